Source: an optimization exercise on an open RTL-to-GDS flow (aim: small area and few clock cycles). Production flows keep margins and buffers that such runs may drop.
At most, simulation tests tie the RTL to the original design; equivalence was not proved.
The runs stand in the order in which they began. Some may have run side by side, so a run need not build on the results above it, and the first need not be the original design.
Not every run is shown, and edits may drop behaviour that the tests do not exercise.
No functional check of the RTL was part of runs 1, 4, 5 and 10.
Power and IR drop assume default switching activity.

## config.mk

```make
export PLATFORM = sky130hd
export DESIGN_NAME = snpe
export DESIGN_NICKNAME = snpe
export VERILOG_FILES = /design/flow/design.v
export SDC_FILE = /design/flow/constraint.sdc
export NUM_CORES = 4
export LEC_CHECK = 0
export CAP_MARGIN = 20
export CORE_MARGIN = 2
export CORE_UTILIZATION = 40
export SLEW_MARGIN = 20
```

## run.sh

```bash
#!/bin/bash
# synth_recipe.tcl (not shown) runs the flow's synth.tcl, then flattens the netlist and writes it again
# the make line also repeats each setting of config.mk as NAME=value (left out here)
make -C /OpenROAD-flow-scripts/flow DESIGN_CONFIG=/design/flow/config.mk WORK_HOME=/design/flow/orfs CLKGATE_MAP_FILE= SYNTH_SCRIPT=/design/flow/synth_recipe.tcl finish
```

## constraint.sdc

```tcl
create_clock -name core_clock -period 10.0 [get_ports {clk}]
set_input_delay 2.0000 -clock core_clock [delete_from_list [all_inputs] [get_ports {clk}]]
set_output_delay 2.0000 -clock core_clock [all_outputs]
set_load 0.01 [all_outputs]
```

## design.v

```verilog
module snpe (
    input  wire        clk,
    input  wire        rst,
    input  wire        cmd_valid,
    output wire        cmd_ready,
    input  wire [7:0]  cmd_data,
    input  wire        cmd_last,
    output wire        rsp_valid,
    input  wire        rsp_ready,
    output wire [7:0]  rsp_data,
    output wire        rsp_last,
    input  wire [31:0] now,
    input  wire [15:0] rnd
);
    localparam N_SLOTS = 5;
    localparam [15:0] CK_INIT = 16'h1021;
    localparam [31:0] TTL = 32'd1000;
    localparam [7:0] MAX_PAYLOAD = 8'd29;
    localparam [7:0] OP_SYS_RESET = 8'h00;
    localparam [7:0] OP_CRC_INIT  = 8'h10;
    localparam [7:0] OP_CRC_BYTE  = 8'h11;
    localparam [7:0] OP_CRC_READ  = 8'h12;
    localparam [7:0] OP_CRC_GEN   = 8'h13;
    localparam [7:0] OP_CRC_CHK   = 8'h14;
    localparam [7:0] OP_CAM_REQ   = 8'h30;
    localparam [7:0] OP_CAM_CHK   = 8'h31;
    localparam [7:0] OP_CAM_RD    = 8'h32;
    localparam [7:0] OP_CAM_CNT   = 8'h33;
    localparam [7:0] S_OK      = 8'h00;
    localparam [7:0] S_E_OP    = 8'h01;
    localparam [7:0] S_E_FMT   = 8'h02;
    localparam [7:0] S_E_LEN   = 8'h03;
    localparam [7:0] S_E_CKSUM = 8'h07;
    localparam [7:0] S_E_FULL  = 8'h08;
    localparam [7:0] S_E_MISS  = 8'h09;
    localparam [7:0] S_E_IDX   = 8'h0D;
    localparam [1:0] ST_RECV = 2'd0;
    localparam [1:0] ST_EXEC = 2'd1;
    localparam [1:0] ST_RESP = 2'd2;
    function [15:0] ck_step(input [15:0] acc, input [7:0] b);
        ck_step = {acc[14:0], acc[15]} ^ {8'h00, b};
    endfunction
    reg [15:0] acc;
    reg        slot_valid [0:N_SLOTS-1];
    reg [15:0] slot_chal  [0:N_SLOTS-1];
    reg [15:0] slot_iss   [0:N_SLOTS-1];
    reg [31:0] slot_t     [0:N_SLOTS-1];
    reg [1:0]  state;
    reg [7:0]  op;
    reg [8:0]  cnt;        
    reg [7:0]  b1, b2, b3;
    reg [15:0] tacc;       
    reg [7:0]  rbuf [0:10];
    reg [3:0]  rlen;       
    reg [3:0]  ridx;
    wire cmd_fire = cmd_valid && cmd_ready;
    wire rsp_fire = rsp_valid && rsp_ready;
    assign cmd_ready = (state == ST_RECV);
    assign rsp_valid = (state == ST_RESP);
    assign rsp_data  = rbuf[ridx];
    assign rsp_last  = (ridx == rlen - 4'd1);
    wire [7:0] cur_op   = (cnt == 9'd0) ? cmd_data : op;
    wire [8:0] len_idx  = (cur_op == OP_CRC_CHK) ? 9'd3 : 9'd1;
    always @(posedge clk) begin
        if (rst) begin
            state <= ST_RECV;
            op    <= 8'h00;
            cnt   <= 9'd0;
            b1    <= 8'h00;
            b2    <= 8'h00;
            b3    <= 8'h00;
            tacc  <= CK_INIT;
            ridx  <= 4'd0;
        end else begin
            case (state)
                ST_RECV: if (cmd_fire) begin
                    if (cnt == 9'd0) op <= cmd_data;
                    if (cnt == 9'd1) b1 <= cmd_data;
                    if (cnt == 9'd2) b2 <= cmd_data;
                    if (cnt == 9'd3) b3 <= cmd_data;
                    if (cnt == len_idx)
                        tacc <= ck_step(CK_INIT, cmd_data);
                    else if (cnt > len_idx)
                        tacc <= ck_step(tacc, cmd_data);
                    if (cnt != 9'h1FF) cnt <= cnt + 9'd1;
                    if (cmd_last) state <= ST_EXEC;
                end
                ST_EXEC: begin
                    state <= ST_RESP;
                    ridx  <= 4'd0;
                end
                ST_RESP: if (rsp_fire) begin
                    if (rsp_last) begin
                        state <= ST_RECV;
                        cnt   <= 9'd0;
                    end else begin
                        ridx <= ridx + 4'd1;
                    end
                end
                default: state <= ST_RECV;
            endcase
        end
    end
    wire [8:0] rec_len = cnt;
    reg op_legal, fmt_ok;
    always @(*) begin
        op_legal = 1'b1;
        fmt_ok   = 1'b0;
        case (op)
            OP_SYS_RESET, OP_CRC_INIT, OP_CRC_READ, OP_CAM_CNT:
                fmt_ok = (rec_len == 9'd1);
            OP_CRC_BYTE, OP_CAM_RD:
                fmt_ok = (rec_len == 9'd2);
            OP_CAM_REQ, OP_CAM_CHK:
                fmt_ok = (rec_len == 9'd3);
            OP_CRC_GEN:
                fmt_ok = (rec_len >= 9'd2) && (rec_len == 9'd2 + {1'b0, b1});
            OP_CRC_CHK:
                fmt_ok = (rec_len >= 9'd4) && (rec_len == 9'd4 + {1'b0, b3});
            default:
                op_legal = 1'b0;
        endcase
    end
    wire [15:0] v16 = {b1, b2};
    reg [N_SLOTS-1:0] live;
    reg [N_SLOTS-1:0] chal_match;
    reg [N_SLOTS-1:0] iss_match;
    integer i;
    always @(*) begin
        for (i = 0; i < N_SLOTS; i = i + 1) begin
            live[i]       = slot_valid[i] && ((now - slot_t[i]) < TTL);
            chal_match[i] = live[i] && (slot_chal[i] == v16);
            iss_match[i]  = live[i] && (slot_iss[i] == v16);
        end
    end
    reg        chal_hit, iss_hit, have_free;
    reg [2:0]  chal_idx, iss_idx, free_idx;
    reg [2:0]  live_cnt;
    integer j;
    always @(*) begin
        chal_hit = 1'b0; chal_idx = 3'd0;
        iss_hit  = 1'b0; iss_idx  = 3'd0;
        have_free = 1'b0; free_idx = 3'd0;
        live_cnt = 3'd0;
        for (j = N_SLOTS - 1; j >= 0; j = j - 1) begin
            if (chal_match[j]) begin chal_hit = 1'b1; chal_idx = j[2:0]; end
            if (iss_match[j])  begin iss_hit  = 1'b1; iss_idx  = j[2:0]; end
            if (!live[j])      begin have_free = 1'b1; free_idx = j[2:0]; end
            live_cnt = live_cnt + {2'b00, live[j]};
        end
    end
    wire       rd_ok  = (b1 < N_SLOTS);
    wire [2:0] rd_idx = b1[2:0];
    integer k;
    always @(posedge clk) begin
        if (rst) begin
            acc  <= CK_INIT;
            rlen <= 4'd1;
            for (k = 0; k < N_SLOTS; k = k + 1) begin
                slot_valid[k] <= 1'b0;
                slot_chal[k]  <= 16'h0000;
                slot_iss[k]   <= 16'h0000;
                slot_t[k]     <= 32'h0000_0000;
            end
            for (k = 0; k < 11; k = k + 1) rbuf[k] <= 8'h00;
        end else if (state == ST_EXEC) begin
            for (k = 0; k < 11; k = k + 1) rbuf[k] <= 8'h00;
            rlen <= 4'd1;
            if (!op_legal) begin
                rbuf[0] <= S_E_OP;
            end else if (!fmt_ok) begin
                rbuf[0] <= S_E_FMT;
            end else begin
                rbuf[0] <= S_OK;
                case (op)
                    OP_SYS_RESET: begin
                        acc <= CK_INIT;
                        for (k = 0; k < N_SLOTS; k = k + 1) begin
                            slot_valid[k] <= 1'b0;
                            slot_chal[k]  <= 16'h0000;
                            slot_iss[k]   <= 16'h0000;
                            slot_t[k]     <= 32'h0000_0000;
                        end
                    end
                    OP_CRC_INIT: acc <= CK_INIT;
                    OP_CRC_BYTE: acc <= ck_step(acc, b1);
                    OP_CRC_READ: begin
                        rbuf[1] <= acc[15:8];
                        rbuf[2] <= acc[7:0];
                        rlen    <= 4'd3;
                    end
                    OP_CRC_GEN: begin
                        if (b1 > MAX_PAYLOAD) begin
                            rbuf[0] <= S_E_LEN;
                        end else begin
                            acc     <= tacc;
                            rbuf[1] <= tacc[15:8];
                            rbuf[2] <= tacc[7:0];
                            rlen    <= 4'd3;
                        end
                    end
                    OP_CRC_CHK: begin
                        if (b3 > MAX_PAYLOAD) begin
                            rbuf[0] <= S_E_LEN;
                        end else begin
                            acc     <= tacc;
                            rbuf[0] <= (tacc == {b1, b2}) ? S_OK : S_E_CKSUM;
                            rbuf[1] <= tacc[15:8];
                            rbuf[2] <= tacc[7:0];
                            rlen    <= 4'd3;
                        end
                    end
                    OP_CAM_REQ: begin
                        if (chal_hit) begin
                            rbuf[1] <= 8'h00;
                            rbuf[2] <= slot_iss[chal_idx][15:8];
                            rbuf[3] <= slot_iss[chal_idx][7:0];
                            rbuf[4] <= {5'd0, chal_idx};
                            rlen    <= 4'd5;
                        end else if (have_free) begin
                            slot_valid[free_idx] <= 1'b1;
                            slot_chal[free_idx]  <= v16;
                            slot_iss[free_idx]   <= rnd;
                            slot_t[free_idx]     <= now;
                            rbuf[1] <= 8'h01;
                            rbuf[2] <= rnd[15:8];
                            rbuf[3] <= rnd[7:0];
                            rbuf[4] <= {5'd0, free_idx};
                            rlen    <= 4'd5;
                        end else begin
                            rbuf[0] <= S_E_FULL;
                        end
                    end
                    OP_CAM_CHK: begin
                        if (iss_hit) begin
                            rbuf[1] <= {5'd0, iss_idx};
                            rlen    <= 4'd2;
                        end else begin
                            rbuf[0] <= S_E_MISS;
                        end
                    end
                    OP_CAM_RD: begin
                        if (rd_ok) begin
                            rbuf[1]  <= {7'd0, slot_valid[rd_idx]};
                            rbuf[2]  <= {7'd0, live[rd_idx]};
                            rbuf[3]  <= slot_chal[rd_idx][15:8];
                            rbuf[4]  <= slot_chal[rd_idx][7:0];
                            rbuf[5]  <= slot_iss[rd_idx][15:8];
                            rbuf[6]  <= slot_iss[rd_idx][7:0];
                            rbuf[7]  <= slot_t[rd_idx][31:24];
                            rbuf[8]  <= slot_t[rd_idx][23:16];
                            rbuf[9]  <= slot_t[rd_idx][15:8];
                            rbuf[10] <= slot_t[rd_idx][7:0];
                            rlen     <= 4'd11;
                        end else begin
                            rbuf[0] <= S_E_IDX;
                        end
                    end
                    OP_CAM_CNT: begin
                        rbuf[1] <= {5'd0, live_cnt};
                        rlen    <= 4'd2;
                    end
                    default: ;
                endcase
            end
        end
    end
endmodule
```

==> results of run 1 <==
per-layer routing:
layer	up-vias	share of wire, %	GRT usage [%]
li1	15841	-	-
met1	17448	44	38.5
met2	1596	44	40.2
met3	228	9.0	4.83
met4	6	3.2	8.76
met5	-	0.029	0
power by group through the flow:
stage                     logic [mW]  clock network [mW]  registers, mW
after floorplan                0.816                   0           3.32
after global placement          1.20                   0           3.36
after detailed placement        1.20                   0           3.37
after CTS                       1.20                3.01           3.31
after global routing            1.32                3.11           3.32
final                           1.23                2.97           3.31
flip-flops by register name (all words and copies together) (netlist names), 4 cells and up, named ones only:
signal      flops
ridx            4
b1              8
b2              8
rbuf           84
op              8
acc            16
rlen            4
slot_valid      8
slot_t        256
slot_chal     128
cnt             9
b3              8
tacc           16
slot_iss      128
cells by family after synthesis:
logic type / after synthesis / share of synthesized area, %
XOR/XNOR: 297 / 6.00
other: 1 / 0.00865
AND/OR/NAND/NOR: 1389 / 16.7
buffers and inverters: 465 / 4.37
adder cells (fa/ha/maj): 171 / 4.97
flip-flops: 690 / 43.7
multiplexers: 248 / 9.49
AO/OA/AOI/OAI: 974 / 14.8
cell usage in the layout (no fill, tap or decap), types with 112 or more instances in the layout:
| cell type | instances |
|---|---|
| a21oi_1 | 265 |
| and2_1 | 335 |
| conb_1 | 192 |
| dfxtp_1 | 175 |
| edfxtp_1 | 512 |
| ha_1 | 169 |
| inv_1 | 209 |
| mux2i_1 | 112 |
| mux4_2 | 130 |
| nand2_1 | 336 |
| nor2_1 | 220 |
| o21ai_0 | 197 |
| xnor2_1 | 199 |
path summary, 6_finish.rpt:
kind,slack [ps],endpoint,start,cells after the start
worst min-delay path,350,slot_valid[6],slot_valid[6],0
worst max register to register,3780,slot_t[3][13],slot_t[0][4],18
worst min register to register,350,slot_valid[6],slot_valid[6],0
worst max-delay path,1820,slot_t[3][13],now[3],18
stage by stage:
| step | setup WS (ps) | instance area (um^2) | utilization [%] | power (mW) |
|---|---|---|---|---|
| after CTS | 1930 | 48800 | 45.5 | 7.52 |
| after floorplan | 57.9 | 44100 | - | 4.14 |
| final | 1820 | 48800 | 45.5 | 7.50 |
| after detailed placement | 1240 | 46200 | 43.0 | 4.57 |
| after global routing | 1540 | 48800 | 45.5 | 7.76 |
| after global placement | 1230 | 46200 | 43.0 | 4.56 |
area by class of cell:
cell class,instances,share of cell area [%]
sequential,690,38.8
multi-input combinational,3271,47.9
clock inverter,46,0.981
clock buffer,100,4.40
inverter,209,1.61
antenna,3,0.0154
timing repair buffer,146,2.70
tap,1403,3.59
==> results by group, run 1 <==
Outcome
  – Outcome: timing/DRC/antenna clean

Worst setup path
  – Worst-path fanout max: 48
  – Critical path's largest stage delay: roughly 890 ps
  – Critical path's most frequent cell: buf_4
  – Critical-path top delay cell: clkdlybuf4s50_1
  – Bufs and invs on worst path: 4
  – CP Capture Type: flop
  – Crit path cell chain: clkdlybuf4s50_1, ha_1, a21oi_1, o21ba_2, o21ai_0, a211oi_1, o21bai_1, a21o_1, xor2_1, nor3_1, and4_1, buf_4, a21oi_2, buf_4, nor3b_2, nand4_1, o21ai_4, buf_12
  – Delay-heaviest family, CP: compound AO/OA/AOI/OAI gates
  – Setup crit start kind: primary input
  – Worst Path Arrival: around 8500 ps
  – Kind of critical path: primary input to flop
  – Required time of the critical path: between 10000 and 15000 ps

Floorplanning
  – Boundary Pins: ~70
  – Row count: 120
  – Core area: 107000 um^2
  – Chip height: approximately 330 um
  – Die ar.: between 100000 and 150000 um^2
  – Chip width: roughly 330 um
  – Initial Utilization: between 40% and 50%

Routing
  – DRT Pass-1 Iters: 6
  – Initial drt markers: between 4000 and 5000
  – Drt total wl: 150 mm
  – Vias/cell: 5.98
  – Vias: 35119
  – DRC viols: 0
  – Post-DR wirelength/cell: between 20 and 30 um
  – Post-route ant nets: 0

GRT
  – First-pass GRT wire length: 222 mm
  – Initial antenna violation count: 6
  – Largest net degree at the start of global routing: 87
  – Gr ovfl total: 0
  – Tot GR Track Use: between 20% and 30%
  – Vias in the first global route: approximately 33000

Logic synthesis
  – Mean area per synthesized cell: roughly 10 um^2
  – Most frequent cell after synthesis: edfxtp_1
  – Ys flop type: edfxtp_1
  – Synth Register Bits: 690
  – Post-synth top cells: 512 x edfxtp_1, 337 x nand2_1, 335 x and2_1
  – Netlist cell types: between 100 and 150
  – Largest area contributor in the netlist: edfxtp_1
  – Top-area cell type share of the netlist area: about 35%
  – Top cells by area, synth: edfxtp_1 35%, dfxtp_1 8.2%, mux4_2 6.7%, ha_1 4.9%, and2_1 4.8%
  – FFs w/ async S/R, synth: 0%
  – Register area share after synthesis: 43.7%
  – YS warnings: 2
  – Post-synth EDFFs: around 510
  – Mapped Cells: between 4000 and 5000
  – Syn Std Cell Area: 43400 um^2

Clock network
  – Worst-skew pair later-pin latency: ~680 ps
  – Post-CTS resize count: 0
  – Clock Sinks: 690
  – Total CTS buffers: 80
  – TritonCTS clock tree: done
  – Bufs on Longest Clock Path: 3
  – H-tree levels: 3
  – Clock Root Buffer: clkbuf_16
  – Clock transition at the registers of the reported paths: approximately 60 ps
  – Setup Buffers After CTS: 0
  – CTS hold repair buffers: 0

Pwr
  – P_sw: 2.15 mW
  – Sw frac: ~29%
  – Reg power frac: approximately 44%
  – P_leak: ~18 nW
  – Clk pwr share: 39.5%
  – PD cells: about 150 nW/um^2
  – Internal power: around 5.4 mW
  – VDD IR-drop max: approximately 0.00013 V
  – Combinational Power Share: 16.3%

Timing
  – Slew Limit Fails: 0
  – Final setup viols: 0
  – Setup TNS: 0 ps
  – F_max: between 0.1 and 0.15 GHz
  – Worst Clk Skew: ~47 ps
  – Final Hold Viols: 0
  – RSZ-0062 raised after global routing: no
  – Final critical-path share of the clock period: between 80% and 90%
  – Worst-margin pin slew: between 1000 and 1500 ps
  – Max-slew headroom: 25.3%
  – Hold slack: roughly 350 ps
  – Minimum clock period: slightly above 8000 ps

Finish
  – Reg area: approximately 19000 um^2
  – Nets: 4630
  – Fillers: slightly above 10000
  – Share of cells above drive strength 1: 9.05%
  – Area occupied by multi-input gates: ~23000 um^2
  – Synthesis-to-layout area growth: 12.6%
  – Fin cells: ~6000

Place
  – DP Wirelength: approximately 110 mm
  – Gpl congestion: just under 1
  – Dpl cells: about 5700
  – Port-buffer cells: 71

Worst hold path
  – Hold Path Class: flop to flop

Flow run
  – Max_cap viols: 0
==> run 2: changes to the inputs <==
==> design.v (replaced) <==
module snpe (
    input  wire        clk,
    input  wire        rst,
    input  wire        cmd_valid,
    output wire        cmd_ready,
    input  wire [7:0]  cmd_data,
    input  wire        cmd_last,
    output wire        rsp_valid,
    input  wire        rsp_ready,
    output wire [7:0]  rsp_data,
    output wire        rsp_last,
    input  wire [31:0] now,
    input  wire [15:0] rnd
);
    localparam N_SLOTS = 5;
    localparam [15:0] CK_INIT = 16'h1021;
    localparam [3:0] C_RESET = 4'd0,  C_INIT = 4'd1,  C_BYTE = 4'd2,  C_READ = 4'd3,
                     C_GEN   = 4'd4,  C_CHK  = 4'd5,  C_REQ  = 4'd6,  C_CCHK = 4'd7,
                     C_RD    = 4'd8,  C_CNT  = 4'd9,  C_ILL  = 4'd10, C_GENB = 4'd11,
                     C_CHKB  = 4'd12;
    localparam [3:0] K_OK1  = 4'd0,  K_EOP  = 4'd1,  K_EFMT = 4'd2,  K_ELEN = 4'd3,
                     K_CRC  = 4'd4,  K_REQH = 4'd5,  K_REQN = 4'd6,  K_CKS  = 4'd7,
                     K_EFUL = 4'd8,  K_EMIS = 4'd9,  K_CHKH = 4'd10, K_RD   = 4'd11,
                     K_CNT  = 4'd12, K_EIDX = 4'd13;
    function [15:0] ck_step(input [15:0] a, input [7:0] b);
        ck_step = {a[14:0], a[15]} ^ {8'h00, b};
    endfunction
    reg [15:0] acc;
    reg [N_SLOTS-1:0] slot_valid;
    reg [15:0] slot_chal [0:N_SLOTS-1];
    reg [15:0] slot_iss  [0:N_SLOTS-1];
    reg [31:0] slot_t    [0:N_SLOTS-1];
    reg        rsp;        
    reg        pl;         
    reg [8:0]  cnt;        
    reg [3:0]  cls;        
    reg [7:0]  kh, kl;     
    reg [15:0] tacc;       
    reg [2:0]  sidx;       
    assign cmd_ready = !rsp;
    assign rsp_valid = rsp;
    wire cmd_fire = cmd_valid && !rsp;
    wire rsp_fire = rsp && rsp_ready;
    wire [7:0] d  = cmd_data;
    wire first    = !pl && (cnt == 9'd0);    
    reg  [2:0]  rsel;
    reg         sv;
    reg  [15:0] schal, siss;
    reg  [31:0] st;
    integer i;
    always @(*) begin
        sv = 1'b0; schal = 16'h0000; siss = 16'h0000; st = 32'h0;
        for (i = 0; i < N_SLOTS; i = i + 1)
            if (rsel == i && slot_valid[i]) begin
                sv    = 1'b1;
                schal = schal | slot_chal[i];
                siss  = siss  | slot_iss[i];
                st    = st    | slot_t[i];
            end
    end
    wire [21:0] now_m1 = now[31:10] - 22'd1;
    function is_live(input v, input [31:0] t);
        reg [10:0] dl;
        begin
            dl = {1'b0, now[9:0]} - {1'b0, t[9:0]};
            is_live = v && (dl[9:0] < 10'd1000) &&
                      (dl[10] ? (t[31:10] == now_m1) : (t[31:10] == now[31:10]));
        end
    endfunction
    reg  [1:0] lph;
    reg        lr0, lr1, lr3, lr4;
    wire       live_a = is_live(sv, st);
    wire       live_b = lph[0] ? is_live(slot_valid[4], slot_t[4])
                               : is_live(slot_valid[3], slot_t[3]);
    wire [N_SLOTS-1:0] live = {lr4, lr3, live_a, lr1, lr0};
    always @(*) begin
        case (lph)
            2'd0:    rsel = 3'd0;
            2'd1:    rsel = 3'd1;
            default: rsel = rsp ? sidx : 3'd2;
        endcase
    end
    always @(posedge clk) begin
        if (rst) begin
            lph <= 2'd0;
        end else if ((rsp_fire && rsp_last) || (!rsp && first && !cmd_valid)) begin
            lph <= 2'd0;
        end else if (lph != 2'd2) begin
            lph <= lph + 2'd1;
        end
        if (lph == 2'd0) begin lr0 <= live_a; lr3 <= live_b; end
        if (lph == 2'd1) begin lr1 <= live_a; lr4 <= live_b; end
    end
    reg [N_SLOTS-1:0] chal_m, iss_m;
    wire [15:0] v16 = {kh, d};
    always @(*) begin
        for (i = 0; i < N_SLOTS; i = i + 1) begin
            chal_m[i] = live[i] && (slot_chal[i] == v16);
            iss_m[i]  = live[i] && (slot_iss[i] == v16);
        end
    end
    function [2:0] lowest(input [N_SLOTS-1:0] m);
        integer j;
        begin
            lowest = 3'd0;
            for (j = N_SLOTS - 1; j >= 0; j = j - 1)
                if (m[j]) lowest = j[2:0];
        end
    endfunction
    wire [N_SLOTS-1:0] free = ~live;
    wire [2:0] chal_idx = lowest(chal_m);
    wire [2:0] iss_idx  = lowest(iss_m);
    wire [2:0] free_idx = lowest(free);
    wire [2:0] live_cnt = {2'd0, live[0]} + {2'd0, live[1]} + {2'd0, live[2]} +
                          {2'd0, live[3]} + {2'd0, live[4]};
    reg [3:0] op_cls;
    always @(*) begin
        case (d)
            8'h00: op_cls = C_RESET;
            8'h10: op_cls = C_INIT;
            8'h11: op_cls = C_BYTE;
            8'h12: op_cls = C_READ;
            8'h13: op_cls = C_GEN;
            8'h14: op_cls = C_CHK;
            8'h30: op_cls = C_REQ;
            8'h31: op_cls = C_CCHK;
            8'h32: op_cls = C_RD;
            8'h33: op_cls = C_CNT;
            default: op_cls = C_ILL;
        endcase
    end
    wire [3:0]  c      = first ? op_cls : cls;
    wire [15:0] step_t = ck_step(tacc, d);
    wire [15:0] step_n = ck_step(CK_INIT, d);
    wire        big_n  = (d > 8'd29);
    reg [3:0]  kind;
    reg        wr_slot, acc_init, acc_byte, acc_t, acc_n, clr_slots;
    reg [2:0]  kidx;
    always @(*) begin
        kind = K_EFMT;
        wr_slot = 1'b0; acc_init = 1'b0; acc_byte = 1'b0; acc_t = 1'b0;
        acc_n = 1'b0; clr_slots = 1'b0;
        kidx = 3'd0;
        if (pl) begin
            if (cnt == 9'd1) begin
                if (cls == C_GENB || cls == C_CHKB) begin
                    kind = K_ELEN;
                end else begin
                    acc_t = 1'b1;
                    kind = (cls == C_CHK && step_t != {kh, kl}) ? K_CKS : K_CRC;
                end
            end
        end else begin
            case (c)
                C_RESET: if (cnt == 9'd0) begin kind = K_OK1; acc_init = 1'b1; clr_slots = 1'b1; end
                C_INIT:  if (cnt == 9'd0) begin kind = K_OK1; acc_init = 1'b1; end
                C_READ:  if (cnt == 9'd0) kind = K_CRC;
                C_CNT:   if (cnt == 9'd0) begin kind = K_CNT; kidx = 3'd2; end
                C_BYTE:  if (cnt == 9'd1) begin kind = K_OK1; acc_byte = 1'b1; end
                C_RD:    if (cnt == 9'd1) begin
                             kind = (d < 8'd5) ? K_RD : K_EIDX;
                             kidx = d[2:0];
                         end
                C_REQ:   if (cnt == 9'd2) begin
                             if (|chal_m) begin
                                 kind = K_REQH; kidx = chal_idx;
                             end else if (|free) begin
                                 kind = K_REQN; kidx = free_idx; wr_slot = 1'b1;
                             end else begin
                                 kind = K_EFUL;
                             end
                         end
                C_CCHK:  if (cnt == 9'd2) begin
                             if (|iss_m) begin kind = K_CHKH; kidx = iss_idx; end
                             else kind = K_EMIS;
                         end
                C_GEN:   if (cnt == 9'd1 && d == 8'd0) begin kind = K_CRC; acc_n = 1'b1; end
                C_CHK:   if (cnt == 9'd3 && d == 8'd0) begin
                             acc_n = 1'b1;
                             kind = (step_n != {kh, kl}) ? K_CKS : K_CRC;
                         end
                C_ILL:   kind = K_EOP;
                default: ;
            endcase
        end
    end
    wire done = cmd_fire && cmd_last;
    always @(posedge clk) begin
        if (rst) begin
            rsp <= 1'b0;
            pl  <= 1'b0;
            cnt <= 9'd0;
        end else if (rsp) begin
            if (rsp_ready) begin
                if (rsp_last) begin
                    rsp <= 1'b0;
                    cnt <= 9'd0;
                end else begin
                    cnt <= cnt + 9'd1;
                end
            end
        end else if (cmd_fire) begin
            if (cmd_last) begin
                rsp <= 1'b1;
                pl  <= 1'b0;
                cnt <= 9'd0;
                cls <= kind;
                sidx <= kidx;
            end else begin
                if (first) cls <= op_cls;
                if (pl) begin
                    cnt  <= cnt - 9'd1;
                    tacc <= step_t;
                end else begin
                    cnt <= cnt + 9'd1;
                    if (cnt == 9'd1) kh <= d;
                    if (cnt == 9'd2) kl <= d;
                    if ((c == C_GEN && cnt == 9'd1) || (c == C_CHK && cnt == 9'd3)) begin
                        pl   <= 1'b1;
                        cnt  <= {1'b0, d};
                        tacc <= step_n;
                        if (big_n) cls <= (c == C_GEN) ? C_GENB : C_CHKB;
                    end
                end
            end
        end
    end
    integer k;
    always @(posedge clk) begin
        if (rst) begin
            acc <= CK_INIT;
            slot_valid <= {N_SLOTS{1'b0}};
        end else if (done) begin
            if (acc_init) acc <= CK_INIT;
            if (acc_byte) acc <= ck_step(acc, d);
            if (acc_t)    acc <= step_t;
            if (acc_n)    acc <= step_n;
            if (clr_slots) slot_valid <= {N_SLOTS{1'b0}};
            for (k = 0; k < N_SLOTS; k = k + 1)
                if (wr_slot && kidx == k) slot_valid[k] <= 1'b1;
        end
    end
    always @(posedge clk) begin
        for (k = 0; k < N_SLOTS; k = k + 1)
            if (done && wr_slot && kidx == k) begin
                slot_chal[k] <= v16;
                slot_iss[k]  <= rnd;
                slot_t[k]    <= now;
            end
    end
    reg [3:0] rlen_m1;
    always @(*) begin
        case (cls)
            K_CRC, K_CKS:   rlen_m1 = 4'd2;
            K_REQH, K_REQN: rlen_m1 = 4'd4;
            K_CHKH, K_CNT:  rlen_m1 = 4'd1;
            K_RD:           rlen_m1 = 4'd10;
            default:        rlen_m1 = 4'd0;
        endcase
    end
    assign rsp_last = (cnt[3:0] == rlen_m1);
    reg [7:0] rdata;
    assign rsp_data = rdata;
    always @(*) begin
        rdata = 8'h00;
        if (cnt[3:0] == 4'd0) begin
            case (cls)
                K_EOP, K_EFMT, K_ELEN, K_CKS, K_EFUL, K_EMIS, K_EIDX: rdata = {4'd0, cls};
                default: rdata = 8'h00;
            endcase
        end else begin
            case (cls)
                K_CRC, K_CKS:
                    rdata = (cnt[3:0] == 4'd1) ? acc[15:8] : acc[7:0];
                K_REQH, K_REQN:
                    case (cnt[3:0])
                        4'd1: rdata = {7'd0, cls == K_REQN};
                        4'd2: rdata = siss[15:8];
                        4'd3: rdata = siss[7:0];
                        default: rdata = {5'd0, sidx};
                    endcase
                K_CHKH: rdata = {5'd0, sidx};
                K_CNT:  rdata = {5'd0, live_cnt};
                K_RD:
                    case (cnt[3:0])
                        4'd1:  rdata = {7'd0, sv};
                        4'd2:  rdata = {7'd0, live_a};
                        4'd3:  rdata = schal[15:8];
                        4'd4:  rdata = schal[7:0];
                        4'd5:  rdata = siss[15:8];
                        4'd6:  rdata = siss[7:0];
                        4'd7:  rdata = st[31:24];
                        4'd8:  rdata = st[23:16];
                        4'd9:  rdata = st[15:8];
                        default: rdata = st[7:0];
                    endcase
                default: rdata = 8'h00;
            endcase
        end
    end
endmodule
==> run 2 against run 1 <==
  * Final area shrank 43%
  * Critical path depth grew 10
  * Synthesized area shrank 45%
  * Count of clock-buffer cells in the layout shrank 47
  * Utilization grew 1.6 points
  * Final cell count shrank 46%
  * Clock power shrank 39%
  * Flip-flop and latch count shrank 293
  * Worst setup slack lost 1400 ps
  * Sequential power shrank 44%
  * Die area shrank 45%
  * Highest routed layer is now met4
==> results by group, run 2 <==
Worst setup path
  – Required time of the critical path: roughly 8000 ps
  – Launch point of the worst reg-to-reg path: sidx[1]
  – Worst Path Arrival: 7620 ps
  – RR Endpoint: slot_t[2][24]
  – Critical path's most frequent cell: nand2_1
  – Critical-path top delay cell: or4_1
  – CP Capture Type: primary output
  – Critical path's largest stage delay: roughly 580 ps
  – Setup crit start kind: flop
  – Flop2flop setup slack: 2470 ps
  – Worst-path fanout max: 23
  – Kind of critical path: flop to primary output
  – R2r worst-path depth: 22

Floorplanning
  – Core area: a little under 60000 um^2
  – Chip height: around 250 um
  – Initial Utilization: about two fifths
  – Row count: 89
  – Chip width: ~250 um
  – Boundary Pins: 72
  – Die ar.: 61100 um^2

Logic synthesis
  – Most frequent cell after synthesis: edfxtp_1
  – Register area share after synthesis: between 40 and 50%
  – Top cells by area, synth: edfxtp_1 46%, xnor2_1 7.0%, xor2_1 4.3%, nand2_1 3.1%, dfxtp_1 2.9%
  – Netlist cell types: between 100 and 150
  – Largest area contributor in the netlist: edfxtp_1
  – Post-synth top cells: 363 x edfxtp_1, 196 x nand2_1, 188 x xnor2_1
  – Synth Register Bits: just under 400
  – Mean area per synthesized cell: ~11 um^2
  – Mapped Cells: 2231
  – Syn Std Cell Area: 23700 um^2
  – Top-area cell type share of the netlist area: between 40% and 50%
  – Post-synth EDFFs: ~360
  – YS warnings: 4
  – Ys flop type: edfxtp_1
  – FFs w/ async S/R, synth: 0%

Clock network
  – H-tree levels: 2
  – Worst-skew pair later-pin latency: 620 ps
  – Clock transition at the registers of the reported paths: approximately 60 ps
  – CTS hold repair buffers: 0
  – Bufs on Longest Clock Path: 3
  – Clock Sinks: just under 400
  – Total CTS buffers: between 40 and 50
  – Clock Root Buffer: clkbuf_16
  – TritonCTS clock tree: done

GRT
  – Initial antenna violation count: 0
  – Gr busiest metal: met2
  – Tot GR Track Use: between 20% and 30%
  – First-pass GRT wire length: between 100 and 150 mm
  – Vias in the first global route: approximately 19000
  – Global-route met2 utilization: a little over two fifths
  – GR met1 Demand/Resource: a little over 40%
  – Met3 track demand over resource: 4.91%
  – Largest net degree at the start of global routing: 64
  – Gr ovfl total: 0

Place
  – Port-buffer cells: between 70 and 80
  – DP Wirelength: about 63 mm
  – Gpl congestion: 0.977
  – Pre-CTS setup slack: between 60 and 70 ps

Finish
  – Nets: 2442
  – Largest register FFs: 160
  – Synthesis-to-layout area growth: 17.0%
  – Fillers: about 5400
  – Antenna cells: 0
  – Area occupied by multi-input gates: around 12000 um^2
  – Top reg by flops: slot_t
  – Most frequent cells in the layout: 363 x edfxtp_1, 196 x nand2_1, 188 x xnor2_1
  – Share of cells above drive strength 1: 11.2%
  – Top flop regs: slot_t (160), slot_chal (80), slot_iss (80)
  – Commonest non-fill, non-tap cell in the layout: edfxtp_1
  – Reg area: 11600 um^2

Timing
  – RSZ-0062 raised after global routing: no
  – Worst-margin pin slew: around 1100 ps
  – Final Hold Viols: 0
  – Minimum clock period: 9620 ps
  – Final setup margin: about 380 ps
  – Slew Limit Fails: 0
  – Final setup viols: 0
  – Setup TNS: 0 ps
  – Worst Clk Skew: 39.5 ps
  – Final critical-path share of the clock period: 96.2%
  – F_max: 0.104 GHz
  – Max-slew headroom: 24.4%

Routing
  – Vias/cell: around 6.4
  – Initial drt markers: around 2900
  – Post-DR wirelength/cell: roughly 28 um
  – Drt total wl: a little under 90 mm
  – DRC viols: 0
  – Vias: roughly 20000
  – Post-route ant nets: 0
  – DRT Pass-1 Iters: 7

Worst hold path
  – Hold path depth: 2
  – Hold path startpoint: slot_valid[2]
  – Hold Path Class: flop to flop
  – Hold-critical path endpoint: slot_valid[2]

Pwr
  – Total chip power: approximately 4.3 mW
  – PD cells: 154 nW/um^2
  – VDD IR-drop max: between 0.0001 and 0.00015 V
  – P_leak: around 9 nW

Outcome
  – Outcome: timing/DRC/antenna clean

Flow run
  – Max_cap viols: 0
## run 2: worst max path at each step
stage,from,endpoint,slack (ps),cells past startpoint
floorplan,rsp,slot_valid[4],420,25
CTS,sidx[1],rsp_data[0],100,24
global route,lph[0],rsp_data[2],60,30
finish,sidx[1],rsp_data[2],380,28
detailed placement,now[10],rsp_data[0],70,22
global placement,now[10],rsp_data[0],110,22
## run 2: area by class of cell
class                      count  share of cell area, %
timing repair buffer         191                   6.24
sequential                   397                   41.8
multi-input combinational   1637                   41.6
clock buffer                  53                   4.25
tap                          773                   3.49
clock inverter                33                   1.64
inverter                      68                  0.922
## run 2: per-stage QoR
stage,utilization (%),hold WS (ps),instance area (um^2),std cells
2_1_floorplan,-,425,23700,2231
3_3_place_gp,43.9,449,25800,3056
3_5_place_dp,43.9,445,25800,3056
4_1_cts,46.8,457,27500,3143
5_1_grt,47.1,496,27700,3152
6_report,47.1,457,27700,3152
## run 2: what timing repair did
action	4_1_cts	5_1_grt
pin swaps	0	9
resized for setup	10	22
cloned	0	1
endpoints found under the setup margin	3	3
setup buffers	1	7
## run 2: critical path: cells and delay by family (launching register included)
family          cells  cell delay (ps)
compound gates      9             1860
fa+ha+maj           3              600
buf+inv             5             1180
flops               1              480
simple gates       11             2870
## run 2: power by group
group	internal [mW]	switching [mW]	total (mW)	leakage, nW
combinational	0.211	0.386	0.597	4.63
sequential	1.82	0.0250	1.84	3.54
clock	1.09	0.731	1.82	0.785
total	3.12	1.14	4.26	8.95
## run 2: kinds of logic (layout without fill, tap and decap cells)
family,count (synthesis),after routing,share of synthesized area (%)
AND/OR/NAND/NOR,697,698,15.6
AO/OA/AOI/OAI,576,576,17.8
flip-flops,397,397,48.9
XOR/XNOR,307,307,11.5
buffers and inverters,198,345,3.28
adder cells (fa/ha/maj),40,40,2.18
multiplexers,16,16,0.682
## run 2: metal layers
layer / vias to the layer above / part of all wire [%]
met4: 0 / 3.1
met3: 161 / 9.6
met2: 1144 / 43
met5: - / 0
met1: 10011 / 44
li1: 8808 / -
Testbench counts for the RTL of run 2, summed over its fixed seeds: cycles 39,449.
==> run 3: changes to the inputs <==
--- a/design.v
+++ b/design.v
@@ -37,12 +37,23 @@
     reg [7:0]  kh, kl;     
     reg [15:0] tacc;       
     reg [2:0]  sidx;       
+    localparam [8:0] P0 = 9'h000, P1 = 9'h1FF, P2 = 9'h1FE, P3 = 9'h1FD;
+    reg [8:0] cnt_dec;
+    integer b;
+    always @(*) begin : dec
+        reg z;
+        z = 1'b1;    
+        for (b = 0; b < 9; b = b + 1) begin
+            cnt_dec[b] = cnt[b] ^ z;
+            z = z & ~cnt[b];
+        end
+    end
     assign cmd_ready = !rsp;
     assign rsp_valid = rsp;
     wire cmd_fire = cmd_valid && !rsp;
     wire rsp_fire = rsp && rsp_ready;
     wire [7:0] d  = cmd_data;
-    wire first    = !pl && (cnt == 9'd0);    
+    wire first    = !pl && (cnt == P0);    
     reg  [2:0]  rsel;
     reg         sv;
     reg  [15:0] schal, siss;
@@ -58,20 +69,31 @@
                 st    = st    | slot_t[i];
             end
     end
-    wire [21:0] now_m1 = now[31:10] - 22'd1;
     function is_live(input v, input [31:0] t);
-        reg [10:0] dl;
+        reg [10:0] bw;       
+        reg [9:0]  df;
+        reg [21:0] q;
+        reg        ok;
+        integer    b;
         begin
-            dl = {1'b0, now[9:0]} - {1'b0, t[9:0]};
-            is_live = v && (dl[9:0] < 10'd1000) &&
-                      (dl[10] ? (t[31:10] == now_m1) : (t[31:10] == now[31:10]));
+            bw[0] = 1'b0;
+            for (b = 0; b < 10; b = b + 1) begin
+                df[b]   = now[b] ^ t[b] ^ bw[b];
+                bw[b+1] = (~now[b] & t[b]) | (~(now[b] ^ t[b]) & bw[b]);
+            end
+            q  = t[31:10] ^ now[31:10];
+            ok = (q[0] == bw[10]);
+            for (b = 0; b < 21; b = b + 1)
+                ok = ok & (q[b+1] == (t[10+b] & ~now[10+b]));
+            is_live = v && ok && !(&df[9:5] && (df[4] || df[3]));
         end
     endfunction
     reg  [1:0] lph;
     reg        lr0, lr1, lr3, lr4;
     wire       live_a = is_live(sv, st);
-    wire       live_b = lph[0] ? is_live(slot_valid[4], slot_t[4])
-                               : is_live(slot_valid[3], slot_t[3]);
+    wire        vb     = lph[0] ? slot_valid[4] : slot_valid[3];
+    wire [31:0] tb     = lph[0] ? slot_t[4] : slot_t[3];
+    wire        live_b = is_live(vb, tb);
     wire [N_SLOTS-1:0] live = {lr4, lr3, live_a, lr1, lr0};
     always @(*) begin
         case (lph)
@@ -86,7 +108,7 @@
         end else if ((rsp_fire && rsp_last) || (!rsp && first && !cmd_valid)) begin
             lph <= 2'd0;
         end else if (lph != 2'd2) begin
-            lph <= lph + 2'd1;
+            lph <= {lph[0], ~lph[0]};
         end
         if (lph == 2'd0) begin lr0 <= live_a; lr3 <= live_b; end
         if (lph == 2'd1) begin lr1 <= live_a; lr4 <= live_b; end
@@ -132,7 +154,7 @@
     wire [3:0]  c      = first ? op_cls : cls;
     wire [15:0] step_t = ck_step(tacc, d);
     wire [15:0] step_n = ck_step(CK_INIT, d);
-    wire        big_n  = (d > 8'd29);
+    wire        big_n  = (|d[7:5]) || (&d[4:1]);             
     reg [3:0]  kind;
     reg        wr_slot, acc_init, acc_byte, acc_t, acc_n, clr_slots;
     reg [2:0]  kidx;
@@ -152,16 +174,16 @@
             end
         end else begin
             case (c)
-                C_RESET: if (cnt == 9'd0) begin kind = K_OK1; acc_init = 1'b1; clr_slots = 1'b1; end
-                C_INIT:  if (cnt == 9'd0) begin kind = K_OK1; acc_init = 1'b1; end
-                C_READ:  if (cnt == 9'd0) kind = K_CRC;
-                C_CNT:   if (cnt == 9'd0) begin kind = K_CNT; kidx = 3'd2; end
-                C_BYTE:  if (cnt == 9'd1) begin kind = K_OK1; acc_byte = 1'b1; end
-                C_RD:    if (cnt == 9'd1) begin
-                             kind = (d < 8'd5) ? K_RD : K_EIDX;
+                C_RESET: if (cnt == P0) begin kind = K_OK1; acc_init = 1'b1; clr_slots = 1'b1; end
+                C_INIT:  if (cnt == P0) begin kind = K_OK1; acc_init = 1'b1; end
+                C_READ:  if (cnt == P0) kind = K_CRC;
+                C_CNT:   if (cnt == P0) begin kind = K_CNT; kidx = 3'd2; end
+                C_BYTE:  if (cnt == P1) begin kind = K_OK1; acc_byte = 1'b1; end
+                C_RD:    if (cnt == P1) begin
+                             kind = (!(|d[7:3]) && !(d[2] && |d[1:0])) ? K_RD : K_EIDX;    
                              kidx = d[2:0];
                          end
-                C_REQ:   if (cnt == 9'd2) begin
+                C_REQ:   if (cnt == P2) begin
                              if (|chal_m) begin
                                  kind = K_REQH; kidx = chal_idx;
                              end else if (|free) begin
@@ -170,12 +192,12 @@
                                  kind = K_EFUL;
                              end
                          end
-                C_CCHK:  if (cnt == 9'd2) begin
+                C_CCHK:  if (cnt == P2) begin
                              if (|iss_m) begin kind = K_CHKH; kidx = iss_idx; end
                              else kind = K_EMIS;
                          end
-                C_GEN:   if (cnt == 9'd1 && d == 8'd0) begin kind = K_CRC; acc_n = 1'b1; end
-                C_CHK:   if (cnt == 9'd3 && d == 8'd0) begin
+                C_GEN:   if (cnt == P1 && d == 8'd0) begin kind = K_CRC; acc_n = 1'b1; end
+                C_CHK:   if (cnt == P3 && d == 8'd0) begin
                              acc_n = 1'b1;
                              kind = (step_n != {kh, kl}) ? K_CKS : K_CRC;
                          end
@@ -189,33 +211,28 @@
         if (rst) begin
             rsp <= 1'b0;
             pl  <= 1'b0;
-            cnt <= 9'd0;
+            cnt <= P0;
         end else if (rsp) begin
             if (rsp_ready) begin
-                if (rsp_last) begin
-                    rsp <= 1'b0;
-                    cnt <= 9'd0;
-                end else begin
-                    cnt <= cnt + 9'd1;
-                end
+                if (rsp_last) rsp <= 1'b0;
+                else          cnt <= cnt_dec;
             end
         end else if (cmd_fire) begin
             if (cmd_last) begin
-                rsp <= 1'b1;
-                pl  <= 1'b0;
-                cnt <= 9'd0;
-                cls <= kind;
+                rsp  <= 1'b1;
+                pl   <= 1'b0;
+                cnt  <= {5'd0, rlen_m1(kind)};
+                cls  <= kind;
                 sidx <= kidx;
             end else begin
+                cnt <= cnt_dec;
                 if (first) cls <= op_cls;
                 if (pl) begin
-                    cnt  <= cnt - 9'd1;
                     tacc <= step_t;
                 end else begin
-                    cnt <= cnt + 9'd1;
-                    if (cnt == 9'd1) kh <= d;
-                    if (cnt == 9'd2) kl <= d;
-                    if ((c == C_GEN && cnt == 9'd1) || (c == C_CHK && cnt == 9'd3)) begin
+                    if (cnt == P1) kh <= d;
+                    if (cnt == P2) kl <= d;
+                    if ((c == C_GEN && cnt == P1) || (c == C_CHK && cnt == P3)) begin
                         pl   <= 1'b1;
                         cnt  <= {1'b0, d};
                         tacc <= step_n;
@@ -248,54 +265,55 @@
                 slot_t[k]    <= now;
             end
     end
-    reg [3:0] rlen_m1;
-    always @(*) begin
-        case (cls)
+    function [3:0] rlen_m1(input [3:0] k);
+        case (k)
             K_CRC, K_CKS:   rlen_m1 = 4'd2;
             K_REQH, K_REQN: rlen_m1 = 4'd4;
             K_CHKH, K_CNT:  rlen_m1 = 4'd1;
             K_RD:           rlen_m1 = 4'd10;
             default:        rlen_m1 = 4'd0;
         endcase
-    end
-    assign rsp_last = (cnt[3:0] == rlen_m1);
+    endfunction
+    wire [3:0] r = cnt[3:0];
+    assign rsp_last = (r == 4'd0);
     reg [7:0] rdata;
     assign rsp_data = rdata;
     always @(*) begin
         rdata = 8'h00;
-        if (cnt[3:0] == 4'd0) begin
-            case (cls)
-                K_EOP, K_EFMT, K_ELEN, K_CKS, K_EFUL, K_EMIS, K_EIDX: rdata = {4'd0, cls};
-                default: rdata = 8'h00;
-            endcase
-        end else begin
-            case (cls)
-                K_CRC, K_CKS:
-                    rdata = (cnt[3:0] == 4'd1) ? acc[15:8] : acc[7:0];
-                K_REQH, K_REQN:
-                    case (cnt[3:0])
-                        4'd1: rdata = {7'd0, cls == K_REQN};
-                        4'd2: rdata = siss[15:8];
-                        4'd3: rdata = siss[7:0];
-                        default: rdata = {5'd0, sidx};
-                    endcase
-                K_CHKH: rdata = {5'd0, sidx};
-                K_CNT:  rdata = {5'd0, live_cnt};
-                K_RD:
-                    case (cnt[3:0])
-                        4'd1:  rdata = {7'd0, sv};
-                        4'd2:  rdata = {7'd0, live_a};
-                        4'd3:  rdata = schal[15:8];
-                        4'd4:  rdata = schal[7:0];
-                        4'd5:  rdata = siss[15:8];
-                        4'd6:  rdata = siss[7:0];
-                        4'd7:  rdata = st[31:24];
-                        4'd8:  rdata = st[23:16];
-                        4'd9:  rdata = st[15:8];
-                        default: rdata = st[7:0];
-                    endcase
-                default: rdata = 8'h00;
-            endcase
-        end
+        case (cls)
+            K_EOP, K_EFMT, K_ELEN, K_EFUL, K_EMIS, K_EIDX:
+                rdata = {4'd0, cls};
+            K_CRC, K_CKS:
+                case (r)
+                    4'd2:    rdata = (cls == K_CKS) ? 8'h07 : 8'h00;
+                    4'd1:    rdata = acc[15:8];
+                    default: rdata = acc[7:0];
+                endcase
+            K_REQH, K_REQN:
+                case (r)
+                    4'd3:    rdata = {7'd0, cls == K_REQN};
+                    4'd2:    rdata = siss[15:8];
+                    4'd1:    rdata = siss[7:0];
+                    4'd0:    rdata = {5'd0, sidx};
+                    default: rdata = 8'h00;
+                endcase
+            K_CHKH: rdata = (r == 4'd0) ? {5'd0, sidx} : 8'h00;
+            K_CNT:  rdata = (r == 4'd0) ? {5'd0, live_cnt} : 8'h00;
+            K_RD:
+                case (r)
+                    4'd9:  rdata = {7'd0, sv};
+                    4'd8:  rdata = {7'd0, live_a};
+                    4'd7:  rdata = schal[15:8];
+                    4'd6:  rdata = schal[7:0];
+                    4'd5:  rdata = siss[15:8];
+                    4'd4:  rdata = siss[7:0];
+                    4'd3:  rdata = st[31:24];
+                    4'd2:  rdata = st[23:16];
+                    4'd1:  rdata = st[15:8];
+                    4'd0:  rdata = st[7:0];
+                    default: rdata = 8'h00;
+                endcase
+            default: rdata = 8'h00;
+        endcase
     end
 endmodule
==> run 3 against run 2 <==
  * Maximum frequency decreased by 0.79%
  * Combinational power decreased by 24%
  * Global-route usage decreased by 3.1 points
  * Synthesized cell count decreased by 19%
  * Flip-flop and latch count unchanged
  * Die area decreased by 9.0%
  * Non-clock buffer count decreased by 68
==> results by group, run 3 <==
Worst setup path
  – Flop2flop setup slack: 1650 ps
  – CP Capture Type: primary output
  – Delay-heaviest family, CP: adder cells
  – Worst-path fanout max: 7
  – Worst Path Arrival: around 7700 ps
  – Kind of critical path: flop to primary output
  – Critical-path top delay cell: or4_4
  – Critical path's most frequent cell: fa_2
  – Bufs and invs on worst path: 4
  – Setup crit start kind: flop
  – Critical path's largest stage delay: approximately 560 ps
  – Required time of the critical path: approximately 8000 ps

Timing
  – RSZ-0062 raised after global routing: no
  – Final setup viols: 0
  – Worst Clk Skew: 17.1 ps
  – Setup TNS: 0 ps
  – F_max: slightly above 0.1 GHz
  – Max-slew headroom: approximately 22%
  – Final critical-path share of the clock period: between 90% and 100%
  – Minimum clock period: between 9000 and 10000 ps
  – Slew Limit Fails: 0
  – Hold slack: approximately 480 ps
  – Final Hold Viols: 0
  – Worst-margin pin slew: 1170 ps

Logic synthesis
  – Mean area per synthesized cell: 11.9 um^2
  – Most frequent cell after synthesis: edfxtp_1
  – Top cells by area, synth: edfxtp_1 51%, xor2_1 5.5%, xnor2_1 4.2%, ha_1 3.4%, dfxtp_1 3.2%
  – YS warnings: 4
  – Netlist cell types: 94
  – Register area share after synthesis: a little over half
  – Mapped Cells: 1800
  – Syn Std Cell Area: about 21000 um^2
  – Synth Register Bits: about 400
  – FFs w/ async S/R, synth: 0%
  – Largest area contributor in the netlist: edfxtp_1
  – Post-synth EDFFs: ~360
  – Ys flop type: edfxtp_1
  – Post-synth top cells: 363 x edfxtp_1, 136 x xor2_1, 134 x nand2_1
  – Top-area cell type share of the netlist area: between 50% and 60%

Routing
  – DRC viols: 0
  – Vias/cell: about 6.3
  – Vias: between 15000 and 20000
  – Post-DR wirelength/cell: 27.1 um
  – Initial drt markers: between 2000 and 2500
  – Post-route ant nets: 0
  – Drt total wl: about 70 mm
  – DRT Pass-1 Iters: 9

Clock network
  – Bufs on Longest Clock Path: 3
  – Setup Buffers After CTS: 0
  – TritonCTS clock tree: done
  – Total CTS buffers: 44
  – H-tree levels: 2
  – Clock Sinks: roughly 400
  – Clock Root Buffer: clkbuf_16
  – CTS hold repair buffers: 0
  – Clock transition at the registers of the reported paths: around 60 ps
  – Worst-skew pair later-pin latency: 570 ps

Pwr
  – P_sw: 0.981 mW
  – Sw frac: roughly 25%
  – P_leak: 8.29 nW
  – Combinational Power Share: about 11%
  – Clk pwr share: a little over two fifths
  – PD cells: approximately 160 nW/um^2
  – VDD IR-drop max: roughly 0.00012 V
  – Internal power: 3.00 mW
  – Reg power frac: roughly 46%

Finish
  – Fin area: roughly 25000 um^2
  – Share of cells above drive strength 1: 11.3%
  – Synthesis-to-layout area growth: 15.0%
  – Antenna cells: 0
  – Nets: roughly 2000
  – Top reg by flops: slot_t
  – Fin cells: between 2000 and 3000
  – Most frequent cells in the layout: 363 x edfxtp_1, 136 x xor2_1, 133 x nand2_1
  – Layout Utilization: roughly 47%
  – Top flop regs: slot_t (160), slot_chal (80), slot_iss (80)
  – Largest register FFs: between 150 and 200
  – Commonest non-fill, non-tap cell in the layout: edfxtp_1

GRT
  – Tot GR Track Use: 24.8%
  – First-pass GRT wire length: 104 mm
  – Gr ovfl total: 0
  – Largest net degree at the start of global routing: 66
  – Initial antenna violation count: 2
  – Vias in the first global route: about 16000

Floorplanning
  – Chip height: around 240 um
  – Initial Utilization: 40.7%
  – Die ar.: roughly 56000 um^2
  – Row count: between 80 and 90
  – Core area: 52900 um^2
  – Chip width: ~240 um
  – Boundary Pins: between 70 and 80

Place
  – Port-buffer cells: 71
  – DP Wirelength: 48.2 mm
  – DP Area: roughly 23000 um^2
  – Dpl cells: 2508
  – Gpl congestion: 0.946

Outcome
  – Outcome: timing/DRC/antenna clean

Worst hold path
  – Hold Path Class: flop to flop

Flow run
  – Max_cap viols: 0
## run 3: cell count changes after synthesis, moves of 20 or more
cell and change:
xnor2_1 -84, nand2_1 -62, o21ai_0 -57, nand3_1 -36
a222oi_1 +33, clkbuf_1 -28, a21oi_1 -26, mux2_2 +26
nor2_1 -26, a21o_1 -24, a211oi_1 -23, ha_1 +20
## run 3: worst paths after layout
check	start	to	cells after the start
min	slot_valid[0]	slot_valid[0]	2
max reg2reg	sidx[2]	slot_t[2][25]	30
min reg2reg	slot_valid[0]	slot_valid[0]	2
max	sidx[2]	rsp_data[1]	28
## run 3: cell families (layout without fill, tap and decap cells)
family / count (synthesis) / count (layout) / synth area share (%)
muxes: 39 / 39 / 1.97
DFF: 397 / 397 / 53.9
adders and majority gates: 74 / 74 / 4.87
buffers and inverters: 170 / 271 / 3.24
xor gates and xnor gates: 240 / 240 / 9.78
and+or+nand+nor: 512 / 512 / 12.8
AOI/OAI and AO/OA: 368 / 368 / 13.4
## run 3: layout make-up
type,instances,area [um^2]
inverter,67,251
clock buffer,51,1130
clock inverter,30,372
fill,4784,28100
timing repair buffer,123,1160
sequential,397,11600
tap,688,861
multi-input combinational,1233,9370
## run 3: worst min-delay path: stages (launching register included)
cell and delay, ps:
dfxtp_1 320, nand2_1 60, a21oi_1 50
## run 3: per-stage QoR
step                      total power, mW  setup WS (ps)
final                                3.98            303
after floorplan                      2.14            542
after global routing                 4.11           64.4
after detailed placement             2.31           -516
after global placement               2.31           -458
after CTS                            3.99           54.0
## run 3: power by group through the flow
| stage | combinational [mW] | sequential, mW | clock (mW) |
|---|---|---|---|
| floorplan | 0.280 | 1.86 | 0 |
| global placement | 0.438 | 1.88 | 0 |
| detailed placement | 0.437 | 1.88 | 0 |
| CTS | 0.440 | 1.84 | 1.71 |
| global route | 0.485 | 1.84 | 1.78 |
| finish | 0.452 | 1.84 | 1.69 |
## run 3: metal layers
metal	track usage (%)	vias to the layer above	wire (um)
met2	38.3	850	31400
met1	35.2	8080	30500
met5	0	-	9
met3	4.25	143	5940
met4	8.59	2	2420
li1	-	7120	-
## run 3: what timing repair did
| action | 4_1_cts | 5_1_grt |
|---|---|---|
| pin swaps | 1 | 13 |
| endpoints found under the setup margin | 3 | 3 |
| endpoints found under the hold margin | 0 | 0 |
| gates resized for setup | 13 | 19 |
Testbench counts for the RTL of run 3, summed over its fixed seeds: cycles 39,449.
==> run 4: changes to the inputs <==
--- a/design.v
+++ b/design.v
@@ -152,8 +152,10 @@
         endcase
     end
     wire [3:0]  c      = first ? op_cls : cls;
-    wire [15:0] step_t = ck_step(tacc, d);
-    wire [15:0] step_n = ck_step(CK_INIT, d);
+    wire        byte_op = !pl && (c == C_BYTE);
+    wire [15:0] src     = pl ? tacc : (byte_op ? acc : CK_INIT);
+    wire [15:0] step    = ck_step(src, d);
+    wire        k_eq    = (step == {kh, kl});
     wire        big_n  = (|d[7:5]) || (&d[4:1]);             
     reg [3:0]  kind;
     reg        wr_slot, acc_init, acc_byte, acc_t, acc_n, clr_slots;
@@ -169,7 +171,7 @@
                     kind = K_ELEN;
                 end else begin
                     acc_t = 1'b1;
-                    kind = (cls == C_CHK && step_t != {kh, kl}) ? K_CKS : K_CRC;
+                    kind = (cls == C_CHK && !k_eq) ? K_CKS : K_CRC;
                 end
             end
         end else begin
@@ -199,7 +201,7 @@
                 C_GEN:   if (cnt == P1 && d == 8'd0) begin kind = K_CRC; acc_n = 1'b1; end
                 C_CHK:   if (cnt == P3 && d == 8'd0) begin
                              acc_n = 1'b1;
-                             kind = (step_n != {kh, kl}) ? K_CKS : K_CRC;
+                             kind = k_eq ? K_CRC : K_CKS;
                          end
                 C_ILL:   kind = K_EOP;
                 default: ;
@@ -228,14 +230,14 @@
                 cnt <= cnt_dec;
                 if (first) cls <= op_cls;
                 if (pl) begin
-                    tacc <= step_t;
+                    tacc <= step;
                 end else begin
                     if (cnt == P1) kh <= d;
                     if (cnt == P2) kl <= d;
                     if ((c == C_GEN && cnt == P1) || (c == C_CHK && cnt == P3)) begin
                         pl   <= 1'b1;
                         cnt  <= {1'b0, d};
-                        tacc <= step_n;
+                        tacc <= step;
                         if (big_n) cls <= (c == C_GEN) ? C_GENB : C_CHKB;
                     end
                 end
@@ -249,9 +251,7 @@
             slot_valid <= {N_SLOTS{1'b0}};
         end else if (done) begin
             if (acc_init) acc <= CK_INIT;
-            if (acc_byte) acc <= ck_step(acc, d);
-            if (acc_t)    acc <= step_t;
-            if (acc_n)    acc <= step_n;
+            if (acc_byte || acc_t || acc_n) acc <= step;
             if (clr_slots) slot_valid <= {N_SLOTS{1'b0}};
             for (k = 0; k < N_SLOTS; k = k + 1)
                 if (wr_slot && kidx == k) slot_valid[k] <= 1'b1;
--- a/config.mk
+++ b/config.mk
@@ -8,4 +8,5 @@
 export CAP_MARGIN = 20
 export CORE_MARGIN = 2
 export CORE_UTILIZATION = 40
+export CTS_BUF_LIST = sky130_fd_sc_hd__clkbuf_4 sky130_fd_sc_hd__clkbuf_8
 export SLEW_MARGIN = 20
==> run 4 against run 3 <==
  * Via count hardly changed
  * Synthesized cell count is 1.3% lower
  * Utilization is 0.13 points higher
  * Combinational power hardly changed
  * Maximum frequency is 1.5% lower
  * Critical endpoint unchanged
  * Highest routed layer unchanged
==> results by group, run 4 <==
Finish
  – Top reg by flops: slot_t
  – Area occupied by multi-input gates: a little over 9000 um^2
  – Commonest non-fill, non-tap cell in the layout: edfxtp_1
  – Reg area: around 12000 um^2
  – Most frequent cells in the layout: 363 x edfxtp_1, 149 x xnor2_1, 127 x nand2_1
  – Share of cells above drive strength 1: roughly 15%
  – Fin area: around 25000 um^2
  – Largest register FFs: 160
  – Top flop regs: slot_t (160), slot_chal (80), slot_iss (80)
  – Synthesis-to-layout area growth: 15.9%
  – Fillers: approximately 4800
  – Nets: 2032

Timing
  – RSZ-0062 raised after global routing: yes
  – F_max: 0.102 GHz
  – Worst Clk Skew: 50.9 ps
  – Setup TNS: 0 ps
  – Final critical-path share of the clock period: between 90% and 100%
  – Slew Limit Fails: 0
  – Final Hold Viols: 0
  – Final setup viols: 0
  – Minimum clock period: roughly 9800 ps
  – Max-slew headroom: roughly 29%
  – Hold slack: slightly above 500 ps
  – Worst-margin pin slew: 1070 ps

Place
  – DP Wirelength: between 40 and 50 mm
  – Gpl congestion: between 0.9 and 1
  – DP Area: about 23000 um^2
  – Port-buffer cells: 71

Outcome
  – Outcome: timing/DRC/antenna clean

Worst setup path
  – Worst Path Arrival: 7840 ps
  – Worst-path fanout max: 2
  – Required time of the critical path: about 8000 ps
  – CP Capture Type: primary output
  – Setup crit start kind: primary input
  – Kind of critical path: primary input to primary output

Logic synthesis
  – Ys flop type: edfxtp_1
  – FFs w/ async S/R, synth: 0%
  – Most frequent cell after synthesis: edfxtp_1
  – Top-area cell type share of the netlist area: about half
  – Syn Std Cell Area: roughly 21000 um^2
  – Synth Register Bits: between 300 and 400
  – Post-synth EDFFs: approximately 360
  – Mapped Cells: 1777
  – YS warnings: 4
  – Post-synth top cells: 363 x edfxtp_1, 149 x xnor2_1, 130 x nand2_1
  – Mean area per synthesized cell: around 12 um^2
  – Netlist cell types: between 100 and 150
  – Largest area contributor in the netlist: edfxtp_1
  – Top cells by area, synth: edfxtp_1 51%, xnor2_1 6.1%, a22oi_1 3.4%, ha_1 3.4%, xor2_1 3.2%
  – Register area share after synthesis: 54.3%

Worst hold path
  – Hold Path Class: flop to flop

Routing
  – Vias: between 15000 and 20000
  – DRC viols: 0
  – DRT Pass-1 Iters: 9
  – Vias/cell: ~6.1
  – Post-DR wirelength/cell: around 26 um
  – Initial drt markers: roughly 2100
  – Post-route ant nets: 0
  – Drt total wl: 69.5 mm

Floorplanning
  – Chip height: 235 um
  – Initial Utilization: 40.5%
  – Core area: 52700 um^2
  – Chip width: approximately 230 um
  – Boundary Pins: slightly above 70
  – Row count: between 80 and 90
  – Die ar.: ~55000 um^2

GRT
  – Tot GR Track Use: 24.7%
  – First-pass GRT wire length: 103 mm
  – Initial antenna violation count: 4
  – Vias in the first global route: 15885
  – Met3 track demand over resource: 5.98%
  – Largest net degree at the start of global routing: 55
  – GR met1 Demand/Resource: approximately a third
  – Gr busiest metal: met2
  – Global-route met2 utilization: a little under two fifths
  – Gr ovfl total: 0

Pwr
  – Total chip power: 3.80 mW
  – P_leak: ~8.4 nW
  – PD cells: between 150 and 200 nW/um^2
  – VDD IR-drop max: about 0.000084 V

Clock network
  – Total CTS buffers: 71
  – CTS hold repair buffers: 0
  – H-tree levels: 3
  – Clock Sinks: around 400
  – Worst-skew pair later-pin latency: between 600 and 700 ps
  – Bufs on Longest Clock Path: 3
  – Clock Root Buffer: clkbuf_8
  – TritonCTS clock tree: done
  – Clock transition at the registers of the reported paths: about 60 ps

Flow run
  – Max_cap viols: 0
## run 4: changes by cell type after synthesis, moves of 17 or more
| cell | delta |
|---|---|
| xnor2_1 | +45 |
| a22oi_1 | +23 |
| nor2_1 | -22 |
| xor2_1 | -58 |
| nand3_1 | +17 |
| o21ai_0 | +20 |
## run 4: cells by family after synthesis
family / share of synthesized area, %
compound gates: 14.9
xor+xnor: 9.44
fa+ha+maj: 4.91
buf+inv: 3.47
flops: 54.3
mux: 2.12
simple gates: 10.8
## run 4: timing repair
| action | 4_1_cts | 5_1_grt |
|---|---|---|
| pin swaps | 15 | 26 |
| resized for setup | 27 | 30 |
| setup buffers | 1 | 6 |
| endpoints found under the setup margin | 3 | 3 |
## run 4: worst max-delay path: stages
cell       delay (ps)
clkbuf_2          100
inv_2              70
ha_4              190
a31o_4            220
a21oi_4           150
fa_2              210
inv_2              50
fa_2              380
inv_2              60
fa_2              180
inv_2              40
fa_2              370
fa_2              380
fa_2              400
fa_2              390
xor2_1            160
nand4_1           120
nor4_2            250
buf_4             170
nand2_4            50
a2111oi_4         290
buf_4             170
fa_2              210
ha_4              200
a32oi_1           180
o32ai_1           110
or4_4             570
buf_6             140
## run 4: report_power, final
part	switching (mW)	total, mW	internal [mW]
registers	0.0222	1.84	1.82
logic	0.279	0.451	0.172
clock network	0.703	1.50	0.801
## run 4: through the flow
step / util [%] / worst slack, ps / instances
4_1_cts: 46.6 / 97.8 / 2629
3_3_place_gp: 43.9 / -1120 / 2505
5_1_grt: 46.9 / -98.2 / 2636
3_5_place_dp: 43.9 / -1200 / 2505
2_1_floorplan: - / 209 / 1777
6_report: 46.9 / 157 / 2636
## run 4: worst paths after layout
check | depth (start not counted) | end | start | slack [ps]
max reg2reg | 32 | slot_t[2][27] | sidx[1] | 1960
max | 28 | rsp_data[1] | now[1] | 160
min reg2reg | 2 | slot_valid[0] | slot_valid[0] | 510
min | 2 | slot_valid[0] | slot_valid[0] | 510
## run 4: per-layer routing
metal,wire (um),vias to the layer above,part of all wire (%)
li1,-,7129,-
met1,29300,8075,42
met2,31500,854,45
met3,6500,136,9.4
met4,2050,6,3.0
met5,45,-,0.065
## run 4: final cells by class
type | instances | area share [%]
Clock inverter | 25 | 0.735
Multi-Input combinational cell | 1199 | 37.3
Sequential cell | 397 | 46.9
Tap cell | 688 | 3.49
Timing Repair Buffer | 148 | 5.58
Antenna cell | 1 | 0.0101
Clock buffer | 98 | 4.80
Inverter | 80 | 1.22
==> run 5: changes to the inputs <==
--- a/config.mk
+++ b/config.mk
@@ -9,4 +9,5 @@
 export CORE_MARGIN = 2
 export CORE_UTILIZATION = 40
 export CTS_BUF_LIST = sky130_fd_sc_hd__clkbuf_4 sky130_fd_sc_hd__clkbuf_8
+export GPL_TIMING_DRIVEN = 0
 export SLEW_MARGIN = 20
==> run 5 against run 4 <==
  * The layout now fails its checks (setup timing)
  * Register-to-register slack lost 1000 ps
  * Synthesized cell count is the same
  * Power grew 1.5%
  * First-iteration DRC count grew 39%
  * Critical path type is now flop to primary output
  * Critical endpoint unchanged
==> results by group, run 5 <==
Timing
  – Final Hold Viols: 0
  – Final critical-path share of the clock period: 102%
  – Worst-margin pin slew: about 1300 ps
  – Final setup viols: 2
  – F_max: 0.0983 GHz
  – Final setup margin: -176 ps
  – Slew Limit Fails: 0
  – Minimum clock period: 10180 ps
  – RSZ-0062 raised after global routing: yes
  – Setup TNS: -246 ps
  – Worst Clk Skew: roughly 43 ps
  – Hold slack: just over 500 ps
  – Max-slew headroom: between 10% and 20%

Logic synthesis
  – Top cells by area, synth: edfxtp_1 51%, xnor2_1 6.1%, a22oi_1 3.4%, ha_1 3.4%, xor2_1 3.2%
  – Mapped Cells: 1777
  – Post-synth top cells: 363 x edfxtp_1, 149 x xnor2_1, 130 x nand2_1
  – Most frequent cell after synthesis: edfxtp_1
  – Top-area cell type share of the netlist area: between 50 and 60%
  – Post-synth EDFFs: 363
  – Mean area per synthesized cell: 12.0 um^2
  – YS warnings: 4
  – Largest area contributor in the netlist: edfxtp_1
  – Ys flop type: edfxtp_1
  – Syn Std Cell Area: roughly 21000 um^2
  – Register area share after synthesis: between 50% and 60%
  – FFs w/ async S/R, synth: 0%
  – Netlist cell types: 102
  – Synth Register Bits: approximately 400

Routing
  – Post-DR wirelength/cell: 30.4 um
  – Vias: approximately 17000
  – DRT Pass-1 Iters: 8
  – Vias/cell: approximately 6.4
  – DRC viols: 0
  – Post-route ant nets: 0
  – Initial drt markers: 2923
  – Drt total wl: between 80 and 90 mm

Finish
  – Most frequent cells in the layout: 363 x edfxtp_1, 149 x xnor2_1, 127 x nand2_1
  – Fin cells: approximately 2700
  – Commonest non-fill, non-tap cell in the layout: edfxtp_1
  – Nets: 2106
  – Top flop regs: slot_t (160), slot_chal (80), slot_iss (80)
  – Synthesis-to-layout area growth: 18.5%
  – Fillers: between 4000 and 5000
  – Top reg by flops: slot_t
  – Largest register FFs: 160
  – Share of cells above drive strength 1: around 16%

Clock network
  – H-tree levels: 3
  – TritonCTS clock tree: done
  – Clock Root Buffer: clkbuf_8
  – Clock transition at the registers of the reported paths: about 60 ps
  – Clock Sinks: about 400
  – Worst-skew pair later-pin latency: between 600 and 700 ps
  – Bufs on Longest Clock Path: 3
  – Total CTS buffers: 71

Floorplanning
  – Core area: approximately 53000 um^2
  – Row count: 84
  – Die ar.: 55100 um^2
  – Chip height: 235 um
  – Initial Utilization: 40.5%
  – Chip width: roughly 230 um
  – Boundary Pins: between 70 and 80

Flow run
  – Max_cap viols: 0

Worst setup path
  – Kind of critical path: flop to primary output
  – Required time of the critical path: approximately 8000 ps
  – Critical-path top delay cell: or4_4
  – Worst Path Arrival: 8180 ps
  – Flop2flop setup slack: between 900 and 1000 ps
  – Worst-path fanout max: 5
  – Critical path's most frequent cell: fa_2
  – Setup crit start kind: flop
  – Critical path's largest stage delay: approximately 470 ps
  – Launch point of the worst reg-to-reg path: sidx[1]
  – RR Endpoint: slot_iss[0][10]
  – Crit path from: sidx[1]
  – CP Capture Type: primary output
  – R2r worst-path depth: 35

Worst hold path
  – Hold path startpoint: slot_valid[0]
  – Hold-critical path endpoint: slot_valid[0]
  – Hold Path Class: flop to flop
  – Hold path depth: 2

Place
  – Port-buffer cells: 70
  – Pre-CTS setup slack: -2350 ps
  – Dpl cells: 2551
  – Gpl congestion: approximately 0.97
  – DP Wirelength: between 50 and 60 mm

GRT
  – Gr ovfl total: 0
  – Largest net degree at the start of global routing: 44
  – Vias in the first global route: 16680
  – Initial antenna violation count: 3
  – First-pass GRT wire length: ~120 mm
  – Tot GR Track Use: between 20 and 30%

Pwr
  – P_leak: approximately 8.6 nW
  – PD cells: ~150 nW/um^2
  – Total chip power: about 3.9 mW
  – VDD IR-drop max: roughly 0.00012 V

Outcome
  – Blocking Checks: setup timing
  – Outcome: complete, but fails checks
## run 5: cell count changes in the layout (fill, tap and decap cells not counted), moves of 6 or more
| cell | before | now |
|---|---|---|
| buf_16 | 0 | 6 |
| buf_2 | 2 | 28 |
| clkbuf_1 | 0 | 35 |
| buf_1 | 0 | 16 |
| buf_4 | 67 | 40 |
## run 5: final cells by class
| class | instances | area (um^2) | area share (%) |
|---|---|---|---|
| repair buffers | 124 | 1310 | 5.17 |
| clock buffers | 97 | 1180 | 4.67 |
| multi-input cells | 1199 | 9260 | 36.7 |
| clock inverters | 26 | 203 | 0.803 |
| inverters | 80 | 303 | 1.20 |
| diodes | 1 | 2.50 | 0.00991 |
| flip-flops and latches | 397 | 11600 | 45.9 |
| plain buffers | 98 | 556 | 2.20 |
| well taps | 688 | 861 | 3.41 |
## run 5: worst max-delay path, delay by kind of cell, from the launching register on
| family | cells | cell delay, ps |
|---|---|---|
| adders and majority gates | 10 | 3060 |
| and+or+nand+nor | 9 | 1920 |
| AOI/OAI and AO/OA | 6 | 1240 |
| buffers and inverters | 6 | 640 |
| DFF | 1 | 460 |
| xor gates and xnor gates | 1 | 180 |
## run 5: report_power, final
part           internal [mW]  switching (mW)
Sequential              1.82          0.0178
Clock                  0.801           0.723
Combinational          0.181           0.312
## run 5: metrics by stage
stage	util (%)	instance area [um^2]
floorplan	-	21300
global placement	43.5	22900
detailed placement	44.1	23200
finish	48.0	25300
global route	48.0	25300
CTS	47.4	25000
## run 5: timing repair
action                                  in CTS  in global routing
endpoints found under the setup margin     331                  3
pin swaps                                   14                 35
cloned                                       0                  1
hold buffers                                 0                  0
resized for setup                           86                 38
endpoints found under the hold margin        0                  0
setup buffers                               16                 21
## run 5: logic make-up after synthesis
family                     Yosys count  synth area share (%)
muxes                               40                  2.12
AOI/OAI and AO/OA                  413                  14.9
buffers and inverters              181                  3.47
xor gates and xnor gates           228                  9.44
and+or+nand+nor                    444                  10.8
DFF                                397                  54.3
adders and majority gates           74                  4.91
## run 5: layer usage
layer / wire [um] / up-vias / track usage (%)
met5: 9 / - / 0.173
met4: 3720 / 2 / 12.4
met3: 8900 / 250 / 6.60
met2: 36900 / 1219 / 44.1
met1: 32900 / 8600 / 39.2
li1: - / 7273 / -
## run 5: worst max-delay path by stage
stage                        to  cells past startpoint
2_1_floorplan       rsp_data[1]                     25
3_3_place_gp   slot_chal[1][14]                     31
3_5_place_dp        rsp_data[1]                     32
4_1_cts             rsp_data[1]                     27
5_1_grt             rsp_data[1]                     33
6_report            rsp_data[1]                     32
==> run 6: changes to the inputs <==
==> design.v (replaced) <==
module snpe (
    input  wire        clk,
    input  wire        rst,
    input  wire        cmd_valid,
    output wire        cmd_ready,
    input  wire [7:0]  cmd_data,
    input  wire        cmd_last,
    output wire        rsp_valid,
    input  wire        rsp_ready,
    output wire [7:0]  rsp_data,
    output wire        rsp_last,
    input  wire [31:0] now,
    input  wire [15:0] rnd
);
    localparam N_SLOTS = 5;
    localparam [15:0] CK_INIT = 16'h1021;
    localparam [3:0] C_RESET = 4'd0,  C_INIT = 4'd1,  C_BYTE = 4'd2,  C_READ = 4'd3,
                     C_GEN   = 4'd4,  C_CHK  = 4'd5,  C_REQ  = 4'd6,  C_CCHK = 4'd7,
                     C_RD    = 4'd8,  C_CNT  = 4'd9,  C_ILL  = 4'd10, C_GENB = 4'd11,
                     C_CHKB  = 4'd12;
    localparam [3:0] K_OK1  = 4'd0,  K_EOP  = 4'd1,  K_EFMT = 4'd2,  K_ELEN = 4'd3,
                     K_CRC  = 4'd4,  K_REQH = 4'd5,  K_REQN = 4'd6,  K_CKS  = 4'd7,
                     K_EFUL = 4'd8,  K_EMIS = 4'd9,  K_CHKH = 4'd10, K_RD   = 4'd11,
                     K_CNT  = 4'd12, K_EIDX = 4'd13;
    function [15:0] ck_step(input [15:0] a, input [7:0] b);
        ck_step = {a[14:0], a[15]} ^ {8'h00, b};
    endfunction
    reg [15:0] acc;
    reg [N_SLOTS-1:0] pv;
    reg [15:0] pchal [0:N_SLOTS-1];
    reg [15:0] piss  [0:N_SLOTS-1];
    reg [31:0] pt    [0:N_SLOTS-1];
    reg [N_SLOTS-1:0] zh;      
    reg        rsp;        
    reg        pl;         
    reg [8:0]  cnt;        
    reg [3:0]  cls;        
    reg [7:0]  kh, kl;     
    reg [15:0] tacc;       
    reg [2:0]  sidx;       
    reg        pend;       
    localparam [8:0] P0 = 9'h000, P1 = 9'h1FF, P2 = 9'h1FE, P3 = 9'h1FD;
    reg [8:0] cnt_dec;
    integer b;
    always @(*) begin : dec
        reg z;
        z = 1'b1;    
        for (b = 0; b < 9; b = b + 1) begin
            cnt_dec[b] = cnt[b] ^ z;
            z = z & ~cnt[b];
        end
    end
    assign cmd_ready = !rsp;
    assign rsp_valid = rsp;
    wire cmd_fire = cmd_valid && !rsp;
    wire rsp_fire = rsp && rsp_ready;
    wire [7:0] d  = cmd_data;
    wire first    = !pl && (cnt == P0);    
    integer i, j;
    function [N_SLOTS-1:0] to_log(input [N_SLOTS-1:0] v);
        integer a, c;
        begin
            to_log = {N_SLOTS{1'b0}};
            for (a = 0; a < N_SLOTS; a = a + 1)
                for (c = 0; c < N_SLOTS; c = c + 1)
                    if (zh[c] && v[(c + a) % N_SLOTS]) to_log[a] = 1'b1;
        end
    endfunction
    function [N_SLOTS-1:0] to_pos(input [2:0] s);
        integer a, c;
        begin
            to_pos = {N_SLOTS{1'b0}};
            for (a = 0; a < N_SLOTS; a = a + 1)
                for (c = 0; c < N_SLOTS; c = c + 1)
                    if (zh[c] && s == a) to_pos[(c + a) % N_SLOTS] = 1'b1;
        end
    endfunction
    wire [N_SLOTS-1:0] rsel = to_pos(sidx);
    reg         sv, slive;
    reg  [15:0] schal, siss;
    reg  [31:0] st;
    wire [N_SLOTS-1:0] live;
    always @(*) begin
        sv = 1'b0; slive = 1'b0; schal = 16'h0000; siss = 16'h0000; st = 32'h0;
        for (i = 0; i < N_SLOTS; i = i + 1)
            if (rsel[i] && pv[i]) begin
                sv    = 1'b1;
                slive = slive | live[i];
                schal = schal | pchal[i];
                siss  = siss  | piss[i];
                st    = st    | pt[i];
            end
    end
    function is_live(input v, input [31:0] t);
        reg [10:0] bw;       
        reg [9:0]  df;
        reg [21:0] q;
        reg        ok;
        integer    e;
        begin
            bw[0] = 1'b0;
            for (e = 0; e < 10; e = e + 1) begin
                df[e]   = now[e] ^ t[e] ^ bw[e];
                bw[e+1] = (~now[e] & t[e]) | (~(now[e] ^ t[e]) & bw[e]);
            end
            q  = t[31:10] ^ now[31:10];
            ok = (q[0] == bw[10]);
            for (e = 0; e < 21; e = e + 1)
                ok = ok & (q[e+1] == (t[10+e] & ~now[10+e]));
            is_live = v && ok && !(&df[9:5] && (df[4] || df[3]));
        end
    endfunction
    reg  lv1, lv2, lv4;
    wire live0 = is_live(pv[0], pt[0]);
    wire live3 = is_live(pv[3], pt[3]);
    assign live = {lv4, live3, lv2, lv1, live0};
    always @(posedge clk) begin
        lv1 <= live0;
        lv2 <= lv1;
        lv4 <= live3;
    end
    reg [N_SLOTS-1:0] chal_m, iss_m;
    wire [15:0] v16 = {kh, d};
    always @(*) begin
        for (i = 0; i < N_SLOTS; i = i + 1) begin
            chal_m[i] = live[i] && (pchal[i] == v16);
            iss_m[i]  = live[i] && (piss[i] == v16);
        end
    end
    function [2:0] lowest(input [N_SLOTS-1:0] m);
        integer a;
        begin
            lowest = 3'd0;
            for (a = N_SLOTS - 1; a >= 0; a = a - 1)
                if (m[a]) lowest = a[2:0];
        end
    endfunction
    wire [N_SLOTS-1:0] chal_l = to_log(chal_m);
    wire [N_SLOTS-1:0] iss_l  = to_log(iss_m);
    wire [N_SLOTS-1:0] free_l = to_log(~live);
    wire [2:0] chal_idx = lowest(chal_l);
    wire [2:0] iss_idx  = lowest(iss_l);
    wire [2:0] free_idx = lowest(free_l);
    wire [2:0] live_cnt = {2'd0, live[0]} + {2'd0, live[1]} + {2'd0, live[2]} +
                          {2'd0, live[3]} + {2'd0, live[4]};
    reg [3:0] op_cls;
    always @(*) begin
        case (d)
            8'h00: op_cls = C_RESET;
            8'h10: op_cls = C_INIT;
            8'h11: op_cls = C_BYTE;
            8'h12: op_cls = C_READ;
            8'h13: op_cls = C_GEN;
            8'h14: op_cls = C_CHK;
            8'h30: op_cls = C_REQ;
            8'h31: op_cls = C_CCHK;
            8'h32: op_cls = C_RD;
            8'h33: op_cls = C_CNT;
            default: op_cls = C_ILL;
        endcase
    end
    wire [3:0]  c      = first ? op_cls : cls;
    wire        byte_op = !pl && (c == C_BYTE);
    wire [15:0] src     = pl ? tacc : (byte_op ? acc : CK_INIT);
    wire [15:0] step    = ck_step(src, d);
    wire        k_eq    = (step == {kh, kl});
    wire        big_n   = (|d[7:5]) || (&d[4:1]);             
    reg [3:0]  kind;
    reg        wr_slot, acc_init, acc_step, clr_slots;
    reg [2:0]  kidx;
    always @(*) begin
        kind = K_EFMT;
        wr_slot = 1'b0; acc_init = 1'b0; acc_step = 1'b0; clr_slots = 1'b0;
        kidx = 3'd0;
        if (pl) begin
            if (cnt == 9'd1) begin
                if (cls == C_GENB || cls == C_CHKB) begin
                    kind = K_ELEN;
                end else begin
                    acc_step = 1'b1;
                    kind = (cls == C_CHK && !k_eq) ? K_CKS : K_CRC;
                end
            end
        end else begin
            case (c)
                C_RESET: if (cnt == P0) begin kind = K_OK1; acc_init = 1'b1; clr_slots = 1'b1; end
                C_INIT:  if (cnt == P0) begin kind = K_OK1; acc_init = 1'b1; end
                C_READ:  if (cnt == P0) kind = K_CRC;
                C_CNT:   if (cnt == P0) kind = K_CNT;
                C_BYTE:  if (cnt == P1) begin kind = K_OK1; acc_step = 1'b1; end
                C_RD:    if (cnt == P1) begin
                             kind = (!(|d[7:3]) && !(d[2] && |d[1:0])) ? K_RD : K_EIDX;    
                             kidx = d[2:0];
                         end
                C_REQ:   if (cnt == P2) begin
                             if (|chal_m) begin
                                 kind = K_REQH; kidx = chal_idx;
                             end else if (|free_l) begin
                                 kind = K_REQN; kidx = free_idx; wr_slot = 1'b1;
                             end else begin
                                 kind = K_EFUL;
                             end
                         end
                C_CCHK:  if (cnt == P2) begin
                             if (|iss_m) begin kind = K_CHKH; kidx = iss_idx; end
                             else kind = K_EMIS;
                         end
                C_GEN:   if (cnt == P1 && d == 8'd0) begin kind = K_CRC; acc_step = 1'b1; end
                C_CHK:   if (cnt == P3 && d == 8'd0) begin
                             acc_step = 1'b1;
                             kind = k_eq ? K_CRC : K_CKS;
                         end
                C_ILL:   kind = K_EOP;
                default: ;
            endcase
        end
    end
    wire done = cmd_fire && cmd_last;
    always @(posedge clk) begin
        if (rst) begin
            rsp <= 1'b0;
            pl  <= 1'b0;
            cnt <= P0;
        end else if (rsp) begin
            if (rsp_ready) begin
                if (rsp_last) rsp <= 1'b0;
                else          cnt <= cnt_dec;
            end
        end else if (cmd_fire) begin
            if (cmd_last) begin
                rsp  <= 1'b1;
                pl   <= 1'b0;
                cnt  <= {5'd0, rlen_m1(kind)};
                cls  <= kind;
                sidx <= kidx;
            end else begin
                cnt <= cnt_dec;
                if (first) cls <= op_cls;
                if (pl) begin
                    tacc <= step;
                end else begin
                    if (cnt == P1) kh <= d;
                    if ((c == C_GEN && cnt == P1) || (c == C_CHK && cnt == P3)) begin
                        pl   <= 1'b1;
                        cnt  <= {1'b0, d};
                        tacc <= step;
                        if (big_n) cls <= (c == C_GEN) ? C_GENB : C_CHKB;
                    end
                end
            end
            if (!pl && cnt == P2) kl <= d;
        end
    end
    wire wr_now = pend && rsel[4];    
    always @(posedge clk) begin
        if (rst) begin
            acc  <= CK_INIT;
            pend <= 1'b0;
            zh   <= 5'b00001;
        end else begin
            zh <= {zh[3:0], zh[4]};
            if (done) begin
                if (acc_init) acc <= CK_INIT;
                if (acc_step) acc <= step;
                if (wr_slot)  pend <= 1'b1;
            end
            if (wr_now) pend <= 1'b0;
        end
    end
    always @(posedge clk) begin
        if (rst || (done && clr_slots))
            pv <= {N_SLOTS{1'b0}};
        else
            pv <= {pv[3:0], pv[4] | wr_now};
    end
    integer k;
    always @(posedge clk) begin
        for (k = 1; k < N_SLOTS; k = k + 1) begin
            pchal[k] <= pchal[k-1];
            piss[k]  <= piss[k-1];
            pt[k]    <= pt[k-1];
        end
        if (wr_now) begin
            pchal[0] <= {kh, kl};
            piss[0]  <= rnd;
            pt[0]    <= now;
        end else begin
            pchal[0] <= pchal[N_SLOTS-1];
            piss[0]  <= piss[N_SLOTS-1];
            pt[0]    <= pt[N_SLOTS-1];
        end
    end
    function [3:0] rlen_m1(input [3:0] kd);
        case (kd)
            K_CRC, K_CKS:   rlen_m1 = 4'd2;
            K_REQH, K_REQN: rlen_m1 = 4'd4;
            K_CHKH, K_CNT:  rlen_m1 = 4'd1;
            K_RD:           rlen_m1 = 4'd10;
            default:        rlen_m1 = 4'd0;
        endcase
    endfunction
    wire [3:0] r = cnt[3:0];
    assign rsp_last = (r == 4'd0);
    reg [7:0] rdata;
    assign rsp_data = rdata;
    always @(*) begin
        rdata = 8'h00;
        case (cls)
            K_EOP, K_EFMT, K_ELEN, K_EFUL, K_EMIS, K_EIDX:
                rdata = {4'd0, cls};
            K_CRC, K_CKS:
                case (r)
                    4'd2:    rdata = (cls == K_CKS) ? 8'h07 : 8'h00;
                    4'd1:    rdata = acc[15:8];
                    default: rdata = acc[7:0];
                endcase
            K_REQH:
                case (r)
                    4'd2:    rdata = siss[15:8];
                    4'd1:    rdata = siss[7:0];
                    4'd0:    rdata = {5'd0, sidx};
                    default: rdata = 8'h00;
                endcase
            K_REQN:
                case (r)
                    4'd3:    rdata = 8'h01;
                    4'd2:    rdata = rnd[15:8];
                    4'd1:    rdata = rnd[7:0];
                    4'd0:    rdata = {5'd0, sidx};
                    default: rdata = 8'h00;
                endcase
            K_CHKH: rdata = (r == 4'd0) ? {5'd0, sidx} : 8'h00;
            K_CNT:  rdata = (r == 4'd0) ? {5'd0, live_cnt} : 8'h00;
            K_RD:
                case (r)
                    4'd9:  rdata = {7'd0, sv};
                    4'd8:  rdata = {7'd0, slive};
                    4'd7:  rdata = schal[15:8];
                    4'd6:  rdata = schal[7:0];
                    4'd5:  rdata = siss[15:8];
                    4'd4:  rdata = siss[7:0];
                    4'd3:  rdata = st[31:24];
                    4'd2:  rdata = st[23:16];
                    4'd1:  rdata = st[15:8];
                    4'd0:  rdata = st[7:0];
                    default: rdata = 8'h00;
                endcase
            default: rdata = 8'h00;
        endcase
    end
endmodule
--- a/config.mk
+++ b/config.mk
@@ -8,6 +8,4 @@
 export CAP_MARGIN = 20
 export CORE_MARGIN = 2
 export CORE_UTILIZATION = 40
-export CTS_BUF_LIST = sky130_fd_sc_hd__clkbuf_4 sky130_fd_sc_hd__clkbuf_8
-export GPL_TIMING_DRIVEN = 0
 export SLEW_MARGIN = 20
==> run 6 against run 5 <==
  * Now clean on timing, DRC and antenna
  * First-iteration DRC count down 22%
  * Synthesized cell count up 9.0%
  * Flip-flop and latch count up 3
  * Final area down 14%
  * Critical path type is now primary input to primary output
  * Largest cell class is now multi-input gates
  * Highest routed layer is now met4
==> results by group, run 6 <==
Pwr
  – Combinational Power Share: 9.5%
  – Total chip power: between 3 and 4 mW
  – PD cells: between 150 and 200 nW/um^2
  – VDD IR-drop max: 0.000116 V
  – P_leak: around 8.2 nW
  – P_sw: around 0.93 mW
  – Internal power: between 2 and 3 mW
  – Sw frac: a little over a quarter
  – Reg power frac: between 40% and 50%
  – Clk pwr share: between 40% and 50%

Clock network
  – Bufs on Longest Clock Path: 3
  – Worst-skew pair later-pin latency: around 600 ps
  – Clock Root Buffer: clkbuf_16
  – H-tree levels: 2
  – Clock transition at the registers of the reported paths: 60 ps
  – Total CTS buffers: 43
  – Clock Sinks: 400
  – CTS hold repair buffers: 0
  – TritonCTS clock tree: done

Logic synthesis
  – Syn Std Cell Area: 19100 um^2
  – Register area share after synthesis: about 44%
  – Post-synth top cells: 361 x dfxtp_1, 129 x xor2_1, 105 x nand2_1
  – Most frequent cell after synthesis: dfxtp_1
  – Top cells by area, synth: dfxtp_1 38%, edfxtp_1 6.1%, xor2_1 5.9%, xnor2_1 4.6%, a222oi_1 4.1%
  – FFs w/ async S/R, synth: 0%
  – Synth Register Bits: 400
  – Netlist cell types: 95
  – Ys flop type: dfxtp_1
  – YS warnings: 4
  – Largest area contributor in the netlist: dfxtp_1
  – Mean area per synthesized cell: 9.84 um^2
  – Mapped Cells: around 1900
  – Post-synth EDFFs: 39
  – Top-area cell type share of the netlist area: between 30% and 40%

Worst setup path
  – Launch point of the worst reg-to-reg path: pt[0][1]
  – Required time of the critical path: 8000 ps
  – Worst Path Arrival: approximately 7700 ps
  – Critical path's largest stage delay: 470 ps
  – RR Endpoint: cnt[1]
  – Setup crit start kind: primary input
  – Critical-path top delay cell: or3_4
  – Flop2flop setup slack: roughly 3200 ps
  – Worst-path fanout max: 2
  – Kind of critical path: primary input to primary output
  – CP Capture Type: primary output
  – Critical path's most frequent cell: fa_2
  – R2r worst-path depth: 29

GRT
  – Initial antenna violation count: 0
  – Largest net degree at the start of global routing: 62
  – Tot GR Track Use: a little over a quarter
  – Gr ovfl total: 0
  – First-pass GRT wire length: between 90 and 100 mm
  – Vias in the first global route: 15658

Routing
  – Post-DR wirelength/cell: around 25 um
  – DRC viols: 0
  – Initial drt markers: approximately 2300
  – Vias/cell: between 6 and 7
  – Post-route ant nets: 0
  – Drt total wl: approximately 66 mm
  – DRT Pass-1 Iters: 13
  – Vias: 15955

Timing
  – Final setup viols: 0
  – Final Hold Viols: 0
  – RSZ-0062 raised after global routing: no
  – Max-slew headroom: a little under a third
  – Final critical-path share of the clock period: 97.1%
  – Minimum clock period: between 9000 and 10000 ps
  – Worst-margin pin slew: between 1000 and 1500 ps
  – Worst Clk Skew: 33.5 ps
  – Slew Limit Fails: 0
  – F_max: 0.103 GHz

Floorplanning
  – Die ar.: 49400 um^2
  – Boundary Pins: 72
  – Initial Utilization: between 40 and 50%
  – Chip width: approximately 220 um
  – Core area: 46800 um^2
  – Row count: 79
  – Chip height: between 200 and 250 um

Finish
  – Commonest non-fill, non-tap cell in the layout: dfxtp_1
  – Nets: 2102
  – Most frequent cells in the layout: 361 x dfxtp_1, 128 x xor2_1, 104 x nand2_1
  – Top flop regs: pt (160), pchal (80), piss (80)
  – Synthesis-to-layout area growth: 14.5%
  – Top reg by flops: pt
  – Share of cells above drive strength 1: between 10% and 20%
  – Fillers: around 4400
  – Layout Utilization: between 40% and 50%
  – Largest register FFs: 160

Place
  – Gpl congestion: 0.957
  – DP Wirelength: roughly 47 mm
  – Port-buffer cells: slightly above 70

Worst hold path
  – Hold Path Class: flop to flop
  – Hold-critical path endpoint: pt[3][28]
  – Hold path depth: 0
  – Hold path startpoint: pt[2][28]

Flow run
  – Max_cap viols: 0

Outcome
  – Outcome: timing/DRC/antenna clean
==> run 6: worst max-delay path by stage <==
stage                     slack, ps   start     endpoint
after floorplan                 470  now[1]  rsp_data[1]
after global placement         -880  now[1]  rsp_data[1]
after detailed placement       -960  now[1]  rsp_data[1]
after CTS                         2  now[1]  rsp_data[1]
after global routing             10  now[1]  rsp_data[1]
final                           290  now[1]  rsp_data[1]
==> run 6: what timing repair did <==
| action | 4_1_cts | 5_1_grt |
|---|---|---|
| pin swaps | 18 | 19 |
| endpoints found under the hold margin | 0 | 0 |
| resized for setup | 39 | 13 |
| setup endpoints to repair | 3 | 3 |
| setup buffers | 2 | 1 |
==> run 6: kinds of logic after synthesis <==
kind of cell | Yosys count | synth area share, %
flip-flops | 400 | 44.1
adder cells (fa/ha/maj) | 73 | 5.42
XOR/XNOR | 229 | 10.5
buffers and inverters | 219 | 4.84
AND/OR/NAND/NOR | 457 | 12.7
AO/OA/AOI/OAI | 510 | 19.7
multiplexers | 49 | 2.81
==> run 6: layer usage <==
metal / routed length (um) / vias to the layer above / global-route usage [%]
met1: 29300 / 7821 / 37.4
met5: 0 / - / 0
met3: 5640 / 105 / 4.22
li1: - / 7259 / -
met4: 1860 / 0 / 7.56
met2: 29500 / 770 / 41.0
==> run 6: power groups by stage <==
| stage | combinational [mW] | clock (mW) | sequential, mW |
|---|---|---|---|
| 5_1_grt | 0.367 | 1.66 | 1.65 |
| 3_5_place_dp | 0.329 | 0 | 1.69 |
| 4_1_cts | 0.331 | 1.60 | 1.65 |
| 6_report | 0.340 | 1.59 | 1.65 |
| 3_3_place_gp | 0.328 | 0 | 1.69 |
| 2_1_floorplan | 0.219 | 0 | 1.67 |
==> run 6: through the flow <==
step / setup slack [ps] / hold slack, ps / std cells / instance area, um^2 / setup TNS [ps]
5_1_grt: 10.3 / 344 / 2606 / 21800 / 0
2_1_floorplan: 470 / 331 / 1937 / 19100 / 0
6_report: 289 / 327 / 2607 / 21800 / 0
3_3_place_gp: -880 / 335 / 2527 / 20300 / -2140
4_1_cts: 1.57 / 333 / 2605 / 21700 / 0
3_5_place_dp: -957 / 338 / 2527 / 20300 / -2340
==> run 6: critical path: cells and delay by family <==
kind,cells,cell delay (ps)
xor gates and xnor gates,1,180
adders and majority gates,11,3160
buffers and inverters,9,630
and+or+nand+nor,7,970
AOI/OAI and AO/OA,4,750
==> run 6: cell type report <==
| cell class | count | area (um^2) | share of cell area, % |
|---|---|---|---|
| antenna | 1 | 2.50 | 0.0115 |
| sequential | 400 | 8400 | 38.5 |
| tap | 607 | 759 | 3.48 |
| timing repair buffer | 108 | 971 | 4.45 |
| multi-input combinational | 1318 | 9940 | 45.6 |
| clock buffer | 59 | 1200 | 5.48 |
| clock inverter | 17 | 181 | 0.832 |
| inverter | 97 | 364 | 1.67 |
Testbench counts for the RTL of run 6, summed over its fixed seeds: cycles 39,449.
==> run 7: changes to the inputs <==
--- a/config.mk
+++ b/config.mk
@@ -8,4 +8,7 @@
 export CAP_MARGIN = 20
 export CORE_MARGIN = 2
 export CORE_UTILIZATION = 40
+export CTS_BUF_LIST = sky130_fd_sc_hd__clkbuf_8
+export CTS_CLUSTER_DIAMETER = 60
+export CTS_CLUSTER_SIZE = 16
 export SLEW_MARGIN = 20
==> run 7 against run 6 <==
  * Clock skew increased by 24 ps
  * Highest routed layer unchanged
  * Routed wire length decreased by 0.25%
  * Still clean on timing, DRC and antenna
  * Synthesized cell count unchanged
  * Register-to-register slack got worse by 70 ps
  * First-iteration DRC count decreased by 3.2%
  * Critical path depth unchanged
  * Critical endpoint unchanged
  * Sequential share of layout area increased by 1.2 points
  * Non-clock buffer count decreased by 1
==> results by group, run 7 <==
Clock network
  – Total CTS buffers: 37
  – Bufs on Longest Clock Path: 3
  – Clock Sinks: 400
  – TritonCTS clock tree: done
  – H-tree levels: 2
  – CTS hold repair buffers: 0
  – Clock Root Buffer: clkbuf_8
  – Clock transition at the registers of the reported paths: roughly 100 ps
  – Worst-skew pair later-pin latency: between 600 and 700 ps

Worst setup path
  – Setup crit start kind: primary input
  – Required time of the critical path: 8000 ps
  – R2r worst-path depth: 26
  – Bufs and invs on worst path: 9
  – Critical-path top delay cell: or3_4
  – CP Capture Type: primary output
  – Worst Path Arrival: 7710 ps
  – Delay-heaviest family, CP: adder cells
  – Critical path depth: 32
  – Flop2flop setup slack: roughly 3100 ps
  – Critical path's most frequent cell: fa_2
  – Kind of critical path: primary input to primary output
  – Critical path's largest stage delay: between 400 and 500 ps
  – Worst-path fanout max: 2

Finish
  – Synthesis-to-layout area growth: 11.0%
  – Share of cells above drive strength 1: 10.2%
  – Commonest non-fill, non-tap cell in the layout: dfxtp_1
  – Top reg by flops: pt
  – Most frequent cells in the layout: 361 x dfxtp_1, 128 x xor2_1, 104 x nand2_1
  – Top flop regs: pt (160), pchal (80), piss (80)
  – Largest register FFs: 160
  – Nets: approximately 2100
  – Layout Utilization: 45.2%

Routing
  – DRC viols: 0
  – Drt total wl: ~66 mm
  – Vias/cell: about 6.2
  – Post-DR wirelength/cell: ~26 um
  – Vias: 15999
  – Post-route ant nets: 0
  – DRT Pass-1 Iters: 8
  – Initial drt markers: roughly 2200

Place
  – DP Wirelength: roughly 47 mm
  – Port-buffer cells: around 70
  – Gpl congestion: approximately 0.96

Pwr
  – VDD IR-drop max: 0.0000718 V
  – Reg power frac: between 50 and 60%
  – P_sw: around 0.87 mW
  – PD cells: about 140 nW/um^2
  – Total chip power: ~3.0 mW
  – P_leak: just under 8 nW
  – Internal power: between 2 and 2.5 mW
  – Combinational Power Share: between 10% and 20%
  – Sw frac: between 20% and 30%
  – Clk pwr share: 34.0%

Floorplanning
  – Die ar.: between 40000 and 50000 um^2
  – Initial Utilization: 40.8%
  – Chip height: ~220 um
  – Chip width: approximately 220 um
  – Core area: about 47000 um^2
  – Row count: 79
  – Boundary Pins: 72

Timing
  – Worst Clk Skew: 57.5 ps
  – Setup TNS: 0 ps
  – F_max: a little over 0.1 GHz
  – Final setup viols: 0
  – Worst-margin pin slew: roughly 1200 ps
  – Hold slack: around 330 ps
  – Final Hold Viols: 0
  – Final critical-path share of the clock period: a little under 100%
  – RSZ-0062 raised after global routing: no
  – Minimum clock period: 9710 ps
  – Slew Limit Fails: 0
  – Max-slew headroom: a little over a fifth

Logic synthesis
  – YS warnings: 4
  – Top-area cell type share of the netlist area: 37.9%
  – Mapped Cells: 1937
  – Synth Register Bits: 400
  – Ys flop type: dfxtp_1
  – Post-synth EDFFs: 39
  – Netlist cell types: 95
  – Top cells by area, synth: dfxtp_1 38%, edfxtp_1 6.1%, xor2_1 5.9%, xnor2_1 4.6%, a222oi_1 4.1%
  – Register area share after synthesis: 44.1%
  – Syn Std Cell Area: between 15000 and 20000 um^2
  – Mean area per synthesized cell: roughly 9.8 um^2
  – Post-synth top cells: 361 x dfxtp_1, 129 x xor2_1, 105 x nand2_1
  – Largest area contributor in the netlist: dfxtp_1
  – FFs w/ async S/R, synth: 0%
  – Most frequent cell after synthesis: dfxtp_1

Flow run
  – Max_cap viols: 0

GRT
  – Initial antenna violation count: 1
  – Gr ovfl total: 0
  – Vias in the first global route: 15561
  – First-pass GRT wire length: between 90 and 100 mm
  – Largest net degree at the start of global routing: just over 60
  – Tot GR Track Use: 26.2%

Outcome
  – Outcome: timing/DRC/antenna clean

Worst hold path
  – Hold Path Class: flop to flop
  – Hold path depth: 0
==> run 7: per-layer routing <==
layer	share of wire, %	vias to the layer above	GRT usage (%)
met5	0	-	0
met4	2.7	0	7.32
met3	8.7	110	4.42
met2	44	828	40.8
met1	44	7844	37.3
li1	-	7217	-
==> run 7: power groups by stage <==
stage,Sequential [mW],Clock [mW],Combinational (mW)
global route,1.65,1.09,0.367
global placement,1.69,0,0.328
CTS,1.65,1.04,0.331
detailed placement,1.69,0,0.329
floorplan,1.67,0,0.219
finish,1.65,1.03,0.341
==> run 7: final timing paths <==
path / start / endpoint
max: now[1] / rsp_data[1]
min: pt[2][3] / pt[3][3]
max reg2reg: pt[3][1] / cnt[0]
min reg2reg: pt[2][3] / pt[3][3]
==> run 7: repair_timing <==
action / in CTS / in global routing
gates cloned: 0 / 0
setup buffers: 2 / 0
hold endpoints to repair: 0 / 0
gates resized for setup: 39 / 13
pin swaps: 18 / 19
setup endpoints to repair: 3 / 3
==> run 7: area by class of cell <==
class | instances | area (um^2)
clock buffers | 40 | 551
multi-input cells | 1318 | 9940
fillers | 4438 | 25600
inverters | 97 | 364
diodes | 1 | 2.50
well taps | 607 | 759
flip-flops and latches | 400 | 8400
clock inverters | 20 | 174
repair buffers | 107 | 963
==> run 7: logic make-up after synthesis <==
kind of cell | count (synthesis) | synth area share [%]
AOI/OAI and AO/OA | 510 | 19.7
xor gates and xnor gates | 229 | 10.5
adders and majority gates | 73 | 5.42
buffers and inverters | 219 | 4.84
DFF | 400 | 44.1
muxes | 49 | 2.81
and+or+nand+nor | 457 | 12.7
==> run 7: through the flow <==
step / instances / setup slack (ps) / cell area [um^2]
after floorplan: 1937 / 470 / 19100
after global placement: 2527 / -880 / 20300
after detailed placement: 2527 / -957 / 20300
after CTS: 2589 / 1.38 / 21100
after global routing: 2590 / 30.3 / 21200
final: 2590 / 290 / 21200
==> run 7: worst register-to-register path, cell delays in order (launching register included) <==
cell and delay (ps):
dfxtp_1 340, ha_1 280, nand2_1 60, nor2_1 100, o21ai_0 90, nand2b_1 110, fa_1 190, inv_1 50
fa_1 360, inv_1 80, fa_1 180, inv_1 50, fa_1 380, fa_2 360, fa_1 390, fa_2 530
nand4_1 90, nor3_1 340, nor4_4 110, and4_1 230, nor4_1 890, or3b_1 480, or2_1 280, a31oi_4 260
and3_1 180, nand3_1 110, a221oi_2 270
==> run 8: changes to the inputs <==
==> flow/run.sh (new file) <==
#!/bin/bash
# Layout: the standard flow (standard.sh, unchanged synthesis), with two
# changes to how the layout is made:
#  - each port gets a small buffer (buf_2) rather than the one buffer_ports
#    picks by default (a 10 um2 delay buffer);
#  - clock tree synthesis clusters up to 16 sinks per clkbuf_8 and does not
#    add dummy loads for balancing.
# Each tool's full output is in orfs/logs/... (per ORFS step) and standard.log.
set -euo pipefail
export BUFFER_PORTS_ARGS="-buffer_cell sky130_fd_sc_hd__buf_2"
export CTS_ARGS="-sink_clustering_enable -repair_clock_nets -buf_list sky130_fd_sc_hd__clkbuf_8 -sink_clustering_size 16 -sink_clustering_max_diameter 60 -dont_use_dummy_load"
bash standard.sh > standard.log 2>&1
==> standard.sh (new file) <==
#!/bin/bash
# synth_recipe.tcl (not shown) runs the flow's synth.tcl, then flattens the netlist and writes it again
# the make line also repeats each setting of config.mk as NAME=value (left out here)
make -C /OpenROAD-flow-scripts/flow DESIGN_CONFIG=/design/flow/config.mk WORK_HOME=/design/flow/orfs CLKGATE_MAP_FILE= SYNTH_SCRIPT=/design/flow/synth_recipe.tcl "${@:-finish}"
--- a/config.mk
+++ b/config.mk
@@ -8,7 +8,4 @@
 export CAP_MARGIN = 20
 export CORE_MARGIN = 2
 export CORE_UTILIZATION = 40
-export CTS_BUF_LIST = sky130_fd_sc_hd__clkbuf_8
-export CTS_CLUSTER_DIAMETER = 60
-export CTS_CLUSTER_SIZE = 16
 export SLEW_MARGIN = 20
removed: run.sh
==> run 8 against run 7 <==
  * Still clean
  * Maximum frequency is 1.7% lower
  * Global-route usage is 0.18 points lower
  * Utilization is 1.5 points lower
  * Flip-flop and latch count stayed put
  * Combinational power is 5% lower
  * Count of clock-buffer cells in the layout is 4 lower
==> results by group, run 8 <==
Finish
  – Share of cells above drive strength 1: between 10% and 20%
  – Largest register FFs: 160
  – Most frequent cells in the layout: 361 x dfxtp_1, 128 x xor2_1, 103 x nand2_1
  – Area occupied by multi-input gates: roughly 10000 um^2
  – Fillers: about 4500
  – Reg area: 8400 um^2
  – Commonest non-fill, non-tap cell in the layout: dfxtp_1
  – Top reg by flops: pt
  – Fin cells: about 2600
  – Synthesis-to-layout area growth: 7.22%
  – Nets: between 2000 and 2500
  – Top flop regs: pt (160), pchal (80), piss (80)

GRT
  – Tot GR Track Use: around 26%
  – Largest net degree at the start of global routing: 61
  – First-pass GRT wire length: slightly below 100 mm
  – Gr ovfl total: 0
  – Vias in the first global route: about 15000
  – Initial antenna violation count: 3

Routing
  – Post-DR wirelength/cell: about 26 um
  – Vias: approximately 16000
  – DRT Pass-1 Iters: 10
  – Vias/cell: a little over 6
  – Initial drt markers: 2210
  – Drt total wl: ~65 mm
  – DRC viols: 0
  – Post-route ant nets: 0

Worst setup path
  – Required time of the critical path: 8000 ps
  – Critical-path top delay cell: or3_4
  – Setup crit start kind: primary input
  – Critical path's largest stage delay: around 480 ps
  – Kind of critical path: primary input to primary output
  – CP Capture Type: primary output
  – Critical path's most frequent cell: fa_2
  – Worst Path Arrival: between 7000 and 8000 ps
  – Worst-path fanout max: 2

Logic synthesis
  – Top cells by area, synth: dfxtp_1 38%, edfxtp_1 6.1%, xor2_1 5.9%, xnor2_1 4.6%, a222oi_1 4.1%
  – Post-synth EDFFs: 39
  – Synth Register Bits: 400
  – Syn Std Cell Area: between 15000 and 20000 um^2
  – Most frequent cell after synthesis: dfxtp_1
  – YS warnings: 4
  – Largest area contributor in the netlist: dfxtp_1
  – Mapped Cells: roughly 1900
  – Top-area cell type share of the netlist area: a little under two fifths
  – Ys flop type: dfxtp_1
  – FFs w/ async S/R, synth: 0%
  – Mean area per synthesized cell: 9.84 um^2
  – Post-synth top cells: 361 x dfxtp_1, 129 x xor2_1, 105 x nand2_1
  – Netlist cell types: 95
  – Register area share after synthesis: roughly 44%

Timing
  – Minimum clock period: 9880 ps
  – Setup TNS: 0 ps
  – Worst Clk Skew: ~130 ps
  – Final critical-path share of the clock period: 98.8%
  – Final setup viols: 0
  – Hold slack: about 310 ps
  – Worst-margin pin slew: 1260 ps
  – Final Hold Viols: 0
  – RSZ-0062 raised after global routing: yes
  – Slew Limit Fails: 0
  – Max-slew headroom: around 15%
  – F_max: 0.101 GHz

Worst hold path
  – Hold Path Class: flop to flop

Floorplanning
  – Row count: 79
  – Core area: ~47000 um^2
  – Die ar.: 49400 um^2
  – Boundary Pins: 72
  – Initial Utilization: between 40% and 50%
  – Chip width: 222 um
  – Chip height: ~220 um

Clock network
  – H-tree levels: 2
  – Worst-skew pair later-pin latency: ~650 ps
  – Clock Sinks: 400
  – Bufs on Longest Clock Path: 3
  – Clock Root Buffer: clkbuf_8
  – TritonCTS clock tree: done
  – Clock transition at the registers of the reported paths: 100 ps
  – CTS hold repair buffers: 0
  – Total CTS buffers: 36

Pwr
  – VDD IR-drop max: approximately 0.000068 V
  – Total chip power: around 2.8 mW
  – PD cells: around 140 nW/um^2
  – P_leak: ~7.7 nW

Place
  – Gpl congestion: ~0.94
  – DP Wirelength: 46.8 mm
  – Port-buffer cells: 71
  – Dpl cells: approximately 2500

Outcome
  – Outcome: timing/DRC/antenna clean

Flow run
  – Max_cap viols: 0
[run 8: cell families (layout without fill, tap and decap cells)]
kind of cell	Yosys count	in the layout	synth area share, %
AOI/OAI and AO/OA	510	510	19.7
and+or+nand+nor	457	457	12.7
DFF	400	400	44.1
xor gates and xnor gates	229	229	10.5
buffers and inverters	219	226	4.84
adders and majority gates	73	73	5.42
muxes	49	49	2.81
other	0	1	0
[run 8: final cells by class]
cell class / count / area share [%]
diodes: 1 / 0.0122
flip-flops and latches: 400 / 41.1
well taps: 607 / 3.72
clock buffers: 36 / 2.42
multi-input cells: 1318 / 48.4
inverters: 97 / 1.81
repair buffers: 93 / 2.58
[run 8: critical path: cells and delay by family]
family,cells,cell delay [ps]
fa+ha+maj,11,3290
xor+xnor,1,150
compound gates,4,790
simple gates,7,1010
buf+inv,9,630
[run 8: report_power, final]
part,total [mW],switching (mW),internal (mW)
clock,0.856,0.533,0.323
combinational,0.324,0.215,0.109
sequential,1.65,0.0230,1.63
[run 8: per-stage QoR]
stage	worst slack, ps	utilization [%]	instance area [um^2]
after floorplan	470	-	19100
after global placement	-153	42.4	19800
after detailed placement	-188	42.4	19800
after CTS	32.7	43.5	20300
after global routing	-143	43.7	20400
final	118	43.7	20400
[run 8: path summary, 6_finish.rpt]
path,from,endpoint,slack (ps),depth (start not counted)
worst min-delay path,pt[1][8],pt[2][8],310,0
worst min register to register,pt[1][8],pt[2][8],310,0
worst max register to register,pt[0][1],cnt[0],3250,27
worst max-delay path,now[1],rsp_data[1],120,32
[run 8: metal layers]
layer | routed length (um) | global-route usage (%)
met2 | 28800 | 39.4
met5 | 0 | 0
met3 | 5800 | 5.18
met4 | 1800 | 7.96
met1 | 29000 | 37.1
[run 8: what timing repair did]
action,4_1_cts,5_1_grt
endpoints found under the setup margin,1,3
pin swaps,3,19
gates resized for setup,6,26
cloned,0,0
setup buffers,0,1
==> run 9: changes to the inputs <==
--- a/config.mk
+++ b/config.mk
@@ -7,5 +7,5 @@
 export LEC_CHECK = 0
 export CAP_MARGIN = 20
 export CORE_MARGIN = 2
-export CORE_UTILIZATION = 40
+export CORE_UTILIZATION = 60
 export SLEW_MARGIN = 20
==> run 9 against run 8 <==
  * Utilization rose by 20 points
  * Critical endpoint unchanged
  * Clock power down 2.5%
  * First-iteration DRC count is 6.9% lower
==> results by group, run 9 <==
Worst setup path
  – Kind of critical path: primary input to primary output
  – Setup crit start kind: primary input
  – Critical path's most frequent cell: inv_1
  – CP Capture Type: primary output
  – Critical-path top delay cell: or3_4
  – R2r worst-path depth: 26
  – Worst Path Arrival: just under 8000 ps
  – Worst-path fanout max: 2
  – Critical path's largest stage delay: 470 ps
  – Required time of the critical path: about 8000 ps

Timing
  – Minimum clock period: roughly 9900 ps
  – Max-slew headroom: 23.5%
  – F_max: approximately 0.1 GHz
  – Worst Clk Skew: around 120 ps
  – Final setup viols: 0
  – Slew Limit Fails: 0
  – Hold slack: approximately 290 ps
  – RSZ-0062 raised after global routing: yes
  – Worst-margin pin slew: roughly 1100 ps
  – Final critical-path share of the clock period: a little over nine tenths
  – Final Hold Viols: 0

Worst hold path
  – Hold path depth: 0
  – Hold Path Class: flop to flop

GRT
  – Initial antenna violation count: 3
  – Vias in the first global route: roughly 15000
  – First-pass GRT wire length: around 93 mm
  – Gr ovfl total: 0
  – Tot GR Track Use: between 30% and 40%
  – Largest net degree at the start of global routing: just under 80

Clock network
  – Worst-skew pair later-pin latency: 590 ps
  – Clock Sinks: 400
  – TritonCTS clock tree: done
  – Clock Root Buffer: clkbuf_8
  – CTS hold repair buffers: 0
  – Setup Buffers After CTS: 0
  – Bufs on Longest Clock Path: 3
  – H-tree levels: 2
  – Total CTS buffers: 35
  – Clock transition at the registers of the reported paths: about 100 ps

Routing
  – DRT Pass-1 Iters: 9
  – Vias/cell: roughly 6.8
  – DRC viols: 0
  – Post-route ant nets: 0
  – Drt total wl: about 62 mm
  – Post-DR wirelength/cell: approximately 27 um
  – Vias: 15967
  – Initial drt markers: between 2000 and 2500

Finish
  – Nets: around 2100
  – Share of cells above drive strength 1: 10.9%
  – Fin cells: between 2000 and 2500
  – Largest register FFs: 160
  – Top reg by flops: pt
  – Synthesis-to-layout area growth: 5.29%
  – Top flop regs: pt (160), pchal (80), piss (80)
  – Fin area: around 20000 um^2
  – Most frequent cells in the layout: 361 x dfxtp_1, 129 x xor2_1, 104 x nand2_1
  – Commonest non-fill, non-tap cell in the layout: dfxtp_1

Flow run
  – Max_cap viols: 0

Logic synthesis
  – Post-synth EDFFs: 39
  – FFs w/ async S/R, synth: 0%
  – Synth Register Bits: 400
  – Largest area contributor in the netlist: dfxtp_1
  – Mapped Cells: between 1500 and 2000
  – Mean area per synthesized cell: 9.84 um^2
  – YS warnings: 4
  – Top cells by area, synth: dfxtp_1 38%, edfxtp_1 6.1%, xor2_1 5.9%, xnor2_1 4.6%, a222oi_1 4.1%
  – Netlist cell types: 95
  – Ys flop type: dfxtp_1
  – Top-area cell type share of the netlist area: between 30% and 40%
  – Post-synth top cells: 361 x dfxtp_1, 129 x xor2_1, 105 x nand2_1
  – Most frequent cell after synthesis: dfxtp_1
  – Register area share after synthesis: 44.1%
  – Syn Std Cell Area: 19100 um^2

Pwr
  – Reg power frac: between 50% and 60%
  – Internal power: 2.05 mW
  – Clk pwr share: ~30%
  – Sw frac: between 20% and 30%
  – P_leak: around 7.7 nW
  – VDD IR-drop max: between 0.0001 and 0.00015 V
  – PD cells: about 140 nW/um^2
  – P_sw: about 0.75 mW
  – Combinational Power Share: between 10 and 15%
  – Total chip power: around 2.8 mW

Place
  – Port-buffer cells: 71
  – Gpl congestion: ~1
  – Dpl cells: 2305
  – DP Area: just under 20000 um^2
  – DP Wirelength: 44.7 mm

Floorplanning
  – Chip height: around 180 um
  – Core area: 31400 um^2
  – Chip width: 182 um
  – Row count: 65
  – Die ar.: 33200 um^2
  – Boundary Pins: a little over 70
  – Initial Utilization: 60.7%

Outcome
  – Outcome: timing/DRC/antenna clean
==> run 9: changes by cell type in the layout (fill, tap and decap cells not counted), sizes merged <==
cell	before	now
buf	92	88
clkbuf	37	35
==> run 9: kinds of logic after synthesis <==
| family | after synthesis | synth area share (%) |
|---|---|---|
| XOR/XNOR | 229 | 10.5 |
| multiplexers | 49 | 2.81 |
| adder cells (fa/ha/maj) | 73 | 5.42 |
| AND/OR/NAND/NOR | 457 | 12.7 |
| AO/OA/AOI/OAI | 510 | 19.7 |
| buffers and inverters | 219 | 4.84 |
| flip-flops | 400 | 44.1 |
==> run 9: power by group through the flow <==
| stage | combinational [mW] | clock (mW) | sequential (mW) |
|---|---|---|---|
| 2_1_floorplan | 0.219 | 0 | 1.67 |
| 3_3_place_gp | 0.302 | 0 | 1.69 |
| 6_report | 0.315 | 0.835 | 1.65 |
| 4_1_cts | 0.306 | 0.839 | 1.65 |
| 3_5_place_dp | 0.304 | 0 | 1.69 |
| 5_1_grt | 0.340 | 0.895 | 1.65 |
==> run 9: worst paths after layout <==
path,startpoint,end,slack (ps)
hold reg to reg,piss[2][8],piss[3][8],290
hold / removal,piss[2][8],piss[3][8],290
setup / recovery,now[1],rsp_data[1],130
setup reg to reg,pt[3][1],cnt[0],3260
==> run 9: area by class of cell <==
cell class,count,area [um^2]
diodes,1,2.50
clock buffers,35,482
fillers,2623,11300
inverters,97,364
multi-input cells,1318,9830
flip-flops and latches,400,8400
well taps,402,503
repair buffers,88,483
==> run 9: timing repair <==
action                     in CTS  in global routing
pin swaps                       4                  3
setup endpoints to repair       1                  3
resized for setup               4                 10
==> run 9: critical path, delay by kind of cell <==
family / cells / cell delay (ps)
buf+inv: 9 / 690
compound gates: 4 / 760
simple gates: 7 / 1040
xor+xnor: 1 / 180
fa+ha+maj: 11 / 3210
==> run 9: routing by layer <==
| metal | track usage, % | share of wire [%] | vias up |
|---|---|---|---|
| met4 | 14.0 | 3.9 | 2 |
| li1 | - | - | 7152 |
| met5 | 0.444 | 0.013 | - |
| met3 | 8.46 | 11 | 136 |
| met1 | 52.3 | 43 | 7774 |
| met2 | 54.5 | 43 | 903 |
==> run 9: per-stage QoR <==
step | utilization [%] | setup TNS [ps] | setup slack (ps)
2_1_floorplan | - | 0 | 470
3_3_place_gp | 62.2 | 0 | 32.3
3_5_place_dp | 62.2 | -171 | -171
4_1_cts | 63.8 | 0 | 7.45
5_1_grt | 63.9 | -130 | -130
6_report | 63.9 | 0 | 130
==> run 10: changes to the inputs <==
--- a/design.v
+++ b/design.v
@@ -51,9 +51,8 @@
         end
     end
     assign cmd_ready = !rsp;
-    assign rsp_valid = rsp;
     wire cmd_fire = cmd_valid && !rsp;
-    wire rsp_fire = rsp && rsp_ready;
+    wire rsp_fire = rsp_valid && rsp_ready;
     wire [7:0] d  = cmd_data;
     wire first    = !pl && (cnt == P0);    
     integer i, j;
@@ -76,21 +75,18 @@
         end
     endfunction
     wire [N_SLOTS-1:0] rsel = to_pos(sidx);
-    reg         sv, slive;
-    reg  [15:0] schal, siss;
-    reg  [31:0] st;
     wire [N_SLOTS-1:0] live;
-    always @(*) begin
-        sv = 1'b0; slive = 1'b0; schal = 16'h0000; siss = 16'h0000; st = 32'h0;
-        for (i = 0; i < N_SLOTS; i = i + 1)
-            if (rsel[i] && pv[i]) begin
-                sv    = 1'b1;
-                slive = slive | live[i];
-                schal = schal | pchal[i];
-                siss  = siss  | piss[i];
-                st    = st    | pt[i];
-            end
-    end
+    wire sv    = |(rsel & pv);             
+    wire slive = |(rsel & live);           
+    wire [7:0] tap [0:7];
+    assign tap[0] = pv[0] ? pchal[0][15:8] : 8'h00;
+    assign tap[1] = pv[1] ? pchal[1][7:0]  : 8'h00;
+    assign tap[2] = pv[2] ? piss[2][15:8]  : 8'h00;
+    assign tap[3] = pv[3] ? piss[3][7:0]   : 8'h00;
+    assign tap[4] = pv[4] ? pt[4][31:24]   : 8'h00;
+    assign tap[5] = pv[0] ? pt[0][23:16]   : 8'h00;
+    assign tap[6] = pv[1] ? pt[1][15:8]    : 8'h00;
+    assign tap[7] = pv[2] ? pt[2][7:0]     : 8'h00;
     function is_live(input v, input [31:0] t);
         reg [10:0] bw;       
         reg [9:0]  df;
@@ -222,7 +218,7 @@
             pl  <= 1'b0;
             cnt <= P0;
         end else if (rsp) begin
-            if (rsp_ready) begin
+            if (rsp_fire) begin
                 if (rsp_last) rsp <= 1'b0;
                 else          cnt <= cnt_dec;
             end
@@ -301,6 +297,37 @@
     endfunction
     wire [3:0] r = cnt[3:0];
     assign rsp_last = (r == 4'd0);
+    function       sbyte(input [3:0] kd, input [3:0] rr);
+        sbyte = (kd == K_RD && rr <= 4'd7) || (kd == K_REQH && (rr == 4'd2 || rr == 4'd1));
+    endfunction
+    function [2:0] sfield(input [3:0] kd, input [3:0] rr);
+        sfield = (kd == K_RD) ? 3'd7 - rr[2:0] : 3'd4 - rr[2:0];
+    endfunction
+    reg  [7:0] sb;
+    reg        sbok;       
+    wire       r_sb   = sbyte(cls, r);
+    wire       moving = rsp_fire;
+    wire [3:0] rn     = moving ? r - 4'd1 : r;       
+    wire       need   = moving ? sbyte(cls, rn) : (r_sb && !sbok);
+    wire [2:0] lf     = sfield(cls, rn);
+    reg        at_tap;
+    always @(*) begin
+        case (lf)
+            3'd0, 3'd5: at_tap = rsel[0];
+            3'd1, 3'd6: at_tap = rsel[1];
+            3'd2, 3'd7: at_tap = rsel[2];
+            3'd3:       at_tap = rsel[3];
+            default:    at_tap = rsel[4];
+        endcase
+    end
+    always @(posedge clk) begin
+        if (!rsp || moving) sbok <= 1'b0;
+        if (rsp && need && at_tap) begin
+            sb   <= tap[lf];
+            sbok <= 1'b1;
+        end
+    end
+    assign rsp_valid = rsp && (!r_sb || sbok);
     reg [7:0] rdata;
     assign rsp_data = rdata;
     always @(*) begin
@@ -316,8 +343,7 @@
                 endcase
             K_REQH:
                 case (r)
-                    4'd2:    rdata = siss[15:8];
-                    4'd1:    rdata = siss[7:0];
+                    4'd2, 4'd1: rdata = sb;
                     4'd0:    rdata = {5'd0, sidx};
                     default: rdata = 8'h00;
                 endcase
@@ -333,17 +359,10 @@
             K_CNT:  rdata = (r == 4'd0) ? {5'd0, live_cnt} : 8'h00;
             K_RD:
                 case (r)
+                    4'd10: rdata = 8'h00;
                     4'd9:  rdata = {7'd0, sv};
                     4'd8:  rdata = {7'd0, slive};
-                    4'd7:  rdata = schal[15:8];
-                    4'd6:  rdata = schal[7:0];
-                    4'd5:  rdata = siss[15:8];
-                    4'd4:  rdata = siss[7:0];
-                    4'd3:  rdata = st[31:24];
-                    4'd2:  rdata = st[23:16];
-                    4'd1:  rdata = st[15:8];
-                    4'd0:  rdata = st[7:0];
-                    default: rdata = 8'h00;
+                    default: rdata = sb;
                 endcase
             default: rdata = 8'h00;
         endcase
--- a/config.mk
+++ b/config.mk
@@ -7,5 +7,5 @@
 export LEC_CHECK = 0
 export CAP_MARGIN = 20
 export CORE_MARGIN = 2
-export CORE_UTILIZATION = 60
+export CORE_UTILIZATION = 40
 export SLEW_MARGIN = 20
==> run 10 against run 9 <==
  * The layout now fails its checks (setup timing)
  * First-iteration DRC count decreased by 37%
  * Clock skew decreased by 2.9 ps
  * Worst setup slack got worse by 150 ps
  * Count of clock-buffer cells in the layout increased by 1
  * Final area decreased by 1.5%
  * Global-route usage decreased by 14 points
  * Sequential power increased by 3%
  * Non-clock buffer count increased by 20
  * Critical path type unchanged
  * Largest cell class unchanged
  * Largest power group unchanged
==> results by group, run 10 <==
Pwr
  – VDD IR-drop max: 0.000141 V
  – P_leak: 8.02 nW
  – PD cells: roughly 150 nW/um^2

Worst setup path
  – Kind of critical path: primary input to primary output
  – Worst Path Arrival: ~8000 ps
  – Setup crit start kind: primary input
  – CP Capture Type: primary output
  – Required time of the critical path: roughly 8000 ps
  – Delay-heaviest family, CP: adder cells
  – Critical path's most frequent cell: fa_2
  – Bufs and invs on worst path: 7
  – Critical path's largest stage delay: 430 ps
  – Critical-path top delay cell: fa_1
  – Worst-path fanout max: 3

Clock network
  – Clock transition at the registers of the reported paths: approximately 110 ps
  – Total CTS buffers: 36
  – Worst-skew pair later-pin latency: 640 ps
  – TritonCTS clock tree: done
  – CTS hold repair buffers: 0
  – Clock Sinks: just over 400
  – H-tree levels: 2
  – Clock Root Buffer: clkbuf_8
  – Bufs on Longest Clock Path: 3

GRT
  – First-pass GRT wire length: ~83 mm
  – Initial antenna violation count: 1
  – Gr ovfl total: 0
  – Tot GR Track Use: a little under a quarter
  – Largest net degree at the start of global routing: 90
  – Vias in the first global route: approximately 13000

Flow run
  – Max_cap viols: 0

Finish
  – Largest register FFs: 160
  – Top flop regs: pt (160), pchal (80), piss (80)
  – Top reg by flops: pt
  – Synthesis-to-layout area growth: 8.75%
  – Fin cells: roughly 2400
  – Fin area: roughly 20000 um^2
  – Most frequent cells in the layout: 362 x dfxtp_1, 174 x xor2_1, 121 x nand2_1
  – Commonest non-fill, non-tap cell in the layout: dfxtp_1
  – Share of cells above drive strength 1: between 10% and 20%
  – Nets: 1975
  – Antenna cells: 0

Timing
  – Slew Limit Fails: 0
  – F_max: 0.0998 GHz
  – Minimum clock period: between 10000 and 15000 ps
  – Final setup margin: -21.4 ps
  – Final setup viols: 1
  – Final Hold Viols: 0
  – Worst Clk Skew: 112 ps
  – Final critical-path share of the clock period: 100%
  – Max-slew headroom: between 20% and 30%
  – RSZ-0062 raised after global routing: yes
  – Worst-margin pin slew: roughly 1100 ps

Place
  – Port-buffer cells: 71
  – DP Wirelength: roughly 41 mm
  – Dpl cells: approximately 2400
  – Gpl congestion: 0.919
  – DP Area: 19000 um^2

Outcome
  – Blocking Checks: setup timing
  – Outcome: complete, but fails checks

Routing
  – DRT Pass-1 Iters: 8
  – Post-route ant nets: 0
  – Vias: ~14000
  – Post-DR wirelength/cell: about 23 um
  – DRC viols: 0
  – Drt total wl: 55.1 mm
  – Vias/cell: 5.62
  – Initial drt markers: between 1000 and 1500

Logic synthesis
  – FFs w/ async S/R, synth: 0%
  – Largest area contributor in the netlist: dfxtp_1
  – YS warnings: 4
  – Ys flop type: dfxtp_1
  – Register area share after synthesis: 47.7%
  – Post-synth EDFFs: 47
  – Top cells by area, synth: dfxtp_1 40%, xor2_1 8.4%, edfxtp_1 7.8%, ha_1 4.1%, a22oi_1 2.7%
  – Top-area cell type share of the netlist area: 39.9%
  – Mapped Cells: about 1800
  – Syn Std Cell Area: 18200 um^2
  – Mean area per synthesized cell: roughly 10 um^2
  – Most frequent cell after synthesis: dfxtp_1
  – Netlist cell types: 96
  – Synth Register Bits: around 410
  – Post-synth top cells: 362 x dfxtp_1, 174 x xor2_1, 122 x nand2_1

Floorplanning
  – Chip width: between 200 and 250 um
  – Initial Utilization: between 40% and 50%
  – Die ar.: roughly 47000 um^2
  – Chip height: between 200 and 250 um
  – Row count: 78
  – Boundary Pins: 72
  – Core area: between 40000 and 50000 um^2

Worst hold path
  – Hold Path Class: flop to flop
run 10: cells by family after synthesis:
kind of cell / after synthesis / synth area share (%)
buf+inv: 174 / 3.93
fa+ha+maj: 76 / 5.89
xor+xnor: 230 / 11.1
simple gates: 492 / 14.2
compound gates: 352 / 14.0
flops: 409 / 47.7
mux: 54 / 3.26
run 10: layout make-up:
cell class              instances  area (um^2)
multi-input cells            1204         8920
repair buffers                108          633
well taps                     600          751
flip-flops and latches        409         8660
clock buffers                  36          495
inverters                      79          299
fillers                      4357        25300
run 10: routing by layer:
| layer | part of all wire, % | routed length, um | vias to the layer above | track usage [%] |
|---|---|---|---|---|
| met5 | 0.013 | 7 | - | 0 |
| met2 | 46 | 25200 | 514 | 36.8 |
| met4 | 3.7 | 2040 | 2 | 9.29 |
| li1 | - | - | 6452 | - |
| met3 | 6.6 | 3660 | 103 | 3.72 |
| met1 | 44 | 24200 | 6624 | 31.5 |
run 10: final timing paths:
check | start | endpoint | slack (ps) | cells past startpoint
min | pt[2][7] | pt[3][7] | 300 | 0
max reg2reg | pt[0][1] | cnt[1] | 1540 | 47
max | now[1] | rsp_data[0] | -20 | 31
min reg2reg | pt[2][7] | pt[3][7] | 300 | 0
run 10: where the power goes:
| part | internal [mW] | total, mW | switching [mW] |
|---|---|---|---|
| registers | 1.67 | 1.70 | 0.0267 |
| logic | 0.122 | 0.342 | 0.221 |
| clock network | 0.323 | 0.842 | 0.519 |
| total | 2.11 | 2.88 | 0.767 |
run 10: repair_timing:
item / CTS / global route
endpoints found under the hold margin: 0 / 0
pin swaps: 3 / 8
setup buffers: 18 / 2
gates cloned: 0 / 0
endpoints found under the setup margin: 2 / 6
resized for setup: 5 / 11
run 10: through the flow:
stage | setup TNS (ps) | hold slack [ps] | setup slack, ps | util (%) | power, mW
after detailed placement | -111 | 312 | -111 | 42.2 | 2.07
after floorplan | 0 | 310 | 538 | - | 1.96
after global routing | -632 | 292 | -352 | 43.8 | 3.00
after global placement | 0 | 310 | 6.99 | 42.2 | 2.06
final | -21.4 | 299 | -21.4 | 43.8 | 2.88
after CTS | 0 | 292 | 22.1 | 43.6 | 2.90
==> run 11: changes to the inputs <==
--- a/design.v
+++ b/design.v
@@ -21,7 +21,7 @@
     localparam [3:0] K_OK1  = 4'd0,  K_EOP  = 4'd1,  K_EFMT = 4'd2,  K_ELEN = 4'd3,
                      K_CRC  = 4'd4,  K_REQH = 4'd5,  K_REQN = 4'd6,  K_CKS  = 4'd7,
                      K_EFUL = 4'd8,  K_EMIS = 4'd9,  K_CHKH = 4'd10, K_RD   = 4'd11,
-                     K_CNT  = 4'd12, K_EIDX = 4'd13;
+                     K_CNT  = 4'd12, K_EIDX = 4'd13, K_REQU = 4'd14, K_CHKU = 4'd15;
     function [15:0] ck_step(input [15:0] a, input [7:0] b);
         ck_step = {a[14:0], a[15]} ^ {8'h00, b};
     endfunction
@@ -55,6 +55,7 @@
     wire rsp_fire = rsp_valid && rsp_ready;
     wire [7:0] d  = cmd_data;
     wire first    = !pl && (cnt == P0);    
+    wire undecided;
     integer i, j;
     function [N_SLOTS-1:0] to_log(input [N_SLOTS-1:0] v);
         integer a, c;
@@ -115,14 +116,21 @@
         lv2 <= lv1;
         lv4 <= live3;
     end
-    reg [N_SLOTS-1:0] chal_m, iss_m;
-    wire [15:0] v16 = {kh, d};
+    wire        by_chal = (cls[2:0] == 3'b110);    
+    wire [15:0] vop     = rsp ? {kh, kl} : {kh, d};
+    reg  [N_SLOTS-1:0] cmp;
+    reg  cf1, cf3;
     always @(*) begin
-        for (i = 0; i < N_SLOTS; i = i + 1) begin
-            chal_m[i] = live[i] && (pchal[i] == v16);
-            iss_m[i]  = live[i] && (piss[i] == v16);
-        end
+        cmp = {N_SLOTS{1'b0}};
+        for (i = 0; i < N_SLOTS; i = i + 2)
+            cmp[i] = ((by_chal ? pchal[i] : piss[i]) == vop);
+    end
+    always @(posedge clk) begin
+        cf1 <= cmp[0];
+        cf3 <= cmp[2];
     end
+    wire [N_SLOTS-1:0] key_m = live & {cmp[4], cf3, cmp[2], cf1, cmp[0]};
+    wire               hit   = |key_m;
     function [2:0] lowest(input [N_SLOTS-1:0] m);
         integer a;
         begin
@@ -131,11 +139,8 @@
                 if (m[a]) lowest = a[2:0];
         end
     endfunction
-    wire [N_SLOTS-1:0] chal_l = to_log(chal_m);
-    wire [N_SLOTS-1:0] iss_l  = to_log(iss_m);
     wire [N_SLOTS-1:0] free_l = to_log(~live);
-    wire [2:0] chal_idx = lowest(chal_l);
-    wire [2:0] iss_idx  = lowest(iss_l);
+    wire [2:0] hit_idx  = lowest(to_log(key_m));
     wire [2:0] free_idx = lowest(free_l);
     wire [2:0] live_cnt = {2'd0, live[0]} + {2'd0, live[1]} + {2'd0, live[2]} +
                           {2'd0, live[3]} + {2'd0, live[4]};
@@ -189,18 +194,9 @@
                              kidx = d[2:0];
                          end
                 C_REQ:   if (cnt == P2) begin
-                             if (|chal_m) begin
-                                 kind = K_REQH; kidx = chal_idx;
-                             end else if (|free_l) begin
-                                 kind = K_REQN; kidx = free_idx; wr_slot = 1'b1;
-                             end else begin
-                                 kind = K_EFUL;
-                             end
-                         end
-                C_CCHK:  if (cnt == P2) begin
-                             if (|iss_m) begin kind = K_CHKH; kidx = iss_idx; end
-                             else kind = K_EMIS;
+                             kind = K_REQU; kidx = free_idx; wr_slot = |free_l;
                          end
+                C_CCHK:  if (cnt == P2) kind = K_CHKU;
                 C_GEN:   if (cnt == P1 && d == 8'd0) begin kind = K_CRC; acc_step = 1'b1; end
                 C_CHK:   if (cnt == P3 && d == 8'd0) begin
                              acc_step = 1'b1;
@@ -222,6 +218,17 @@
                 if (rsp_last) rsp <= 1'b0;
                 else          cnt <= cnt_dec;
             end
+            if (undecided) begin
+                if (hit) begin
+                    cls  <= (cls == K_REQU) ? K_REQH : K_CHKH;
+                    sidx <= hit_idx;
+                end else if (cls == K_REQU && pend) begin
+                    cls  <= K_REQN;
+                end else begin
+                    cls  <= (cls == K_REQU) ? K_EFUL : K_EMIS;
+                    cnt  <= P0;
+                end
+            end
         end else if (cmd_fire) begin
             if (cmd_last) begin
                 rsp  <= 1'b1;
@@ -247,7 +254,7 @@
             if (!pl && cnt == P2) kl <= d;
         end
     end
-    wire wr_now = pend && rsel[4];    
+    wire wr_now = pend && rsel[4] && !(cls == K_REQU && hit);
     always @(posedge clk) begin
         if (rst) begin
             acc  <= CK_INIT;
@@ -260,7 +267,7 @@
                 if (acc_step) acc <= step;
                 if (wr_slot)  pend <= 1'b1;
             end
-            if (wr_now) pend <= 1'b0;
+            if (wr_now || (undecided && hit)) pend <= 1'b0;
         end
     end
     always @(posedge clk) begin
@@ -289,14 +296,15 @@
     function [3:0] rlen_m1(input [3:0] kd);
         case (kd)
             K_CRC, K_CKS:   rlen_m1 = 4'd2;
-            K_REQH, K_REQN: rlen_m1 = 4'd4;
-            K_CHKH, K_CNT:  rlen_m1 = 4'd1;
+            K_REQH, K_REQN, K_REQU: rlen_m1 = 4'd4;
+            K_CHKH, K_CNT, K_CHKU:  rlen_m1 = 4'd1;
             K_RD:           rlen_m1 = 4'd10;
             default:        rlen_m1 = 4'd0;
         endcase
     endfunction
     wire [3:0] r = cnt[3:0];
-    assign rsp_last = (r == 4'd0);
+    assign undecided = rsp && (cls == K_REQU || cls == K_CHKU);
+    assign rsp_last = (r == 4'd0) || (undecided && !hit && !(cls == K_REQU && pend));
     function       sbyte(input [3:0] kd, input [3:0] rr);
         sbyte = (kd == K_RD && rr <= 4'd7) || (kd == K_REQH && (rr == 4'd2 || rr == 4'd1));
     endfunction
@@ -356,6 +364,8 @@
                     default: rdata = 8'h00;
                 endcase
             K_CHKH: rdata = (r == 4'd0) ? {5'd0, sidx} : 8'h00;
+            K_REQU: rdata = (hit || pend) ? 8'h00 : 8'h08;
+            K_CHKU: rdata = hit ? 8'h00 : 8'h09;
             K_CNT:  rdata = (r == 4'd0) ? {5'd0, live_cnt} : 8'h00;
             K_RD:
                 case (r)
--- a/config.mk
+++ b/config.mk
@@ -7,5 +7,5 @@
 export LEC_CHECK = 0
 export CAP_MARGIN = 20
 export CORE_MARGIN = 2
-export CORE_UTILIZATION = 40
+export CORE_UTILIZATION = 60
 export SLEW_MARGIN = 20
==> run 11 against run 10 <==
  * The run now finishes clean
  * Worst hold slack worse by 5.1 ps
  * Die area is 35% lower
  * Flip-flop and latch count is 2 higher
  * Global-route usage is 9.0 points higher
  * Sequential share of layout area is 2.5 points higher
  * Routed wire length is 10% lower
  * Largest cell class is now sequential cells
  * Largest power group unchanged
==> results by group, run 11 <==
Outcome
  – Outcome: timing/DRC/antenna clean

Routing
  – Post-DR wirelength/cell: about 24 um
  – Drt total wl: approximately 49 mm
  – Vias: roughly 13000
  – Initial drt markers: around 1200
  – DRC viols: 0
  – Post-route ant nets: 0
  – Vias/cell: approximately 6.2
  – DRT Pass-1 Iters: 6

Logic synthesis
  – Mean area per synthesized cell: 10.6 um^2
  – Top cells by area, synth: dfxtp_1 42%, edfxtp_1 8.1%, ha_1 4.5%, mux2i_1 3.3%, xor2_1 3.1%
  – Post-synth top cells: 364 x dfxtp_1, 108 x nand2_1, 84 x inv_1
  – Ys flop type: dfxtp_1
  – Mapped Cells: around 1700
  – Netlist cell types: 94
  – Most frequent cell after synthesis: dfxtp_1
  – FFs w/ async S/R, synth: 0%
  – Post-synth EDFFs: 47
  – Synth Register Bits: ~410
  – Syn Std Cell Area: between 15000 and 20000 um^2
  – Top-area cell type share of the netlist area: a little over two fifths
  – YS warnings: 4
  – Largest area contributor in the netlist: dfxtp_1
  – Register area share after synthesis: 49.7%

Pwr
  – Reg power frac: ~58%
  – P_sw: roughly 0.80 mW
  – PD cells: ~160 nW/um^2
  – Sw frac: between 20% and 30%
  – VDD IR-drop max: roughly 0.00015 V
  – Clk pwr share: between 20 and 30%
  – P_leak: between 7 and 8 nW
  – Total chip power: around 3.0 mW
  – Internal power: 2.16 mW
  – Combinational Power Share: ~14%

GRT
  – Initial antenna violation count: 0
  – Gr ovfl total: 0
  – First-pass GRT wire length: 75.0 mm
  – Largest net degree at the start of global routing: 67
  – Met3 track demand over resource: slightly above 5%
  – Gr busiest metal: met2
  – GR met1 Demand/Resource: a little over two fifths
  – Tot GR Track Use: about a third
  – Global-route met2 utilization: 52.1%
  – Vias in the first global route: around 13000

Floorplanning
  – Chip width: between 150 and 200 um
  – Initial Utilization: between 60% and 70%
  – Die ar.: 30500 um^2
  – Chip height: ~170 um
  – Boundary Pins: slightly above 70
  – Core area: around 29000 um^2
  – Row count: 62

Worst setup path
  – Launch point of the worst reg-to-reg path: pt[3][1]
  – Flop2flop setup slack: 3310 ps
  – Critical-path top delay cell: or4_4
  – Worst Path Arrival: about 8000 ps
  – Required time of the critical path: around 8000 ps
  – Bufs and invs on worst path: 9
  – Setup crit start kind: primary input
  – Kind of critical path: primary input to primary output
  – Worst-path fanout max: 2
  – CP Capture Type: primary output
  – R2r worst-path depth: 28
  – RR Endpoint: pt[0][7]
  – Delay-heaviest family, CP: adder cells
  – Critical path's most frequent cell: fa_2
  – Critical path's largest stage delay: approximately 460 ps

Clock network
  – Clock Sinks: around 410
  – Setup Buffers After CTS: 0
  – CTS hold repair buffers: 0
  – Worst-skew pair later-pin latency: 570 ps
  – TritonCTS clock tree: done
  – Clock Root Buffer: clkbuf_8
  – Bufs on Longest Clock Path: 3
  – H-tree levels: 2
  – Clock transition at the registers of the reported paths: around 100 ps
  – Total CTS buffers: 35

Timing
  – Slew Limit Fails: 0
  – Minimum clock period: around 9900 ps
  – Max-slew headroom: between 20 and 30%
  – F_max: between 0.1 and 0.15 GHz
  – Final setup viols: 0
  – Final critical-path share of the clock period: 98.6%
  – RSZ-0062 raised after global routing: yes
  – Final Hold Viols: 0
  – Worst Clk Skew: approximately 92 ps
  – Worst-margin pin slew: 1070 ps

Worst hold path
  – Hold path depth: 0
  – Hold-critical path endpoint: pt[4][2]
  – Hold path startpoint: pt[3][2]
  – Hold Path Class: flop to flop

Finish
  – Most frequent cells in the layout: 364 x dfxtp_1, 107 x nand2_1, 78 x inv_1
  – Share of cells above drive strength 1: 13.1%
  – Fin cells: about 2100
  – Top flop regs: pt (160), pchal (80), piss (80)
  – Largest register FFs: 160
  – Commonest non-fill, non-tap cell in the layout: dfxtp_1
  – Top reg by flops: pt
  – Antenna cells: 0
  – Synthesis-to-layout area growth: 7.27%
  – Nets: 1850
  – Fillers: roughly 2400

Place
  – Gpl congestion: 0.934
  – Dpl cells: 2057
  – DP Wirelength: ~37 mm
  – Port-buffer cells: 71

Flow run
  – Max_cap viols: 0
==> run 11: changes by cell type after synthesis, sizes merged, moves of 19 or more <==
cell	before	now
mux2	41	72
mux2i	13	59
nand3	26	51
nor4	62	30
o21ai	83	64
xor2	174	61
==> run 11: cells by family (layout without fill, tap and decap cells) <==
logic type | after synthesis | after routing | share of synthesized area [%]
simple gates | 425 | 425 | 12.8
xor+xnor | 118 | 118 | 5.95
compound gates | 329 | 329 | 12.8
buf+inv | 160 | 212 | 3.93
fa+ha+maj | 79 | 79 | 6.34
flops | 411 | 411 | 49.7
mux | 134 | 134 | 8.47
==> run 11: worst register-to-register path: cells and delay by family (launching register included) <==
kind	cells	cell delay, ps
compound gates	1	80
fa+ha+maj	8	2610
buf+inv	6	1380
flops	1	340
mux	1	490
simple gates	12	1690
==> run 11: power by group through the flow <==
| stage | clock (mW) | sequential, mW | combinational (mW) |
|---|---|---|---|
| global placement | 0 | 1.74 | 0.415 |
| detailed placement | 0 | 1.75 | 0.416 |
| CTS | 0.833 | 1.71 | 0.419 |
| global route | 0.896 | 1.71 | 0.465 |
| finish | 0.823 | 1.71 | 0.430 |
| floorplan | 0 | 1.73 | 0.297 |
==> run 11: cell type report <==
class	count	area (um^2)	share of cell area, %
Multi-Input combinational cell	1085	8260	44.0
Clock buffer	35	482	2.57
Sequential cell	411	8700	46.4
Tap cell	384	480	2.56
Timing Repair Buffer	91	515	2.75
Inverter	86	325	1.73
==> run 11: how the worst max path moves through the flow <==
| stage | from | to | slack (ps) | cells after the start |
|---|---|---|---|---|
| floorplan | now[1] | rsp_data[1] | 390 | 30 |
| finish | now[1] | rsp_data[1] | 140 | 33 |
| detailed placement | now[1] | rsp_data[1] | -340 | 33 |
| global route | now[1] | rsp_data[1] | -70 | 33 |
| global placement | now[1] | rsp_data[1] | -250 | 33 |
| CTS | now[1] | rsp_data[1] | 5 | 33 |
==> run 11: metrics by stage <==
| stage | util [%] | instance area (um^2) | TNS [ps] | hold WS [ps] | setup WS [ps] |
|---|---|---|---|---|---|
| 6_report | 65.4 | 18800 | 0 | 294 | 136 |
| 2_1_floorplan | - | 17500 | 0 | 310 | 388 |
| 3_3_place_gp | 63.3 | 18200 | -291 | 310 | -249 |
| 4_1_cts | 65.0 | 18700 | 0 | 285 | 4.84 |
| 3_5_place_dp | 63.3 | 18200 | -495 | 312 | -340 |
| 5_1_grt | 65.4 | 18800 | -74.0 | 284 | -74.0 |
==> run 11: timing repair <==
item	CTS	global route
gates resized for setup	8	26
endpoints found under the setup margin	2	3
pin swaps	1	3
hold endpoints to repair	0	0
==> run 11: metal layers <==
| metal | share of wire [%] | vias up |
|---|---|---|
| li1 | - | 6030 |
| met2 | 46 | 542 |
| met4 | 5.2 | 0 |
| met5 | 0 | - |
| met1 | 42 | 6282 |
| met3 | 6.5 | 147 |
Testbench counts for the RTL of run 11, summed over its fixed seeds: cycles 39,979.
==> run 12: changes to the inputs <==
--- a/design.v
+++ b/design.v
@@ -19,7 +19,7 @@
                      C_RD    = 4'd8,  C_CNT  = 4'd9,  C_ILL  = 4'd10, C_GENB = 4'd11,
                      C_CHKB  = 4'd12;
     localparam [3:0] K_OK1  = 4'd0,  K_EOP  = 4'd1,  K_EFMT = 4'd2,  K_ELEN = 4'd3,
-                     K_CRC  = 4'd4,  K_REQH = 4'd5,  K_REQN = 4'd6,  K_CKS  = 4'd7,
+                     K_CRC  = 4'd4,  K_REQH = 4'd5,  K_REQN = 4'd6,  K_CRCK = 4'd7,
                      K_EFUL = 4'd8,  K_EMIS = 4'd9,  K_CHKH = 4'd10, K_RD   = 4'd11,
                      K_CNT  = 4'd12, K_EIDX = 4'd13, K_REQU = 4'd14, K_CHKU = 4'd15;
     function [15:0] ck_step(input [15:0] a, input [7:0] b);
@@ -164,7 +164,6 @@
     wire        byte_op = !pl && (c == C_BYTE);
     wire [15:0] src     = pl ? tacc : (byte_op ? acc : CK_INIT);
     wire [15:0] step    = ck_step(src, d);
-    wire        k_eq    = (step == {kh, kl});
     wire        big_n   = (|d[7:5]) || (&d[4:1]);             
     reg [3:0]  kind;
     reg        wr_slot, acc_init, acc_step, clr_slots;
@@ -179,7 +178,7 @@
                     kind = K_ELEN;
                 end else begin
                     acc_step = 1'b1;
-                    kind = (cls == C_CHK && !k_eq) ? K_CKS : K_CRC;
+                    kind = (cls == C_CHK) ? K_CRCK : K_CRC;
                 end
             end
         end else begin
@@ -200,7 +199,7 @@
                 C_GEN:   if (cnt == P1 && d == 8'd0) begin kind = K_CRC; acc_step = 1'b1; end
                 C_CHK:   if (cnt == P3 && d == 8'd0) begin
                              acc_step = 1'b1;
-                             kind = k_eq ? K_CRC : K_CKS;
+                             kind = K_CRCK;
                          end
                 C_ILL:   kind = K_EOP;
                 default: ;
@@ -295,7 +294,7 @@
     end
     function [3:0] rlen_m1(input [3:0] kd);
         case (kd)
-            K_CRC, K_CKS:   rlen_m1 = 4'd2;
+            K_CRC, K_CRCK:  rlen_m1 = 4'd2;
             K_REQH, K_REQN, K_REQU: rlen_m1 = 4'd4;
             K_CHKH, K_CNT, K_CHKU:  rlen_m1 = 4'd1;
             K_RD:           rlen_m1 = 4'd10;
@@ -343,9 +342,9 @@
         case (cls)
             K_EOP, K_EFMT, K_ELEN, K_EFUL, K_EMIS, K_EIDX:
                 rdata = {4'd0, cls};
-            K_CRC, K_CKS:
+            K_CRC, K_CRCK:
                 case (r)
-                    4'd2:    rdata = (cls == K_CKS) ? 8'h07 : 8'h00;
+                    4'd2:    rdata = (cls == K_CRCK && acc != {kh, kl}) ? 8'h07 : 8'h00;
                     4'd1:    rdata = acc[15:8];
                     default: rdata = acc[7:0];
                 endcase
==> run 12 against run 11 <==
  * Clock skew decreased by 9.5 ps
  * Count of clock-buffer cells in the layout decreased by 1
  * Largest power group unchanged
  * Die area decreased by 3.3%
  * Routed wire length decreased by 9.0%
  * Critical endpoint unchanged
  * Combinational power decreased by 23%
  * First-iteration DRC count increased by 1.8%
  * Still clean on timing, DRC and antenna
  * Worst setup slack improved by 140 ps
  * Largest cell class unchanged
==> results by group, run 12 <==
Clock network
  – Clock transition at the registers of the reported paths: about 90 ps
  – Worst-skew pair later-pin latency: between 500 and 600 ps
  – CTS hold repair buffers: 0
  – Total CTS buffers: 34
  – TritonCTS clock tree: done
  – Clock Sinks: 411
  – Bufs on Longest Clock Path: 3
  – Clock Root Buffer: clkbuf_8
  – H-tree levels: 2

Place
  – Dpl cells: 1936
  – Gpl congestion: about 0.97
  – DP Wirelength: roughly 34 mm
  – Port-buffer cells: ~70

Timing
  – Worst-margin pin slew: 1100 ps
  – Final critical-path share of the clock period: 97.3%
  – Slew Limit Fails: 0
  – F_max: 0.103 GHz
  – Hold slack: 310 ps
  – Minimum clock period: 9730 ps
  – Worst Clk Skew: 82.1 ps
  – RSZ-0062 raised after global routing: yes
  – Final setup viols: 0
  – Setup TNS: 0 ps
  – Max-slew headroom: between 20% and 30%
  – Final Hold Viols: 0

Logic synthesis
  – Largest area contributor in the netlist: dfxtp_1
  – Synth Register Bits: about 400
  – Top-area cell type share of the netlist area: roughly 43%
  – Most frequent cell after synthesis: dfxtp_1
  – Ys flop type: dfxtp_1
  – FFs w/ async S/R, synth: 0%
  – Register area share after synthesis: 51.5%
  – Netlist cell types: between 80 and 90
  – YS warnings: 4
  – Mean area per synthesized cell: approximately 11 um^2
  – Mapped Cells: 1556
  – Top cells by area, synth: dfxtp_1 43%, edfxtp_1 8.3%, ha_1 4.7%, mux2_2 4.1%, xnor2_1 3.6%
  – Post-synth top cells: 364 x dfxtp_1, 94 x inv_1, 88 x nand2_1
  – Syn Std Cell Area: approximately 17000 um^2
  – Post-synth EDFFs: 47

Routing
  – Vias/cell: between 6 and 7
  – Post-DR wirelength/cell: 22.8 um
  – DRT Pass-1 Iters: 6
  – Initial drt markers: between 1000 and 1500
  – Post-route ant nets: 0
  – Vias: 11988
  – Drt total wl: around 45 mm
  – DRC viols: 0

Worst setup path
  – Critical-path top delay cell: fa_1
  – Critical path's largest stage delay: 400 ps
  – Flop2flop setup slack: ~3400 ps
  – Worst Path Arrival: 7730 ps
  – Critical path's most frequent cell: fa_2
  – RR Endpoint: pt[0][2]
  – R2r worst-path depth: 24
  – CP Capture Type: primary output
  – Kind of critical path: primary input to primary output
  – Setup crit start kind: primary input
  – Required time of the critical path: ~8000 ps
  – Launch point of the worst reg-to-reg path: pt[3][1]
  – Worst-path fanout max: 4

Floorplanning
  – Initial Utilization: approximately three fifths
  – Row count: 61
  – Boundary Pins: between 70 and 80
  – Core area: between 20000 and 30000 um^2
  – Chip height: between 150 and 200 um
  – Die ar.: 29500 um^2
  – Chip width: between 150 and 200 um

Pwr
  – VDD IR-drop max: between 0.0001 and 0.00015 V
  – P_leak: between 7 and 8 nW
  – PD cells: roughly 160 nW/um^2
  – Total chip power: 2.82 mW

GRT
  – Tot GR Track Use: between 30% and 40%
  – Vias in the first global route: around 12000
  – Largest net degree at the start of global routing: 70
  – First-pass GRT wire length: 67.2 mm
  – Initial antenna violation count: 0
  – Gr ovfl total: 0

Worst hold path
  – Hold Path Class: flop to flop
  – Hold-critical path endpoint: pt[4][2]
  – Hold path depth: 0
  – Hold path startpoint: pt[3][2]

Finish
  – Most frequent cells in the layout: 364 x dfxtp_1, 88 x inv_1, 87 x nand2_1
  – Nets: 1735
  – Commonest non-fill, non-tap cell in the layout: dfxtp_1
  – Area occupied by multi-input gates: around 7600 um^2
  – Share of cells above drive strength 1: 13.7%
  – Fillers: 2254
  – Synthesis-to-layout area growth: 6.43%
  – Top flop regs: pt (160), pchal (80), piss (80)
  – Largest register FFs: 160
  – Antenna cells: 0
  – Fin cells: 1971
  – Top reg by flops: pt
  – Reg area: just under 9000 um^2

Outcome
  – Outcome: timing/DRC/antenna clean

Flow run
  – Max_cap viols: 0
-- run 12: changes by cell type after synthesis, moves of 19 or more --
cell / change
nand2_1: -20
mux2_1: -38
a22o_1: +27
a22oi_1: -21
nand3_1: -19
mux2_2: +27
-- run 12: per-layer routing --
layer,share of wire [%],vias to the layer above,GRT usage [%]
li1,-,5633,-
met1,44,5801,41.1
met2,47,461,50.7
met3,5.8,93,3.91
met4,3.5,0,10.6
met5,0,-,0
-- run 12: final cells by class --
type	instances	area share, %
Inverter	95	2.00
Timing Repair Buffer	77	2.28
Tap cell	378	2.63
Clock buffer	34	2.60
Multi-Input combinational cell	976	42.1
Sequential cell	411	48.3
-- run 12: logic make-up after synthesis --
kind of cell             synth area share (%)
XOR/XNOR                                 6.01
adder cells (fa/ha/maj)                  6.62
buffers and inverters                    4.23
multiplexers                             7.72
AND/OR/NAND/NOR                          10.4
flip-flops                               51.5
AO/OA/AOI/OAI                            13.5
-- run 12: worst max-delay path, delay by kind of cell --
family                   cells  cell delay [ps]
AO/OA/AOI/OAI                5              680
XOR/XNOR                     1              150
adder cells (fa/ha/maj)     11             3260
buffers and inverters        9              700
AND/OR/NAND/NOR              7              930
-- run 12: metrics by stage --
step | instance area (um^2) | setup WS, ps | util [%]
final | 18000 | 274 | 64.8
after CTS | 17900 | 15.1 | 64.4
after floorplan | 16900 | 622 | -
after global placement | 17400 | 147 | 62.7
after global routing | 18000 | -21.3 | 64.8
after detailed placement | 17400 | 26.5 | 62.7
-- run 12: worst max path at each step --
stage	from	endpoint
after floorplan	now[1]	rsp_data[1]
after global placement	now[1]	rsp_data[1]
after detailed placement	now[1]	rsp_data[1]
after CTS	now[1]	rsp_data[1]
after global routing	now[1]	rsp_data[1]
final	now[1]	rsp_data[1]
-- run 12: where the power goes --
group	switching [mW]	leakage, nW	internal, mW	total [mW]
registers	0.0217	3.38	1.67	1.69
logic	0.210	3.42	0.119	0.329
clock network	0.491	0.244	0.306	0.797
-- run 12: repair_timing --
| item | 4_1_cts | 5_1_grt |
|---|---|---|
| setup buffers | 0 | 1 |
| endpoints found under the setup margin | 1 | 3 |
| resized for setup | 1 | 29 |
| pin swaps | 0 | 17 |
Testbench counts for the RTL of run 12, summed over its fixed seeds: cycles 39,979.
==> run 13: changes to the inputs <==
==> flow/run.sh (replaced) <==
#!/bin/bash
# Layout: the standard flow (standard.sh, unchanged synthesis), with two
# changes to how the layout is made:
#  - each port gets a small buffer (buf_1) rather than the one buffer_ports
#    picks by default (a 10 um2 delay buffer);
#  - clock tree synthesis clusters up to 10 sinks per clkbuf_4 and does not
#    add dummy loads for balancing.
# Each tool's full output is in orfs/logs/... (per ORFS step) and standard.log.
set -euo pipefail
export BUFFER_PORTS_ARGS="-buffer_cell sky130_fd_sc_hd__buf_1"
export CTS_ARGS="-sink_clustering_enable -repair_clock_nets -buf_list sky130_fd_sc_hd__clkbuf_4 -sink_clustering_size 10 -sink_clustering_max_diameter 50 -dont_use_dummy_load"
bash standard.sh > standard.log 2>&1
==> run 13 against run 12 <==
  * Flip-flop and latch count is the same
  * Largest power group unchanged
  * Via count rose by 2.1%
  * Largest cell class unchanged
  * Utilization decreased by 0.46 points
  * Combinational power shrank 1%
  * Power fell by 3.1%
  * Critical endpoint is now rsp_data[2]
  * First-iteration DRC count is 14% lower
  * Synthesized cell count unchanged
  * Non-clock buffer count rose by 10
  * Sequential power about the same
  * Worst hold slack better by 12 ps
  * Still clean on timing, DRC and antenna
  * Global-route usage barely moved
  * Routed wire length is 0.18% lower
==> results by group, run 13 <==
Outcome
  – Outcome: timing/DRC/antenna clean

Logic synthesis
  – Xor and xnor area share after synthesis: under 10%
  – Adder-Cell Fraction of Synth Area: under 10%
  – Synth Register Bits: between 400 and 500
  – Ys flop type: dfxtp_1
  – Top-area cell type share of the netlist area: 43.1%
  – Most frequent cell after synthesis: dfxtp_1
  – Post-synth top cells: 364 x dfxtp_1, 94 x inv_1, 88 x nand2_1
  – YS warnings: 4
  – Compound-Gate Fraction of Synth Area: 13.5%
  – Top cells by area, synth: dfxtp_1 43%, edfxtp_1 8.3%, ha_1 4.7%, mux2_2 4.1%, xnor2_1 3.6%
  – Syn Std Cell Area: between 15000 and 20000 um^2
  – Largest family of logic cells by synthesized area: compound AO/OA/AOI/OAI gates
  – Post-synth EDFFs: between 40 and 50
  – FFs w/ async S/R, synth: 0%
  – Simple-gate area share of the yosys netlist: between 10% and 20%
  – Register area share after synthesis: 51.5%
  – Mean area per synthesized cell: about 11 um^2
  – Post-synthesis mux area share: under 10%
  – Largest area contributor in the netlist: dfxtp_1
  – Netlist cell types: 89
  – Mapped Cells: 1556

Worst hold path
  – Hold Path Class: flop to flop

Finish
  – Largest register FFs: 160
  – Top reg by flops: pt
  – Top flop regs: pt (160), pchal (80), piss (80)
  – Synthesis-to-layout area growth: 5.68%
  – Most frequent cells in the layout: 364 x dfxtp_1, 88 x inv_1, 88 x nand2_1
  – Layout Utilization: ~64%
  – Share of cells above drive strength 1: 10.6%
  – Fin cells: about 2000
  – Commonest non-fill, non-tap cell in the layout: dfxtp_1
  – Nets: ~1800

Pwr
  – P_sw: 0.723 mW
  – Total chip power: roughly 2.7 mW
  – P_leak: just under 7 nW
  – Reg power frac: between 60% and 70%
  – Clk pwr share: 26.1%
  – Internal power: between 2 and 2.5 mW
  – PD cells: between 150 and 200 nW/um^2
  – Combinational Power Share: 11.9%
  – VDD IR-drop max: approximately 0.00013 V
  – Sw frac: a little over a quarter

Floorplanning
  – Chip width: around 170 um
  – Boundary Pins: 72
  – Chip height: around 170 um
  – Initial Utilization: between 60% and 70%
  – Die ar.: ~30000 um^2
  – Row count: 61
  – Core area: between 20000 and 30000 um^2

Clock network
  – CTS hold repair buffers: 0
  – Worst-skew pair later-pin latency: about 710 ps
  – Clock Root Buffer: clkbuf_4
  – Total CTS buffers: 48
  – Bufs on Longest Clock Path: 3
  – Clock transition at the registers of the reported paths: 90 ps
  – Clock Sinks: 411
  – TritonCTS clock tree: done
  – H-tree levels: 2

GRT
  – Tot GR Track Use: between 30% and 40%
  – Largest net degree at the start of global routing: 70
  – Vias in the first global route: 11688
  – First-pass GRT wire length: slightly below 70 mm
  – Initial antenna violation count: 1
  – Gr ovfl total: 0

Worst setup path
  – Worst Path Arrival: 7760 ps
  – Setup crit start kind: primary input
  – Critical-path top delay cell: fa_1
  – Critical path's largest stage delay: roughly 400 ps
  – Worst-path fanout max: 2
  – Critical path's most frequent cell: fa_2
  – Required time of the critical path: about 8000 ps
  – CP Capture Type: primary output
  – Kind of critical path: primary input to primary output

Timing
  – Worst-margin pin slew: between 1000 and 1500 ps
  – Max-slew headroom: between 20% and 30%
  – Final critical-path share of the clock period: between 90% and 100%
  – Worst Clk Skew: around 87 ps
  – Final Hold Viols: 0
  – Final setup viols: 0
  – Setup TNS: 0 ps
  – F_max: approximately 0.10 GHz
  – Hold slack: 322 ps
  – RSZ-0062 raised after global routing: no
  – Slew Limit Fails: 0
  – Minimum clock period: around 10000 ps

Place
  – Dpl cells: 1945
  – DP Wirelength: between 30 and 40 mm
  – Port-buffer cells: 71
  – Gpl congestion: about 0.96

Routing
  – Drt total wl: 44.9 mm
  – Initial drt markers: about 1100
  – Post-DR wirelength/cell: approximately 22 um
  – Vias/cell: 6.13
  – Post-route ant nets: 0
  – DRT Pass-1 Iters: 5
  – Vias: between 10000 and 15000
  – DRC viols: 0

Flow run
  – Max_cap viols: 0
run 13: changes by cell type in the layout (fill, tap and decap cells not counted), moves of 2 or more:
cell      previous run  this run
buf_1                0        69
clkbuf_8            34         0
clkbuf_4             0        48
buf_4                6        16
diode_2              0         2
buf_2               70         1
run 13: cell families (layout without fill, tap and decap cells):
kind of cell,count (synthesis),after routing
flops,411,411
fa+ha+maj,80,80
xor+xnor,116,116
mux,120,120
simple gates,340,340
compound gates,320,320
buf+inv,169,230
other cells,0,2
run 13: per-layer routing:
layer | track usage (%) | share of wire, % | up-vias
met1 | 41.0 | 43 | 5921
met5 | 0 | 0 | -
met3 | 4.10 | 6.1 | 106
li1 | - | - | 5707
met4 | 11.8 | 3.8 | 0
met2 | 50.0 | 47 | 501
run 13: power groups by stage:
stage / clock, mW / sequential, mW / combinational (mW)
after detailed placement: 0 / 1.73 / 0.315
after global routing: 0.793 / 1.69 / 0.353
after CTS: 0.732 / 1.69 / 0.317
after global placement: 0 / 1.73 / 0.314
final: 0.713 / 1.69 / 0.325
after floorplan: 0 / 1.71 / 0.233
run 13: through the flow:
stage | setup WS (ps) | instance area (um^2)
finish | 243 | 17900
global route | 7.85 | 17900
floorplan | 622 | 16900
detailed placement | 84.2 | 17400
CTS | 65.9 | 17800
global placement | 144 | 17400
run 13: worst paths after layout:
path,from,to,slack (ps),depth (start not counted)
max,now[1],rsp_data[2],240,32
min,pt[1][0],pt[2][0],320,0
max reg2reg,pt[3][1],piss[0][0],3520,24
min reg2reg,pt[1][0],pt[2][0],320,0
run 13: what timing repair did:
item                       in CTS  in global routing
setup buffers                   0                  2
gates resized for setup         0                 29
setup endpoints to repair       0                  3
run 13: worst max-delay path, delay by kind of cell:
family | cells | cell delay (ps)
xor+xnor | 1 | 140
fa+ha+maj | 11 | 3180
simple gates | 6 | 880
compound gates | 5 | 830
buf+inv | 9 | 710
run 13: area by class of cell:
cell class	instances	area, um^2
timing repair buffer	87	395
inverter	95	357
sequential	411	8700
multi-input combinational	976	7570
antenna	2	5.00
tap	378	473
fill	2278	9920
clock buffer	48	360

-- afterwards: timing with drivers on the ports --
In the flow no input, the clock included, has a driving cell. The finished layouts below were timed again as built, in two steps.
Step 1 sets driving cells, clkbuf_16 on the clock port and buf_2 on the other inputs (assumed; they add their load-dependent delay and slew).
Step 2, shift: input delay + t, output delay - t, t = (earliest + latest rising clock arrival at the registers) / 2. This alone moves slack from input paths to output paths.
Slacks: ideal / step 1 / step 2; pairs: ideal / step 1.
run | t (ns) | setup WS [ns] | worst setup path at the end | slew at the worst register clock pin (ns) | worst data-port slew with drivers (ns)
run 1 | 0.729 | 1.819 / 1.871 / 1.142 | input to register | 0.07 / 0.07 | 0.09
run 2 | 0.663 | 0.380 / 0.317 / 0.360 | input to output | 0.07 / 0.07 | 0.05
run 3 | 0.623 | 0.303 / 0.244 / 0.477 | input to output | 0.06 / 0.06 | 0.05
run 4 | 0.709 | 0.157 / 0.107 / 0.136 | input to output | 0.07 / 0.07 | 0.11
run 5 | 0.718 | -0.176 / -0.228 / -0.178 | input to output | 0.07 / 0.07 | 0.05
run 6 | 0.635 | 0.289 / 0.267 / 0.267 | input to output | 0.06 / 0.06 | 0.04
run 7 | 0.688 | 0.290 / 0.268 / 0.268 | input to output | 0.11 / 0.11 | 0.04
run 8 | 0.633 | 0.118 / 0.080 / 0.080 | input to output | 0.11 / 0.11 | 0.04
run 9 | 0.589 | 0.130 / 0.100 / 0.100 | input to output | 0.10 / 0.10 | 0.04
run 10 | 0.636 | -0.021 / -0.043 / -0.276 | input to register | 0.11 / 0.11 | 0.06
run 11 | 0.567 | 0.136 / 0.082 / 0.082 | input to output | 0.10 / 0.10 | 0.06
run 12 | 0.573 | 0.274 / 0.223 / 0.223 | input to output | 0.10 / 0.10 | 0.05
run 13 | 0.714 | 0.243 / 0.206 / 0.206 | input to output | 0.12 / 0.12 | 0.04
The setup slack of run 1, which loses most, moves by +0.052 ns with the drivers and by -0.677 ns with both steps.
